This is an optimization exercise on Yosys and OpenROAD, whose aim is small area, not a production implementation. Where RTL was checked, it was by simulation tests only, not by an equivalence proof against the original. The runs stand in the order in which they began. Some may have run side by side, so a run need not build on the results above it, and the first need not be the original design. Not every run is shown, and edits may drop behaviour that the tests do not exercise. No functional check of the RTL was part of run 3.

==> run.sh <==
#!/bin/bash
# synth_recipe.tcl (not shown) runs the flow's synth.tcl, then flattens the netlist and writes it again
# the make line also repeats each setting of config.mk as NAME=value (left out here)
make -C /OpenROAD-flow-scripts/flow DESIGN_CONFIG=/design/flow/config.mk WORK_HOME=/design/flow/orfs CLKGATE_MAP_FILE= SYNTH_SCRIPT=/design/flow/synth_recipe.tcl finish
==> config.mk <==
export PLATFORM = sky130hd
export DESIGN_NAME = rfal_tsm
export DESIGN_NICKNAME = rfal_tsm
export VERILOG_FILES = /design/flow/design.v
export SDC_FILE = /design/flow/constraint.sdc
export NUM_CORES = 4
export LEC_CHECK = 0
export CAP_MARGIN = 20
export CORE_MARGIN = 2
export CORE_UTILIZATION = 35
export SLEW_MARGIN = 20
==> constraint.sdc <==
create_clock -name core_clock -period 12.0 [get_ports {clk}]
set_input_delay 2.4000 -clock core_clock [delete_from_list [all_inputs] [get_ports {clk}]]
set_output_delay 2.4000 -clock core_clock [all_outputs]
set_load 0.01 [all_outputs]
==> design.v <==
module rfal_tsm (
    input  wire        clk,
    input  wire        rst_n,
    input  wire        host_req,
    input  wire        host_we,
    input  wire [7:0]  host_addr,
    input  wire [31:0] host_wdata,
    output reg         host_ack,
    output reg  [31:0] host_rdata,
    output reg         fe_req,
    output reg  [3:0]  fe_op,
    output reg  [3:0]  fe_sel,
    output reg  [31:0] fe_arg,
    input  wire        fe_ack,
    input  wire [31:0] fe_rdata,
    output reg         mem_req,
    output reg         mem_we,
    output reg  [11:0] mem_addr,
    output reg  [7:0]  mem_wdata,
    input  wire        mem_ack,
    input  wire [7:0]  mem_rdata,
    output reg         pre_txrx,
    output reg         post_txrx
);
    localparam [16:0] BUF_SIZE       = 17'd4096;
    localparam [15:0] FIFO_DEPTH     = 16'd32;
    localparam [15:0] FIFO_TX_REFILL = 16'd16;
    localparam [15:0] FIFO_RX_WL     = 16'd16;
    localparam [31:0] NRT_MAX        = 32'h00FF_FFFF;
    localparam [31:0] TIME_MAX       = 32'd1000000;    
    localparam [31:0] RXE_GUARD_TOUT = 32'd10;
    localparam [15:0] EMD_THRESHOLD  = 16'd4;
    localparam [3:0] FE_GET_IRQ   = 4'd0,  FE_IRQ_EN   = 4'd1,  FE_IRQ_DIS   = 4'd2,
                     FE_FIFO_WR   = 4'd3,  FE_FIFO_RD  = 4'd4,  FE_FIFO_STAT = 4'd5,
                     FE_CMD       = 4'd6,  FE_TMR_START= 4'd7,  FE_TMR_CHECK = 4'd8,
                     FE_TMR_STOP  = 4'd9,  FE_CONFIG   = 4'd10, FE_ANALOG    = 4'd11,
                     FE_SW_ARM    = 4'd12, FE_SW_EXP   = 4'd13, FE_DET_BR    = 4'd14,
                     FE_MEASURE   = 4'd15;
    localparam [31:0] C_SET_DEFAULT = 32'd0, C_CLEAR_FIFO = 32'd1, C_TX_WITH_CRC = 32'd2,
                      C_TX_NO_CRC   = 32'd3, C_UNMASK_RX  = 32'd4, C_FIELD_ON_CA = 32'd5,
                      C_RESET_CA    = 32'd6;
    localparam [3:0]  I_MODE = 4'd0, I_BITRATE = 4'd1, I_FLAGS = 4'd3, I_TX_LENGTH_BITS = 4'd4,
                      I_NRT_EMV_MODE = 4'd5, I_TXRX_ENABLE = 4'd6, I_LISTEN_AP2P = 4'd9,
                      I_WAKEUP_AMP = 4'd10, I_WAKEUP_PHA = 4'd11;
    localparam [3:0]  T_NRT = 4'd0, T_MRT = 4'd1, T_GPT = 4'd2;
    localparam [3:0]  SW_GT = 4'd0, SW_RXE = 4'd1, SW_APFWT = 4'd2;
    localparam integer F_WL = 0, F_RXE = 1, F_RXS = 2, F_TXE = 3, F_COL = 4, F_NRE = 5,
                       F_CRC = 6, F_PAR = 7, F_ERR2 = 8, F_ERR1 = 9, F_EON = 10, F_EOF = 11,
                       F_CAC = 12, F_CAT = 13, F_NFCT = 14, F_WAM = 15, F_WPH = 16, F_WCAP = 17;
    localparam [31:0] TXRX_IRQS = 32'h0000_0FFF;
    localparam [31:0] LM_IRQS   = (32'd1 << F_EON) | (32'd1 << F_EOF) | (32'd1 << F_NFCT) |
                                  (32'd1 << F_RXE) | (32'd1 << F_PAR) | (32'd1 << F_CRC) |
                                  (32'd1 << F_ERR1);
    localparam [31:0] ALL_IRQS  = 32'h0003_FFFF;
    localparam [31:0] CA_IRQS   = (32'd1 << F_CAC) | (32'd1 << F_CAT);
    localparam [31:0] WU_IRQS   = (32'd1 << F_WAM) | (32'd1 << F_WPH) | (32'd1 << F_WCAP);
    localparam [7:0] S_NONE = 8'd0, S_NOMEM = 8'd1, S_BUSY = 8'd2, S_IO = 8'd3,
                     S_TIMEOUT = 8'd4, S_PARAM = 8'd7, S_FRAMING = 8'd9,
                     S_NOTIMPL = 8'd15, S_CRC = 8'd21, S_NOTSUP = 8'd24, S_PARITY = 8'd27,
                     S_COLL = 8'd29, S_WRONGSTATE = 8'd33, S_LINKLOSS = 8'd37,
                     S_INCOMPLETE = 8'd40;
    localparam [2:0] TOP_NOTINIT = 3'd0, TOP_INIT = 3'd1, TOP_MODESET = 3'd2,
                     TOP_TXRX = 3'd3, TOP_LISTEN = 3'd4, TOP_WAKEUP = 3'd5;
    localparam [7:0] ST_IDLE = 8'h00,
                     TX_IDLE = 8'h10, TX_WAIT_GT = 8'h11, TX_WAIT_FDT = 8'h12,
                     TX_TRANSMIT = 8'h13, TX_WAIT_WL = 8'h14, TX_RELOAD_FIFO = 8'h15,
                     TX_WAIT_TXE = 8'h16, TX_DONE = 8'h17, TX_FAIL = 8'h18,
                     RX_IDLE = 8'h20, RX_WAIT_EON = 8'h21, RX_WAIT_RXS = 8'h22,
                     RX_WAIT_RXE = 8'h23, RX_READ_FIFO = 8'h24, RX_ERR_CHECK = 8'h25,
                     RX_READ_DATA = 8'h26, RX_WAIT_EOF = 8'h27, RX_DONE = 8'h28,
                     RX_FAIL = 8'h29;
    localparam [3:0] LM_NOT_INIT = 4'd0, LM_POWER_OFF = 4'd1, LM_IDLE = 4'd2;
    localparam [1:0] WU_NOT_INIT = 2'd0, WU_ENABLED = 2'd1, WU_WOKE = 2'd2;
    localparam [7:0] M_NONE = 8'd0, M_POLL_A = 8'd1, M_POLL_B = 8'd2, M_POLL_F = 8'd3,
                     M_POLL_V = 8'd4, M_POLL_AP2P = 8'd5, M_LISTEN_A = 8'd6,
                     M_LISTEN_B = 8'd7, M_LISTEN_F = 8'd8, M_LISTEN_AP2P = 8'd9;
    localparam [7:0] BR_106 = 8'd0, BR_212 = 8'd1, BR_424 = 8'd2, BR_KEEP = 8'hFF;
    localparam [6:0]
        P_IDLE      = 7'd0,   P_FE        = 7'd1,   P_MEM       = 7'd2,   P_DECODE    = 7'd3,
        P_CP        = 7'd4,   P_CP_TXB    = 7'd5,   P_CP_RXB    = 7'd6,   P_CP_NEXT   = 7'd7,
        P_INI0      = 7'd8,   P_INI1      = 7'd9,   P_INI2      = 7'd10,  P_INI3      = 7'd11,
        P_INI4      = 7'd12,  P_INI5      = 7'd13,  P_INI6      = 7'd14,  P_INI7      = 7'd15,
        P_MOD1      = 7'd16,  P_MOD2      = 7'd17,  P_BR0       = 7'd18,  P_BR1       = 7'd19,
        P_BR2       = 7'd20,  P_BR3       = 7'd21,
        P_FON1      = 7'd22,  P_FON2      = 7'd23,  P_FON3      = 7'd24,  P_FON4      = 7'd25,
        P_FON5      = 7'd26,  P_FON6      = 7'd27,  P_FON7      = 7'd28,  P_FOFF1     = 7'd29,
        P_FOFF2     = 7'd30,
        P_ST1       = 7'd31,  P_ST2       = 7'd32,  P_ST3       = 7'd33,  P_ST4       = 7'd34,
        P_ST5       = 7'd35,
        P_CLN0      = 7'd36,  P_CLN1      = 7'd37,  P_CLN2      = 7'd38,
        P_WK        = 7'd39,
        P_TXGT1     = 7'd40,  P_TXFDT1    = 7'd41,  P_TXT0      = 7'd42,  P_TXT1      = 7'd43,
        P_TXT2      = 7'd44,  P_TXT3      = 7'd45,  P_TXWL1     = 7'd46,  P_TXRL1     = 7'd47,
        P_TXE1      = 7'd48,  P_TXDONE1   = 7'd49,  P_TXFAIL1   = 7'd50,
        P_RXI1      = 7'd51,  P_RXI2      = 7'd52,  P_RXI3      = 7'd53,  P_RXI4      = 7'd54,
        P_EON1      = 7'd55,  P_EON2      = 7'd56,  P_RXS1      = 7'd57,  P_RXS2      = 7'd58,
        P_RXE1      = 7'd59,  P_RXE2      = 7'd60,  P_RFF1      = 7'd61,  P_RFF2      = 7'd62,
        P_EC1       = 7'd63,  P_EC2       = 7'd64,  P_EC3       = 7'd65,  P_EC4       = 7'd66,
        P_EC5       = 7'd67,  P_RD1       = 7'd68,  P_EOF1      = 7'd69,  P_RXDONE1   = 7'd70,
        P_RXFAIL1   = 7'd71,
        P_LS1       = 7'd72,  P_LS2       = 7'd73,  P_LS3       = 7'd74,  P_LSTOP1    = 7'd75,
        P_LSTOP2    = 7'd76,  P_LPO1      = 7'd77,  P_LI1       = 7'd78,  P_LI2       = 7'd79,
        P_LI3       = 7'd80,  P_LF1       = 7'd81,  P_LF2       = 7'd82,  P_LF3       = 7'd83,
        P_LF4       = 7'd84,  P_LF5       = 7'd85,  P_LF6       = 7'd86,
        P_WS1       = 7'd87,  P_WS2       = 7'd88,  P_WS3       = 7'd89,  P_WS4       = 7'd90,
        P_WS5       = 7'd91,  P_WS6       = 7'd92,  P_WS7       = 7'd93,  P_WSTOP1    = 7'd94,
        P_WSTOP2    = 7'd95,  P_WSTOP3    = 7'd96,  P_WU1       = 7'd97,
        P_EC6       = 7'd98,  P_WS8       = 7'd99,  P_WS9       = 7'd100, P_WS10      = 7'd101;
    reg [31:0] arg [0:5];
    reg [7:0]  result;
    reg [31:0] ret0;
    reg [2:0]  top_state;
    reg [7:0]  txrx_state;
    reg [3:0]  lm_state;
    reg [1:0]  wu_state;
    reg [7:0]  status;
    reg        field_on;
    reg        eof_seen;
    reg [31:0] ctx_tx_buf;
    reg [15:0] ctx_tx_len;
    reg [31:0] ctx_rx_buf;
    reg [15:0] ctx_rx_len;
    reg [4:0]  ctx_flags;
    reg [31:0] ctx_fwt;
    reg [15:0] rx_rcvd_len;
    reg [15:0] bytes_total;
    reg [15:0] bytes_written;
    reg [15:0] exp_wl;
    reg        cache_valid;
    reg [7:0]  cache_num;
    reg [2:0]  cache_ib;
    reg        cache_mp;
    reg [31:0] t_gt;
    reg [31:0] t_fdt_listen;
    reg [31:0] t_fdt_poll;
    reg [31:0] nrt_value;
    reg        nrt_disabled;
    reg [31:0] mrt_value;
    reg [7:0]  mode;
    reg [7:0]  tx_br;
    reg [7:0]  rx_br;
    reg        policy;
    reg        sw_gt_armed;
    reg        sw_rxe_armed;
    reg        sw_apfwt_armed;
    reg [31:0] lm_rx_buf;
    reg [15:0] lm_rx_buf_len;
    reg [15:0] lm_rx_len;
    reg [7:0]  lm_bit_rate;
    reg        lm_data_flag;
    reg        wu_amp_en, wu_amp_refauto, wu_amp_avg;
    reg [7:0]  wu_amp_delta, wu_amp_ref;
    reg        wu_pha_en, wu_pha_refauto, wu_pha_avg;
    reg [7:0]  wu_pha_delta, wu_pha_ref;
    reg        wu_cap_en, wu_cap_refauto, wu_cap_avg;
    reg [7:0]  wu_cap_delta, wu_cap_ref;
    reg [6:0]  ph;
    reg [6:0]  ret_ph;        
    reg [6:0]  cln_ret;       
    reg [31:0] cmd;           
    reg [31:0] rdat;          
    reg [7:0]  mdat;          
    reg [31:0] irq;           
    reg        cp_dir;        
    reg [31:0] cp_base;
    reg [15:0] cp_idx;
    reg [15:0] cp_cnt;
    reg [6:0]  cp_ret;
    reg        crc_auto;
    function [15:0] ceil8;
        input [15:0] bits;
        reg [16:0] s;
        begin
            s = {1'b0, bits} + 17'd7;
            ceil8 = {3'b000, s[15:3]} | {2'b00, s[16], 13'd0};
        end
    endfunction
    function in_bounds;
        input [31:0] a;
        input [15:0] len_bits;
        reg [32:0] e;
        begin
            e = {1'b0, a} + {17'd0, ceil8(len_bits)};
            in_bounds = (a != 32'd0) && (e <= {16'd0, BUF_SIZE});
        end
    endfunction
    function [31:0] min32;
        input [31:0] a;
        input [31:0] b;
        begin
            min32 = (a < b) ? a : b;
        end
    endfunction
    function [15:0] min16;
        input [15:0] a;
        input [15:0] b;
        begin
            min16 = (a < b) ? a : b;
        end
    endfunction
    function [15:0] strip;
        input [15:0] l;
        begin
            strip = (l > 16'd2) ? l - 16'd2 : l;
        end
    endfunction
    function legal_br;
        input [7:0] b;
        begin
            legal_br = (b <= 8'd3) || (b == BR_KEEP);
        end
    endfunction
    function [31:0] fwt_adj;
        input [7:0] m;
        input [7:0] br;
        begin
            case (m)
                M_POLL_A: fwt_adj = 32'd64;
                M_POLL_B: fwt_adj = 32'd32;
                M_POLL_F: fwt_adj = (br == BR_212 || br == BR_424) ? 32'd16 : 32'd0;
                default:  fwt_adj = 32'd0;
            endcase
        end
    endfunction
    function [31:0] analog_id;
        input [7:0] m;
        input [7:0] br;
        input [1:0] dir;
        begin
            analog_id = {14'd0, dir, br, m[3:0], 3'd0, is_listen_f(m)};
        end
    endfunction
    function is_active_f;
        input [7:0] m;
        begin
            is_active_f = (m == M_POLL_AP2P) || (m == M_LISTEN_AP2P);
        end
    endfunction
    function is_listen_f;
        input [7:0] m;
        begin
            is_listen_f = (m >= M_LISTEN_A) && (m <= M_LISTEN_AP2P);
        end
    endfunction
    wire        is_active = is_active_f(mode);
    wire [31:0] wu_mask   = (wu_amp_en ? (32'd1 << F_WAM) : 32'd0) |
                            (wu_pha_en ? (32'd1 << F_WPH) : 32'd0);
    wire [15:0] rx_cap    = ceil8(ctx_rx_len);
    wire [7:0]  opcode    = cmd[7:0];
    wire [7:0]  status_rd = (txrx_state != ST_IDLE) ? S_BUSY : status;
    wire [31:0] state_rd  = {10'd0, lm_data_flag, field_on, 2'd0, wu_state, lm_state,
                             1'b0, top_state, txrx_state};
    wire [31:0] a0 = arg[0];
    wire [31:0] a1 = arg[1];
    wire [31:0] a2 = arg[2];
    wire [31:0] a3 = arg[3];
    wire [31:0] a4 = arg[4];
    wire [31:0] a5 = arg[5];
    wire [31:0] e_flags = irq;
    wire nfca_short = (policy == 1'b0) && (mode == M_POLL_A) &&
                      (e_flags[F_PAR] || e_flags[F_CRC]) && (cache_ib != 3'd0) &&
                      (cache_num == 8'd1) && (bytes_total == 16'd0);
    reg  [7:0]  classify;
    always @(*) begin
        if (e_flags[F_ERR1])                       classify = S_FRAMING;
        else if (nfca_short)                       classify = S_INCOMPLETE;  
        else if (e_flags[F_ERR2] && policy)        classify = S_FRAMING;
        else if (e_flags[F_PAR])                   classify = S_PARITY;
        else if (e_flags[F_CRC])                   classify = S_CRC;
        else if (e_flags[F_COL])                   classify = S_COLL;
        else if (cache_ib != 3'd0)                 classify = S_INCOMPLETE;
        else if (cache_mp)                         classify = S_FRAMING;
        else                                       classify = S_NONE;
    end
    wire emd_discard = policy && (classify != S_NONE) &&
                       ((bytes_total + {8'd0, cache_num}) < EMD_THRESHOLD);
    wire [15:0] rd_l    = bytes_total + {8'd0, cache_num};
    wire [15:0] rd_lrep = ctx_flags[1] ? rd_l : strip(rd_l);
    wire [15:0] rd_want = min16(rd_lrep, rx_cap);
    wire [15:0] rd_k    = (rd_want > bytes_written) ? rd_want - bytes_written : 16'd0;
    wire [15:0] rd_bits = (cache_ib != 3'd0 && rd_lrep != 16'd0) ?
                          ({rd_lrep[12:0], 3'b000} - (16'd8 - {13'd0, cache_ib})) :
                          {rd_lrep[12:0], 3'b000};
    task fecall;
        input [3:0]  op;
        input [3:0]  sel;
        input [31:0] a;
        input [6:0]  nxt;
        begin
            fe_req <= 1'b1;
            fe_op  <= op;
            fe_sel <= sel;
            fe_arg <= a;
            ret_ph <= nxt;
            ph     <= P_FE;
        end
    endtask
    task memcall;
        input        we;
        input [31:0] a;
        input [7:0]  d;
        input [6:0]  nxt;
        begin
            mem_req   <= 1'b1;
            mem_we    <= we;
            mem_addr  <= a[11:0];
            mem_wdata <= d;
            ret_ph    <= nxt;
            ph        <= P_MEM;
        end
    endtask
    task finish;
        input [7:0] code;
        begin
            result   <= code;
            host_ack <= 1'b1;
            ph       <= P_IDLE;
        end
    endtask
    task copy;
        input        dir;
        input [31:0] base;
        input [15:0] start;
        input [15:0] count;
        input [6:0]  nxt;
        begin
            cp_dir  <= dir;
            cp_base <= base;
            cp_idx  <= start;
            cp_cnt  <= count;
            cp_ret  <= nxt;
            ph      <= P_CP;
        end
    endtask
    task cleanup;
        input [6:0] nxt;
        begin
            cln_ret <= nxt;
            ph      <= P_CLN0;
        end
    endtask
    task rx_fail;
        input [7:0] code;
        begin
            status      <= code;
            rx_rcvd_len <= {bytes_written[12:0], 3'b000};
            txrx_state  <= RX_FAIL;
            ph          <= P_WK;
        end
    endtask
    always @(posedge clk) begin
        if (!rst_n) begin
            host_ack       <= 1'b0;
            host_rdata     <= 32'd0;
            fe_req         <= 1'b0;
            fe_op          <= 4'd0;
            fe_sel         <= 4'd0;
            fe_arg         <= 32'd0;
            mem_req        <= 1'b0;
            mem_we         <= 1'b0;
            mem_addr       <= 12'd0;
            mem_wdata      <= 8'd0;
            pre_txrx       <= 1'b0;
            post_txrx      <= 1'b0;
            ph             <= P_IDLE;
            result         <= S_NONE;
            ret0           <= 32'd0;
            top_state      <= TOP_NOTINIT;
            txrx_state     <= ST_IDLE;
            lm_state       <= LM_NOT_INIT;
            wu_state       <= WU_NOT_INIT;
            status         <= S_NONE;
            field_on       <= 1'b0;
            eof_seen       <= 1'b0;
            cache_valid    <= 1'b0;
            bytes_total    <= 16'd0;
            bytes_written  <= 16'd0;
            exp_wl         <= 16'd0;
            t_gt           <= 32'd0;
            t_fdt_listen   <= 32'd0;
            t_fdt_poll     <= 32'd0;
            nrt_disabled   <= 1'b1;
            nrt_value      <= 32'd0;
            mrt_value      <= 32'd0;
            mode           <= M_NONE;
            tx_br          <= BR_106;
            rx_br          <= BR_106;
            policy         <= 1'b0;
            sw_gt_armed    <= 1'b0;
            sw_rxe_armed   <= 1'b0;
            sw_apfwt_armed <= 1'b0;
            lm_data_flag   <= 1'b0;
            lm_rx_len      <= 16'd0;
            lm_bit_rate    <= BR_KEEP;
            wu_amp_en      <= 1'b0;
            wu_pha_en      <= 1'b0;
            wu_cap_en      <= 1'b0;
            rx_rcvd_len    <= 16'd0;
        end else begin
            host_ack  <= 1'b0;
            pre_txrx  <= 1'b0;
            post_txrx <= 1'b0;
            case (ph)
            P_IDLE: begin
                if (host_req && !host_ack) begin
                    if (!host_we) begin
                        host_ack <= 1'b1;
                        if (host_addr[1:0] != 2'b00) host_rdata <= 32'd0;
                        else case (host_addr[7:2])
                            6'h01: host_rdata <= {24'd0, result};
                            6'h02: host_rdata <= arg[0];
                            6'h03: host_rdata <= arg[1];
                            6'h04: host_rdata <= arg[2];
                            6'h05: host_rdata <= arg[3];
                            6'h06: host_rdata <= arg[4];
                            6'h07: host_rdata <= arg[5];
                            6'h08: host_rdata <= {24'd0, status_rd};
                            6'h09: host_rdata <= state_rd;
                            6'h0A: host_rdata <= {16'd0, rx_rcvd_len};
                            6'h0B: host_rdata <= {16'd0, lm_rx_len};
                            6'h0C: host_rdata <= {24'd0, lm_bit_rate};
                            6'h0D: host_rdata <= ret0;
                            default: host_rdata <= 32'd0;    
                        endcase
                    end else if (host_addr == 8'h00) begin
                        cmd <= host_wdata;
                        ph  <= P_DECODE;
                    end else begin
                        host_ack <= 1'b1;
                        if (host_addr[1:0] == 2'b00 && host_addr[7:2] >= 6'h02 &&
                            host_addr[7:2] <= 6'h07)
                            arg[host_addr[4:2] - 3'd2] <= host_wdata;
                    end
                end
            end
            P_FE: begin
                if (fe_ack) begin
                    fe_req <= 1'b0;
                    rdat   <= fe_rdata;
                    ph     <= ret_ph;
                end
            end
            P_MEM: begin
                if (mem_ack) begin
                    mem_req <= 1'b0;
                    mdat    <= mem_rdata;
                    ph      <= ret_ph;
                end
            end
            P_CP: begin
                if (cp_cnt == 16'd0)
                    ph <= cp_ret;
                else if (!cp_dir)
                    memcall(1'b0, cp_base + {16'd0, cp_idx}, 8'd0, P_CP_TXB);
                else
                    fecall(FE_FIFO_RD, 4'd0, 32'd0, P_CP_RXB);
            end
            P_CP_TXB: fecall(FE_FIFO_WR, 4'd0, {24'd0, mdat}, P_CP_NEXT);
            P_CP_RXB: memcall(1'b1, cp_base + {16'd0, cp_idx}, rdat[7:0], P_CP_NEXT);
            P_CP_NEXT: begin
                cp_idx <= cp_idx + 16'd1;
                cp_cnt <= cp_cnt - 16'd1;
                ph     <= P_CP;
            end
            P_CLN0: fecall(FE_CONFIG, I_FLAGS, 32'd0, P_CLN1);
            P_CLN1: fecall(FE_IRQ_DIS, 4'd0, TXRX_IRQS, P_CLN2);
            P_CLN2: begin
                sw_rxe_armed   <= 1'b0;
                sw_apfwt_armed <= 1'b0;
                post_txrx      <= 1'b1;
                ph             <= cln_ret;
            end
            P_DECODE: begin
                if (cmd[31:8] != 24'd0) finish(S_PARAM);
                else case (opcode)
                    8'h01: begin                                    
                        if (txrx_state != ST_IDLE) cleanup(P_INI0);
                        else ph <= P_INI0;
                    end
                    8'h02: begin                                    
                        if (a0[31:24] != 8'd0 || a0[7:0] > M_LISTEN_AP2P ||
                            !legal_br(a0[15:8]) || !legal_br(a0[23:16]))
                            finish(S_PARAM);
                        else if (top_state < TOP_INIT)                finish(S_WRONGSTATE);
                        else if (a0[7:0] == M_NONE)                   finish(S_PARAM);
                        else if (a0[7:0] >= M_LISTEN_A && a0[7:0] <= M_LISTEN_F)
                            finish(S_NOTSUP);
                        else if (a0[7:0] == M_POLL_V)                 finish(S_NOTSUP);
                        else if (txrx_state != ST_IDLE)               finish(S_WRONGSTATE);
                        else begin
                            mode <= a0[7:0];
                            fecall(FE_CONFIG, I_MODE, {24'd0, a0[7:0]}, P_MOD1);
                        end
                    end
                    8'h03: begin                                    
                        if (a0[31:16] != 16'd0 || !legal_br(a0[7:0]) || !legal_br(a0[15:8]))
                            finish(S_PARAM);
                        else if (top_state < TOP_MODESET)             finish(S_WRONGSTATE);
                        else if (txrx_state != ST_IDLE)               finish(S_WRONGSTATE);
                        else begin
                            cmd <= {16'd0, a0[15:8], a0[7:0]};
                            ph  <= P_BR0;
                        end
                    end
                    8'h04: begin t_fdt_poll   <= min32(a0, TIME_MAX); finish(S_NONE); end
                    8'h05: begin t_fdt_listen <= min32(a0, TIME_MAX); finish(S_NONE); end
                    8'h06: begin t_gt         <= min32(a0, TIME_MAX); finish(S_NONE); end
                    8'h07: begin                                    
                        if (a0[31:1] != 31'd0) finish(S_PARAM);
                        else begin
                            policy <= a0[0];
                            fecall(FE_CONFIG, I_NRT_EMV_MODE, {31'd0, a0[0]}, P_BR3);
                        end
                    end
                    8'h08: begin                                    
                        if (top_state < TOP_MODESET) finish(S_WRONGSTATE);
                        else if (!field_on) fecall(FE_GET_IRQ, 4'd0, CA_IRQS, P_FON1);
                        else ph <= P_FON6;
                    end
                    8'h09: begin                                    
                        if (txrx_state != ST_IDLE) cleanup(P_FOFF1);
                        else ph <= P_FOFF2;
                    end
                    8'h0A: begin                                    
                        if (a1[31:16] != 16'd0 || a3[31:16] != 16'd0 || a4[31:5] != 27'd0)
                            finish(S_PARAM);
                        else if (top_state < TOP_MODESET)             finish(S_WRONGSTATE);
                        else if (txrx_state != ST_IDLE)               finish(S_WRONGSTATE);
                        else if (!((a0 != 32'd0) && (a1[15:0] != 16'd0)) && (a2 == 32'd0))
                            finish(S_PARAM);
                        else if (a0 != 32'd0 && !in_bounds(a0, a1[15:0]))
                            finish(S_PARAM);
                        else if (a2 != 32'd0 && !in_bounds(a2, a3[15:0]))
                            finish(S_PARAM);
                        else if (!((a0 != 32'd0) && (a1[15:0] != 16'd0)) &&
                                 !is_listen_f(mode) && !field_on)
                            finish(S_WRONGSTATE);
                        else begin
                            ctx_tx_buf  <= ((a0 != 32'd0) && (a1[15:0] != 16'd0)) ? a0 : 32'd0;
                            ctx_tx_len  <= a1[15:0];
                            ctx_rx_buf  <= a2;
                            ctx_rx_len  <= a3[15:0];
                            ctx_flags   <= a4[4:0];
                            ctx_fwt     <= a5;
                            status      <= S_BUSY;
                            top_state   <= TOP_TXRX;
                            bytes_total   <= 16'd0;
                            bytes_written <= 16'd0;
                            exp_wl        <= 16'd0;
                            cache_valid   <= 1'b0;
                            eof_seen      <= 1'b0;
                            rx_rcvd_len   <= 16'd0;
                            sw_rxe_armed   <= 1'b0;
                            sw_apfwt_armed <= 1'b0;
                            if (a5 == 32'hFFFF_FFFF) nrt_disabled <= 1'b1;
                            else begin
                                nrt_disabled <= 1'b0;
                                nrt_value    <= min32(a5, NRT_MAX - fwt_adj(mode, rx_br)) +
                                                fwt_adj(mode, rx_br);
                            end
                            if (t_fdt_listen != 32'd0) mrt_value <= t_fdt_listen;
                            fecall(FE_GET_IRQ, 4'd0, TXRX_IRQS, P_ST1);
                        end
                    end
                    8'h0B: ph <= P_WK;                              
                    8'h0C: begin                                    
                        ret0 <= {16'd0, rx_rcvd_len};
                        finish(status_rd);
                    end
                    8'h0D, 8'h0E: finish(S_NOTIMPL);                
                    8'h10: begin                                    
                        if (a0[31:4] != 28'd0 || a3[31:16] != 16'd0)  finish(S_PARAM);
                        else if (top_state < TOP_INIT)                finish(S_WRONGSTATE);
                        else if (txrx_state != ST_IDLE || top_state == TOP_WAKEUP)
                            finish(S_WRONGSTATE);
                        else if (a0[3:0] == 4'd0)                     finish(S_PARAM);
                        else if (a0[2:0] != 3'd0)                     finish(S_NOTSUP);
                        else if (a2 == 32'd0 || !in_bounds(a2, a3[15:0]))
                            finish(S_PARAM);
                        else begin
                            lm_rx_buf     <= a2;
                            lm_rx_buf_len <= a3[15:0];
                            lm_rx_len     <= 16'd0;
                            lm_bit_rate   <= BR_KEEP;
                            lm_data_flag  <= 1'b0;
                            fecall(FE_GET_IRQ, 4'd0, LM_IRQS, P_LS1);
                        end
                    end
                    8'h11: begin                                    
                        if (top_state == TOP_LISTEN)
                            fecall(FE_CONFIG, I_LISTEN_AP2P, 32'd0, P_LSTOP1);
                        else ph <= P_LSTOP2;
                    end
                    8'h12: begin                                    
                        if (a0[7:3] != 5'd0 || a0[31:24] != 8'd0 ||
                            a1[7:3] != 5'd0 || a1[31:24] != 8'd0 ||
                            a2[7:3] != 5'd0 || a2[31:24] != 8'd0)     finish(S_PARAM);
                        else if (top_state < TOP_INIT)                finish(S_WRONGSTATE);
                        else if (txrx_state != ST_IDLE || top_state == TOP_LISTEN)
                            finish(S_WRONGSTATE);
                        else if (a2[0] && (a0[0] || a1[0]))           finish(S_PARAM);
                        else if (a2[0])                               finish(S_NOTIMPL);
                        else if (!a0[0] && !a1[0])                    finish(S_PARAM);
                        else begin
                            wu_amp_en <= a0[0]; wu_amp_refauto <= a0[1]; wu_amp_avg <= a0[2];
                            wu_amp_delta <= a0[15:8]; wu_amp_ref <= a0[23:16];
                            wu_pha_en <= a1[0]; wu_pha_refauto <= a1[1]; wu_pha_avg <= a1[2];
                            wu_pha_delta <= a1[15:8]; wu_pha_ref <= a1[23:16];
                            wu_cap_en <= a2[0]; wu_cap_refauto <= a2[1]; wu_cap_avg <= a2[2];
                            wu_cap_delta <= a2[15:8]; wu_cap_ref <= a2[23:16];
                            ph <= P_WS1;
                        end
                    end
                    8'h13: begin                                    
                        if (top_state == TOP_WAKEUP)
                            fecall(FE_CONFIG, I_WAKEUP_AMP, 32'd0, P_WSTOP1);
                        else ph <= P_WSTOP3;
                    end
                    default: finish(S_PARAM);
                endcase
            end
            P_INI0: begin
                top_state      <= TOP_INIT;
                txrx_state     <= ST_IDLE;
                lm_state       <= LM_NOT_INIT;
                wu_state       <= WU_NOT_INIT;
                status         <= S_NONE;
                field_on       <= 1'b0;
                eof_seen       <= 1'b0;
                cache_valid    <= 1'b0;
                bytes_total    <= 16'd0;
                bytes_written  <= 16'd0;
                exp_wl         <= 16'd0;
                t_gt           <= 32'd0;
                t_fdt_listen   <= 32'd0;
                t_fdt_poll     <= 32'd0;
                nrt_disabled   <= 1'b1;
                nrt_value      <= 32'd0;
                mrt_value      <= 32'd0;
                mode           <= M_NONE;
                tx_br          <= BR_106;
                rx_br          <= BR_106;
                policy         <= 1'b0;
                sw_gt_armed    <= 1'b0;
                sw_rxe_armed   <= 1'b0;
                sw_apfwt_armed <= 1'b0;
                lm_data_flag   <= 1'b0;
                lm_rx_len      <= 16'd0;
                lm_bit_rate    <= BR_KEEP;
                wu_amp_en      <= 1'b0;
                wu_pha_en      <= 1'b0;
                wu_cap_en      <= 1'b0;
                rx_rcvd_len    <= 16'd0;
                ret0           <= 32'd0;
                fecall(FE_CMD, 4'd0, C_SET_DEFAULT, P_INI1);
            end
            P_INI1: fecall(FE_IRQ_DIS, 4'd0, ALL_IRQS, P_INI2);
            P_INI2: fecall(FE_GET_IRQ, 4'd0, ALL_IRQS, P_INI3);
            P_INI3: fecall(FE_TMR_STOP, T_NRT, 32'd0, P_INI4);
            P_INI4: fecall(FE_TMR_STOP, T_MRT, 32'd0, P_INI5);
            P_INI5: fecall(FE_TMR_STOP, T_GPT, 32'd0, P_INI6);
            P_INI6: finish(S_NONE);
            P_MOD1: fecall(FE_ANALOG, 4'd0, analog_id(mode, 8'hFE, 2'd0), P_MOD2);
            P_MOD2: begin
                top_state <= TOP_MODESET;
                cmd       <= {16'd0, a0[23:16], a0[15:8]};
                ph        <= P_BR0;
            end
            P_BR0: begin
                if (cmd[7:0]  != BR_KEEP) tx_br <= cmd[7:0];
                if (cmd[15:8] != BR_KEEP) rx_br <= cmd[15:8];
                fecall(FE_CONFIG, I_BITRATE,
                       {16'd0, (cmd[15:8] != BR_KEEP) ? cmd[15:8] : rx_br,
                               (cmd[7:0]  != BR_KEEP) ? cmd[7:0]  : tx_br}, P_BR1);
            end
            P_BR1: fecall(FE_ANALOG, 4'd0, analog_id(mode, tx_br, 2'd1), P_BR2);
            P_BR2: fecall(FE_ANALOG, 4'd0, analog_id(mode, rx_br, 2'd2), P_BR3);
            P_BR3: finish(S_NONE);
            P_FON1: fecall(FE_IRQ_EN, 4'd0, CA_IRQS, P_FON2);
            P_FON2: fecall(FE_CMD, 4'd0, C_FIELD_ON_CA, P_FON3);
            P_FON3: fecall(FE_GET_IRQ, 4'd0, CA_IRQS, P_FON4);
            P_FON4: begin
                if ((rdat & CA_IRQS) == 32'd0) ph <= P_FON3;           
                else begin
                    irq <= rdat & CA_IRQS;
                    fecall(FE_IRQ_DIS, 4'd0, CA_IRQS, P_FON5);
                end
            end
            P_FON5: begin
                if (irq[F_CAC]) finish(S_COLL);
                else begin
                    field_on <= 1'b1;
                    fecall(FE_CONFIG, I_TXRX_ENABLE, 32'd1, P_FON6);
                end
            end
            P_FON6: begin
                if (t_gt != 32'd0) begin
                    sw_gt_armed <= 1'b1;
                    fecall(FE_SW_ARM, SW_GT, t_gt, P_FON7);
                end else finish(S_NONE);
            end
            P_FON7: finish(S_NONE);
            P_FOFF1: begin
                status     <= S_IO;
                txrx_state <= ST_IDLE;
                ph         <= P_FOFF2;
            end
            P_FOFF2: begin
                field_on    <= 1'b0;
                sw_gt_armed <= 1'b0;
                fecall(FE_CONFIG, I_TXRX_ENABLE, 32'd0, P_FON7);
            end
            P_ST1: fecall(FE_IRQ_EN, 4'd0, TXRX_IRQS, P_ST2);
            P_ST2: fecall(FE_CONFIG, I_FLAGS, {27'd0, ctx_flags}, P_ST3);
            P_ST3: begin
                if (nrt_disabled) fecall(FE_TMR_STOP, T_NRT, 32'd0, P_ST4);
                else              fecall(FE_TMR_START, T_NRT, nrt_value, P_ST4);
            end
            P_ST4: begin
                if (t_fdt_listen != 32'd0) fecall(FE_TMR_START, T_MRT, mrt_value, P_ST5);
                else                       fecall(FE_TMR_STOP, T_MRT, 32'd0, P_ST5);
            end
            P_ST5: begin
                txrx_state <= (ctx_tx_buf != 32'd0) ? TX_IDLE : RX_IDLE;
                finish(S_NONE);
            end
            P_WK: begin
                case (top_state)
                    TOP_TXRX: begin
                        case (txrx_state)
                            TX_IDLE: begin
                                txrx_state <= TX_WAIT_GT;
                            end
                            TX_WAIT_GT: begin
                                if (sw_gt_armed) fecall(FE_SW_EXP, SW_GT, 32'd0, P_TXGT1);
                                else txrx_state <= TX_WAIT_FDT;
                            end
                            TX_WAIT_FDT: begin
                                if (!is_active && t_fdt_poll != 32'd0)
                                    fecall(FE_TMR_CHECK, T_GPT, 32'd0, P_TXFDT1);
                                else txrx_state <= TX_TRANSMIT;
                            end
                            TX_TRANSMIT: begin
                                pre_txrx <= 1'b1;
                                fecall(FE_CMD, 4'd0, C_CLEAR_FIFO, P_TXT0);
                            end
                            TX_WAIT_WL:  fecall(FE_GET_IRQ, 4'd0, 32'h9, P_TXWL1);
                            TX_RELOAD_FIFO: begin
                                copy(1'b0, ctx_tx_buf, bytes_written,
                                     min16(bytes_total - bytes_written, exp_wl), P_TXRL1);
                            end
                            TX_WAIT_TXE: fecall(FE_GET_IRQ, 4'd0, 32'h9, P_TXE1);
                            TX_DONE: begin
                                if (ctx_rx_buf == 32'd0) cleanup(P_TXDONE1);
                                else begin
                                    txrx_state <= RX_IDLE;
                                    finish(S_NONE);
                                end
                            end
                            TX_FAIL: cleanup(P_TXFAIL1);
                            RX_IDLE: begin
                                if (ctx_tx_buf == 32'd0) pre_txrx <= 1'b1;
                                bytes_total   <= 16'd0;
                                bytes_written <= 16'd0;
                                exp_wl        <= FIFO_RX_WL;
                                cache_valid   <= 1'b0;
                                eof_seen      <= 1'b0;
                                if (ctx_tx_buf == 32'd0)
                                    fecall(FE_CMD, 4'd0, C_CLEAR_FIFO, P_RXI1);
                                else ph <= P_RXI2;
                            end
                            RX_WAIT_EON:
                                fecall(FE_GET_IRQ, 4'd0, (32'd1 << F_EON) | (32'd1 << F_NRE),
                                       P_EON1);
                            RX_WAIT_RXS:
                                fecall(FE_GET_IRQ, 4'd0, (32'd1 << F_RXS) | (32'd1 << F_NRE) |
                                       (is_active ? (32'd1 << F_EOF) : 32'd0), P_RXS1);
                            RX_WAIT_RXE:
                                fecall(FE_GET_IRQ, 4'd0, (32'd1 << F_RXE) | (32'd1 << F_WL) |
                                       (is_active ? (32'd1 << F_EOF) : 32'd0), P_RXE1);
                            RX_READ_FIFO: begin
                                cache_valid <= 1'b0;
                                fecall(FE_FIFO_STAT, 4'd0, 32'd0, P_RFF1);
                            end
                            RX_ERR_CHECK: begin
                                cache_valid <= 1'b0;
                                fecall(FE_GET_IRQ, 4'd0, 32'h0000_03D0, P_EC1);
                            end
                            RX_READ_DATA: begin
                                bytes_total <= rd_l;
                                rx_rcvd_len <= rd_bits;
                                if (rd_lrep > rx_cap && status == S_BUSY) status <= S_NOMEM;
                                copy(1'b1, ctx_rx_buf, bytes_written, rd_k, P_RD1);
                            end
                            RX_WAIT_EOF: begin
                                if (eof_seen) txrx_state <= RX_DONE;
                                else fecall(FE_GET_IRQ, 4'd0, 32'd1 << F_EOF, P_EOF1);
                            end
                            RX_DONE: cleanup(P_RXDONE1);
                            RX_FAIL: cleanup(P_RXFAIL1);
                            default: finish(S_NONE);
                        endcase
                    end
                    TOP_LISTEN: begin
                        if (lm_state == LM_POWER_OFF)
                            fecall(FE_GET_IRQ, 4'd0, 32'd1 << F_EON, P_LPO1);
                        else if (lm_state == LM_IDLE && !lm_data_flag)
                            fecall(FE_GET_IRQ, 4'd0, LM_IRQS & ~(32'd1 << F_EON), P_LI1);
                        else finish(S_NONE);
                    end
                    TOP_WAKEUP: begin
                        if (wu_state == WU_ENABLED)
                            fecall(FE_GET_IRQ, 4'd0, wu_mask, P_WU1);
                        else finish(S_NONE);
                    end
                    default: finish(S_NONE);
                endcase
            end
            P_TXGT1: begin
                if (!rdat[0]) finish(S_NONE);
                else begin
                    sw_gt_armed <= 1'b0;
                    txrx_state  <= TX_WAIT_FDT;
                    ph          <= P_WK;
                end
            end
            P_TXFDT1: begin
                if (rdat[1:0] == 2'd2) finish(S_NONE);              
                else begin
                    txrx_state <= TX_TRANSMIT;
                    ph         <= P_WK;
                end
            end
            P_TXT0: begin
                bytes_total <= ceil8(ctx_tx_len);
                crc_auto    <= ~ctx_flags[0];
                fecall(FE_CONFIG, I_TX_LENGTH_BITS, {16'd0, ctx_tx_len}, P_TXT1);
            end
            P_TXT1: begin
                exp_wl <= FIFO_TX_REFILL;
                copy(1'b0, ctx_tx_buf, 16'd0, min16(bytes_total, FIFO_DEPTH), P_TXT2);
            end
            P_TXT2: begin
                bytes_written <= cp_idx;
                fecall(FE_CMD, 4'd0, crc_auto ? C_TX_WITH_CRC : C_TX_NO_CRC, P_TXT3);
            end
            P_TXT3: begin
                txrx_state <= (bytes_written < bytes_total) ? TX_WAIT_WL : TX_WAIT_TXE;
                finish(S_NONE);
            end
            P_TXWL1: begin
                if ((rdat & 32'h9) == 32'd0) finish(S_NONE);
                else if (rdat[F_WL] && !rdat[F_TXE]) begin
                    txrx_state <= TX_RELOAD_FIFO;
                    ph         <= P_WK;
                end else begin
                    status     <= S_IO;
                    txrx_state <= TX_FAIL;
                    ph         <= P_WK;
                end
            end
            P_TXRL1: begin
                bytes_written <= cp_idx;
                txrx_state    <= (cp_idx < bytes_total) ? TX_WAIT_WL : TX_WAIT_TXE;
                finish(S_NONE);
            end
            P_TXE1: begin
                if (rdat[F_TXE]) begin
                    txrx_state <= TX_DONE;
                    ph         <= P_WK;
                end else finish(S_NONE);
            end
            P_TXDONE1: begin
                status     <= S_NONE;
                txrx_state <= ST_IDLE;
                finish(S_NONE);
            end
            P_TXFAIL1: begin
                txrx_state <= ST_IDLE;
                finish(S_NONE);
            end
            P_RXI1: fecall(FE_CMD, 4'd0, C_UNMASK_RX, P_RXI2);
            P_RXI2: begin
                if (!is_active && t_fdt_poll != 32'd0)
                    fecall(FE_TMR_START, T_GPT, t_fdt_poll, P_RXI3);
                else ph <= P_RXI3;
            end
            P_RXI3: begin
                if (is_active && !nrt_disabled) begin
                    sw_apfwt_armed <= 1'b1;
                    fecall(FE_SW_ARM, SW_APFWT, nrt_value, P_RXI4);
                end else ph <= P_RXI4;
            end
            P_RXI4: begin
                txrx_state <= is_active ? RX_WAIT_EON : RX_WAIT_RXS;
                finish(S_NONE);
            end
            P_EON1: begin
                if (rdat[F_EON]) begin
                    txrx_state <= RX_WAIT_RXS;
                    finish(S_NONE);
                end else if (rdat[F_NRE]) rx_fail(S_TIMEOUT);
                else if (sw_apfwt_armed) fecall(FE_SW_EXP, SW_APFWT, 32'd0, P_EON2);
                else finish(S_NONE);
            end
            P_EON2: begin
                if (rdat[0]) rx_fail(S_TIMEOUT);
                else finish(S_NONE);
            end
            P_RXS1: begin
                irq <= rdat & ((32'd1 << F_RXS) | (32'd1 << F_NRE) |
                               (is_active ? (32'd1 << F_EOF) : 32'd0));
                ph  <= P_RXS2;
            end
            P_RXS2: begin
                if (irq == 32'd0) finish(S_NONE);
                else if (irq[F_RXS]) begin
                    eof_seen     <= irq[F_EOF];
                    sw_rxe_armed <= 1'b1;
                    txrx_state   <= RX_WAIT_RXE;
                    fecall(FE_SW_ARM, SW_RXE, RXE_GUARD_TOUT, P_WK);
                end else if (irq[F_EOF]) rx_fail(S_LINKLOSS);
                else rx_fail(S_TIMEOUT);
            end
            P_RXE1: begin
                irq <= rdat & ((32'd1 << F_RXE) | (32'd1 << F_WL) |
                               (is_active ? (32'd1 << F_EOF) : 32'd0));
                if (is_active && rdat[F_EOF]) eof_seen <= 1'b1;
                ph  <= P_RXE2;
            end
            P_RXE2: begin
                if (irq[F_RXE]) begin
                    sw_rxe_armed <= 1'b0;
                    txrx_state   <= RX_ERR_CHECK;
                    ph           <= P_WK;
                end else if (eof_seen) rx_fail(S_LINKLOSS);
                else if (irq[F_WL]) begin
                    txrx_state <= RX_READ_FIFO;
                    ph         <= P_WK;
                end else if (sw_rxe_armed) fecall(FE_SW_EXP, SW_RXE, 32'd0, P_EC6);
                else finish(S_NONE);
            end
            P_EC6: begin                                          
                if (rdat[0]) rx_fail(S_FRAMING);
                else finish(S_NONE);
            end
            P_RFF1: begin
                cache_valid <= 1'b1;
                cache_num   <= rdat[7:0];
                cache_ib    <= rdat[10:8];
                cache_mp    <= rdat[11];
                bytes_total <= bytes_total + {8'd0, rdat[7:0]};
                copy(1'b1, ctx_rx_buf, bytes_written,
                     min16({8'd0, rdat[7:0]}, rx_cap - bytes_written), P_RFF2);
            end
            P_RFF2: begin
                bytes_written <= cp_idx;
                if (bytes_total > rx_cap) begin
                    status      <= S_NOMEM;
                    rx_rcvd_len <= {cp_idx[12:0], 3'b000};
                    txrx_state  <= RX_FAIL;
                    ph          <= P_WK;
                end else begin
                    txrx_state <= RX_WAIT_RXE;
                    finish(S_NONE);
                end
            end
            P_EC1: begin
                irq <= rdat & 32'h0000_03D0;
                fecall(FE_FIFO_STAT, 4'd0, 32'd0, P_EC2);
            end
            P_EC2: begin
                cache_valid <= 1'b1;
                cache_num   <= rdat[7:0];
                cache_ib    <= rdat[10:8];
                cache_mp    <= rdat[11];
                ph          <= P_EC3;
            end
            P_EC3: begin
                if (nfca_short) begin
                    copy(1'b1, ctx_rx_buf, 16'd0, (rx_cap != 16'd0) ? 16'd1 : 16'd0, P_EC4);
                end else if (classify != S_NONE && emd_discard) begin
                    fecall(FE_CMD, 4'd0, C_CLEAR_FIFO, P_EC5);
                end else begin
                    if (classify != S_NONE) status <= classify;
                    txrx_state <= RX_READ_DATA;
                    ph         <= P_WK;
                end
            end
            P_EC4: begin
                bytes_total   <= 16'd1;
                bytes_written <= cp_idx;
                rx_rcvd_len   <= {13'd0, cache_ib};
                status        <= S_INCOMPLETE;
                txrx_state    <= RX_FAIL;
                ph            <= P_WK;
            end
            P_EC5: begin
                bytes_total   <= 16'd0;
                bytes_written <= 16'd0;
                cache_valid   <= 1'b0;
                sw_rxe_armed  <= 1'b0;
                txrx_state    <= RX_WAIT_RXS;
                fecall(FE_CMD, 4'd0, C_UNMASK_RX, P_BR3);
            end
            P_RD1: begin
                bytes_written <= cp_idx;
                txrx_state <= (status != S_BUSY) ? RX_FAIL :
                              (is_active ? RX_WAIT_EOF : RX_DONE);
                ph <= P_WK;
            end
            P_EOF1: begin
                if (rdat[F_EOF]) begin
                    txrx_state <= RX_DONE;
                    ph         <= P_WK;
                end else finish(S_NONE);
            end
            P_RXDONE1: begin
                status     <= S_NONE;
                txrx_state <= ST_IDLE;
                finish(S_NONE);
            end
            P_RXFAIL1: begin
                txrx_state <= ST_IDLE;
                finish(S_NONE);
            end
            P_LS1: fecall(FE_IRQ_EN, 4'd0, LM_IRQS, P_LS2);
            P_LS2: fecall(FE_CONFIG, I_LISTEN_AP2P, 32'd1, P_LS3);
            P_LS3: begin
                lm_state  <= LM_POWER_OFF;
                top_state <= TOP_LISTEN;
                finish(S_NONE);
            end
            P_LSTOP1: begin
                top_state <= TOP_INIT;
                fecall(FE_IRQ_DIS, 4'd0, LM_IRQS, P_LSTOP2);
            end
            P_LSTOP2: begin
                lm_state     <= LM_NOT_INIT;
                lm_data_flag <= 1'b0;
                lm_rx_len    <= 16'd0;
                lm_bit_rate  <= BR_KEEP;
                finish(S_NONE);
            end
            P_LPO1: begin
                if (rdat[F_EON]) lm_state <= LM_IDLE;
                finish(S_NONE);
            end
            P_LI1: begin
                irq <= rdat & LM_IRQS & ~(32'd1 << F_EON);
                if (rdat[F_NFCT]) fecall(FE_DET_BR, 4'd0, 32'd0, P_LI2);
                else ph <= P_LI3;
            end
            P_LI2: begin
                lm_bit_rate <= rdat[7:0];
                ph          <= P_LI3;
            end
            P_LI3: begin
                if (irq[F_RXE]) begin
                    if (irq[F_PAR] || irq[F_CRC] || irq[F_ERR1])
                        fecall(FE_CMD, 4'd0, C_CLEAR_FIFO, P_LF1);
                    else begin
                        cache_valid <= 1'b0;
                        fecall(FE_FIFO_STAT, 4'd0, 32'd0, P_LF3);
                    end
                end else begin
                    if (irq[F_EOF]) lm_state <= LM_POWER_OFF;
                    finish(S_NONE);
                end
            end
            P_LF1: fecall(FE_CMD, 4'd0, C_RESET_CA, P_LF2);
            P_LF2: fecall(FE_CMD, 4'd0, C_UNMASK_RX, P_BR3);
            P_LF3: begin
                cache_valid <= 1'b1;
                cache_num   <= rdat[7:0];
                cache_ib    <= rdat[10:8];
                cache_mp    <= rdat[11];
                copy(1'b1, lm_rx_buf, 16'd0,
                     min16(strip({8'd0, rdat[7:0]}), ceil8(lm_rx_buf_len)), P_LF4);
            end
            P_LF4: begin
                lm_rx_len <= {cp_idx[12:0], 3'b000};
                fecall(FE_CMD, 4'd0, C_CLEAR_FIFO, P_LF5);
            end
            P_LF5: begin
                lm_data_flag <= 1'b1;
                finish(S_NONE);
            end
            P_WS1: begin
                if (wu_amp_en && wu_amp_refauto) fecall(FE_MEASURE, 4'd0, 32'd0, P_WS2);
                else ph <= P_WS3;
            end
            P_WS2: begin
                wu_amp_ref <= rdat[7:0];
                ph         <= P_WS3;
            end
            P_WS3: begin
                if (wu_pha_en && wu_pha_refauto) fecall(FE_MEASURE, 4'd1, 32'd0, P_WS4);
                else ph <= P_WS5;
            end
            P_WS4: begin
                wu_pha_ref <= rdat[7:0];
                ph         <= P_WS5;
            end
            P_WS5: begin
                field_on <= 1'b0;
                fecall(FE_CONFIG, I_TXRX_ENABLE, 32'd0, P_WS6);
            end
            P_WS6: fecall(FE_CONFIG, I_WAKEUP_AMP,
                          {8'd0, wu_amp_ref, wu_amp_delta, 5'd0, wu_amp_avg, wu_amp_refauto,
                           wu_amp_en}, P_WS7);
            P_WS7: fecall(FE_CONFIG, I_WAKEUP_PHA,
                          {8'd0, wu_pha_ref, wu_pha_delta, 5'd0, wu_pha_avg, wu_pha_refauto,
                           wu_pha_en}, P_WS8);
            P_WS8: fecall(FE_GET_IRQ, 4'd0, wu_mask, P_WS9);
            P_WS9: fecall(FE_IRQ_EN, 4'd0, wu_mask, P_WS10);
            P_WS10: begin
                wu_state  <= WU_ENABLED;
                top_state <= TOP_WAKEUP;
                finish(S_NONE);
            end
            P_WSTOP1: fecall(FE_CONFIG, I_WAKEUP_PHA, 32'd0, P_WSTOP2);
            P_WSTOP2: begin
                top_state <= TOP_INIT;
                fecall(FE_IRQ_DIS, 4'd0, WU_IRQS, P_WSTOP3);
            end
            P_WSTOP3: begin
                wu_state  <= WU_NOT_INIT;
                wu_amp_en <= 1'b0;
                wu_pha_en <= 1'b0;
                wu_cap_en <= 1'b0;
                finish(S_NONE);
            end
            P_WU1: begin
                if ((rdat & wu_mask) != 32'd0) wu_state <= WU_WOKE;
                finish(S_NONE);
            end
            default: ph <= P_IDLE;
            endcase
        end
    end
endmodule
==> flow_summary.json, run 1 <==
{
  "worstSetupPathType": "register to register",
  "rsz0062_at_grt": "false",
  "cts_repair_resize_count": 0,
  "worstSkewPairLatency_ns": 0.77,
  "gp_congestion": 1.052,
  "ioPinCount": 184,
  "run_status": "finished clean",
  "cts_sink_cnt": 917,
  "hold_end": "ctx_flags[2]",
  "crit_path_frequent_cell": "a21oi_1",
  "grt_antenna_before_repair": 15,
  "floorplan.die.height_um": 393.7,
  "final_cycle_share": 0.7463,
  "layout_min_cycle_time_ns": 8.956,
  "netlist.top_cell.by_area": "edfxtp_1",
  "die-area_mm2": 0.1550,
  "max_slew.worst_pin.slew_ns": 1.296,
  "tns_ns": 0,
  "async_reset_ff_frac": 0,
  "crit_path_max_fanout": 28,
  "cts_tree": "built",
  "cts_buffers": 102,
  "grt_usage": 0.3084,
  "worstRegToRegCells": 35,
  "clk_transition_reported_paths_ns": 0.06,
  "dr.first_iter.drc_count": 7251,
  "via_count": 51170,
  "holdCritPathClass": "register to register",
  "clock.fmax_mhz": 111.7,
  "syn_area_per_cell_um2": 9.089,
  "synth_area_mm2": 0.05315,
  "yosys_warnings": 1,
  "antenna_violating_nets_post_route": 0,
  "clockBufferDepth": 3,
  "root_buffer": "clkbuf_16",
  "area_share_of_the_largest_cell_type_after_synthesis": 0.2853,
  "largest_net_degree_at_the_start_of_global_routing": 77,
  "number_of_h_tree_branching_levels": 3,
  "critical_path.n_buffers_inverters": 4,
  "report.final.slew_viol_count": 0,
  "max-cap-violations": 0,
  "critical_path.endpoint_type": "register",
  "worst_path_max_delay_cell": "dfxtp_1",
  "drive_above_1_share": 0.07781,
  "synth_area_leaders": "edfxtp_1 29%, dfxtp_1 16%, nor2_1 4.7%",
  "cts_setup_buffers": 0,
  "leading_register_cell_type_out_of_synthesis": "edfxtp_1",
  "synth_enable_flop_cells": 505,
  "synth_commonest_cells": "672 x nor2_1, 558 x nand2_1, 505 x edfxtp_1",
  "crit-reg2reg-launch": "bytes_total[1]",
  "nFillCells": 15170,
  "num-nets-final": 6198,
  "start_util": 0.3511,
  "post_route_drc_violation_count": 0,
  "std_cell_rows": 143,
  "worstPathArrival_ns": 9.57,
  "hold_path_startpoint": "arg[4][2]",
  "first_global_vias": 47280,
  "grt_pass1_wl_um": 350000,
  "placement.io_buffers": 168,
  "worst_setup_path_start_kind": "register",
  "synth-seq-area-share": 0.4405,
  "cells_after_synth": 5848,
  "crit_path_max_incr_delay_ns": 0.63,
  "number_of_different_library_cells_in_the_post_synthesis_netlist": 128,
  "clock_skew_ns": 0.06605,
  "final_hold_viol_count": 0,
  "drt-wirelength-per-cell_um": 30.98,
  "hpwl_um": 187000,
  "cell_depth_of_the_worst_min_delay_path": 0,
  "ratio_of_routed_vias_to_standard_cells": 6.353,
  "core_area_mm2": 0.1514,
  "syn_to_final_growth_pct": 14.00,
  "ys_ff_latch": 917,
  "timing.final.setup_violations": 0,
  "post_cts_hold_buffer_count": 0,
  "r2r-end": "cp_cnt[15]",
  "globalRouteOverflowTotal": 0,
  "first_pass_iters": 9,
  "rrSetupSlack_ns": 3.04,
  "crit_required_ns": 12.62,
  "die-width_um": 393.7,
  "critical-path-top-delay-family": "compound AO/OA/AOI/OAI gates",
  "routed_wirelength_um": 249600,
  "post-synth-top-count-cell": "nor2_1",
  "timing.max_slew.rel_slack": 0.1271
}
-- how the worst max path moves through the flow --
stage	start	to	slack (ns)	cells after the start
after detailed placement	bytes_total[1]	cp_cnt[15]	3.18	34
after CTS	bytes_total[1]	cp_cnt[15]	3.08	34
after global placement	bytes_total[1]	cp_cnt[15]	3.18	34
final	bytes_total[1]	cp_cnt[15]	3.04	35
after floorplan	bytes_total[1]	cp_cnt[3]	4.30	35
after global routing	bytes_total[1]	cp_cnt[7]	2.46	36
-- layout by cell type (no fill, tap or decap), drive strengths merged, types with 23 or more instances in the layout --
cell | Yosys | routed
o31ai | 27 | 27
edfxtp | 505 | 505
o22ai | 50 | 50
mux2i | 104 | 104
buf | 58 | 143
nand4 | 87 | 87
xor2 | 73 | 73
nor4 | 138 | 138
a31oi | 50 | 50
or4 | 30 | 30
clkbuf | 276 | 142
dfxtp | 412 | 412
inv | 173 | 183
clkinv | 3 | 34
and3 | 112 | 112
xnor2 | 117 | 117
nor2 | 672 | 672
clkdlybuf4s50 | 0 | 165
a22oi | 143 | 143
a21boi | 23 | 23
a221oi | 47 | 47
and2 | 63 | 63
a2111oi | 27 | 27
o21a | 28 | 28
a211oi | 53 | 53
or2 | 24 | 24
ha | 176 | 176
o21ai | 303 | 303
nor2b | 48 | 48
nor3 | 173 | 173
o211ai | 50 | 50
a21o | 56 | 56
nand3 | 199 | 199
a22o | 23 | 23
a21oi | 488 | 488
or3 | 32 | 32
nand2b | 53 | 53
a222oi | 58 | 58
nand2 | 559 | 559
-- cells by family after synthesis --
group,share of synthesized area
AND/OR/NAND/NOR,0.2061
adder cells (fa/ha/maj),0.04501
multiplexers,0.02806
AO/OA/AOI/OAI,0.2096
flip-flops,0.4405
buffers and inverters,0.03856
XOR/XNOR,0.03209
other,0.00007055
-- layer usage --
layer | track usage | share of wire | wire length, µm | up-vias
met5 | 0 | 0.00037 | 93 | -
met4 | 0.1857 | 0.070 | 17490 | 14
met3 | 0.08135 | 0.11 | 28630 | 770
met2 | 0.4566 | 0.42 | 106000 | 3325
met1 | 0.4020 | 0.39 | 97370 | 24860
li1 | - | - | - | 22210
-- registers in the layout (all words and copies together) (netlist names), 17 cells and up --
name,cells
arg,192
cmd,32
ctx_rx_buf,32
ctx_tx_buf,32
fe_arg,32
host_rdata,32
mrt_value,32
nrt_value,32
rdat,17
t_fdt_listen,32
t_fdt_poll,32
t_gt,32
-- layout make-up --
class / instances / area (µm²) / area share
multi-input combinational: 4421 / 27870 / 0.4600
inverter: 176 / 668.1 / 0.01103
sequential: 917 / 23410 / 0.3864
clock buffer: 141 / 2800 / 0.04621
clock inverter: 51 / 543.0 / 0.008962
tap: 2030 / 2540 / 0.04192
antenna: 10 / 25.02 / 0.0004130
timing repair buffer: 309 / 2730 / 0.04506
-- per-stage QoR --
stage                     std cells  area (µm²)  hold WS, ns  utilization  worst slack (ns)
after floorplan                5849       53150       0.4174            -             4.302
after global placement         7851       57190       0.4367       0.3779             3.176
after detailed placement       7852       57210       0.4402       0.3779             3.183
after CTS                      8044       60550       0.4444       0.4000             3.085
after global routing           8045       60570       0.4571       0.4001             2.464
final                          8055       60590       0.4375       0.4003             3.044
Power of run 1 is not shown: the default activity estimate is doubtful for this run.
==> run 2: changes to the inputs <==
==> design.v (replaced) <==
module rfal_tsm (
    input  wire        clk,
    input  wire        rst_n,
    input  wire        host_req,
    input  wire        host_we,
    input  wire [7:0]  host_addr,
    input  wire [31:0] host_wdata,
    output reg         host_ack,
    output reg  [31:0] host_rdata,
    output reg         fe_req,
    output reg  [3:0]  fe_op,
    output reg  [3:0]  fe_sel,
    output reg  [31:0] fe_arg,
    input  wire        fe_ack,
    input  wire [31:0] fe_rdata,
    output reg         mem_req,
    output reg         mem_we,
    output reg  [11:0] mem_addr,
    output reg  [7:0]  mem_wdata,
    input  wire        mem_ack,
    input  wire [7:0]  mem_rdata,
    output reg         pre_txrx,
    output reg         post_txrx
);
    localparam [3:0] FE_GET_IRQ   = 4'd0,  FE_IRQ_EN   = 4'd1,  FE_IRQ_DIS   = 4'd2,
                     FE_FIFO_WR   = 4'd3,  FE_FIFO_RD  = 4'd4,  FE_FIFO_STAT = 4'd5,
                     FE_CMD       = 4'd6,  FE_TMR_START= 4'd7,  FE_TMR_CHECK = 4'd8,
                     FE_TMR_STOP  = 4'd9,  FE_CONFIG   = 4'd10, FE_ANALOG    = 4'd11,
                     FE_SW_ARM    = 4'd12, FE_SW_EXP   = 4'd13, FE_DET_BR    = 4'd14,
                     FE_MEASURE   = 4'd15;
    localparam [31:0] C_SET_DEFAULT = 32'd0, C_CLEAR_FIFO = 32'd1, C_TX_WITH_CRC = 32'd2,
                      C_TX_NO_CRC   = 32'd3, C_UNMASK_RX  = 32'd4, C_FIELD_ON_CA = 32'd5,
                      C_RESET_CA    = 32'd6;
    localparam [3:0]  I_MODE = 4'd0, I_BITRATE = 4'd1, I_FLAGS = 4'd3, I_TX_LENGTH_BITS = 4'd4,
                      I_NRT_EMV_MODE = 4'd5, I_TXRX_ENABLE = 4'd6, I_LISTEN_AP2P = 4'd9,
                      I_WAKEUP_AMP = 4'd10, I_WAKEUP_PHA = 4'd11;
    localparam [3:0]  T_NRT = 4'd0, T_MRT = 4'd1, T_GPT = 4'd2;
    localparam [3:0]  SW_GT = 4'd0, SW_RXE = 4'd1, SW_APFWT = 4'd2;
    localparam integer F_WL = 0, F_RXE = 1, F_RXS = 2, F_TXE = 3, F_COL = 4, F_NRE = 5,
                       F_CRC = 6, F_PAR = 7, F_ERR2 = 8, F_ERR1 = 9, F_EON = 10, F_EOF = 11,
                       F_CAC = 12, F_CAT = 13, F_NFCT = 14, F_WAM = 15, F_WPH = 16, F_WCAP = 17;
    localparam [31:0] TXRX_IRQS = 32'h0000_0FFF;
    localparam [31:0] LM_IRQS   = 32'h0000_4EC2;
    localparam [31:0] ALL_IRQS  = 32'h0003_FFFF;
    localparam [31:0] CA_IRQS   = 32'h0000_3000;
    localparam [31:0] WU_IRQS   = 32'h0003_8000;
    localparam [7:0] S_NONE = 8'd0, S_NOMEM = 8'd1, S_BUSY = 8'd2, S_IO = 8'd3,
                     S_TIMEOUT = 8'd4, S_PARAM = 8'd7, S_FRAMING = 8'd9,
                     S_NOTIMPL = 8'd15, S_CRC = 8'd21, S_NOTSUP = 8'd24, S_PARITY = 8'd27,
                     S_COLL = 8'd29, S_WRONGSTATE = 8'd33, S_LINKLOSS = 8'd37,
                     S_INCOMPLETE = 8'd40;
    localparam [2:0] TOP_NOTINIT = 3'd0, TOP_INIT = 3'd1, TOP_MODESET = 3'd2,
                     TOP_TXRX = 3'd3, TOP_LISTEN = 3'd4, TOP_WAKEUP = 3'd5;
    localparam [5:0] ST_IDLE = 6'h00,
                     TX_IDLE = 6'h10, TX_WAIT_GT = 6'h11, TX_WAIT_FDT = 6'h12,
                     TX_TRANSMIT = 6'h13, TX_WAIT_WL = 6'h14, TX_RELOAD_FIFO = 6'h15,
                     TX_WAIT_TXE = 6'h16, TX_DONE = 6'h17, TX_FAIL = 6'h18,
                     RX_IDLE = 6'h20, RX_WAIT_EON = 6'h21, RX_WAIT_RXS = 6'h22,
                     RX_WAIT_RXE = 6'h23, RX_READ_FIFO = 6'h24, RX_ERR_CHECK = 6'h25,
                     RX_READ_DATA = 6'h26, RX_WAIT_EOF = 6'h27, RX_DONE = 6'h28,
                     RX_FAIL = 6'h29;
    localparam [1:0] LM_NOT_INIT = 2'd0, LM_POWER_OFF = 2'd1, LM_IDLE = 2'd2;
    localparam [1:0] WU_NOT_INIT = 2'd0, WU_ENABLED = 2'd1, WU_WOKE = 2'd2;
    localparam [3:0] M_POLL_A = 4'd1, M_POLL_B = 4'd2, M_POLL_F = 4'd3,
                     M_POLL_AP2P = 4'd5, M_LISTEN_AP2P = 4'd9;
    localparam [6:0]
        P_IDLE  = 7'd0,  P_ACK   = 7'd1,  P_DEC   = 7'd2,  P_RST   = 7'd3,
        P_CLN0  = 7'd4,  P_CLN1  = 7'd5,  P_CLN2  = 7'd6,  P_CLNR  = 7'd7,
        P_INI0  = 7'd8,  P_INI1  = 7'd9,  P_INI2  = 7'd10, P_INI3  = 7'd11,
        P_INI4  = 7'd12, P_INI5  = 7'd13, P_INI6  = 7'd14,
        P_MOD0  = 7'd15, P_MOD1  = 7'd16, P_BR0   = 7'd17, P_BR1   = 7'd18,
        P_BR2   = 7'd19, P_EH    = 7'd20,
        P_FON0  = 7'd21, P_FON1  = 7'd22, P_FON2  = 7'd23, P_FON3  = 7'd24,
        P_FON4  = 7'd25, P_FON5  = 7'd26, P_FON6  = 7'd27, P_FOFF1 = 7'd28,
        P_FOFF2 = 7'd29,
        P_ST0   = 7'd30, P_ST1   = 7'd31, P_ST2   = 7'd32, P_ST3   = 7'd33,
        P_ST4   = 7'd34,
        P_LS0   = 7'd35, P_LS1   = 7'd36, P_LS2   = 7'd37,
        P_LT0   = 7'd38, P_LT1   = 7'd39, P_LT2   = 7'd40,
        P_WS1   = 7'd41, P_WS3   = 7'd42, P_WS5   = 7'd43, P_WS6   = 7'd44,
        P_WS7   = 7'd45, P_WS8   = 7'd46, P_WS9   = 7'd47,
        P_WT0   = 7'd48, P_WT1   = 7'd49, P_WT2   = 7'd50, P_WT3   = 7'd51,
        P_WK    = 7'd52,
        P_TXGT  = 7'd53, P_TXFDT = 7'd54, P_TXPRE = 7'd55, P_TXT0  = 7'd56,
        P_TXT1  = 7'd57, P_TXT2  = 7'd58, P_TXWL  = 7'd59, P_TXE   = 7'd60,
        P_RXPRE = 7'd61, P_RXI0  = 7'd62, P_RXI1  = 7'd63, P_RXI2  = 7'd64,
        P_RXI3  = 7'd65, P_EON   = 7'd66, P_EON2  = 7'd67, P_RXS   = 7'd68,
        P_RXS2  = 7'd69, P_RXE   = 7'd70, P_RXE2  = 7'd71, P_RFF   = 7'd72,
        P_ADD   = 7'd73, P_EC1   = 7'd74, P_EC2   = 7'd75, P_EC3   = 7'd76,
        P_EC5   = 7'd77, P_EC6   = 7'd78, P_RD2   = 7'd79, P_EOF   = 7'd80,
        P_LPO   = 7'd81, P_LI    = 7'd82, P_LI2   = 7'd83, P_LI3   = 7'd84,
        P_LF0   = 7'd85, P_LF1   = 7'd86, P_LF2   = 7'd87, P_LF3   = 7'd88,
        P_LF4   = 7'd89, P_WU    = 7'd90,
        P_CP    = 7'd91, P_CPMR  = 7'd92, P_CPFW  = 7'd93, P_CPFR  = 7'd94,
        P_CPMW  = 7'd95, P_CPE   = 7'd96;
    reg [6:0]  ph;
    reg [31:0] arg0, arg1, arg2, arg3, arg4, arg5;
    reg [7:0]  result;
    reg [15:0] ret0;
    reg [2:0]  top_state;
    reg [5:0]  txrx_state;
    reg [1:0]  lm_state;
    reg [1:0]  wu_state;
    reg [7:0]  status;
    reg        field_on;
    reg        eof_seen;
    reg        tx_en;           
    reg [11:0] tx_buf;
    reg [14:0] tx_len;          
    reg        rx_en;           
    reg [11:0] rx_buf;
    reg [11:0] rx_cap;          
    reg [4:0]  flags;
    reg [15:0] rx_rcvd_len;
    reg [12:0] bt;              
    reg [11:0] idx;             
    reg [7:0]  cnt;             
    reg [2:0]  cib;             
    reg        cmp;             
    reg [4:0]  ir;              
    reg [19:0] t_gt;
    reg [19:0] t_fdt_listen;
    reg [19:0] t_fdt_poll;
    reg [23:0] nrt_value;
    reg        nrt_disabled;
    reg [3:0]  mode;
    reg [1:0]  tx_br;
    reg [1:0]  rx_br;
    reg        policy;
    reg        sw_gt_armed;
    reg        sw_rxe_armed;
    reg        sw_apfwt_armed;
    reg [11:0] lm_buf;
    reg [14:0] lm_len;          
    reg [12:0] lm_rx_len;       
    reg [7:0]  lm_bit_rate;
    reg        lm_data_flag;
    reg        wu_amp_en, wu_pha_en;
    reg [7:0]  dbyte;           
    wire [7:0]  opc       = host_wdata[7:0];
    wire        is_active = (mode == M_POLL_AP2P) || (mode == M_LISTEN_AP2P);
    wire        is_listen = (mode == M_LISTEN_AP2P);
    wire [31:0] wu_mask   = {15'd0, wu_pha_en, wu_amp_en, 15'd0};
    wire        in_tx     = (txrx_state[5:4] == 2'b01);
    wire        in_lm     = (top_state == TOP_LISTEN);
    wire [7:0]  status_rd = (txrx_state != ST_IDLE) ? S_BUSY : status;
    function in_bounds;
        input [31:0] a;
        input [15:0] len_bits;
        reg [16:0] e;
        begin
            e = {1'b0, a[12:0], 3'b000} + {1'b0, len_bits};
            in_bounds = (a != 32'd0) && (a[31:13] == 19'd0) && (e <= 17'h08000);
        end
    endfunction
    function legal_br;
        input [7:0] b;
        begin
            legal_br = (b[7:2] == 6'd0) || (b == 8'hFF);
        end
    endfunction
    function [12:0] strip13;
        input [12:0] l;
        begin
            strip13 = (l > 13'd2) ? l - 13'd2 : l;
        end
    endfunction
    wire        a0_big  = (arg0 > 32'd1000000);
    wire [19:0] a0_time = a0_big ? 20'd1000000 : arg0[19:0];
    wire [6:0]  fwt_adj = (mode == M_POLL_A) ? 7'd64 :
                          (mode == M_POLL_B) ? 7'd32 :
                          (mode == M_POLL_F && (rx_br == 2'd1 || rx_br == 2'd2)) ? 7'd16 : 7'd0;
    wire [24:0] nrt_sum = {1'b0, arg5[23:0]} + {18'd0, fwt_adj};
    wire        nrt_sat = (arg5[31:24] != 8'd0) || (nrt_sum >= 25'h0FF_FFFF);
    wire [12:0] bt_sum  = bt + {5'd0, cnt};
    wire [12:0] lrep    = flags[1] ? bt : strip13(bt);
    wire [15:0] rd_bits = (cib != 3'd0 && lrep != 13'd0) ? {lrep - 13'd1, cib} : {lrep, 3'b000};
    wire nfca_short = !policy && (mode == M_POLL_A) && (ir[2] || ir[1]) && (cib != 3'd0) &&
                      (cnt == 8'd1) && (bt == 13'd0);
    reg  [7:0] classify;
    always @(*) begin
        if (ir[4])                       classify = S_FRAMING;      
        else if (nfca_short)             classify = S_INCOMPLETE;
        else if (ir[3] && policy)        classify = S_FRAMING;      
        else if (ir[2])                  classify = S_PARITY;
        else if (ir[1])                  classify = S_CRC;
        else if (ir[0])                  classify = S_COLL;
        else if (cib != 3'd0)            classify = S_INCOMPLETE;
        else if (cmp)                    classify = S_FRAMING;
        else                             classify = S_NONE;
    end
    wire emd_discard = policy && (classify != S_NONE) && (bt_sum < 13'd4);
    wire tx_more = ({idx, 3'b000} < tx_len);
    wire lm_more = ({idx, 3'b000} < lm_len);
    wire rx_more = (idx < rx_cap) &&
                   ((txrx_state != RX_READ_DATA) || ({1'b0, idx} < lrep));
    wire cp_more = (cnt != 8'd0) && (in_lm ? lm_more : in_tx ? tx_more : rx_more);
    wire [11:0] cp_base = in_lm ? lm_buf : in_tx ? tx_buf : rx_buf;
    always @(*) begin
        host_ack  = (ph == P_ACK);
        pre_txrx  = (ph == P_TXPRE) || (ph == P_RXPRE);
        post_txrx = (ph == P_CLN2);
        mem_req   = (ph == P_CPMR) || (ph == P_CPMW);
        mem_we    = (ph == P_CPMW);
        mem_addr  = cp_base + idx;
        mem_wdata = dbyte;
        fe_req = 1'b1;
        fe_op  = FE_GET_IRQ;
        fe_sel = 4'd0;
        fe_arg = 32'd0;
        case (ph)
            P_CLN0:  begin fe_op = FE_CONFIG;  fe_sel = I_FLAGS; end
            P_CLN1:  begin fe_op = FE_IRQ_DIS; fe_arg = TXRX_IRQS; end
            P_INI1:  begin fe_op = FE_CMD;     fe_arg = C_SET_DEFAULT; end
            P_INI2:  begin fe_op = FE_IRQ_DIS; fe_arg = ALL_IRQS; end
            P_INI3:  begin fe_op = FE_GET_IRQ; fe_arg = ALL_IRQS; end
            P_INI4:  begin fe_op = FE_TMR_STOP; fe_sel = T_NRT; end
            P_INI5:  begin fe_op = FE_TMR_STOP; fe_sel = T_MRT; end
            P_INI6:  begin fe_op = FE_TMR_STOP; fe_sel = T_GPT; end
            P_MOD0:  begin fe_op = FE_CONFIG;  fe_sel = I_MODE; fe_arg = {28'd0, mode}; end
            P_MOD1:  begin fe_op = FE_ANALOG;  fe_arg = {16'h00FE, mode, 3'd0, is_listen}; end
            P_BR0:   begin fe_op = FE_CONFIG;  fe_sel = I_BITRATE;
                           fe_arg = {16'd0, new_rx, new_tx}; end
            P_BR1:   begin fe_op = FE_ANALOG;
                           fe_arg = {14'd0, 2'd1, 6'd0, tx_br, mode, 3'd0, is_listen}; end
            P_BR2:   begin fe_op = FE_ANALOG;
                           fe_arg = {14'd0, 2'd2, 6'd0, rx_br, mode, 3'd0, is_listen}; end
            P_EH:    begin fe_op = FE_CONFIG;  fe_sel = I_NRT_EMV_MODE; fe_arg = {31'd0, arg0[0]}; end
            P_FON0:  begin fe_op = FE_GET_IRQ; fe_arg = CA_IRQS; end
            P_FON1:  begin fe_op = FE_IRQ_EN;  fe_arg = CA_IRQS; end
            P_FON2:  begin fe_op = FE_CMD;     fe_arg = C_FIELD_ON_CA; end
            P_FON3:  begin fe_op = FE_GET_IRQ; fe_arg = CA_IRQS; end
            P_FON4:  begin fe_op = FE_IRQ_DIS; fe_arg = CA_IRQS; end
            P_FON5:  begin fe_op = FE_CONFIG;  fe_sel = I_TXRX_ENABLE; fe_arg = 32'd1; end
            P_FON6:  begin fe_req = (t_gt != 20'd0); fe_op = FE_SW_ARM; fe_sel = SW_GT;
                           fe_arg = {12'd0, t_gt}; end
            P_FOFF2: begin fe_op = FE_CONFIG;  fe_sel = I_TXRX_ENABLE; end
            P_ST0:   begin fe_op = FE_GET_IRQ; fe_arg = TXRX_IRQS; end
            P_ST1:   begin fe_op = FE_IRQ_EN;  fe_arg = TXRX_IRQS; end
            P_ST2:   begin fe_op = FE_CONFIG;  fe_sel = I_FLAGS; fe_arg = {27'd0, flags}; end
            P_ST3:   begin fe_op = nrt_disabled ? FE_TMR_STOP : FE_TMR_START; fe_sel = T_NRT;
                           fe_arg = nrt_disabled ? 32'd0 : {8'd0, nrt_value}; end
            P_ST4:   begin fe_op = (t_fdt_listen != 20'd0) ? FE_TMR_START : FE_TMR_STOP;
                           fe_sel = T_MRT; fe_arg = {12'd0, t_fdt_listen}; end
            P_LS0:   begin fe_op = FE_GET_IRQ; fe_arg = LM_IRQS; end
            P_LS1:   begin fe_op = FE_IRQ_EN;  fe_arg = LM_IRQS; end
            P_LS2:   begin fe_op = FE_CONFIG;  fe_sel = I_LISTEN_AP2P; fe_arg = 32'd1; end
            P_LT0:   begin fe_op = FE_CONFIG;  fe_sel = I_LISTEN_AP2P; end
            P_LT1:   begin fe_op = FE_IRQ_DIS; fe_arg = LM_IRQS; end
            P_WS1:   begin fe_req = arg0[0] && arg0[1]; fe_op = FE_MEASURE; end
            P_WS3:   begin fe_req = arg1[0] && arg1[1]; fe_op = FE_MEASURE; fe_sel = 4'd1; end
            P_WS5:   begin fe_op = FE_CONFIG;  fe_sel = I_TXRX_ENABLE; end
            P_WS6:   begin fe_op = FE_CONFIG;  fe_sel = I_WAKEUP_AMP;
                           fe_arg = {arg0[31:24], (arg0[0] && arg0[1]) ? dbyte : arg0[23:16],
                                     arg0[15:0]}; end
            P_WS7:   begin fe_op = FE_CONFIG;  fe_sel = I_WAKEUP_PHA;
                           fe_arg = {arg1[31:24], (arg1[0] && arg1[1]) ? cnt : arg1[23:16],
                                     arg1[15:0]}; end
            P_WS8:   begin fe_op = FE_GET_IRQ; fe_arg = wu_mask; end
            P_WS9:   begin fe_op = FE_IRQ_EN;  fe_arg = wu_mask; end
            P_WT0:   begin fe_op = FE_CONFIG;  fe_sel = I_WAKEUP_AMP; end
            P_WT1:   begin fe_op = FE_CONFIG;  fe_sel = I_WAKEUP_PHA; end
            P_WT2:   begin fe_op = FE_IRQ_DIS; fe_arg = WU_IRQS; end
            P_TXGT:  begin fe_op = FE_SW_EXP;  fe_sel = SW_GT; end
            P_TXFDT: begin fe_op = FE_TMR_CHECK; fe_sel = T_GPT; end
            P_TXT0:  begin fe_op = FE_CMD;     fe_arg = C_CLEAR_FIFO; end
            P_TXT1:  begin fe_op = FE_CONFIG;  fe_sel = I_TX_LENGTH_BITS; fe_arg = {17'd0, tx_len}; end
            P_TXT2:  begin fe_op = FE_CMD;     fe_arg = flags[0] ? C_TX_NO_CRC : C_TX_WITH_CRC; end
            P_TXWL:  begin fe_op = FE_GET_IRQ; fe_arg = 32'h9; end
            P_TXE:   begin fe_op = FE_GET_IRQ; fe_arg = 32'h9; end
            P_RXI0:  begin fe_op = FE_CMD;     fe_arg = C_CLEAR_FIFO; end
            P_RXI1:  begin fe_op = FE_CMD;     fe_arg = C_UNMASK_RX; end
            P_RXI2:  begin fe_req = !is_active && (t_fdt_poll != 20'd0); fe_op = FE_TMR_START;
                           fe_sel = T_GPT; fe_arg = {12'd0, t_fdt_poll}; end
            P_RXI3:  begin fe_req = is_active && !nrt_disabled; fe_op = FE_SW_ARM;
                           fe_sel = SW_APFWT; fe_arg = {8'd0, nrt_value}; end
            P_EON:   begin fe_op = FE_GET_IRQ; fe_arg = 32'h0000_0420; end
            P_EON2:  begin fe_op = FE_SW_EXP;  fe_sel = SW_APFWT; end
            P_RXS:   begin fe_op = FE_GET_IRQ; fe_arg = {20'd0, is_active, 5'd0, 6'h24}; end
            P_RXS2:  begin fe_op = FE_SW_ARM;  fe_sel = SW_RXE; fe_arg = 32'd10; end
            P_RXE:   begin fe_op = FE_GET_IRQ; fe_arg = {20'd0, is_active, 9'd0, 2'h3}; end
            P_RXE2:  begin fe_op = FE_SW_EXP;  fe_sel = SW_RXE; end
            P_RFF:   begin fe_op = FE_FIFO_STAT; end
            P_EC1:   begin fe_op = FE_GET_IRQ; fe_arg = 32'h0000_03D0; end
            P_EC2:   begin fe_op = FE_FIFO_STAT; end
            P_EC5:   begin fe_op = FE_CMD;     fe_arg = C_CLEAR_FIFO; end
            P_EC6:   begin fe_op = FE_CMD;     fe_arg = C_UNMASK_RX; end
            P_EOF:   begin fe_op = FE_GET_IRQ; fe_arg = 32'h0000_0800; end
            P_LPO:   begin fe_op = FE_GET_IRQ; fe_arg = 32'h0000_0400; end
            P_LI:    begin fe_op = FE_GET_IRQ; fe_arg = LM_IRQS & ~32'h400; end
            P_LI2:   begin fe_op = FE_DET_BR; end
            P_LF0:   begin fe_op = FE_CMD;     fe_arg = C_CLEAR_FIFO; end
            P_LF1:   begin fe_op = FE_CMD;     fe_arg = C_RESET_CA; end
            P_LF2:   begin fe_op = FE_CMD;     fe_arg = C_UNMASK_RX; end
            P_LF3:   begin fe_op = FE_FIFO_STAT; end
            P_LF4:   begin fe_op = FE_CMD;     fe_arg = C_CLEAR_FIFO; end
            P_WU:    begin fe_op = FE_GET_IRQ; fe_arg = wu_mask; end
            P_CPFW:  begin fe_op = FE_FIFO_WR; fe_arg = {24'd0, dbyte}; end
            P_CPFR:  begin fe_op = FE_FIFO_RD; end
            default: fe_req = 1'b0;
        endcase
    end
    wire [7:0] br_tx_in = opc[0] ? arg0[7:0]  : arg0[15:8];
    wire [7:0] br_rx_in = opc[0] ? arg0[15:8] : arg0[23:16];
    wire [7:0] new_tx   = (br_tx_in != 8'hFF) ? br_tx_in : {6'd0, tx_br};
    wire [7:0] new_rx   = (br_rx_in != 8'hFF) ? br_rx_in : {6'd0, rx_br};
    always @(*) begin
        host_rdata = 32'd0;
        if (host_addr[1:0] == 2'b00) case (host_addr[7:2])
            6'h01: host_rdata = {24'd0, result};
            6'h02: host_rdata = arg0;
            6'h03: host_rdata = arg1;
            6'h04: host_rdata = arg2;
            6'h05: host_rdata = arg3;
            6'h06: host_rdata = arg4;
            6'h07: host_rdata = arg5;
            6'h08: host_rdata = {24'd0, status_rd};
            6'h09: host_rdata = {10'd0, lm_data_flag, field_on, 2'd0, wu_state, 2'd0, lm_state,
                                 1'b0, top_state, 2'd0, txrx_state};
            6'h0A: host_rdata = {16'd0, rx_rcvd_len};
            6'h0B: host_rdata = {16'd0, lm_rx_len, 3'b000};
            6'h0C: host_rdata = {24'd0, lm_bit_rate};
            6'h0D: host_rdata = {16'd0, ret0};
            default: host_rdata = 32'd0;
        endcase
    end
    wire txv      = (arg0 != 32'd0) && (arg1[15:0] != 16'd0);
    wire st_param = (arg1[31:16] != 16'd0) || (arg3[31:16] != 16'd0) || (arg4[31:5] != 27'd0);
    wire st_bad   = (!txv && (arg2 == 32'd0)) ||
                    ((arg0 != 32'd0) && !in_bounds(arg0, arg1[15:0])) ||
                    ((arg2 != 32'd0) && !in_bounds(arg2, arg3[15:0]));
    wire [11:0] a3_cap = arg3[14:3] + {11'd0, arg3[2:0] != 3'd0};
    task finish;
        input [7:0] code;
        begin
            result <= code;
            ph     <= P_ACK;
        end
    endtask
    task rx_fail;
        input [7:0] code;
        begin
            status      <= code;
            rx_rcvd_len <= {1'b0, idx, 3'b000};
            txrx_state  <= RX_FAIL;
            ph          <= P_WK;
        end
    endtask
    always @(posedge clk) begin
        if (!rst_n) begin
            ph <= P_RST;
        end else begin
            case (ph)
            P_IDLE: begin
                if (host_req) begin
                    if (!host_we) ph <= P_ACK;
                    else if (host_addr == 8'h00) ph <= P_DEC;
                    else begin
                        ph <= P_ACK;
                        if (host_addr[1:0] == 2'b00) case (host_addr[7:2])
                            6'h02: arg0 <= host_wdata;
                            6'h03: arg1 <= host_wdata;
                            6'h04: arg2 <= host_wdata;
                            6'h05: arg3 <= host_wdata;
                            6'h06: arg4 <= host_wdata;
                            6'h07: arg5 <= host_wdata;
                            default: ;
                        endcase
                    end
                end
            end
            P_ACK: ph <= P_IDLE;
            P_RST, P_INI0: begin
                top_state      <= (ph == P_RST) ? TOP_NOTINIT : TOP_INIT;
                txrx_state     <= ST_IDLE;
                lm_state       <= LM_NOT_INIT;
                wu_state       <= WU_NOT_INIT;
                status         <= S_NONE;
                field_on       <= 1'b0;
                t_gt           <= 20'd0;
                t_fdt_listen   <= 20'd0;
                t_fdt_poll     <= 20'd0;
                mode           <= 4'd0;
                tx_br          <= 2'd0;
                rx_br          <= 2'd0;
                policy         <= 1'b0;
                sw_gt_armed    <= 1'b0;
                sw_rxe_armed   <= 1'b0;
                sw_apfwt_armed <= 1'b0;
                lm_data_flag   <= 1'b0;
                lm_rx_len      <= 13'd0;
                lm_bit_rate    <= 8'hFF;
                rx_rcvd_len    <= 16'd0;
                ret0           <= 16'd0;
                result         <= S_NONE;
                ph             <= (ph == P_RST) ? P_IDLE : P_INI1;
            end
            P_CLN0: if (fe_ack) ph <= P_CLN1;
            P_CLN1: if (fe_ack) ph <= P_CLN2;
            P_CLN2: begin
                sw_rxe_armed   <= 1'b0;
                sw_apfwt_armed <= 1'b0;
                ph             <= P_CLNR;
            end
            P_CLNR: begin
                if (!opc[3]) ph <= P_INI0;
                else if (!opc[1]) begin
                    status     <= S_IO;
                    txrx_state <= ST_IDLE;
                    ph         <= P_FOFF2;
                end else begin
                    if (txrx_state == TX_DONE || txrx_state == RX_DONE) status <= S_NONE;
                    txrx_state <= ST_IDLE;
                    finish(S_NONE);
                end
            end
            P_DEC: begin
                if (host_wdata[31:8] != 24'd0) finish(S_PARAM);
                else case (opc)
                    8'h01: begin
                        if (txrx_state != ST_IDLE) ph <= P_CLN0;
                        else ph <= P_INI0;
                    end
                    8'h02: begin
                        if (arg0[31:24] != 8'd0 || arg0[7:0] > 8'd9 ||
                            !legal_br(arg0[15:8]) || !legal_br(arg0[23:16]))
                            finish(S_PARAM);
                        else if (top_state == TOP_NOTINIT)                 finish(S_WRONGSTATE);
                        else if (arg0[3:0] == 4'd0)                        finish(S_PARAM);
                        else if (arg0[3:0] >= 4'd6 && arg0[3:0] <= 4'd8)   finish(S_NOTSUP);
                        else if (arg0[3:0] == 4'd4)                        finish(S_NOTSUP);
                        else if (txrx_state != ST_IDLE)                    finish(S_WRONGSTATE);
                        else begin
                            mode <= arg0[3:0];
                            ph   <= P_MOD0;
                        end
                    end
                    8'h03: begin
                        if (arg0[31:16] != 16'd0 || !legal_br(arg0[7:0]) || !legal_br(arg0[15:8]))
                            finish(S_PARAM);
                        else if (top_state < TOP_MODESET)             finish(S_WRONGSTATE);
                        else if (txrx_state != ST_IDLE)               finish(S_WRONGSTATE);
                        else ph <= P_BR0;
                    end
                    8'h04: begin t_fdt_poll   <= a0_time; finish(S_NONE); end
                    8'h05: begin t_fdt_listen <= a0_time; finish(S_NONE); end
                    8'h06: begin t_gt         <= a0_time; finish(S_NONE); end
                    8'h07: begin
                        if (arg0[31:1] != 31'd0) finish(S_PARAM);
                        else begin
                            policy <= arg0[0];
                            ph     <= P_EH;
                        end
                    end
                    8'h08: begin
                        if (top_state < TOP_MODESET) finish(S_WRONGSTATE);
                        else if (!field_on) ph <= P_FON0;
                        else ph <= P_FON6;
                    end
                    8'h09: begin
                        if (txrx_state != ST_IDLE) ph <= P_CLN0;
                        else ph <= P_FOFF2;
                    end
                    8'h0A: begin
                        if (st_param)                                 finish(S_PARAM);
                        else if (top_state < TOP_MODESET)             finish(S_WRONGSTATE);
                        else if (txrx_state != ST_IDLE)               finish(S_WRONGSTATE);
                        else if (st_bad)                              finish(S_PARAM);
                        else if (!txv && !is_listen && !field_on)     finish(S_WRONGSTATE);
                        else begin
                            tx_en        <= txv;
                            tx_buf       <= arg0[11:0];
                            tx_len       <= arg1[14:0];
                            rx_en        <= (arg2 != 32'd0);
                            rx_buf       <= arg2[11:0];
                            rx_cap       <= a3_cap;
                            flags        <= arg4[4:0];
                            status       <= S_BUSY;
                            top_state    <= TOP_TXRX;
                            rx_rcvd_len  <= 16'd0;
                            sw_rxe_armed   <= 1'b0;
                            sw_apfwt_armed <= 1'b0;
                            nrt_disabled <= (arg5 == 32'hFFFF_FFFF);
                            nrt_value    <= nrt_sat ? 24'hFF_FFFF : nrt_sum[23:0];
                            ph           <= P_ST0;
                        end
                    end
                    8'h0B: ph <= P_WK;
                    8'h0C: begin
                        ret0 <= rx_rcvd_len;
                        finish(status_rd);
                    end
                    8'h0D, 8'h0E: finish(S_NOTIMPL);
                    8'h10: begin
                        if (arg0[31:4] != 28'd0 || arg3[31:16] != 16'd0)  finish(S_PARAM);
                        else if (top_state == TOP_NOTINIT)            finish(S_WRONGSTATE);
                        else if (txrx_state != ST_IDLE || top_state == TOP_WAKEUP)
                            finish(S_WRONGSTATE);
                        else if (arg0[3:0] == 4'd0)                   finish(S_PARAM);
                        else if (arg0[2:0] != 3'd0)                   finish(S_NOTSUP);
                        else if (!in_bounds(arg2, arg3[15:0]))        finish(S_PARAM);
                        else begin
                            lm_buf       <= arg2[11:0];
                            lm_len       <= arg3[14:0];
                            lm_rx_len    <= 13'd0;
                            lm_bit_rate  <= 8'hFF;
                            lm_data_flag <= 1'b0;
                            ph           <= P_LS0;
                        end
                    end
                    8'h11: begin
                        if (top_state == TOP_LISTEN) ph <= P_LT0;
                        else ph <= P_LT2;
                    end
                    8'h12: begin
                        if (arg0[7:3] != 5'd0 || arg0[31:24] != 8'd0 ||
                            arg1[7:3] != 5'd0 || arg1[31:24] != 8'd0 ||
                            arg2[7:3] != 5'd0 || arg2[31:24] != 8'd0)     finish(S_PARAM);
                        else if (top_state == TOP_NOTINIT)                finish(S_WRONGSTATE);
                        else if (txrx_state != ST_IDLE || top_state == TOP_LISTEN)
                            finish(S_WRONGSTATE);
                        else if (arg2[0] && (arg0[0] || arg1[0]))         finish(S_PARAM);
                        else if (arg2[0])                                 finish(S_NOTIMPL);
                        else if (!arg0[0] && !arg1[0])                    finish(S_PARAM);
                        else begin
                            wu_amp_en <= arg0[0];
                            wu_pha_en <= arg1[0];
                            ph        <= P_WS1;
                        end
                    end
                    8'h13: begin
                        if (top_state == TOP_WAKEUP) ph <= P_WT0;
                        else ph <= P_WT3;
                    end
                    default: finish(S_PARAM);
                endcase
            end
            P_INI1: if (fe_ack) ph <= P_INI2;
            P_INI2: if (fe_ack) ph <= P_INI3;
            P_INI3: if (fe_ack) ph <= P_INI4;
            P_INI4: if (fe_ack) ph <= P_INI5;
            P_INI5: if (fe_ack) ph <= P_INI6;
            P_INI6: if (fe_ack) finish(S_NONE);
            P_MOD0: if (fe_ack) ph <= P_MOD1;
            P_MOD1: if (fe_ack) begin
                top_state <= TOP_MODESET;
                ph        <= P_BR0;
            end
            P_BR0: if (fe_ack) begin
                tx_br <= new_tx[1:0];
                rx_br <= new_rx[1:0];
                ph    <= P_BR1;
            end
            P_BR1: if (fe_ack) ph <= P_BR2;
            P_BR2: if (fe_ack) finish(S_NONE);
            P_EH:  if (fe_ack) finish(S_NONE);
            P_FON0: if (fe_ack) ph <= P_FON1;
            P_FON1: if (fe_ack) ph <= P_FON2;
            P_FON2: if (fe_ack) ph <= P_FON3;
            P_FON3: if (fe_ack && (fe_rdata[13:12] != 2'b00)) begin
                ir[0] <= fe_rdata[F_CAC];
                ph    <= P_FON4;
            end
            P_FON4: if (fe_ack) begin
                if (ir[0]) finish(S_COLL);
                else begin
                    field_on <= 1'b1;
                    ph       <= P_FON5;
                end
            end
            P_FON5: if (fe_ack) ph <= P_FON6;
            P_FON6: if (fe_ack || t_gt == 20'd0) begin
                if (t_gt != 20'd0) sw_gt_armed <= 1'b1;
                finish(S_NONE);
            end
            P_FOFF2: if (fe_ack) begin
                field_on    <= 1'b0;
                sw_gt_armed <= 1'b0;
                finish(S_NONE);
            end
            P_ST0: if (fe_ack) ph <= P_ST1;
            P_ST1: if (fe_ack) ph <= P_ST2;
            P_ST2: if (fe_ack) ph <= P_ST3;
            P_ST3: if (fe_ack) ph <= P_ST4;
            P_ST4: if (fe_ack) begin
                txrx_state <= tx_en ? TX_IDLE : RX_IDLE;
                finish(S_NONE);
            end
            P_LS0: if (fe_ack) ph <= P_LS1;
            P_LS1: if (fe_ack) ph <= P_LS2;
            P_LS2: if (fe_ack) begin
                lm_state  <= LM_POWER_OFF;
                top_state <= TOP_LISTEN;
                finish(S_NONE);
            end
            P_LT0: if (fe_ack) begin
                top_state <= TOP_INIT;
                ph        <= P_LT1;
            end
            P_LT1: if (fe_ack) ph <= P_LT2;
            P_LT2: begin
                lm_state     <= LM_NOT_INIT;
                lm_data_flag <= 1'b0;
                lm_rx_len    <= 13'd0;
                lm_bit_rate  <= 8'hFF;
                finish(S_NONE);
            end
            P_WS1: if (fe_ack || !(arg0[0] && arg0[1])) begin
                dbyte <= fe_rdata[7:0];
                ph    <= P_WS3;
            end
            P_WS3: if (fe_ack || !(arg1[0] && arg1[1])) begin
                cnt <= fe_rdata[7:0];
                ph  <= P_WS5;
            end
            P_WS5: if (fe_ack) begin
                field_on <= 1'b0;
                ph       <= P_WS6;
            end
            P_WS6: if (fe_ack) ph <= P_WS7;
            P_WS7: if (fe_ack) ph <= P_WS8;
            P_WS8: if (fe_ack) ph <= P_WS9;
            P_WS9: if (fe_ack) begin
                wu_state  <= WU_ENABLED;
                top_state <= TOP_WAKEUP;
                finish(S_NONE);
            end
            P_WT0: if (fe_ack) ph <= P_WT1;
            P_WT1: if (fe_ack) begin
                top_state <= TOP_INIT;
                ph        <= P_WT2;
            end
            P_WT2: if (fe_ack) ph <= P_WT3;
            P_WT3: begin
                wu_state <= WU_NOT_INIT;
                finish(S_NONE);
            end
            P_WK: begin
                case (top_state)
                    TOP_TXRX: begin
                        case (txrx_state)
                            TX_IDLE: txrx_state <= TX_WAIT_GT;
                            TX_WAIT_GT: begin
                                if (sw_gt_armed) ph <= P_TXGT;
                                else txrx_state <= TX_WAIT_FDT;
                            end
                            TX_WAIT_FDT: begin
                                if (!is_active && t_fdt_poll != 20'd0) ph <= P_TXFDT;
                                else txrx_state <= TX_TRANSMIT;
                            end
                            TX_TRANSMIT: ph <= P_TXPRE;
                            TX_WAIT_WL:  ph <= P_TXWL;
                            TX_RELOAD_FIFO: begin
                                cnt <= 8'd16;
                                ph  <= P_CP;
                            end
                            TX_WAIT_TXE: ph <= P_TXE;
                            TX_DONE: begin
                                if (!rx_en) ph <= P_CLN0;
                                else begin
                                    txrx_state <= RX_IDLE;
                                    finish(S_NONE);
                                end
                            end
                            TX_FAIL, RX_DONE, RX_FAIL: ph <= P_CLN0;
                            RX_IDLE: begin
                                bt       <= 13'd0;
                                idx      <= 12'd0;
                                eof_seen <= 1'b0;
                                ph       <= tx_en ? P_RXI2 : P_RXPRE;
                            end
                            RX_WAIT_EON:  ph <= P_EON;
                            RX_WAIT_RXS:  ph <= P_RXS;
                            RX_WAIT_RXE:  ph <= P_RXE;
                            RX_READ_FIFO: ph <= P_RFF;
                            RX_ERR_CHECK: ph <= P_EC1;
                            RX_READ_DATA: begin
                                bt <= bt_sum;
                                ph <= P_RD2;
                            end
                            RX_WAIT_EOF: begin
                                if (eof_seen) txrx_state <= RX_DONE;
                                else ph <= P_EOF;
                            end
                            default: finish(S_NONE);
                        endcase
                    end
                    TOP_LISTEN: begin
                        if (lm_state == LM_POWER_OFF) ph <= P_LPO;
                        else if (lm_state == LM_IDLE && !lm_data_flag) ph <= P_LI;
                        else finish(S_NONE);
                    end
                    TOP_WAKEUP: begin
                        if (wu_state == WU_ENABLED) ph <= P_WU;
                        else finish(S_NONE);
                    end
                    default: finish(S_NONE);
                endcase
            end
            P_TXGT: if (fe_ack) begin
                if (!fe_rdata[0]) finish(S_NONE);
                else begin
                    sw_gt_armed <= 1'b0;
                    txrx_state  <= TX_WAIT_FDT;
                    ph          <= P_WK;
                end
            end
            P_TXFDT: if (fe_ack) begin
                if (fe_rdata[1:0] == 2'd2) finish(S_NONE);
                else begin
                    txrx_state <= TX_TRANSMIT;
                    ph         <= P_WK;
                end
            end
            P_TXPRE: ph <= P_TXT0;
            P_TXT0: if (fe_ack) ph <= P_TXT1;
            P_TXT1: if (fe_ack) begin
                idx <= 12'd0;
                cnt <= 8'd32;
                ph  <= P_CP;
            end
            P_TXT2: if (fe_ack) begin
                txrx_state <= tx_more ? TX_WAIT_WL : TX_WAIT_TXE;
                finish(S_NONE);
            end
            P_TXWL: if (fe_ack) begin
                if (fe_rdata[3] == 1'b0 && fe_rdata[0] == 1'b0) finish(S_NONE);
                else if (fe_rdata[F_WL] && !fe_rdata[F_TXE]) begin
                    txrx_state <= TX_RELOAD_FIFO;
                    ph         <= P_WK;
                end else begin
                    status     <= S_IO;
                    txrx_state <= TX_FAIL;
                    ph         <= P_WK;
                end
            end
            P_TXE: if (fe_ack) begin
                if (fe_rdata[F_TXE]) begin
                    txrx_state <= TX_DONE;
                    ph         <= P_WK;
                end else finish(S_NONE);
            end
            P_RXPRE: ph <= P_RXI0;
            P_RXI0: if (fe_ack) ph <= P_RXI1;
            P_RXI1: if (fe_ack) ph <= P_RXI2;
            P_RXI2: if (fe_ack || !fe_req) ph <= P_RXI3;
            P_RXI3: if (fe_ack || !fe_req) begin
                if (fe_req) sw_apfwt_armed <= 1'b1;
                txrx_state <= is_active ? RX_WAIT_EON : RX_WAIT_RXS;
                finish(S_NONE);
            end
            P_EON: if (fe_ack) begin
                if (fe_rdata[F_EON]) begin
                    txrx_state <= RX_WAIT_RXS;
                    finish(S_NONE);
                end else if (fe_rdata[F_NRE]) rx_fail(S_TIMEOUT);
                else if (sw_apfwt_armed) ph <= P_EON2;
                else finish(S_NONE);
            end
            P_EON2: if (fe_ack) begin
                if (fe_rdata[0]) rx_fail(S_TIMEOUT);
                else finish(S_NONE);
            end
            P_RXS: if (fe_ack) begin
                if (!fe_rdata[F_RXS] && !fe_rdata[F_NRE] && !(is_active && fe_rdata[F_EOF]))
                    finish(S_NONE);
                else if (fe_rdata[F_RXS]) begin
                    eof_seen     <= is_active && fe_rdata[F_EOF];
                    sw_rxe_armed <= 1'b1;
                    txrx_state   <= RX_WAIT_RXE;
                    ph           <= P_RXS2;
                end else if (is_active && fe_rdata[F_EOF]) rx_fail(S_LINKLOSS);
                else rx_fail(S_TIMEOUT);
            end
            P_RXS2: if (fe_ack) ph <= P_WK;
            P_RXE: if (fe_ack) begin
                if (is_active && fe_rdata[F_EOF]) eof_seen <= 1'b1;
                if (fe_rdata[F_RXE]) begin
                    sw_rxe_armed <= 1'b0;
                    txrx_state   <= RX_ERR_CHECK;
                    ph           <= P_WK;
                end else if (eof_seen || (is_active && fe_rdata[F_EOF])) rx_fail(S_LINKLOSS);
                else if (fe_rdata[F_WL]) begin
                    txrx_state <= RX_READ_FIFO;
                    ph         <= P_WK;
                end else if (sw_rxe_armed) ph <= P_RXE2;
                else finish(S_NONE);
            end
            P_RXE2: if (fe_ack) begin
                if (fe_rdata[0]) rx_fail(S_FRAMING);
                else finish(S_NONE);
            end
            P_RFF: if (fe_ack) begin
                cnt <= fe_rdata[7:0];
                ph  <= P_ADD;
            end
            P_ADD: begin
                bt <= bt_sum;
                ph <= P_CP;
            end
            P_EC1: if (fe_ack) begin
                ir <= {fe_rdata[F_ERR1], fe_rdata[F_ERR2], fe_rdata[F_PAR], fe_rdata[F_CRC],
                       fe_rdata[F_COL]};
                ph <= P_EC2;
            end
            P_EC2: if (fe_ack) begin
                cnt <= fe_rdata[7:0];
                cib <= fe_rdata[10:8];
                cmp <= fe_rdata[11];
                ph  <= P_EC3;
            end
            P_EC3: begin
                if (nfca_short) ph <= P_CP;
                else if (emd_discard) ph <= P_EC5;
                else begin
                    if (classify != S_NONE) status <= classify;
                    txrx_state <= RX_READ_DATA;
                    ph         <= P_WK;
                end
            end
            P_EC5: if (fe_ack) begin
                bt           <= 13'd0;
                idx          <= 12'd0;
                sw_rxe_armed <= 1'b0;
                txrx_state   <= RX_WAIT_RXS;
                ph           <= P_EC6;
            end
            P_EC6: if (fe_ack) finish(S_NONE);
            P_RD2: begin
                rx_rcvd_len <= rd_bits;
                if (lrep > {1'b0, rx_cap} && status == S_BUSY) status <= S_NOMEM;
                ph <= P_CP;
            end
            P_EOF: if (fe_ack) begin
                if (fe_rdata[F_EOF]) begin
                    txrx_state <= RX_DONE;
                    ph         <= P_WK;
                end else finish(S_NONE);
            end
            P_LPO: if (fe_ack) begin
                if (fe_rdata[F_EON]) lm_state <= LM_IDLE;
                finish(S_NONE);
            end
            P_LI: if (fe_ack) begin
                ir[0] <= fe_rdata[F_RXE];
                ir[1] <= fe_rdata[F_PAR] || fe_rdata[F_CRC] || fe_rdata[F_ERR1];
                ir[2] <= fe_rdata[F_EOF];
                ph    <= fe_rdata[F_NFCT] ? P_LI2 : P_LI3;
            end
            P_LI2: if (fe_ack) begin
                lm_bit_rate <= fe_rdata[7:0];
                ph          <= P_LI3;
            end
            P_LI3: begin
                if (ir[0]) ph <= ir[1] ? P_LF0 : P_LF3;
                else begin
                    if (ir[2]) lm_state <= LM_POWER_OFF;
                    finish(S_NONE);
                end
            end
            P_LF0: if (fe_ack) ph <= P_LF1;
            P_LF1: if (fe_ack) ph <= P_LF2;
            P_LF2: if (fe_ack) finish(S_NONE);
            P_LF3: if (fe_ack) begin
                cnt <= (fe_rdata[7:0] > 8'd2) ? fe_rdata[7:0] - 8'd2 : fe_rdata[7:0];
                idx <= 12'd0;
                ph  <= P_CP;
            end
            P_LF4: if (fe_ack) begin
                lm_data_flag <= 1'b1;
                finish(S_NONE);
            end
            P_WU: if (fe_ack) begin
                if ((fe_rdata[16:15] & {wu_pha_en, wu_amp_en}) != 2'b00) wu_state <= WU_WOKE;
                finish(S_NONE);
            end
            P_CP: begin
                if (!cp_more) ph <= P_CPE;
                else if (in_tx && !in_lm) ph <= P_CPMR;
                else ph <= P_CPFR;
            end
            P_CPMR: if (mem_ack) begin
                dbyte <= mem_rdata;
                ph    <= P_CPFW;
            end
            P_CPFR: if (fe_ack) begin
                dbyte <= fe_rdata[7:0];
                ph    <= P_CPMW;
            end
            P_CPFW, P_CPMW: if (fe_ack || mem_ack) begin
                idx <= idx + 12'd1;
                cnt <= cnt - 8'd1;
                ph  <= P_CP;
            end
            P_CPE: begin
                if (in_lm) begin
                    lm_rx_len <= {1'b0, idx};
                    ph        <= P_LF4;
                end else case (txrx_state)
                    TX_TRANSMIT: ph <= P_TXT2;
                    TX_RELOAD_FIFO: begin
                        txrx_state <= tx_more ? TX_WAIT_WL : TX_WAIT_TXE;
                        finish(S_NONE);
                    end
                    RX_READ_FIFO: begin
                        if (bt > {1'b0, rx_cap}) begin
                            status      <= S_NOMEM;
                            rx_rcvd_len <= {1'b0, idx, 3'b000};
                            txrx_state  <= RX_FAIL;
                            ph          <= P_WK;
                        end else begin
                            txrx_state <= RX_WAIT_RXE;
                            finish(S_NONE);
                        end
                    end
                    RX_ERR_CHECK: begin
                        bt          <= 13'd1;
                        rx_rcvd_len <= {13'd0, cib};
                        status      <= S_INCOMPLETE;
                        txrx_state  <= RX_FAIL;
                        ph          <= P_WK;
                    end
                    default: begin    
                        txrx_state <= (status != S_BUSY) ? RX_FAIL :
                                      (is_active ? RX_WAIT_EOF : RX_DONE);
                        ph         <= P_WK;
                    end
                endcase
            end
            default: ph <= P_IDLE;
            endcase
        end
    end
endmodule
==> run 2 against run 1 <==
Flip-flop and latch count is 402 lower. First-iteration DRC count is 31% lower. Core utilization is 1.2 points higher. Global-route usage is 3.0 points higher. Die area is 37% lower. Fmax is 7.0% higher. Hold slack better by 0.029 ns. Setup slack better by 0.59 ns. Wire length is 31% lower. Register-to-register slack better by 3.7 ns. Largest cell class unchanged.
==> flow_summary.json, run 2 <==
{
  "area_share_of_the_largest_cell_type_after_synthesis": 0.4555,
  "syn_area_per_cell_um2": 9.750,
  "final_cycle_share": 0.6972,
  "layout_min_cycle_time_ns": 8.367,
  "run_status": "finished clean",
  "cts_buffers": 59,
  "routed-wl-met3_um": 18720,
  "r2r-end": "status[2]",
  "antenna_violating_nets_post_route": 0,
  "globalRouteOverflowTotal": 0,
  "crit_path_frequent_cell": "clkdlybuf4s50_1",
  "timing.critical_path.cells": "clkdlybuf4s50_1, or4_1, nor2_1, a22oi_1, and3_1, a31oi_1, clkdlybuf4s50_1",
  "synth_area_leaders": "edfxtp_1 46%, ha_1 4.7%, nand2_1 3.5%",
  "netlist.top_cell.by_area": "edfxtp_1",
  "timing.final.setup_violations": 0,
  "rrSetupSlack_ns": 6.74,
  "setup.worst_path.end": "host_rdata[2]",
  "synth_commonest_cells": "508 x edfxtp_1, 313 x nand2_1, 281 x nor2_1",
  "num-nets-final": 3805,
  "worstSetupPathType": "primary input to output port",
  "timing.max_slew.rel_slack": 0.2176,
  "worstSkewPairLatency_ns": 0.71,
  "ioPinCount": 184,
  "worst_setup_path_start_kind": "primary input",
  "wl_met1_um": 66390,
  "grt_pass1_wl_um": 237900,
  "most-common-layout-cells": "508 x edfxtp_1, 313 x nand2_1, 272 x nor2_1",
  "critical_path.endpoint_type": "output port",
  "die-width_um": 313.3,
  "regArea_mm2": 0.01540,
  "cells_after_synth": 3435,
  "post-synth-top-count-cell": "edfxtp_1",
  "cts_setup_buffers": 0,
  "holdCritPathClass": "register to register",
  "max_slew.worst_pin.slew_ns": 1.157,
  "worstPathArrival_ns": 5.97,
  "first_global_vias": 30590,
  "crit-reg2reg-launch": "arg0[1]",
  "async_reset_ff_frac": 0,
  "cts_repair_resize_count": 0,
  "synth_enable_flop_cells": 508,
  "via_count": 32550,
  "first_pass_iters": 6,
  "multi_input_comb_area_mm2": 0.01705,
  "nFillCells": 9283,
  "die-area_mm2": 0.09818,
  "grt_antenna_before_repair": 14,
  "core_area_mm2": 0.09487,
  "post_route_drc_violation_count": 0,
  "std_cell_rows": 113,
  "clk_transition_reported_paths_ns": 0.07,
  "route.met2.wl_um": 74000,
  "root_buffer": "clkbuf_16",
  "cts_tree": "built",
  "worst_path_max_delay_cell": "or4_1",
  "maxUsedRoutingLayer": "met5",
  "number_of_different_library_cells_in_the_post_synthesis_netlist": 87,
  "rsz0062_at_grt": "false",
  "synth_area_mm2": 0.03349,
  "ratio_of_routed_vias_to_standard_cells": 6.636,
  "drive_above_1_share": 0.09481,
  "gp_congestion": 1.048,
  "number_of_h_tree_branching_levels": 2,
  "tns_ns": 0,
  "layout_commonest_cell": "edfxtp_1",
  "clockBufferDepth": 3,
  "drt-wirelength-per-cell_um": 34.93,
  "routed_wirelength_um": 171300,
  "clock.fmax_mhz": 119.5,
  "yosys_warnings": 1,
  "post_cts_hold_buffer_count": 0,
  "final_hold_viol_count": 0,
  "dr.first_iter.drc_count": 4970,
  "leading_register_cell_type_out_of_synthesis": "edfxtp_1",
  "placement.io_buffers": 168,
  "floorplan.die.height_um": 313.3,
  "syn_to_final_growth_pct": 16.81,
  "worstRegToRegCells": 13,
  "largest_net_degree_at_the_start_of_global_routing": 65,
  "max-cap-violations": 0,
  "crit_path_max_fanout": 8,
  "synth-seq-area-share": 0.4597,
  "crit_required_ns": 9.60,
  "grt_usage": 0.3388,
  "start_util": 0.3530,
  "hpwl_um": 127500,
  "crit_path_max_incr_delay_ns": 0.75,
  "report.final.slew_viol_count": 0,
  "clock_skew_ns": 0.06938,
  "crit_start": "host_addr[5]",
  "ys_ff_latch": 515,
  "cts_sink_cnt": 515
}
run 2: cell types whose count changed after synthesis, moves of 102 or more:
cell,before,now
a21oi_1,476,185
clkbuf_1,275,173
dfxtp_1,412,7
nand2_1,558,313
nor2_1,672,281
o21ai_0,283,164
run 2: how the worst min path moves through the flow:
| stage | from | end | slack (ns) | cells after the start |
|---|---|---|---|---|
| finish | arg4[1] | flags[1] | 0.47 | 0 |
| global route | arg4[1] | flags[1] | 0.48 | 0 |
| CTS | arg4[1] | flags[1] | 0.47 | 0 |
| detailed placement | arg4[1] | flags[1] | 0.45 | 0 |
| global placement | arg4[1] | flags[1] | 0.44 | 0 |
| floorplan | arg4[3] | flags[3] | 0.42 | 0 |
run 2: metal layers:
metal / global-route usage / vias to the layer above
met4: 0.2018 / 10
met5: 0 / -
met1: 0.4429 / 15930
met2: 0.5132 / 2360
li1: - / 13730
met3: 0.07659 / 520
run 2: kinds of logic after synthesis:
kind of cell | Yosys count | share of synthesized area
xor gates and xnor gates | 94 | 0.02458
buffers and inverters | 320 | 0.03650
AOI/OAI and AO/OA | 967 | 0.1995
adders and majority gates | 131 | 0.05006
muxes | 67 | 0.02126
DFF | 515 | 0.4597
and+or+nand+nor | 1341 | 0.2084
run 2: worst max-delay path, delay by kind of cell:
kind                   cells  cell delay [ns]
AOI/OAI and AO/OA          2             0.70
buffers and inverters      2             1.20
and+or+nand+nor            3             1.65
run 2: stage by stage:
step / instances / hold WS [ns] / utilization / instance area [µm²] / worst slack (ns)
after floorplan: 3435 / 0.4213 / - / 33490 / 2.140
after global placement: 4792 / 0.4407 / 0.3915 / 37140 / 3.734
after detailed placement: 4792 / 0.4473 / 0.3915 / 37140 / 3.729
after CTS: 4904 / 0.4681 / 0.4123 / 39110 / 3.707
after global routing: 4904 / 0.4834 / 0.4123 / 39120 / 3.496
final: 4905 / 0.4668 / 0.4124 / 39120 / 3.633
run 2: layout make-up:
type	instances	area share
repair buffers	308	0.06972
well taps	1265	0.04046
clock inverters	41	0.01119
multi-input cells	2600	0.4358
clock buffers	71	0.03915
diodes	1	0.00006397
flip-flops and latches	515	0.3937
inverters	104	0.009979
Power of run 2 is not shown: the default activity estimate is doubtful for this run.
==> run 3: changes to the inputs <==
==> design.v (replaced) <==
module rfal_tsm (
    input  wire        clk,
    input  wire        rst_n,
    input  wire        host_req,
    input  wire        host_we,
    input  wire [7:0]  host_addr,
    input  wire [31:0] host_wdata,
    output reg         host_ack,
    output reg  [31:0] host_rdata,
    output reg         fe_req,
    output reg  [3:0]  fe_op,
    output reg  [3:0]  fe_sel,
    output reg  [31:0] fe_arg,
    input  wire        fe_ack,
    input  wire [31:0] fe_rdata,
    output reg         mem_req,
    output reg         mem_we,
    output reg  [11:0] mem_addr,
    output reg  [7:0]  mem_wdata,
    input  wire        mem_ack,
    input  wire [7:0]  mem_rdata,
    output reg         pre_txrx,
    output reg         post_txrx
);
    localparam [3:0] FE_GET_IRQ   = 4'd0,  FE_IRQ_EN   = 4'd1,  FE_IRQ_DIS   = 4'd2,
                     FE_FIFO_WR   = 4'd3,  FE_FIFO_RD  = 4'd4,  FE_FIFO_STAT = 4'd5,
                     FE_CMD       = 4'd6,  FE_TMR_START= 4'd7,  FE_TMR_CHECK = 4'd8,
                     FE_TMR_STOP  = 4'd9,  FE_CONFIG   = 4'd10, FE_ANALOG    = 4'd11,
                     FE_SW_ARM    = 4'd12, FE_SW_EXP   = 4'd13, FE_DET_BR    = 4'd14,
                     FE_MEASURE   = 4'd15;
    localparam [31:0] C_SET_DEFAULT = 32'd0, C_CLEAR_FIFO = 32'd1, C_TX_WITH_CRC = 32'd2,
                      C_TX_NO_CRC   = 32'd3, C_UNMASK_RX  = 32'd4, C_FIELD_ON_CA = 32'd5,
                      C_RESET_CA    = 32'd6;
    localparam [3:0]  I_MODE = 4'd0, I_BITRATE = 4'd1, I_FLAGS = 4'd3, I_TX_LENGTH_BITS = 4'd4,
                      I_NRT_EMV_MODE = 4'd5, I_TXRX_ENABLE = 4'd6, I_LISTEN_AP2P = 4'd9,
                      I_WAKEUP_AMP = 4'd10, I_WAKEUP_PHA = 4'd11;
    localparam [3:0]  T_NRT = 4'd0, T_MRT = 4'd1, T_GPT = 4'd2;
    localparam [3:0]  SW_GT = 4'd0, SW_RXE = 4'd1, SW_APFWT = 4'd2;
    localparam integer F_WL = 0, F_RXE = 1, F_RXS = 2, F_TXE = 3, F_COL = 4, F_NRE = 5,
                       F_CRC = 6, F_PAR = 7, F_ERR2 = 8, F_ERR1 = 9, F_EON = 10, F_EOF = 11,
                       F_CAC = 12, F_CAT = 13, F_NFCT = 14, F_WAM = 15, F_WPH = 16, F_WCAP = 17;
    localparam [31:0] TXRX_IRQS = 32'h0000_0FFF;
    localparam [31:0] LM_IRQS   = 32'h0000_4EC2;
    localparam [31:0] ALL_IRQS  = 32'h0003_FFFF;
    localparam [31:0] CA_IRQS   = 32'h0000_3000;
    localparam [31:0] WU_IRQS   = 32'h0003_8000;
    localparam [3:0] S_NONE = 4'd0, S_NOMEM = 4'd1, S_BUSY = 4'd2, S_IO = 4'd3,
                     S_TIMEOUT = 4'd4, S_FRAMING = 4'd5, S_CRC = 4'd6, S_PARITY = 4'd7,
                     S_COLL = 4'd8, S_LINKLOSS = 4'd9, S_INCOMPLETE = 4'd10,
                     S_PARAM = 4'd11, S_NOTIMPL = 4'd12, S_NOTSUP = 4'd13,
                     S_WRONGSTATE = 4'd14;
    function [7:0] code_val;
        input [3:0] c;
        begin
            code_val = 8'd0;
            code_val[0] = (c == S_NOMEM) ||
                          (c == S_IO) ||
                          (c == S_FRAMING) ||
                          (c == S_CRC) ||
                          (c == S_PARITY) ||
                          (c == S_COLL) ||
                          (c == S_LINKLOSS) ||
                          (c == S_PARAM) ||
                          (c == S_NOTIMPL) ||
                          (c == S_WRONGSTATE);
            code_val[1] = (c == S_BUSY) ||
                          (c == S_IO) ||
                          (c == S_PARITY) ||
                          (c == S_PARAM) ||
                          (c == S_NOTIMPL);
            code_val[2] = (c == S_TIMEOUT) ||
                          (c == S_CRC) ||
                          (c == S_COLL) ||
                          (c == S_LINKLOSS) ||
                          (c == S_PARAM) ||
                          (c == S_NOTIMPL);
            code_val[3] = (c == S_FRAMING) ||
                          (c == S_PARITY) ||
                          (c == S_COLL) ||
                          (c == S_INCOMPLETE) ||
                          (c == S_NOTIMPL) ||
                          (c == S_NOTSUP);
            code_val[4] = (c == S_CRC) ||
                          (c == S_PARITY) ||
                          (c == S_COLL) ||
                          (c == S_NOTSUP);
            code_val[5] = (c == S_LINKLOSS) ||
                          (c == S_INCOMPLETE) ||
                          (c == S_WRONGSTATE);
        end
    endfunction
    localparam [2:0] TOP_NOTINIT = 3'd0, TOP_INIT = 3'd1, TOP_MODESET = 3'd2,
                     TOP_TXRX = 3'd3, TOP_LISTEN = 3'd4, TOP_WAKEUP = 3'd5;
    localparam [5:0] ST_IDLE = 6'h00,
                     TX_IDLE = 6'h10, TX_WAIT_GT = 6'h11, TX_WAIT_FDT = 6'h12,
                     TX_TRANSMIT = 6'h13, TX_WAIT_WL = 6'h14, TX_RELOAD_FIFO = 6'h15,
                     TX_WAIT_TXE = 6'h16, TX_DONE = 6'h17, TX_FAIL = 6'h18,
                     RX_IDLE = 6'h20, RX_WAIT_EON = 6'h21, RX_WAIT_RXS = 6'h22,
                     RX_WAIT_RXE = 6'h23, RX_READ_FIFO = 6'h24, RX_ERR_CHECK = 6'h25,
                     RX_READ_DATA = 6'h26, RX_WAIT_EOF = 6'h27, RX_DONE = 6'h28,
                     RX_FAIL = 6'h29;
    localparam [1:0] LM_NOT_INIT = 2'd0, LM_POWER_OFF = 2'd1, LM_IDLE = 2'd2;
    localparam [1:0] WU_NOT_INIT = 2'd0, WU_ENABLED = 2'd1, WU_WOKE = 2'd2;
    localparam [3:0] M_POLL_A = 4'd1, M_POLL_B = 4'd2, M_POLL_F = 4'd3,
                     M_POLL_AP2P = 4'd5, M_LISTEN_AP2P = 4'd9;
    localparam [6:0]
        P_IDLE  = 7'd0, P_ACK   = 7'd1, P_RST   = 7'd2, P_DEC   = 7'd3,
        P_CLN0  = 7'd4, P_CLN1  = 7'd5, P_CLN2  = 7'd6, P_CLNR  = 7'd7,
        P_INI0  = 7'd8, P_INI1  = 7'd9, P_INI2  = 7'd10, P_INI3  = 7'd11,
        P_INI4  = 7'd12, P_INI5  = 7'd13, P_INI6  = 7'd14, P_MOD0  = 7'd15,
        P_MOD1  = 7'd16, P_BR0   = 7'd17, P_BR1   = 7'd18, P_BR2   = 7'd19,
        P_EH    = 7'd20, P_FON0  = 7'd21, P_FON1  = 7'd22, P_FON2  = 7'd23,
        P_FON3  = 7'd24, P_FON4  = 7'd25, P_FON5  = 7'd26, P_FON6  = 7'd27,
        P_FOFF2 = 7'd28, P_ST0   = 7'd29, P_ST1   = 7'd30, P_ST2   = 7'd31,
        P_ST3   = 7'd32, P_ST4   = 7'd33, P_LS0   = 7'd34, P_LS1   = 7'd35,
        P_LS2   = 7'd36, P_LT0   = 7'd37, P_LT1   = 7'd38, P_LT2   = 7'd39,
        P_WS1   = 7'd40, P_WS3   = 7'd41, P_WS5   = 7'd42, P_WS6   = 7'd43,
        P_WS7   = 7'd44, P_WS8   = 7'd45, P_WS9   = 7'd46, P_WT0   = 7'd47,
        P_WT1   = 7'd48, P_WT2   = 7'd49, P_WT3   = 7'd50, P_WK    = 7'd51,
        P_TXGT  = 7'd52, P_TXFDT = 7'd53, P_TXPRE = 7'd54, P_TXT0  = 7'd55,
        P_TXT1  = 7'd56, P_TXT2  = 7'd57, P_TXWL  = 7'd58, P_TXE   = 7'd59,
        P_RXPRE = 7'd60, P_RXI0  = 7'd61, P_RXI1  = 7'd62, P_RXI2  = 7'd63,
        P_RXI3  = 7'd64, P_EON   = 7'd65, P_EON2  = 7'd66, P_RXS   = 7'd67,
        P_RXS2  = 7'd68, P_RXE   = 7'd69, P_RXE2  = 7'd70, P_RFF   = 7'd71,
        P_ADD   = 7'd72, P_EC1   = 7'd73, P_EC2   = 7'd74, P_EC3   = 7'd75,
        P_EC5   = 7'd76, P_EC6   = 7'd77, P_RD2   = 7'd78, P_RD2B  = 7'd79,
        P_RD3   = 7'd80, P_EOF   = 7'd81, P_LPO   = 7'd82, P_LI    = 7'd83,
        P_LI2   = 7'd84, P_LI3   = 7'd85, P_LF0   = 7'd86, P_LF1   = 7'd87,
        P_LF2   = 7'd88, P_LF3   = 7'd89, P_LF3B  = 7'd90, P_LF3C  = 7'd91,
        P_LF4   = 7'd92, P_WU    = 7'd93, P_CP    = 7'd94, P_CPMR  = 7'd95,
        P_CPFW  = 7'd96, P_CPFR  = 7'd97, P_CPMW  = 7'd98, P_CPE   = 7'd99;
    reg [6:0]  ph;
    reg [31:0] arg0, arg1, arg2, arg3, arg4, arg5;
    reg [3:0]  result;
    reg [15:0] ret0;
    reg [2:0]  top_state;
    reg [5:0]  txrx_state;
    reg [1:0]  lm_state;
    reg [1:0]  wu_state;
    reg [3:0]  status;
    reg        field_on;
    reg        eof_seen;
    reg        tx_en;           
    reg [11:0] tx_buf;
    reg [14:0] tx_len;          
    reg        rx_en;           
    reg [11:0] rx_buf;
    reg [14:0] rx_len;          
    reg [4:0]  flags;
    reg [15:0] rx_rcvd_len;
    reg [11:0] idx;             
    reg [7:0]  cnt;             
    reg [2:0]  cib;             
    reg [4:0]  ir;              
    reg [19:0] t_gt;
    reg [19:0] t_fdt_listen;
    reg [19:0] t_fdt_poll;
    reg [23:0] nrt_value;
    reg        nrt_disabled;
    reg [3:0]  mode;
    reg [1:0]  tx_br;
    reg [1:0]  rx_br;
    reg        policy;
    reg        sw_gt_armed;
    reg        sw_rxe_armed;
    reg        sw_apfwt_armed;
    reg [7:0]  lm_rx_len;       
    reg [7:0]  lm_bit_rate;
    reg        lm_data_flag;
    reg        wu_amp_en, wu_pha_en;
    reg [7:0]  dbyte;           
    wire [7:0]  opc       = host_wdata[7:0];
    wire        is_active = (mode == M_POLL_AP2P) || (mode == M_LISTEN_AP2P);
    wire        is_listen = (mode == M_LISTEN_AP2P);
    wire [31:0] wu_mask   = {15'd0, wu_pha_en, wu_amp_en, 15'd0};
    wire        in_tx     = (txrx_state[5:4] == 2'b01);
    wire        in_lm     = (top_state == TOP_LISTEN);
    wire [3:0]  status_rd = (txrx_state != ST_IDLE) ? S_BUSY : status;
    function in_bounds;
        input [31:0] a;
        input [15:0] len_bits;
        reg [16:0] e;
        begin
            e = {1'b0, a[12:0], 3'b000} + {1'b0, len_bits};
            in_bounds = (a != 32'd0) && (a[31:13] == 19'd0) && (e <= 17'h08000);
        end
    endfunction
    function legal_br;
        input [7:0] b;
        begin
            legal_br = (b[7:2] == 6'd0) || (b == 8'hFF);
        end
    endfunction
    wire        a0_big  = (arg0 > 32'd1000000);
    wire [19:0] a0_time = a0_big ? 20'd1000000 : arg0[19:0];
    wire [6:0]  fwt_adj = (mode == M_POLL_A) ? 7'd64 :
                          (mode == M_POLL_B) ? 7'd32 :
                          (mode == M_POLL_F && (rx_br == 2'd1 || rx_br == 2'd2)) ? 7'd16 : 7'd0;
    wire [24:0] nrt_sum = {1'b0, arg5[23:0]} + {18'd0, fwt_adj};
    wire        nrt_sat = (arg5[31:24] != 8'd0) || nrt_sum[24];
    wire [12:0] rl      = rx_rcvd_len[15:3];
    wire [12:0] rl_m1   = rl - 13'd1;
    wire [12:0] rd_sum  = {1'b0, idx} + {5'd0, cnt};
    wire        rl_gt_cap = (rl != 13'd0) && !({rl_m1, 3'b000} < {1'b0, rx_len});
    wire [2:0] fs_ib  = fe_rdata[10:8];
    wire       fs_mp  = fe_rdata[11];
    wire [7:0] fs_num = fe_rdata[7:0];
    wire nfca_short = !policy && (mode == M_POLL_A) && (ir[2] || ir[1]) && (fs_ib != 3'd0) &&
                      (fs_num == 8'd1) && (idx == 12'd0);
    reg  [3:0] classify;
    always @(*) begin
        if (ir[4])                       classify = S_FRAMING;      
        else if (nfca_short)             classify = S_INCOMPLETE;
        else if (ir[3] && policy)        classify = S_FRAMING;      
        else if (ir[2])                  classify = S_PARITY;
        else if (ir[1])                  classify = S_CRC;
        else if (ir[0])                  classify = S_COLL;
        else if (fs_ib != 3'd0)          classify = S_INCOMPLETE;
        else if (fs_mp)                  classify = S_FRAMING;
        else                             classify = S_NONE;
    end
    wire [2:0] bt_fs_lo = {1'b0, idx[1:0]} + {1'b0, fs_num[1:0]};
    wire emd_discard = policy && (classify != S_NONE) && (idx[11:2] == 10'd0) &&
                       (fs_num[7:2] == 6'd0) && !bt_fs_lo[2];
    wire        in_rx    = txrx_state[5];
    wire        len_more = ({idx, 3'b000} < (in_rx ? rx_len : tx_len));
    wire        tx_more  = len_more;
    wire        cp_more  = (cnt != 8'd0) && len_more &&
                           ((txrx_state != RX_READ_DATA) || ({1'b0, idx} < rl));
    wire [11:0] cp_base  = in_rx ? rx_buf : tx_buf;
    always @(*) begin
        host_ack  = (ph == P_ACK);
        pre_txrx  = (ph == P_TXPRE) || (ph == P_RXPRE);
        post_txrx = (ph == P_CLN2);
        mem_req   = (ph == P_CPMR) || (ph == P_CPMW);
        mem_we    = (ph == P_CPMW);
        mem_addr  = cp_base + idx;
        mem_wdata = dbyte;
        fe_req = (ph == P_CLN0) |
                 (ph == P_CLN1) |
                 (ph == P_INI1) |
                 (ph == P_INI2) |
                 (ph == P_INI3) |
                 (ph == P_INI4) |
                 (ph == P_INI5) |
                 (ph == P_INI6) |
                 (ph == P_MOD0) |
                 (ph == P_MOD1) |
                 (ph == P_BR0) |
                 (ph == P_BR1) |
                 (ph == P_BR2) |
                 (ph == P_EH) |
                 (ph == P_FON0) |
                 (ph == P_FON1) |
                 (ph == P_FON2) |
                 (ph == P_FON3) |
                 (ph == P_FON4) |
                 (ph == P_FON5) |
                 ((ph == P_FON6) && ((t_gt != 20'd0))) |
                 (ph == P_FOFF2) |
                 (ph == P_ST0) |
                 (ph == P_ST1) |
                 (ph == P_ST2) |
                 (ph == P_ST3) |
                 (ph == P_ST4) |
                 (ph == P_LS0) |
                 (ph == P_LS1) |
                 (ph == P_LS2) |
                 (ph == P_LT0) |
                 (ph == P_LT1) |
                 ((ph == P_WS1) && (arg0[0] && arg0[1])) |
                 ((ph == P_WS3) && (arg1[0] && arg1[1])) |
                 (ph == P_WS5) |
                 (ph == P_WS6) |
                 (ph == P_WS7) |
                 (ph == P_WS8) |
                 (ph == P_WS9) |
                 (ph == P_WT0) |
                 (ph == P_WT1) |
                 (ph == P_WT2) |
                 (ph == P_TXGT) |
                 (ph == P_TXFDT) |
                 (ph == P_TXT0) |
                 (ph == P_TXT1) |
                 (ph == P_TXT2) |
                 (ph == P_TXWL) |
                 (ph == P_TXE) |
                 (ph == P_RXI0) |
                 (ph == P_RXI1) |
                 ((ph == P_RXI2) && (!is_active && (t_fdt_poll != 20'd0))) |
                 ((ph == P_RXI3) && (is_active && !nrt_disabled)) |
                 (ph == P_EON) |
                 (ph == P_EON2) |
                 (ph == P_RXS) |
                 (ph == P_RXS2) |
                 (ph == P_RXE) |
                 (ph == P_RXE2) |
                 (ph == P_RFF) |
                 (ph == P_EC1) |
                 (ph == P_EC2) |
                 (ph == P_EC5) |
                 (ph == P_EC6) |
                 (ph == P_EOF) |
                 (ph == P_LPO) |
                 (ph == P_LI) |
                 (ph == P_LI2) |
                 (ph == P_LF0) |
                 (ph == P_LF1) |
                 (ph == P_LF2) |
                 (ph == P_LF3) |
                 (ph == P_LF4) |
                 (ph == P_WU) |
                 (ph == P_CPFW) |
                 (ph == P_CPFR);
        fe_op = ({4{(ph == P_CLN0)}} & (FE_CONFIG)) |
                 ({4{(ph == P_CLN1)}} & (FE_IRQ_DIS)) |
                 ({4{(ph == P_INI1)}} & (FE_CMD)) |
                 ({4{(ph == P_INI2)}} & (FE_IRQ_DIS)) |
                 ({4{(ph == P_INI4)}} & (FE_TMR_STOP)) |
                 ({4{(ph == P_INI5)}} & (FE_TMR_STOP)) |
                 ({4{(ph == P_INI6)}} & (FE_TMR_STOP)) |
                 ({4{(ph == P_MOD0)}} & (FE_CONFIG)) |
                 ({4{(ph == P_MOD1)}} & (FE_ANALOG)) |
                 ({4{(ph == P_BR0)}} & (FE_CONFIG)) |
                 ({4{(ph == P_BR1)}} & (FE_ANALOG)) |
                 ({4{(ph == P_BR2)}} & (FE_ANALOG)) |
                 ({4{(ph == P_EH)}} & (FE_CONFIG)) |
                 ({4{(ph == P_FON1)}} & (FE_IRQ_EN)) |
                 ({4{(ph == P_FON2)}} & (FE_CMD)) |
                 ({4{(ph == P_FON4)}} & (FE_IRQ_DIS)) |
                 ({4{(ph == P_FON5)}} & (FE_CONFIG)) |
                 ({4{(ph == P_FON6)}} & (FE_SW_ARM)) |
                 ({4{(ph == P_FOFF2)}} & (FE_CONFIG)) |
                 ({4{(ph == P_ST1)}} & (FE_IRQ_EN)) |
                 ({4{(ph == P_ST2)}} & (FE_CONFIG)) |
                 ({4{(ph == P_ST3)}} & (nrt_disabled ? FE_TMR_STOP : FE_TMR_START)) |
                 ({4{(ph == P_ST4)}} & ((t_fdt_listen != 20'd0) ? FE_TMR_START : FE_TMR_STOP)) |
                 ({4{(ph == P_LS1)}} & (FE_IRQ_EN)) |
                 ({4{(ph == P_LS2)}} & (FE_CONFIG)) |
                 ({4{(ph == P_LT0)}} & (FE_CONFIG)) |
                 ({4{(ph == P_LT1)}} & (FE_IRQ_DIS)) |
                 ({4{(ph == P_WS1)}} & (FE_MEASURE)) |
                 ({4{(ph == P_WS3)}} & (FE_MEASURE)) |
                 ({4{(ph == P_WS5)}} & (FE_CONFIG)) |
                 ({4{(ph == P_WS6)}} & (FE_CONFIG)) |
                 ({4{(ph == P_WS7)}} & (FE_CONFIG)) |
                 ({4{(ph == P_WS9)}} & (FE_IRQ_EN)) |
                 ({4{(ph == P_WT0)}} & (FE_CONFIG)) |
                 ({4{(ph == P_WT1)}} & (FE_CONFIG)) |
                 ({4{(ph == P_WT2)}} & (FE_IRQ_DIS)) |
                 ({4{(ph == P_TXGT)}} & (FE_SW_EXP)) |
                 ({4{(ph == P_TXFDT)}} & (FE_TMR_CHECK)) |
                 ({4{(ph == P_TXT0)}} & (FE_CMD)) |
                 ({4{(ph == P_TXT1)}} & (FE_CONFIG)) |
                 ({4{(ph == P_TXT2)}} & (FE_CMD)) |
                 ({4{(ph == P_RXI0)}} & (FE_CMD)) |
                 ({4{(ph == P_RXI1)}} & (FE_CMD)) |
                 ({4{(ph == P_RXI2)}} & (FE_TMR_START)) |
                 ({4{(ph == P_RXI3)}} & (FE_SW_ARM)) |
                 ({4{(ph == P_EON2)}} & (FE_SW_EXP)) |
                 ({4{(ph == P_RXS2)}} & (FE_SW_ARM)) |
                 ({4{(ph == P_RXE2)}} & (FE_SW_EXP)) |
                 ({4{(ph == P_RFF)}} & (FE_FIFO_STAT)) |
                 ({4{(ph == P_EC2)}} & (FE_FIFO_STAT)) |
                 ({4{(ph == P_EC5)}} & (FE_CMD)) |
                 ({4{(ph == P_EC6)}} & (FE_CMD)) |
                 ({4{(ph == P_LI2)}} & (FE_DET_BR)) |
                 ({4{(ph == P_LF0)}} & (FE_CMD)) |
                 ({4{(ph == P_LF1)}} & (FE_CMD)) |
                 ({4{(ph == P_LF2)}} & (FE_CMD)) |
                 ({4{(ph == P_LF3)}} & (FE_FIFO_STAT)) |
                 ({4{(ph == P_LF4)}} & (FE_CMD)) |
                 ({4{(ph == P_CPFW)}} & (FE_FIFO_WR)) |
                 ({4{(ph == P_CPFR)}} & (FE_FIFO_RD));
        fe_sel = ({4{(ph == P_CLN0)}} & (I_FLAGS)) |
                 ({4{(ph == P_INI4)}} & (T_NRT)) |
                 ({4{(ph == P_INI5)}} & (T_MRT)) |
                 ({4{(ph == P_INI6)}} & (T_GPT)) |
                 ({4{(ph == P_MOD0)}} & (I_MODE)) |
                 ({4{(ph == P_BR0)}} & (I_BITRATE)) |
                 ({4{(ph == P_EH)}} & (I_NRT_EMV_MODE)) |
                 ({4{(ph == P_FON5)}} & (I_TXRX_ENABLE)) |
                 ({4{(ph == P_FON6)}} & (SW_GT)) |
                 ({4{(ph == P_FOFF2)}} & (I_TXRX_ENABLE)) |
                 ({4{(ph == P_ST2)}} & (I_FLAGS)) |
                 ({4{(ph == P_ST3)}} & (T_NRT)) |
                 ({4{(ph == P_ST4)}} & (T_MRT)) |
                 ({4{(ph == P_LS2)}} & (I_LISTEN_AP2P)) |
                 ({4{(ph == P_LT0)}} & (I_LISTEN_AP2P)) |
                 ({4{(ph == P_WS3)}} & (4'd1)) |
                 ({4{(ph == P_WS5)}} & (I_TXRX_ENABLE)) |
                 ({4{(ph == P_WS6)}} & (I_WAKEUP_AMP)) |
                 ({4{(ph == P_WS7)}} & (I_WAKEUP_PHA)) |
                 ({4{(ph == P_WT0)}} & (I_WAKEUP_AMP)) |
                 ({4{(ph == P_WT1)}} & (I_WAKEUP_PHA)) |
                 ({4{(ph == P_TXGT)}} & (SW_GT)) |
                 ({4{(ph == P_TXFDT)}} & (T_GPT)) |
                 ({4{(ph == P_TXT1)}} & (I_TX_LENGTH_BITS)) |
                 ({4{(ph == P_RXI2)}} & (T_GPT)) |
                 ({4{(ph == P_RXI3)}} & (SW_APFWT)) |
                 ({4{(ph == P_EON2)}} & (SW_APFWT)) |
                 ({4{(ph == P_RXS2)}} & (SW_RXE)) |
                 ({4{(ph == P_RXE2)}} & (SW_RXE));
        fe_arg = ({32{(ph == P_CLN1)}} & (TXRX_IRQS)) |
                 ({32{(ph == P_INI1)}} & (C_SET_DEFAULT)) |
                 ({32{(ph == P_INI2)}} & (ALL_IRQS)) |
                 ({32{(ph == P_INI3)}} & (ALL_IRQS)) |
                 ({32{(ph == P_MOD0)}} & ({28'd0, mode})) |
                 ({32{(ph == P_MOD1)}} & ({16'h00FE, mode, 3'd0, is_listen})) |
                 ({32{(ph == P_BR0)}} & ({22'd0, new_rx[1:0], 6'd0, new_tx[1:0]})) |
                 ({32{(ph == P_BR1)}} & ({14'd0, 2'd1, 6'd0, tx_br, mode, 3'd0, is_listen})) |
                 ({32{(ph == P_BR2)}} & ({14'd0, 2'd2, 6'd0, rx_br, mode, 3'd0, is_listen})) |
                 ({32{(ph == P_EH)}} & ({31'd0, arg0[0]})) |
                 ({32{(ph == P_FON0)}} & (CA_IRQS)) |
                 ({32{(ph == P_FON1)}} & (CA_IRQS)) |
                 ({32{(ph == P_FON2)}} & (C_FIELD_ON_CA)) |
                 ({32{(ph == P_FON3)}} & (CA_IRQS)) |
                 ({32{(ph == P_FON4)}} & (CA_IRQS)) |
                 ({32{(ph == P_FON5)}} & (32'd1)) |
                 ({32{(ph == P_FON6)}} & ({12'd0, t_gt})) |
                 ({32{(ph == P_ST0)}} & (TXRX_IRQS)) |
                 ({32{(ph == P_ST1)}} & (TXRX_IRQS)) |
                 ({32{(ph == P_ST2)}} & ({27'd0, flags})) |
                 ({32{(ph == P_ST3)}} & (nrt_disabled ? 32'd0 : {8'd0, nrt_value})) |
                 ({32{(ph == P_ST4)}} & ({12'd0, t_fdt_listen})) |
                 ({32{(ph == P_LS0)}} & (LM_IRQS)) |
                 ({32{(ph == P_LS1)}} & (LM_IRQS)) |
                 ({32{(ph == P_LS2)}} & (32'd1)) |
                 ({32{(ph == P_LT1)}} & (LM_IRQS)) |
                 ({32{(ph == P_WS6)}} & ({8'd0, (arg0[0] && arg0[1]) ? dbyte : arg0[23:16], arg0[15:8], 5'd0, arg0[2:0]})) |
                 ({32{(ph == P_WS7)}} & ({8'd0, (arg1[0] && arg1[1]) ? cnt : arg1[23:16], arg1[15:8], 5'd0, arg1[2:0]})) |
                 ({32{(ph == P_WS8)}} & (wu_mask)) |
                 ({32{(ph == P_WS9)}} & (wu_mask)) |
                 ({32{(ph == P_WT2)}} & (WU_IRQS)) |
                 ({32{(ph == P_TXT0)}} & (C_CLEAR_FIFO)) |
                 ({32{(ph == P_TXT1)}} & ({17'd0, tx_len})) |
                 ({32{(ph == P_TXT2)}} & (flags[0] ? C_TX_NO_CRC : C_TX_WITH_CRC)) |
                 ({32{(ph == P_TXWL)}} & (32'h9)) |
                 ({32{(ph == P_TXE)}} & (32'h9)) |
                 ({32{(ph == P_RXI0)}} & (C_CLEAR_FIFO)) |
                 ({32{(ph == P_RXI1)}} & (C_UNMASK_RX)) |
                 ({32{(ph == P_RXI2)}} & ({12'd0, t_fdt_poll})) |
                 ({32{(ph == P_RXI3)}} & ({8'd0, nrt_value})) |
                 ({32{(ph == P_EON)}} & (32'h0000_0420)) |
                 ({32{(ph == P_RXS)}} & ({20'd0, is_active, 5'd0, 6'h24})) |
                 ({32{(ph == P_RXS2)}} & (32'd10)) |
                 ({32{(ph == P_RXE)}} & ({20'd0, is_active, 9'd0, 2'h3})) |
                 ({32{(ph == P_EC1)}} & (32'h0000_03D0)) |
                 ({32{(ph == P_EC5)}} & (C_CLEAR_FIFO)) |
                 ({32{(ph == P_EC6)}} & (C_UNMASK_RX)) |
                 ({32{(ph == P_EOF)}} & (32'h0000_0800)) |
                 ({32{(ph == P_LPO)}} & (32'h0000_0400)) |
                 ({32{(ph == P_LI)}} & (LM_IRQS & ~32'h400)) |
                 ({32{(ph == P_LF0)}} & (C_CLEAR_FIFO)) |
                 ({32{(ph == P_LF1)}} & (C_RESET_CA)) |
                 ({32{(ph == P_LF2)}} & (C_UNMASK_RX)) |
                 ({32{(ph == P_LF4)}} & (C_CLEAR_FIFO)) |
                 ({32{(ph == P_WU)}} & (wu_mask)) |
                 ({32{(ph == P_CPFW)}} & ({24'd0, dbyte}));
    end
    wire [7:0] br_tx_in = opc[0] ? arg0[7:0]  : arg0[15:8];
    wire [7:0] br_rx_in = opc[0] ? arg0[15:8] : arg0[23:16];
    wire [7:0] new_tx   = (br_tx_in != 8'hFF) ? br_tx_in : {6'd0, tx_br};
    wire [7:0] new_rx   = (br_rx_in != 8'hFF) ? br_rx_in : {6'd0, rx_br};
    wire       rd_ok = (host_addr[1:0] == 2'b00) && (host_addr[7:6] == 2'b00);
    wire [3:0] ra    = host_addr[5:2];
    always @(*) begin
        host_rdata = ({32{rd_ok && ra == 4'h1}} & {24'd0, code_val(result)}) |
                     ({32{rd_ok && ra == 4'h2}} & arg0) |
                     ({32{rd_ok && ra == 4'h3}} & arg1) |
                     ({32{rd_ok && ra == 4'h4}} & arg2) |
                     ({32{rd_ok && ra == 4'h5}} & arg3) |
                     ({32{rd_ok && ra == 4'h6}} & arg4) |
                     ({32{rd_ok && ra == 4'h7}} & arg5) |
                     ({32{rd_ok && ra == 4'h8}} & {24'd0, code_val(status_rd)}) |
                     ({32{rd_ok && ra == 4'h9}} & {10'd0, lm_data_flag, field_on, 2'd0, wu_state,
                                                   2'd0, lm_state, 1'b0, top_state, 2'd0,
                                                   txrx_state}) |
                     ({32{rd_ok && ra == 4'hA}} & {16'd0, rx_rcvd_len}) |
                     ({32{rd_ok && ra == 4'hB}} & {21'd0, lm_rx_len, 3'b000}) |
                     ({32{rd_ok && ra == 4'hC}} & {24'd0, lm_bit_rate}) |
                     ({32{rd_ok && ra == 4'hD}} & {16'd0, ret0});
    end
    wire txv      = (arg0 != 32'd0) && (arg1[15:0] != 16'd0);
    wire st_param = (arg1[31:16] != 16'd0) || (arg3[31:16] != 16'd0) || (arg4[31:5] != 27'd0);
    wire st_bad   = (!txv && (arg2 == 32'd0)) ||
                    ((arg0 != 32'd0) && !in_bounds(arg0, arg1[15:0])) ||
                    ((arg2 != 32'd0) && !in_bounds(arg2, arg3[15:0]));
    wire txrx_busy = (txrx_state != ST_IDLE);
    reg [3:0] dec_code;
    reg       dec_done;
    always @(*) begin
        dec_code = S_NONE;
        dec_done = 1'b0;
        if (host_wdata[31:8] != 24'd0) dec_code = S_PARAM;
        else case (opc)
            8'h01, 8'h09, 8'h0B, 8'h11, 8'h13: ;
            8'h02: begin
                if (arg0[31:24] != 8'd0 || arg0[7:0] > 8'd9 ||
                    !legal_br(arg0[15:8]) || !legal_br(arg0[23:16]))  dec_code = S_PARAM;
                else if (top_state == TOP_NOTINIT)                    dec_code = S_WRONGSTATE;
                else if (arg0[3:0] == 4'd0)                           dec_code = S_PARAM;
                else if ((arg0[3:0] >= 4'd6 && arg0[3:0] <= 4'd8) || arg0[3:0] == 4'd4)
                                                                      dec_code = S_NOTSUP;
                else if (txrx_busy)                                   dec_code = S_WRONGSTATE;
            end
            8'h03: begin
                if (arg0[31:16] != 16'd0 || !legal_br(arg0[7:0]) || !legal_br(arg0[15:8]))
                                                                      dec_code = S_PARAM;
                else if (top_state < TOP_MODESET || txrx_busy)        dec_code = S_WRONGSTATE;
            end
            8'h04, 8'h05, 8'h06: dec_done = 1'b1;
            8'h07: if (arg0[31:1] != 31'd0)                           dec_code = S_PARAM;
            8'h08: if (top_state < TOP_MODESET)                       dec_code = S_WRONGSTATE;
            8'h0A: begin
                if (st_param)                                         dec_code = S_PARAM;
                else if (top_state < TOP_MODESET || txrx_busy)        dec_code = S_WRONGSTATE;
                else if (st_bad)                                      dec_code = S_PARAM;
                else if (!txv && !is_listen && !field_on)             dec_code = S_WRONGSTATE;
            end
            8'h0C: begin
                dec_code = status_rd;
                dec_done = 1'b1;
            end
            8'h0D, 8'h0E:                                             dec_code = S_NOTIMPL;
            8'h10: begin
                if (arg0[31:4] != 28'd0 || arg3[31:16] != 16'd0)      dec_code = S_PARAM;
                else if (top_state == TOP_NOTINIT || txrx_busy || top_state == TOP_WAKEUP)
                                                                      dec_code = S_WRONGSTATE;
                else if (arg0[3:0] == 4'd0)                           dec_code = S_PARAM;
                else if (arg0[2:0] != 3'd0)                           dec_code = S_NOTSUP;
                else if (!in_bounds(arg2, arg3[15:0]))                dec_code = S_PARAM;
            end
            8'h12: begin
                if (arg0[7:3] != 5'd0 || arg0[31:24] != 8'd0 ||
                    arg1[7:3] != 5'd0 || arg1[31:24] != 8'd0 ||
                    arg2[7:3] != 5'd0 || arg2[31:24] != 8'd0)         dec_code = S_PARAM;
                else if (top_state == TOP_NOTINIT || txrx_busy || top_state == TOP_LISTEN)
                                                                      dec_code = S_WRONGSTATE;
                else if (arg2[0] && (arg0[0] || arg1[0]))             dec_code = S_PARAM;
                else if (arg2[0])                                     dec_code = S_NOTIMPL;
                else if (!arg0[0] && !arg1[0])                        dec_code = S_PARAM;
            end
            default:                                                  dec_code = S_PARAM;
        endcase
        if (dec_code != S_NONE) dec_done = 1'b1;
    end
    wire [15:0] rd_bits = (cib != 3'd0 && rl != 13'd0) ? {rl_m1, cib} : {rl, 3'b000};
    task finish;
        begin
            ph <= P_ACK;
        end
    endtask
    task rx_fail;
        input [3:0] code;
        begin
            status      <= code;
            rx_rcvd_len <= {1'b0, idx, 3'b000};
            txrx_state  <= RX_FAIL;
            ph          <= P_WK;
        end
    endtask
    wire step = fe_ack || mem_ack || !(fe_req || mem_req);
    always @(posedge clk) begin
        if (!rst_n) begin
            ph <= P_RST;
        end else begin
            case (ph)
            P_IDLE: begin
                if (host_req) begin
                    if (!host_we) ph <= P_ACK;
                    else if (host_addr == 8'h00) ph <= P_DEC;
                    else begin
                        ph <= P_ACK;
                        if (host_addr[1:0] == 2'b00) case (host_addr[7:2])
                            6'h02: arg0 <= host_wdata;
                            6'h03: arg1 <= host_wdata;
                            6'h04: arg2 <= host_wdata;
                            6'h05: arg3 <= host_wdata;
                            6'h06: arg4 <= host_wdata;
                            6'h07: arg5 <= host_wdata;
                            default: ;
                        endcase
                    end
                end
            end
            P_ACK: ph <= P_IDLE;
            P_RST, P_INI0: begin
                top_state      <= (ph == P_RST) ? TOP_NOTINIT : TOP_INIT;
                txrx_state     <= ST_IDLE;
                lm_state       <= LM_NOT_INIT;
                wu_state       <= WU_NOT_INIT;
                status         <= S_NONE;
                field_on       <= 1'b0;
                t_gt           <= 20'd0;
                t_fdt_listen   <= 20'd0;
                t_fdt_poll     <= 20'd0;
                mode           <= 4'd0;
                tx_br          <= 2'd0;
                rx_br          <= 2'd0;
                policy         <= 1'b0;
                sw_gt_armed    <= 1'b0;
                sw_rxe_armed   <= 1'b0;
                sw_apfwt_armed <= 1'b0;
                lm_data_flag   <= 1'b0;
                lm_rx_len      <= 8'd0;
                lm_bit_rate    <= 8'hFF;
                rx_rcvd_len    <= 16'd0;
                ret0           <= 16'd0;
                result         <= S_NONE;
                ph             <= (ph == P_RST) ? P_IDLE : P_INI1;
            end
            P_CLN2: begin
                sw_rxe_armed   <= 1'b0;
                sw_apfwt_armed <= 1'b0;
                ph             <= P_CLNR;
            end
            P_CLNR: begin
                if (!opc[3]) ph <= P_INI0;
                else begin
                    if (!opc[1]) status <= S_IO;
                    else if (txrx_state == TX_DONE || txrx_state == RX_DONE) status <= S_NONE;
                    txrx_state <= ST_IDLE;
                    ph         <= opc[1] ? P_ACK : P_FOFF2;
                end
            end
            P_DEC: begin
                result <= dec_code;
                if (host_wdata[31:8] == 24'd0) case (opc)
                    8'h04: t_fdt_poll   <= a0_time;
                    8'h05: t_fdt_listen <= a0_time;
                    8'h06: t_gt         <= a0_time;
                    8'h0C: ret0         <= rx_rcvd_len;
                    default: ;
                endcase
                if (dec_done) ph <= P_ACK;
                else case (opc)
                    8'h01: ph <= txrx_busy ? P_CLN0 : P_INI0;
                    8'h02: begin
                        mode <= arg0[3:0];
                        ph   <= P_MOD0;
                    end
                    8'h03: ph <= P_BR0;
                    8'h07: begin
                        policy <= arg0[0];
                        ph     <= P_EH;
                    end
                    8'h08: ph <= field_on ? P_FON6 : P_FON0;
                    8'h09: ph <= txrx_busy ? P_CLN0 : P_FOFF2;
                    8'h0A: begin
                        tx_en        <= txv;
                        tx_buf       <= arg0[11:0];
                        tx_len       <= arg1[14:0];
                        rx_en        <= (arg2 != 32'd0);
                        rx_buf       <= arg2[11:0];
                        rx_len       <= arg3[14:0];
                        flags        <= arg4[4:0];
                        status       <= S_BUSY;
                        top_state    <= TOP_TXRX;
                        rx_rcvd_len  <= 16'd0;
                        sw_rxe_armed   <= 1'b0;
                        sw_apfwt_armed <= 1'b0;
                        nrt_disabled <= (arg5 == 32'hFFFF_FFFF);
                        nrt_value    <= nrt_sat ? 24'hFF_FFFF : nrt_sum[23:0];
                        ph           <= P_ST0;
                    end
                    8'h0B: ph <= P_WK;
                    8'h10: begin
                        tx_buf       <= arg2[11:0];
                        tx_len       <= arg3[14:0];
                        lm_rx_len    <= 8'd0;
                        lm_bit_rate  <= 8'hFF;
                        lm_data_flag <= 1'b0;
                        ph           <= P_LS0;
                    end
                    8'h11: ph <= (top_state == TOP_LISTEN) ? P_LT0 : P_LT2;
                    8'h12: begin
                        wu_amp_en <= arg0[0];
                        wu_pha_en <= arg1[0];
                        ph        <= P_WS1;
                    end
                    default: ph <= (top_state == TOP_WAKEUP) ? P_WT0 : P_WT3;    
                endcase
            end
            P_INI6, P_BR2, P_EH, P_ST4, P_LS2, P_WS9, P_EC6, P_LF2, P_LF4, P_LPO, P_WU,
            P_FON6, P_FOFF2, P_RXI3, P_TXT2: if (step) begin
                case (ph)
                    P_ST4:   txrx_state <= tx_en ? TX_IDLE : RX_IDLE;
                    P_LS2: begin
                        lm_state  <= LM_POWER_OFF;
                        top_state <= TOP_LISTEN;
                    end
                    P_WS9: begin
                        wu_state  <= WU_ENABLED;
                        top_state <= TOP_WAKEUP;
                    end
                    P_LF4:   lm_data_flag <= 1'b1;
                    P_LPO:   if (fe_rdata[F_EON]) lm_state <= LM_IDLE;
                    P_WU:    if ((fe_rdata[16:15] & {wu_pha_en, wu_amp_en}) != 2'b00)
                                 wu_state <= WU_WOKE;
                    P_FON6:  if (fe_req) sw_gt_armed <= 1'b1;
                    P_FOFF2: begin
                        field_on    <= 1'b0;
                        sw_gt_armed <= 1'b0;
                    end
                    P_RXI3: begin
                        if (fe_req) sw_apfwt_armed <= 1'b1;
                        txrx_state <= is_active ? RX_WAIT_EON : RX_WAIT_RXS;
                    end
                    P_TXT2:  txrx_state <= tx_more ? TX_WAIT_WL : TX_WAIT_TXE;
                    default: ;
                endcase
                finish;
            end
            P_MOD1: if (fe_ack) begin
                top_state <= TOP_MODESET;
                ph        <= P_BR0;
            end
            P_BR0: if (fe_ack) begin
                tx_br <= new_tx[1:0];
                rx_br <= new_rx[1:0];
                ph    <= P_BR1;
            end
            P_FON3: if (fe_ack && (fe_rdata[13:12] != 2'b00)) begin
                ir[0] <= fe_rdata[F_CAC];
                ph    <= P_FON4;
            end
            P_FON4: if (fe_ack) begin
                if (ir[0]) begin
                    result <= S_COLL;
                    finish;
                end else begin
                    field_on <= 1'b1;
                    ph       <= P_FON5;
                end
            end
            P_LT0: if (fe_ack) begin
                top_state <= TOP_INIT;
                ph        <= P_LT1;
            end
            P_LT2: begin
                lm_state     <= LM_NOT_INIT;
                lm_data_flag <= 1'b0;
                lm_rx_len    <= 8'd0;
                lm_bit_rate  <= 8'hFF;
                finish;
            end
            P_WS1: if (step) begin
                dbyte <= fe_rdata[7:0];
                ph    <= P_WS3;
            end
            P_WS3: if (step) begin
                cnt <= fe_rdata[7:0];
                ph  <= P_WS5;
            end
            P_WS5: if (fe_ack) begin
                field_on <= 1'b0;
                ph       <= P_WS6;
            end
            P_WT1: if (fe_ack) begin
                top_state <= TOP_INIT;
                ph        <= P_WT2;
            end
            P_WT3: begin
                wu_state <= WU_NOT_INIT;
                finish;
            end
            P_WK: begin
                case (top_state)
                    TOP_TXRX: begin
                        case (txrx_state)
                            TX_IDLE: txrx_state <= TX_WAIT_GT;
                            TX_WAIT_GT: begin
                                if (sw_gt_armed) ph <= P_TXGT;
                                else txrx_state <= TX_WAIT_FDT;
                            end
                            TX_WAIT_FDT: begin
                                if (!is_active && t_fdt_poll != 20'd0) ph <= P_TXFDT;
                                else txrx_state <= TX_TRANSMIT;
                            end
                            TX_TRANSMIT: ph <= P_TXPRE;
                            TX_WAIT_WL:  ph <= P_TXWL;
                            TX_RELOAD_FIFO: begin
                                cnt <= 8'd16;
                                ph  <= P_CP;
                            end
                            TX_WAIT_TXE: ph <= P_TXE;
                            TX_DONE: begin
                                if (!rx_en) ph <= P_CLN0;
                                else begin
                                    txrx_state <= RX_IDLE;
                                    finish;
                                end
                            end
                            TX_FAIL, RX_DONE, RX_FAIL: ph <= P_CLN0;
                            RX_IDLE: begin
                                idx      <= 12'd0;
                                eof_seen <= 1'b0;
                                ph       <= tx_en ? P_RXI2 : P_RXPRE;
                            end
                            RX_WAIT_EON:  ph <= P_EON;
                            RX_WAIT_RXS:  ph <= P_RXS;
                            RX_WAIT_RXE:  ph <= P_RXE;
                            RX_READ_FIFO: ph <= P_RFF;
                            RX_ERR_CHECK: ph <= P_EC1;
                            RX_READ_DATA: begin
                                rx_rcvd_len <= {rd_sum, 3'b000};
                                ph          <= P_RD2;
                            end
                            RX_WAIT_EOF: begin
                                if (eof_seen) txrx_state <= RX_DONE;
                                else ph <= P_EOF;
                            end
                            default: finish;
                        endcase
                    end
                    TOP_LISTEN: begin
                        if (lm_state == LM_POWER_OFF) ph <= P_LPO;
                        else if (lm_state == LM_IDLE && !lm_data_flag) ph <= P_LI;
                        else finish;
                    end
                    TOP_WAKEUP: begin
                        if (wu_state == WU_ENABLED) ph <= P_WU;
                        else finish;
                    end
                    default: finish;
                endcase
            end
            P_TXGT: if (fe_ack) begin
                if (!fe_rdata[0]) finish;
                else begin
                    sw_gt_armed <= 1'b0;
                    txrx_state  <= TX_WAIT_FDT;
                    ph          <= P_WK;
                end
            end
            P_TXFDT: if (fe_ack) begin
                if (fe_rdata[1:0] == 2'd2) finish;
                else begin
                    txrx_state <= TX_TRANSMIT;
                    ph         <= P_WK;
                end
            end
            P_TXT1: if (fe_ack) begin
                idx <= 12'd0;
                cnt <= 8'd32;
                ph  <= P_CP;
            end
            P_TXWL: if (fe_ack) begin
                if (fe_rdata[3] == 1'b0 && fe_rdata[0] == 1'b0) finish;
                else begin
                    if (fe_rdata[F_WL] && !fe_rdata[F_TXE]) txrx_state <= TX_RELOAD_FIFO;
                    else begin
                        status     <= S_IO;
                        txrx_state <= TX_FAIL;
                    end
                    ph <= P_WK;
                end
            end
            P_TXE: if (fe_ack) begin
                if (fe_rdata[F_TXE]) begin
                    txrx_state <= TX_DONE;
                    ph         <= P_WK;
                end else finish;
            end
            P_EON: if (fe_ack) begin
                if (fe_rdata[F_EON]) begin
                    txrx_state <= RX_WAIT_RXS;
                    finish;
                end else if (fe_rdata[F_NRE]) rx_fail(S_TIMEOUT);
                else if (sw_apfwt_armed) ph <= P_EON2;
                else finish;
            end
            P_EON2: if (fe_ack) begin
                if (fe_rdata[0]) rx_fail(S_TIMEOUT);
                else finish;
            end
            P_RXS: if (fe_ack) begin
                if (!fe_rdata[F_RXS] && !fe_rdata[F_NRE] && !(is_active && fe_rdata[F_EOF]))
                    finish;
                else if (fe_rdata[F_RXS]) begin
                    eof_seen     <= is_active && fe_rdata[F_EOF];
                    sw_rxe_armed <= 1'b1;
                    txrx_state   <= RX_WAIT_RXE;
                    ph           <= P_RXS2;
                end else if (is_active && fe_rdata[F_EOF]) rx_fail(S_LINKLOSS);
                else rx_fail(S_TIMEOUT);
            end
            P_RXS2: if (fe_ack) ph <= P_WK;
            P_RXE: if (fe_ack) begin
                if (is_active && fe_rdata[F_EOF]) eof_seen <= 1'b1;
                if (fe_rdata[F_RXE]) begin
                    sw_rxe_armed <= 1'b0;
                    txrx_state   <= RX_ERR_CHECK;
                    ph           <= P_WK;
                end else if (eof_seen || (is_active && fe_rdata[F_EOF])) rx_fail(S_LINKLOSS);
                else if (fe_rdata[F_WL]) begin
                    txrx_state <= RX_READ_FIFO;
                    ph         <= P_WK;
                end else if (sw_rxe_armed) ph <= P_RXE2;
                else finish;
            end
            P_RXE2: if (fe_ack) begin
                if (fe_rdata[0]) rx_fail(S_FRAMING);
                else finish;
            end
            P_RFF: if (fe_ack) begin
                cnt <= fe_rdata[7:0];
                ph  <= P_CP;
            end
            P_EC1: if (fe_ack) begin
                ir <= {fe_rdata[F_ERR1], fe_rdata[F_ERR2], fe_rdata[F_PAR], fe_rdata[F_CRC],
                       fe_rdata[F_COL]};
                ph <= P_EC2;
            end
            P_EC2: if (fe_ack) begin
                cnt <= fe_rdata[7:0];
                cib <= fe_rdata[10:8];
                if (nfca_short) begin
                    ph <= P_CP;
                end else if (emd_discard) ph <= P_EC5;
                else begin
                    if (classify != S_NONE) status <= classify;
                    txrx_state <= RX_READ_DATA;
                    ph         <= P_WK;
                end
            end
            P_EC5: if (fe_ack) begin
                idx          <= 12'd0;
                sw_rxe_armed <= 1'b0;
                txrx_state   <= RX_WAIT_RXS;
                ph           <= P_EC6;
            end
            P_RD2: begin
                if (!flags[1] && rl > 13'd2) begin
                    rx_rcvd_len[15:3] <= rl_m1;
                    ph <= P_RD2B;
                end else ph <= P_CP;
            end
            P_RD2B: begin
                rx_rcvd_len[15:3] <= rl_m1;
                ph <= P_CP;
            end
            P_EOF: if (fe_ack) begin
                if (fe_rdata[F_EOF]) begin
                    txrx_state <= RX_DONE;
                    ph         <= P_WK;
                end else finish;
            end
            P_LI: if (fe_ack) begin
                ir[0] <= fe_rdata[F_RXE];
                ir[1] <= fe_rdata[F_PAR] || fe_rdata[F_CRC] || fe_rdata[F_ERR1];
                ir[2] <= fe_rdata[F_EOF];
                ph    <= fe_rdata[F_NFCT] ? P_LI2 : P_LI3;
            end
            P_LI2: if (fe_ack) begin
                lm_bit_rate <= fe_rdata[7:0];
                ph          <= P_LI3;
            end
            P_LI3: begin
                if (ir[0]) ph <= ir[1] ? P_LF0 : P_LF3;
                else begin
                    if (ir[2]) lm_state <= LM_POWER_OFF;
                    finish;
                end
            end
            P_LF3: if (fe_ack) begin
                cnt <= fe_rdata[7:0];
                idx <= 12'd0;
                ph  <= P_LF3B;
            end
            P_LF3B: begin
                if (cnt > 8'd2) begin
                    cnt <= cnt - 8'd1;
                    ph  <= P_LF3C;
                end else ph <= P_CP;
            end
            P_LF3C: begin
                cnt <= cnt - 8'd1;
                ph  <= P_CP;
            end
            P_CP: begin
                if (!cp_more) ph <= P_CPE;
                else if (in_tx) ph <= P_CPMR;
                else ph <= P_CPFR;
            end
            P_CPMR: if (mem_ack) begin
                dbyte <= mem_rdata;
                ph    <= P_CPFW;
            end
            P_CPFR: if (fe_ack) begin
                dbyte <= fe_rdata[7:0];
                ph    <= P_CPMW;
            end
            P_CPFW, P_CPMW: if (fe_ack || mem_ack) begin
                idx <= idx + 12'd1;
                cnt <= cnt - 8'd1;
                ph  <= P_CP;
            end
            P_CPE: begin
                if (in_lm) begin
                    lm_rx_len <= idx[7:0];
                    ph        <= P_LF4;
                end else case (txrx_state)
                    TX_TRANSMIT: ph <= P_TXT2;
                    TX_RELOAD_FIFO: begin
                        txrx_state <= tx_more ? TX_WAIT_WL : TX_WAIT_TXE;
                        finish;
                    end
                    RX_READ_FIFO: begin
                        if (cnt != 8'd0) begin      
                            status      <= S_NOMEM;
                            rx_rcvd_len <= {1'b0, idx, 3'b000};
                            txrx_state  <= RX_FAIL;
                            ph          <= P_WK;
                        end else begin
                            txrx_state <= RX_WAIT_RXE;
                            finish;
                        end
                    end
                    RX_ERR_CHECK: begin           
                        rx_rcvd_len <= {13'd0, cib};
                        status      <= S_INCOMPLETE;
                        txrx_state  <= RX_FAIL;
                        ph          <= P_WK;
                    end
                    default: begin                
                        rx_rcvd_len <= rd_bits;
                        if (rl_gt_cap && status == S_BUSY) status <= S_NOMEM;
                        txrx_state <= (status != S_BUSY || rl_gt_cap) ? RX_FAIL :
                                      (is_active ? RX_WAIT_EOF : RX_DONE);
                        ph         <= P_WK;
                    end
                endcase
            end
            default: if (step) ph <= ph + 7'd1;
            endcase
        end
    end
endmodule
==> flow/run.sh (new file) <==
#!/bin/bash
# Layout flow: the standard flow (standard.sh) with one change in synthesis:
# ABC maps the logic with an area-recovering script (flow/abc_area.script) and
# adders are left to ABC instead of fixed full/half-adder cells. Registers,
# flattening and renaming are the standard synthesis's (synth_recipe.tcl).
set -euo pipefail
WORK=$(pwd)

# synthesis script: synth_recipe.tcl with ABC's -script argument swapped
{
  cat <<'TCL'
proc abc {args} {
  set i [lsearch -exact $args -script]
  if {$i >= 0} { lset args [expr {$i + 1}] $::env(FLOW_ABC_SCRIPT) }
  puts "abc (area script): $args"
  yosys abc {*}$args
}
TCL
  cat "$WORK/synth_recipe.tcl"
} > "$WORK/area_synth.tcl"
export FLOW_ABC_SCRIPT="$WORK/flow/abc_area.script"

# standard.sh with the synthesis script and the adder map replaced
sed -e "s#SYNTH_SCRIPT=[^ ]*synth_recipe.tcl#SYNTH_SCRIPT=$WORK/area_synth.tcl ADDER_MAP_FILE=#" \
    "$WORK/standard.sh" > "$WORK/area_standard.sh"
grep -q "area_synth.tcl ADDER_MAP_FILE=" "$WORK/area_standard.sh"

# port buffers: the smallest buffer cell (every port still gets its own buffer)
export BUFFER_PORTS_ARGS="-buffer_cell sky130_fd_sc_hd__buf_1"
# clock tree: larger sink clusters under clkbuf_16 buffers, no dummy balancing loads
export CTS_ARGS="-sink_clustering_enable -repair_clock_nets -buf_list sky130_fd_sc_hd__clkbuf_16 -sink_clustering_size 20 -sink_clustering_max_diameter 80 -dont_use_dummy_load"

bash "$WORK/area_standard.sh" synth > "$WORK/synth.log" 2>&1
bash "$WORK/area_standard.sh" > "$WORK/layout.log" 2>&1
==> flow/abc_area.script (new file) <==
strash
&get -n
&st
&deepsyn -T 90
&nf -a -p
&put
==> standard.sh (new file) <==
#!/bin/bash
# synth_recipe.tcl (not shown) runs the flow's synth.tcl, then flattens the netlist and writes it again
# the make line also repeats each setting of config.mk as NAME=value (left out here)
make -C /OpenROAD-flow-scripts/flow DESIGN_CONFIG=/design/flow/config.mk WORK_HOME=/design/flow/orfs CLKGATE_MAP_FILE= SYNTH_SCRIPT=/design/flow/synth_recipe.tcl "${@:-finish}"
--- a/config.mk
+++ b/config.mk
@@ -7,5 +7,5 @@
 export LEC_CHECK = 0
 export CAP_MARGIN = 20
 export CORE_MARGIN = 2
-export CORE_UTILIZATION = 35
+export CORE_UTILIZATION = 50
 export SLEW_MARGIN = 20
removed: run.sh
==> run 3 against run 2 <==
Still clean on timing, DRC and antenna. Clock-buffer cell count down 35. Die area is 46% lower. Cell count fell by 32%. Wire length decreased by 28%. Flip-flop and latch count decreased by 48. Setup slack better by 0.71 ns. First-iteration DRC count grew 2.1%. Non-clock buffer count fell by 71.
==> flow_summary.json, run 3 <==
{
  "synth_commonest_cells": "460 x edfxtp_1, 272 x nand2_1, 265 x nor2_1",
  "share_of_cell_area_taken_by_muxes_after_synthesis": 0.02210,
  "first_global_vias": 23530,
  "syn_to_final_growth_pct": 12.10,
  "clockBufferDepth": 3,
  "die-width_um": 229.5,
  "worstSetupPathType": "register to output port",
  "post_cts_hold_buffer_count": 0,
  "drt-wirelength-per-cell_um": 36.92,
  "critical-path-top-delay-family": "adder cells",
  "netlist.top_cell.by_area": "edfxtp_1",
  "drive_above_1_share": 0.05247,
  "crit_path_max_incr_delay_ns": 0.49,
  "layout_commonest_cell": "edfxtp_1",
  "antenna_violating_nets_post_route": 0,
  "cts_setup_buffers": 0,
  "crit_required_ns": 9.60,
  "dr.first_iter.drc_count": 5072,
  "cells_after_synth": 2396,
  "synth_area_mm2": 0.02542,
  "synth_xor_area_frac": 0.02412,
  "syn_area_per_cell_um2": 10.61,
  "ioPinCount": 184,
  "final_cycle_share": 0.6380,
  "timing.critical_path.cells": "buf_4, mux2i_1, nor2_1, maj3_1, o21a_1, nor2_1, or3_1, o21ai_0, o21a_1, o21a_1, nor2_1, a21oi_1, maj3_1, maj3_1, maj3_1, xnor2_1, xnor2_1, buf_1",
  "synthSimpleGateAreaFrac": 0.2155,
  "holdCritPathClass": "register to register",
  "worst_path_max_delay_cell": "mux2i_1",
  "clock_skew_ns": 0.08296,
  "regArea_mm2": 0.01395,
  "grt_pass1_wl_um": 172500,
  "crit_path_frequent_cell": "maj3_1",
  "ys_ff_latch": 467,
  "largest_net_degree_at_the_start_of_global_routing": 40,
  "ratio_of_routed_vias_to_standard_cells": 7.550,
  "cts_repair_resize_count": 0,
  "yosys_warnings": 1,
  "hpwl_um": 92180,
  "cts_tree": "built",
  "root_buffer": "clkbuf_16",
  "worst_setup_path_start_kind": "register",
  "worstSkewPairLatency_ns": 0.60,
  "worstPathArrival_ns": 5.26,
  "std_cell_rows": 82,
  "number_of_h_tree_branching_levels": 2,
  "post_synth_fa_ha_maj_area_fraction": 0.003150,
  "first_pass_iters": 11,
  "timing.final.setup_violations": 0,
  "run_status": "finished clean",
  "clock.fmax_mhz": 130.6,
  "critical_path.endpoint_type": "output port",
  "critical_path.n_buffers_inverters": 2,
  "async_reset_ff_frac": 0,
  "routed_wirelength_um": 123600,
  "area_share_of_the_largest_cell_type_after_synthesis": 0.5434,
  "max-cap-violations": 0,
  "grt_antenna_before_repair": 12,
  "max_slew.worst_pin.slew_ns": 1.300,
  "synth-seq-area-share": 0.5489,
  "floorplan.die.height_um": 229.5,
  "core_area_mm2": 0.05017,
  "number_of_different_library_cells_in_the_post_synthesis_netlist": 68,
  "rrSetupSlack_ns": 5.88,
  "multi_input_comb_area_mm2": 0.01146,
  "combinational_family_with_the_most_area_after_synthesis": "simple AND/OR/NAND/NOR gates",
  "post-synth-top-count-cell": "edfxtp_1",
  "rsz0062_at_grt": "false",
  "die-area_mm2": 0.05266,
  "tns_ns": 0,
  "layout_min_cycle_time_ns": 7.655,
  "synth_enable_flop_cells": 460,
  "via_count": 25270,
  "placement.io_buffers": 160,
  "num-nets-final": 2756,
  "leading_register_cell_type_out_of_synthesis": "edfxtp_1",
  "cts_sink_cnt": 467,
  "report.final.slew_viol_count": 0,
  "nFillCells": 4303,
  "grt_usage": 0.4592,
  "gp_congestion": 1.053,
  "timing.max_slew.rel_slack": 0.1109,
  "start_util": 0.5067,
  "globalRouteOverflowTotal": 0,
  "crit_path_max_fanout": 29,
  "complex_gate_fraction_of_the_synthesized_area": 0.1787,
  "cts_buffers": 36,
  "most-common-layout-cells": "460 x edfxtp_1, 272 x nand2_1, 258 x nor2_1",
  "clk_transition_reported_paths_ns": 0.07,
  "synth_area_leaders": "edfxtp_1 54%, nand2_1 4.0%, nor2_1 3.9%",
  "final_hold_viol_count": 0,
  "post_route_drc_violation_count": 0
}
run 3: worst reg2reg max path, stage by stage, from the launching register on:
cell	delay [ns]
dfxtp_1	0.74
buf_4	0.52
nand2_1	0.49
nor2_1	0.26
nand2_1	0.48
nor4_1	0.71
nand2b_1	0.23
a2111oi_0	1.13
o311ai_0	0.39
nor4b_1	0.32
o21ai_0	0.23
a41o_1	0.32
a22o_1	0.21
run 3: metrics by stage:
stage,worst slack [ns],hold WS (ns),area [µm²],std cells,utilization
2_1_floorplan,2.256,0.4264,25450,2403,-
3_3_place_gp,4.805,0.4283,27520,3302,0.5485
3_5_place_dp,4.847,0.4329,27540,3302,0.5490
4_1_cts,4.319,0.4054,28440,3338,0.5669
5_1_grt,4.004,0.4293,28480,3343,0.5678
6_report,4.345,0.4064,28490,3347,0.5680
run 3: per-layer routing:
layer | vias to the layer above | track usage | wire (µm)
met2 | 2254 | 0.6731 | 52280
met5 | - | 0 | 123
met1 | 12260 | 0.5936 | 43300
met3 | 585 | 0.1326 | 17790
li1 | 10160 | - | -
met4 | 14 | 0.3028 | 10060
run 3: final timing paths:
path,startpoint,to,cells after the start
setup reg to reg,ph[0],ph[5],12
hold reg to reg,arg4[1],flags[1],0
hold / removal,arg4[1],flags[1],0
setup / recovery,txrx_state[5],mem_addr[11],18
run 3: kinds of logic (layout without fill, tap and decap cells):
family,after synthesis,after routing
flip-flops,467,467
AND/OR/NAND/NOR,1110,1110
buffers and inverters,42,307
AO/OA/AOI/OAI,646,646
adder cells (fa/ha/maj),8,8
other,1,15
multiplexers,52,52
XOR/XNOR,70,70
run 3: final cells by class:
type / count / area share
Clock buffer: 36 / 0.03162
Timing Repair Buffer: 237 / 0.04207
Multi-Input combinational cell: 1894 / 0.4020
Tap cell: 672 / 0.02951
Sequential cell: 467 / 0.4897
Antenna cell: 7 / 0.0006147
Inverter: 34 / 0.004479
Power of run 3 is not shown: the default activity estimate is doubtful for this run.
==> run 4: changes to the inputs <==
--- a/design.v
+++ b/design.v
@@ -199,8 +199,10 @@
     wire [24:0] nrt_sum = {1'b0, arg5[23:0]} + {18'd0, fwt_adj};
     wire        nrt_sat = (arg5[31:24] != 8'd0) || nrt_sum[24];
     wire [12:0] rl      = rx_rcvd_len[15:3];
-    wire [12:0] rl_m1   = rl - 13'd1;
-    wire [12:0] rd_sum  = {1'b0, idx} + {5'd0, cnt};
+    wire        add_wk  = (ph == P_WK);
+    wire [12:0] add_out = (add_wk ? {1'b0, idx} : rl) + (add_wk ? {5'd0, cnt} : 13'h1FFF);
+    wire [12:0] rl_m1   = add_out;
+    wire [12:0] rd_sum  = add_out;
     wire        rl_gt_cap = (rl != 13'd0) && !({rl_m1, 3'b000} < {1'b0, rx_len});
     wire [2:0] fs_ib  = fe_rdata[10:8];
     wire       fs_mp  = fe_rdata[11];
--- a/flow/run.sh
+++ b/flow/run.sh
@@ -27,8 +27,8 @@
 
 # port buffers: the smallest buffer cell (every port still gets its own buffer)
 export BUFFER_PORTS_ARGS="-buffer_cell sky130_fd_sc_hd__buf_1"
-# clock tree: larger sink clusters under clkbuf_16 buffers, no dummy balancing loads
-export CTS_ARGS="-sink_clustering_enable -repair_clock_nets -buf_list sky130_fd_sc_hd__clkbuf_16 -sink_clustering_size 20 -sink_clustering_max_diameter 80 -dont_use_dummy_load"
+# clock tree: larger sink clusters under clkbuf_8 buffers, no dummy balancing loads
+export CTS_ARGS="-sink_clustering_enable -repair_clock_nets -buf_list sky130_fd_sc_hd__clkbuf_8 -sink_clustering_size 12 -sink_clustering_max_diameter 60 -dont_use_dummy_load"
 
 bash "$WORK/area_standard.sh" synth > "$WORK/synth.log" 2>&1
 bash "$WORK/area_standard.sh" > "$WORK/layout.log" 2>&1
==> flow/abc_area.script (replaced) <==
strash
&get -n
&st
&deepsyn -T 240
&nf -a -p
&put
==> run 4 against run 3 <==
Still clean on timing, DRC and antenna. Global-route usage rose by 1.2 points. Clock skew rose by 0.029 ns. Non-clock buffer count up 4. Critical path depth unchanged. Flip-flop and latch count unchanged. Via count rose by 0.74%. Synthesized cell count down 0.83%. Wire length increased by 2.6%. Core utilization is 0.41 points lower. Design area shrank 0.72%. Fmax shrank 9.2%. Critical path type unchanged.
==> flow_summary.json, run 4 <==
{
  "dr.first_iter.drc_count": 4657,
  "timing.max_slew.rel_slack": 0.2366,
  "nFillCells": 4292,
  "most-common-layout-cells": "460 x edfxtp_1, 255 x nand2_1, 244 x nor2_1",
  "grt_use_met3": 0.1381,
  "crit_path_frequent_cell": "maj3_1",
  "leading_register_cell_type_out_of_synthesis": "edfxtp_1",
  "floorplan.die.height_um": 229.4,
  "layout_min_cycle_time_ns": 8.432,
  "clk_transition_reported_paths_ns": 0.09,
  "grt_pass1_wl_um": 175900,
  "crit_path_max_fanout": 30,
  "cts_buffers": 50,
  "root_buffer": "clkbuf_8",
  "area_share_of_the_largest_cell_type_after_synthesis": 0.5436,
  "rsz0062_at_grt": "false",
  "max-cap-violations": 0,
  "first_global_vias": 23660,
  "busiest_layer_in_global_routing": "met2",
  "cts_repair_resize_count": 0,
  "worst_path_max_delay_cell": "mux2_1",
  "routed_wirelength_um": 126800,
  "crit_start": "txrx_state[5]",
  "num-nets-final": 2754,
  "placement.io_buffers": 160,
  "worstRegToRegCells": 17,
  "grt_use_met1": 0.5914,
  "hpwl_um": 95820,
  "setup.worst_path.end": "mem_addr[11]",
  "layout_commonest_cell": "edfxtp_1",
  "critical_path.n_buffers_inverters": 2,
  "std_cell_rows": 82,
  "final_cycle_share": 0.7027,
  "syn_area_per_cell_um2": 10.69,
  "crit_required_ns": 9.60,
  "worst_setup_path_start_kind": "register",
  "clock.fmax_mhz": 118.6,
  "clock_skew_ns": 0.1121,
  "die-width_um": 229.4,
  "timing.critical_path.cells": "buf_4, mux2_1, maj3_1, or2_0, a21boi_0, o21a_1, maj3_1, maj3_1, maj3_1, nor2_1, a21oi_1, nor2_1, a21oi_1, maj3_1, maj3_1, xor2_1, xnor2_1, buf_1",
  "met2_usage": 0.7023,
  "start_util": 0.5065,
  "antenna_violating_nets_post_route": 0,
  "r2r-end": "txrx_state[1]",
  "gp_congestion": 1.064,
  "crit_path_max_incr_delay_ns": 0.48,
  "critical-path-top-delay-family": "adder cells",
  "post_cts_hold_buffer_count": 0,
  "cp.depth": 18,
  "clockBufferDepth": 3,
  "worstSetupPathType": "register to output port",
  "number_of_different_library_cells_in_the_post_synthesis_netlist": 72,
  "yosys_warnings": 1,
  "number_of_h_tree_branching_levels": 2,
  "first_pass_iters": 7,
  "synth_area_leaders": "edfxtp_1 54%, nand2_1 3.8%, nor2_1 3.7%",
  "ratio_of_routed_vias_to_standard_cells": 7.619,
  "ioPinCount": 184,
  "run_status": "finished clean",
  "max_slew.worst_pin.slew_ns": 1.137,
  "drt-wirelength-per-cell_um": 37.96,
  "post_route_drc_violation_count": 0,
  "timing.final.setup_violations": 0,
  "synth_enable_flop_cells": 460,
  "globalRouteOverflowTotal": 0,
  "tns_ns": 0,
  "synth_area_mm2": 0.02541,
  "cts_tree": "built",
  "netlist.top_cell.by_area": "edfxtp_1",
  "holdCritPathClass": "register to register",
  "async_reset_ff_frac": 0,
  "synth-seq-area-share": 0.5491,
  "final_hold_viol_count": 0,
  "die-area_mm2": 0.05264,
  "worstSkewPairLatency_ns": 0.70,
  "rrSetupSlack_ns": 4.85,
  "cells_after_synth": 2376,
  "grt_usage": 0.4709,
  "drive_above_1_share": 0.06002,
  "syn_to_final_growth_pct": 11.33,
  "crit-reg2reg-launch": "ph[1]",
  "worstPathArrival_ns": 6.03,
  "ys_ff_latch": 467,
  "report.final.slew_viol_count": 0,
  "largest_net_degree_at_the_start_of_global_routing": 34,
  "core_area_mm2": 0.05017,
  "synth_commonest_cells": "460 x edfxtp_1, 255 x nand2_1, 252 x nor2_1",
  "grt_antenna_before_repair": 5,
  "critical_path.endpoint_type": "output port",
  "via_count": 25460,
  "cts_setup_buffers": 0,
  "cts_sink_cnt": 467,
  "post-synth-top-count-cell": "edfxtp_1"
}
run 4: cell types whose count changed after synthesis, moves of 11 or more:
cell,before,now
a21o_1,4,15
o22ai_1,26,11
nor2_1,265,252
nand2_1,272,255
o221ai_1,17,5
maj3_1,8,26
and2_0,49,29
nand2b_1,38,26
run 4: worst min path at each step:
stage	start	cells past startpoint	end
after floorplan	arg4[3]	0	flags[3]
after global placement	arg3[1]	0	rx_len[1]
after detailed placement	arg3[2]	0	rx_len[2]
after CTS	arg3[2]	0	rx_len[2]
after global routing	arg4[2]	0	flags[2]
final	arg3[2]	0	rx_len[2]
run 4: final cells by class:
class                      count  area (µm²)  area share
antenna                        3       7.507   0.0002654
sequential                   467       13950      0.4933
inverter                      44       165.2    0.005838
clock buffer                  50       688.2     0.02433
multi-input combinational   1864       11410      0.4034
timing repair buffer         241        1222     0.04321
tap                          672       840.8     0.02972
run 4: through the flow:
step | util | setup slack [ns] | instance area [µm²] | std cells | hold slack [ns]
2_1_floorplan | - | 3.845 | 25440 | 2383 | 0.4252
3_3_place_gp | 0.5489 | 4.178 | 27540 | 3285 | 0.5010
3_5_place_dp | 0.5493 | 4.094 | 27560 | 3287 | 0.5210
4_1_cts | 0.5630 | 3.627 | 28250 | 3337 | 0.5114
5_1_grt | 0.5637 | 3.390 | 28280 | 3338 | 0.4962
6_report | 0.5638 | 3.568 | 28290 | 3341 | 0.5276
run 4: layer usage:
layer / share of wire / vias up / wire length (µm)
met5: 0.00020 / - / 25
met4: 0.090 / 4 / 11400
met2: 0.42 / 2527 / 53860
li1: - / 10140 / -
met1: 0.34 / 12190 / 43220
met3: 0.14 / 593 / 18340
run 4: logic make-up (layout without fill, tap and decap cells):
group,count (synthesis),count (layout),share of synthesized area
XOR/XNOR,65,65,0.02240
flip-flops,467,467,0.5491
adder cells (fa/ha/maj),26,26,0.01024
multiplexers,58,58,0.02437
other,1,11,0.0001476
buffers and inverters,52,335,0.008864
AO/OA/AOI/OAI,649,649,0.1789
AND/OR/NAND/NOR,1058,1058,0.2059
Power of run 4 is not shown: the default activity estimate is doubtful for this run.
==> run 5: changes to the inputs <==
==> flow/abc_area.script (replaced) <==
strash
&get -n
&st
&deepsyn -T 240
&dch -f
&nf -a -p -F 10 -A 6 -C 32
&put
==> run 5 against run 4 <==
First-iteration DRC count grew 21%. Hold slack lost 0.061 ns. Clock-buffer cell count grew 2. Largest cell class unchanged. Critical endpoint unchanged. Global-route usage grew 2.3 points. Synthesized cell count shrank 2.3%. Fmax grew 9.9%. Design area shrank 0.31%.
==> flow_summary.json, run 5 <==
{
  "run_status": "finished clean",
  "clock_skew_ns": 0.1045,
  "netlist.top_cell.by_area": "edfxtp_1",
  "routed_wirelength_um": 131800,
  "root_buffer": "clkbuf_8",
  "ratio_of_routed_vias_to_standard_cells": 7.746,
  "synth_area_mm2": 0.02517,
  "hpwl_um": 97960,
  "first_pass_iters": 10,
  "worstPathArrival_ns": 5.27,
  "syn_to_final_growth_pct": 12.06,
  "die-area_mm2": 0.05214,
  "critical_path.endpoint_type": "output port",
  "crit_path_max_fanout": 30,
  "synth_area_leaders": "edfxtp_1 55%, nor2_1 3.8%, a222oi_1 3.7%",
  "timing.final.setup_violations": 0,
  "number_of_h_tree_branching_levels": 2,
  "crit_required_ns": 9.60,
  "layout_min_cycle_time_ns": 7.671,
  "crit-reg2reg-launch": "arg3[0]",
  "final_hold_viol_count": 0,
  "area_share_of_the_largest_cell_type_after_synthesis": 0.5489,
  "gp_congestion": 1.127,
  "clk_transition_reported_paths_ns": 0.09,
  "grt_antenna_before_repair": 8,
  "synth-seq-area-share": 0.5545,
  "clockBufferDepth": 3,
  "drt-wirelength-per-cell_um": 39.93,
  "synth_enable_flop_cells": 460,
  "cts_buffers": 52,
  "post_route_drc_violation_count": 0,
  "syn_area_per_cell_um2": 10.84,
  "hold_path_startpoint": "arg4[3]",
  "crit_start": "txrx_state[5]",
  "drive_above_1_share": 0.06684,
  "worst_setup_path_start_kind": "register",
  "most-common-layout-cells": "460 x edfxtp_1, 248 x nand2_1, 242 x nor2_1",
  "post-synth-top-count-cell": "edfxtp_1",
  "maxUsedRoutingLayer": "met5",
  "clock.fmax_mhz": 130.4,
  "first_global_vias": 23680,
  "number_of_different_library_cells_in_the_post_synthesis_netlist": 70,
  "grt_pass1_wl_um": 181500,
  "worstSetupPathType": "register to output port",
  "max_slew.worst_pin.slew_ns": 1.266,
  "ioPinCount": 184,
  "report.final.slew_viol_count": 0,
  "floorplan.die.height_um": 228.3,
  "cts_tree": "built",
  "rsz0062_at_grt": "false",
  "async_reset_ff_frac": 0,
  "cts_setup_buffers": 0,
  "num-nets-final": 2706,
  "largest_net_degree_at_the_start_of_global_routing": 42,
  "cells_after_synth": 2321,
  "dr.first_iter.drc_count": 5620,
  "wl_met1_um": 44520,
  "core_area_mm2": 0.04997,
  "final_cycle_share": 0.6392,
  "cts_sink_cnt": 467,
  "antenna_violating_nets_post_route": 0,
  "max-cap-violations": 0,
  "cts_repair_resize_count": 0,
  "layout_commonest_cell": "edfxtp_1",
  "start_util": 0.5037,
  "nFillCells": 4311,
  "synth_commonest_cells": "460 x edfxtp_1, 252 x nor2_1, 248 x nand2_1",
  "via_count": 25560,
  "globalRouteOverflowTotal": 0,
  "die-width_um": 228.3,
  "holdCritPathClass": "register to register",
  "post_cts_hold_buffer_count": 0,
  "yosys_warnings": 1,
  "routed-wl-met3_um": 20840,
  "dp_worst_setup_slack_ns": 4.537,
  "tns_ns": 0,
  "grt_usage": 0.4942,
  "ys_ff_latch": 467,
  "worstSkewPairLatency_ns": 0.71,
  "leading_register_cell_type_out_of_synthesis": "edfxtp_1",
  "route.met2.wl_um": 54070,
  "placement.io_buffers": 160,
  "std_cell_rows": 82,
  "postLayoutSetupSlackWorst_ns": 4.329,
  "timing.max_slew.rel_slack": 0.1453
}
[run 5: cell count changes in the layout (fill, tap and decap cells not counted), moves of 13 or more]
cell      previous run  this run
a222oi_1            25        94
a22oi_1            119        58
a22o_1              26         4
nand2b_1            26        46
a221oi_1            39        23
o22ai_1             11        26
nor3_1              91        78
[run 5: cell type report]
| class | instances | area (µm²) | area share |
|---|---|---|---|
| Antenna cell | 10 | 25.02 | 0.0008874 |
| Clock buffer | 52 | 715.7 | 0.02538 |
| Inverter | 34 | 127.6 | 0.004525 |
| Multi-Input combinational cell | 1819 | 11250 | 0.3990 |
| Sequential cell | 467 | 13950 | 0.4948 |
| Tap cell | 672 | 840.8 | 0.02981 |
| Timing Repair Buffer | 246 | 1286 | 0.04561 |
[run 5: worst paths after layout]
check	end	slack (ns)	depth (start not counted)
worst max-delay path	mem_addr[11]	4.33	17
worst min register to register	flags[3]	0.47	0
worst min-delay path	flags[3]	0.47	0
worst max register to register	status[2]	4.98	16
[run 5: cells by family after synthesis]
family / Yosys count / share of synthesized area
buffers and inverters: 42 / 0.007458
xor gates and xnor gates: 67 / 0.02386
DFF: 467 / 0.5545
AOI/OAI and AO/OA: 629 / 0.1789
and+or+nand+nor: 1046 / 0.2061
other: 1 / 0.0001490
muxes: 53 / 0.02262
adders and majority gates: 16 / 0.006364
[run 5: worst max-delay path, stage by stage (launching register included)]
cell,delay (ns)
edfxtp_1,0.32
buf_4,0.40
mux2i_1,0.40
nor2b_1,0.12
xnor2_1,0.23
nor2_1,0.08
a21oi_1,0.20
maj3_1,0.26
a21boi_0,0.14
o21ai_0,0.38
maj3_1,0.32
o211a_1,0.15
a21oi_1,0.06
maj3_1,0.41
maj3_1,0.40
maj3_1,0.37
xnor2_1,0.16
buf_1,0.17
[run 5: per-stage QoR]
stage	std cells	util	hold slack, ns	cell area, µm²
after floorplan	2328	-	0.4252	25190
after global placement	3233	0.5476	0.4487	27360
after detailed placement	3234	0.5479	0.4485	27380
after CTS	3286	0.5622	0.4607	28090
after global routing	3291	0.5640	0.4643	28180
final	3300	0.5644	0.4664	28200
[run 5: metal layers]
layer | global-route usage | vias up
met5 | 0 | -
met4 | 0.3619 | 2
met3 | 0.1783 | 584
met2 | 0.7081 | 2701
met1 | 0.6166 | 12220
li1 | - | 10060
Power of run 5 is not shown: the default activity estimate is doubtful for this run.
==> run 6: changes to the inputs <==
--- a/flow/run.sh
+++ b/flow/run.sh
@@ -28,7 +28,7 @@
 # port buffers: the smallest buffer cell (every port still gets its own buffer)
 export BUFFER_PORTS_ARGS="-buffer_cell sky130_fd_sc_hd__buf_1"
 # clock tree: larger sink clusters under clkbuf_8 buffers, no dummy balancing loads
-export CTS_ARGS="-sink_clustering_enable -repair_clock_nets -buf_list sky130_fd_sc_hd__clkbuf_8 -sink_clustering_size 12 -sink_clustering_max_diameter 60 -dont_use_dummy_load"
+export CTS_ARGS="-sink_clustering_enable -repair_clock_nets -buf_list sky130_fd_sc_hd__clkbuf_8 -sink_clustering_size 16 -sink_clustering_max_diameter 70 -dont_use_dummy_load"
 
 bash "$WORK/area_standard.sh" synth > "$WORK/synth.log" 2>&1
 bash "$WORK/area_standard.sh" > "$WORK/layout.log" 2>&1
==> run 6 against run 5 <==
Critical path depth grew 1. Die area shrank 0.12%. Register-to-register slack lost 0.10 ns. Area after synthesis shrank 0.12%. Cell count shrank 1.9%. Non-clock buffer count shrank 17. Design area shrank 1.5%. Sequential share of layout area grew 0.74 points. Critical endpoint unchanged.
==> flow_summary.json, run 6 <==
{
  "run_status": "finished clean",
  "clockBufferDepth": 3,
  "ratio_of_routed_vias_to_standard_cells": 7.672,
  "crit_required_ns": 9.60,
  "antenna_violating_nets_post_route": 0,
  "cts_setup_buffers": 0,
  "number_of_different_library_cells_in_the_post_synthesis_netlist": 69,
  "synthSimpleGateAreaFrac": 0.1986,
  "worst_setup_path_start_kind": "register",
  "drt-wirelength-per-cell_um": 38.00,
  "ioPinCount": 184,
  "hpwl_um": 91650,
  "std_cell_rows": 82,
  "final_hold_viol_count": 0,
  "complex_gate_fraction_of_the_synthesized_area": 0.1757,
  "regArea_mm2": 0.01395,
  "worstSetupPathType": "register to output port",
  "crit_path_frequent_cell": "maj3_1",
  "grt_use_met3": 0.1099,
  "clock.fmax_mhz": 119.9,
  "worstSkewPairLatency_ns": 0.69,
  "worst_path_max_delay_cell": "maj3_1",
  "root_buffer": "clkbuf_8",
  "grt_antenna_before_repair": 5,
  "leading_register_cell_type_out_of_synthesis": "edfxtp_1",
  "timing.final.setup_violations": 0,
  "grt_usage": 0.4609,
  "num-nets-final": 2647,
  "synth-seq-area-share": 0.5552,
  "max-cap-violations": 0,
  "yosys_warnings": 1,
  "syn_area_per_cell_um2": 10.97,
  "layout_commonest_cell": "edfxtp_1",
  "number_of_h_tree_branching_levels": 2,
  "cp.depth": 18,
  "post_cts_hold_buffer_count": 0,
  "crit_start": "txrx_state[5]",
  "nFillCells": 4384,
  "report.final.slew_viol_count": 0,
  "cts_buffers": 40,
  "die-area_mm2": 0.05208,
  "synth_xor_area_frac": 0.02370,
  "setup.worst_path.end": "mem_addr[11]",
  "routed_wirelength_um": 123000,
  "final_cycle_share": 0.6953,
  "max_slew.worst_pin.slew_ns": 1.203,
  "critical_path.endpoint_type": "output port",
  "post-synth-top-count-cell": "edfxtp_1",
  "rrSetupSlack_ns": 4.88,
  "cts_sink_cnt": 467,
  "first_pass_iters": 11,
  "final.hold.worst_slack_ns": 0.5113,
  "gp_congestion": 1.056,
  "r2r-end": "status[0]",
  "ys_ff_latch": 467,
  "cells_after_synth": 2291,
  "cts_tree": "built",
  "globalRouteOverflowTotal": 0,
  "worstPathArrival_ns": 5.94,
  "placed_cells_incl_taps": 3191,
  "crit_path_max_fanout": 31,
  "syn_to_final_growth_pct": 10.55,
  "combinational_family_with_the_most_area_after_synthesis": "simple AND/OR/NAND/NOR gates",
  "timing.critical_path.cells": "buf_4, mux2i_1, nor2_1, xnor2_1, nor2_1, a21oi_1, maj3_1, and2_0, o21ai_0, nand2_1, maj3_1, maj3_1, maj3_1, maj3_1, maj3_1, maj3_1, xnor2_1, buf_1",
  "final_cell_count_no_fill": 3236,
  "synth_area_leaders": "edfxtp_1 55%, a222oi_1 3.9%, nor2_1 3.5%",
  "critical_path.n_buffers_inverters": 2,
  "clock_skew_ns": 0.1209,
  "async_reset_ff_frac": 0,
  "multi_input_comb_area_mm2": 0.01110,
  "busiest_layer_in_global_routing": "met2",
  "rsz0062_at_grt": "false",
  "dr.first_iter.drc_count": 5379,
  "post_synth_fa_ha_maj_area_fraction": 0.008363,
  "drive_above_1_share": 0.05315,
  "clk_transition_reported_paths_ns": 0.09,
  "most-common-layout-cells": "460 x edfxtp_1, 225 x nor2_1, 214 x nand2_1",
  "start_util": 0.5041,
  "worstRegToRegCells": 16,
  "layout_min_cycle_time_ns": 8.344,
  "synth_area_mm2": 0.02513,
  "placement.io_buffers": 160,
  "area_share_of_the_largest_cell_type_after_synthesis": 0.5496,
  "holdCritPathClass": "register to register",
  "via_count": 24830,
  "netlist.top_cell.by_area": "edfxtp_1",
  "grt_use_met1": 0.5975,
  "tns_ns": 0,
  "synth_commonest_cells": "460 x edfxtp_1, 233 x nor2_1, 214 x nand2_1",
  "crit_path_max_incr_delay_ns": 0.44,
  "met2_usage": 0.6879,
  "first_global_vias": 23270,
  "core_area_mm2": 0.04986,
  "crit-reg2reg-launch": "arg0[28]",
  "grt_pass1_wl_um": 171600,
  "synth_enable_flop_cells": 460,
  "die-width_um": 228.2,
  "share_of_cell_area_taken_by_muxes_after_synthesis": 0.02768,
  "post_route_drc_violation_count": 0,
  "timing.max_slew.rel_slack": 0.1939,
  "largest_net_degree_at_the_start_of_global_routing": 34,
  "critical-path-top-delay-family": "adder cells",
  "cts_repair_resize_count": 0,
  "floorplan.die.height_um": 228.2
}
-- run 6: cell types whose count changed in the layout (fill, tap and decap cells not counted), sizes merged, moves of 8 or more --
cell	before	now
or3	17	31
nand2b	46	30
a221oi	23	15
o21ai	122	106
nor2	252	233
buf	246	229
clkinv	34	55
nand2	248	214
a22oi	58	45
clkbuf	52	40
nor3	90	105
-- run 6: cells by family (layout without fill, tap and decap cells) --
kind of cell | Yosys count | in the layout
simple gates | 997 | 997
other cells | 1 | 13
mux | 65 | 65
flops | 467 | 467
xor+xnor | 68 | 68
compound gates | 609 | 609
buf+inv | 63 | 324
fa+ha+maj | 21 | 21
-- run 6: metrics by stage --
| step | util | setup WS [ns] | instance area (µm²) |
|---|---|---|---|
| 2_1_floorplan | - | 4.227 | 25160 |
| 4_1_cts | 0.5566 | 3.672 | 27760 |
| 6_report | 0.5573 | 3.656 | 27790 |
| 3_3_place_gp | 0.5450 | 4.425 | 27180 |
| 3_5_place_dp | 0.5456 | 4.323 | 27200 |
| 5_1_grt | 0.5570 | 3.366 | 27770 |
-- run 6: area by class of cell --
cell class	instances	share of cell area
Clock buffer	40	0.01981
Sequential cell	467	0.5022
Timing Repair Buffer	229	0.04026
Tap cell	672	0.03026
Inverter	55	0.007430
Multi-Input combinational cell	1768	0.3996
Antenna cell	5	0.0004503
-- run 6: metal layers --
metal	routed length [µm]	share of wire
met3	17600	0.14
met1	42090	0.34
met4	10540	0.086
met2	52690	0.43
met5	47	0.00038
-- run 6: worst min path at each step --
stage             from  endpoint  slack (ns)  cells after the start
2_1_floorplan  arg4[2]  flags[2]        0.43                      0
6_report       arg4[4]  flags[4]        0.51                      0
5_1_grt        arg4[4]  flags[4]        0.51                      0
4_1_cts        arg4[4]  flags[4]        0.49                      0
3_5_place_dp   arg4[4]  flags[4]        0.48                      0
3_3_place_gp   arg4[1]  flags[1]        0.49                      0
Power of run 6 is not shown: the default activity estimate is doubtful for this run.
==> run 7: changes to the inputs <==
--- a/flow/run.sh
+++ b/flow/run.sh
@@ -1,8 +1,11 @@
 #!/bin/bash
-# Layout flow: the standard flow (standard.sh) with one change in synthesis:
-# ABC maps the logic with an area-recovering script (flow/abc_area.script) and
-# adders are left to ABC instead of fixed full/half-adder cells. Registers,
-# flattening and renaming are the standard synthesis's (synth_recipe.tcl).
+# Layout flow: the standard flow (standard.sh) with three changes:
+# - synthesis: ABC maps the logic with an area-recovering script
+#   (flow/abc_area.script) and adders are left to ABC instead of fixed
+#   full/half-adder cells; registers, flattening and renaming are the standard
+#   synthesis's (synth_recipe.tcl);
+# - port buffers use the smallest buffer cell;
+# - the clock tree uses clkbuf_8 buffers over clusters of up to 16 sinks.
 set -euo pipefail
 WORK=$(pwd)
 
==> flow/abc_area.script (replaced) <==
strash
&get -n
&st
&deepsyn -T 240
&dch -f
&nf -a -p -F 10 -A 6 -C 32
&st
&dch -f
&nf -a -p -F 10 -A 6 -C 32
&put
--- a/config.mk
+++ b/config.mk
@@ -7,5 +7,5 @@
 export LEC_CHECK = 0
 export CAP_MARGIN = 20
 export CORE_MARGIN = 2
-export CORE_UTILIZATION = 50
+export CORE_UTILIZATION = 55
 export SLEW_MARGIN = 20
==> run 7 against run 6 <==
Still clean. Area after synthesis is essentially flat. Register-to-register slack gained 0.28 ns. Global-route usage grew 4.4 points.
==> flow_summary.json, run 7 <==
{
  "async_reset_ff_frac": 0,
  "number_of_h_tree_branching_levels": 2,
  "clock_skew_ns": 0.1100,
  "timing.final.setup_violations": 0,
  "crit-reg2reg-launch": "ph[4]",
  "synth_enable_flop_cells": 460,
  "report.final.slew_viol_count": 0,
  "r2r-end": "ph[5]",
  "cts_buffers": 39,
  "cts_repair_resize_count": 0,
  "post_cts_hold_buffer_count": 0,
  "synth-seq-area-share": 0.5552,
  "largest_net_degree_at_the_start_of_global_routing": 41,
  "antenna_violating_nets_post_route": 0,
  "postLayoutSetupSlackWorst_ns": 4.163,
  "max-cap-violations": 0,
  "synth_area_leaders": "edfxtp_1 55%, a222oi_1 4.0%, nand2_1 3.9%",
  "netlist.top_cell.by_area": "edfxtp_1",
  "rsz0062_at_grt": "false",
  "ioPinCount": 184,
  "number_of_different_library_cells_in_the_post_synthesis_netlist": 68,
  "via_count": 25620,
  "layout_min_cycle_time_ns": 7.837,
  "final.hold.worst_slack_ns": 0.4789,
  "syn_area_per_cell_um2": 10.79,
  "root_buffer": "clkbuf_8",
  "placement.io_buffers": 160,
  "dp_worst_setup_slack_ns": 4.293,
  "ys_ff_latch": 467,
  "synth_area_mm2": 0.02513,
  "cts_sink_cnt": 467,
  "layout_commonest_cell": "edfxtp_1",
  "crit_required_ns": 9.60,
  "run_status": "finished clean",
  "dr.first_iter.drc_count": 5806,
  "routed_wirelength_um": 121500,
  "tns_ns": 0,
  "final_cycle_share": 0.6531,
  "hpwl_um": 89950,
  "post-synth-top-count-cell": "edfxtp_1",
  "synth_commonest_cells": "460 x edfxtp_1, 263 x nand2_1, 249 x nor2_1",
  "hold_end": "flags[1]",
  "clock.fmax_mhz": 127.6,
  "ratio_of_routed_vias_to_standard_cells": 7.972,
  "worst_setup_path_start_kind": "register",
  "floorplan.die.height_um": 217.8,
  "grt_pass1_wl_um": 169700,
  "critical_path.endpoint_type": "output port",
  "post_route_drc_violation_count": 0,
  "max_slew.worst_pin.slew_ns": 1.248,
  "die-width_um": 217.8,
  "gp_congestion": 1.085,
  "syn_to_final_growth_pct": 10.53,
  "grt_antenna_before_repair": 10,
  "worstSkewPairLatency_ns": 0.69,
  "die-area_mm2": 0.04742,
  "start_util": 0.5550,
  "placed_cells_incl_taps": 3166,
  "globalRouteOverflowTotal": 0,
  "cells_after_synth": 2329,
  "rrSetupSlack_ns": 5.16,
  "first_global_vias": 23630,
  "drive_above_1_share": 0.05677,
  "timing.max_slew.rel_slack": 0.1639,
  "worstPathArrival_ns": 5.44,
  "hold_path_startpoint": "arg4[1]",
  "final_hold_viol_count": 0,
  "crit_path_max_fanout": 32,
  "yosys_warnings": 1,
  "std_cell_rows": 78,
  "clk_transition_reported_paths_ns": 0.10,
  "cts_setup_buffers": 0,
  "cts_tree": "built",
  "first_pass_iters": 11,
  "area_share_of_the_largest_cell_type_after_synthesis": 0.5496,
  "clockBufferDepth": 3,
  "core_area_mm2": 0.04528,
  "cell_depth_of_the_worst_min_delay_path": 0,
  "leading_register_cell_type_out_of_synthesis": "edfxtp_1",
  "grt_usage": 0.5045,
  "worstRegToRegCells": 16,
  "most-common-layout-cells": "460 x edfxtp_1, 263 x nand2_1, 242 x nor2_1",
  "final_cell_count_no_fill": 3214,
  "worstSetupPathType": "register to output port",
  "drt-wirelength-per-cell_um": 37.81,
  "num-nets-final": 2695,
  "holdCritPathClass": "register to register"
}
## run 7: cell types whose count changed in the layout (fill, tap and decap cells not counted), moves of 9 or more
cell,before,now
clkinv_1,55,37
nand2_1,214,263
mux2i_1,29,20
o21ai_0,102,127
nor3_1,96,81
o211ai_1,19,10
a221oi_1,15,25
a211oi_1,24,10
and3_1,33,22
nor2_1,225,242
nor2b_1,23,47
## run 7: worst max-delay path by stage
stage / slack, ns / endpoint / depth (start not counted) / from
2_1_floorplan: 3.73 / rx_rcvd_len[10] / 10 / host_wdata[0]
3_3_place_gp: 4.33 / host_rdata[4] / 10 / host_addr[1]
3_5_place_dp: 4.29 / host_rdata[4] / 10 / host_addr[1]
4_1_cts: 4.20 / mem_addr[11] / 17 / txrx_state[5]
5_1_grt: 3.90 / mem_addr[11] / 17 / txrx_state[5]
6_report: 4.16 / mem_addr[11] / 17 / txrx_state[5]
## run 7: cells by family after synthesis
logic type / synth area share
flops: 0.5552
fa+ha+maj: 0.005974
mux: 0.02410
other cells: 0.0001492
xor+xnor: 0.02195
simple gates: 0.2070
buf+inv: 0.007916
compound gates: 0.1777
## run 7: metal layers
| metal | GRT usage | share of wire | up-vias |
|---|---|---|---|
| li1 | - | - | 10020 |
| met1 | 0.6332 | 0.32 | 11970 |
| met2 | 0.7265 | 0.41 | 2918 |
| met3 | 0.1886 | 0.17 | 714 |
| met4 | 0.3417 | 0.090 | 8 |
| met5 | 0 | 0.00052 | - |
## run 7: per-stage QoR
stage                     utilization  instance area, µm²
final                          0.6135               27780
after global placement         0.6001               27170
after global routing           0.6131               27760
after CTS                      0.6122               27720
after floorplan                     -               25160
after detailed placement       0.6003               27180
## run 7: layout make-up
class                      instances  area (µm²)
fill                            3700       17500
sequential                       467       13950
multi-input combinational       1824       11170
timing repair buffer             240        1212
tap                              600       750.7
clock buffer                      39       536.8
inverter                          37       138.9
antenna                            7       17.52
## run 7: critical path: stages, from the launching register on
cell      delay (ns)
edfxtp_1        0.33
buf_4           0.43
mux2i_1         0.45
o21ai_0         0.13
o21ai_0         0.14
nor2_1          0.10
or3_1           0.40
a21oi_1         0.20
a21oi_1         0.10
maj3_1          0.42
maj3_1          0.41
a21boi_0        0.34
maj3_1          0.29
maj3_1          0.22
o21bai_1        0.11
maj3_1          0.38
xnor2_1         0.15
buf_1           0.16
Power of run 7 is not shown: the default activity estimate is doubtful for this run.

static timing again, ports no longer ideal:
Ports are ideal in the flow. The routed layouts listed here were re-timed in OpenROAD.
Step 1 (the two cells are an assumption about what drives the block):
set clk [get_ports {clk}]
set_driving_cell -lib_cell sky130_fd_sc_hd__clkbuf_16 $clk
set_driving_cell -lib_cell sky130_fd_sc_hd__buf_2 [delete_from_list [all_inputs] $clk]
Step 2 also shifts input and output timing later by t, the mid clock arrival at the registers, as if the neighbouring blocks saw the same clock.
Three values: ideal, step 1, step 2; two values: the first two.
run	t (ns)	setup slack, ns	hold slack, ns	clock arrival spread, ns
run 1	0.826	3.044 / 3.044 / 3.044	0.437 / 0.437 / 0.437	0.071 / 0.070
run 2	0.750	3.633 / 3.582 / 3.582	0.467 / 0.467 / 0.467	0.070 / 0.071
run 3	0.621	4.345 / 4.285 / 4.650	0.406 / 0.406 / 0.406	0.084 / 0.083
run 4	0.701	3.568 / 3.509 / 3.899	0.528 / 0.528 / 0.528	0.114 / 0.115
run 5	0.721	4.329 / 4.262 / 4.446	0.466 / 0.466 / 0.466	0.104 / 0.104
run 6	0.690	3.656 / 3.598 / 4.094	0.511 / 0.511 / 0.511	0.121 / 0.121
run 7	0.690	4.163 / 4.103 / 4.183	0.479 / 0.479 / 0.479	0.110 / 0.110
After both steps every run listed still meets setup and hold. For run 2, which loses most, drivers alone change the setup slack by -0.051 ns; drivers and shift together by -0.051 ns.
